Source: an optimization exercise on an open RTL-to-GDS flow (aim: small area, a short achievable clock period and few clock cycles). Production flows keep margins and buffers that such runs may drop. RTL that was checked went through simulation tests only; none was proved equivalent to the original. Order is by start time. A run may have started before the one above it ended, and the first run may already hold edits. Not every run is shown, and edits may drop behaviour that the tests do not exercise. For runs 2, 4 and 5, only the layout was checked, not whether the RTL still works.

<file path="flow/run.sh">
#!/bin/bash
# synth_recipe.tcl (not shown) runs the flow's synth.tcl, then flattens the netlist and writes it again
# the make line also repeats each setting of config.mk as NAME=value (left out here)
make -C /OpenROAD-flow-scripts/flow DESIGN_CONFIG=/design/flow/config.mk WORK_HOME=/design/flow/orfs CLKGATE_MAP_FILE= SYNTH_SCRIPT=/design/flow/synth_recipe.tcl finish
</file>
<file path="flow/config.mk">
export PLATFORM = sky130hd
export DESIGN_NAME = level_lut_remapper
export DESIGN_NICKNAME = level_lut_remapper
export VERILOG_FILES = /design/flow/design.v
export SDC_FILE = /design/flow/constraint.sdc
export NUM_CORES = 4
export LEC_CHECK = 0
export CAP_MARGIN = 20
export CORE_MARGIN = 2
export CORE_UTILIZATION = 25
export PLACE_DENSITY = 0.4
export SLEW_MARGIN = 20
</file>
<file path="flow/constraint.sdc">
create_clock -name core_clock -period 12.0 [get_ports {clk}]
set_input_delay 2.4000 -clock core_clock [delete_from_list [all_inputs] [get_ports {clk}]]
set_output_delay 2.4000 -clock core_clock [all_outputs]
set_load 0.01 [all_outputs]
</file>
<file path="flow/design.v">
module level_lut_remapper (
    input  wire        clk,
    input  wire        rst,
    input  wire        cmd_valid,
    output wire        cmd_ready,
    input  wire [63:0] cmd_data,
    output reg         rsp_valid,
    output reg  [63:0] rsp_data,
    output reg         mem_valid,
    output reg         mem_we,
    output reg  [31:0] mem_addr,
    output reg  [3:0]  mem_wstrb,
    output reg  [31:0] mem_wdata,
    input  wire        mem_ready,
    input  wire [31:0] mem_rdata
);
    localparam [7:0] OP_WRREG  = 8'h01;
    localparam [7:0] OP_RDREG  = 8'h02;
    localparam [7:0] OP_RDLUT  = 8'h03;
    localparam [7:0] OP_LUTBLD = 8'h04;
    localparam [7:0] OP_LEVEL  = 8'h10;
    localparam [7:0] OP_UNPACK = 8'h11;
    localparam [7:0] ST_OK  = 8'h00;
    localparam [7:0] ST_CFG = 8'h01;
    localparam [7:0] ST_PRE = 8'h02;
    localparam [31:0] E_ILLEGAL     = 32'd1;
    localparam [31:0] E_UNKNOWN_REG = 32'd2;
    localparam [31:0] E_RANGE       = 32'd3;
    localparam [31:0] E_LAYOUT      = 32'd4;
    localparam [31:0] E_WIDTH3      = 32'd5;
    localparam [31:0] E_STRIDE4     = 32'd6;
    localparam [31:0] E_STRIDE_SML  = 32'd7;
    localparam [31:0] E_BASE        = 32'd8;
    localparam [31:0] E_WRAPS       = 32'd9;
    localparam [31:0] E_SRC_SMALL   = 32'd1;
    localparam [31:0] E_DST_SMALL   = 32'd2;
    localparam [4:0] S_IDLE     = 5'd0;
    localparam [4:0] S_DECODE   = 5'd1;
    localparam [4:0] S_LUT_ENT  = 5'd2;
    localparam [4:0] S_LUT_DIV  = 5'd3;
    localparam [4:0] S_VAL      = 5'd4;
    localparam [4:0] S_MUL_SRC  = 5'd5;
    localparam [4:0] S_MUL_DST  = 5'd6;
    localparam [4:0] S_ROW      = 5'd7;
    localparam [4:0] S_LV_RD    = 5'd8;
    localparam [4:0] S_LV_WR    = 5'd9;
    localparam [4:0] S_IB_RD    = 5'd10;
    localparam [4:0] S_IB_WR    = 5'd11;
    localparam [4:0] S_TB_RD0   = 5'd12;
    localparam [4:0] S_TB_RD1   = 5'd13;
    localparam [4:0] S_TB_WR0   = 5'd14;
    localparam [4:0] S_TB_WR1   = 5'd15;
    localparam [4:0] S_TB_WR2   = 5'd16;
    reg [4:0] state;
    reg [16:0] lv_lowin, lv_highin, lv_lowout, lv_highout;
    reg [31:0] lv_width, lv_height, lv_instride, lv_outstride;
    reg [1:0]  lv_format;
    reg [31:0] lv_srcbase, lv_srcsize, lv_dstbase, lv_dstsize;
    reg [15:0] up_offset;
    reg [3:0]  up_shift;
    reg        up_swap;
    reg [15:0] up_lumamask, up_chromamask;
    reg [31:0] up_width, up_height, up_instride, up_outstride, up_layout;
    reg [31:0] up_srcbase, up_srcsize, up_dstbase, up_dstsize;
    reg [7:0] lut [0:255];
    reg  [63:0] cmd;
    wire [7:0]  c_op  = cmd[63:56];
    wire [7:0]  c_reg = cmd[55:48];
    wire [15:0] c_z   = cmd[47:32];
    wire [31:0] c_imm = cmd[31:0];
    assign cmd_ready = (state == S_IDLE);
    reg c_illegal;
    always @(*) begin
        case (c_op)
            OP_WRREG:  c_illegal = (c_z != 16'd0);
            OP_RDREG:  c_illegal = (c_z != 16'd0) || (c_imm != 32'd0);
            OP_RDLUT:  c_illegal = (c_reg != 8'd0) || (c_z != 16'd0) || (c_imm[31:8] != 24'd0);
            OP_LUTBLD,
            OP_LEVEL,
            OP_UNPACK: c_illegal = (c_reg != 8'd0) || (c_z != 16'd0) || (c_imm != 32'd0);
            default:   c_illegal = 1'b1;
        endcase
    end
    wire reg_known = (c_reg <= 8'h0C) || (c_reg >= 8'h10 && c_reg <= 8'h1D);
    reg range_bad;
    always @(*) begin
        case (c_reg)
            8'h00, 8'h01, 8'h02, 8'h03: range_bad = (c_imm > 32'd65536);
            8'h08:                      range_bad = (c_imm > 32'd3);
            8'h10, 8'h13, 8'h14:        range_bad = (c_imm > 32'h0000FFFF);
            8'h11:                      range_bad = (c_imm > 32'd15);
            8'h12:                      range_bad = (c_imm > 32'd1);
            default:                    range_bad = 1'b0;
        endcase
    end
    reg [31:0] reg_rdval;
    always @(*) begin
        case (c_reg)
            8'h00: reg_rdval = {15'd0, lv_lowin};
            8'h01: reg_rdval = {15'd0, lv_highin};
            8'h02: reg_rdval = {15'd0, lv_lowout};
            8'h03: reg_rdval = {15'd0, lv_highout};
            8'h04: reg_rdval = lv_width;
            8'h05: reg_rdval = lv_height;
            8'h06: reg_rdval = lv_instride;
            8'h07: reg_rdval = lv_outstride;
            8'h08: reg_rdval = {30'd0, lv_format};
            8'h09: reg_rdval = lv_srcbase;
            8'h0A: reg_rdval = lv_srcsize;
            8'h0B: reg_rdval = lv_dstbase;
            8'h0C: reg_rdval = lv_dstsize;
            8'h10: reg_rdval = {16'd0, up_offset};
            8'h11: reg_rdval = {28'd0, up_shift};
            8'h12: reg_rdval = {31'd0, up_swap};
            8'h13: reg_rdval = {16'd0, up_lumamask};
            8'h14: reg_rdval = {16'd0, up_chromamask};
            8'h15: reg_rdval = up_width;
            8'h16: reg_rdval = up_height;
            8'h17: reg_rdval = up_instride;
            8'h18: reg_rdval = up_outstride;
            8'h19: reg_rdval = up_layout;
            8'h1A: reg_rdval = up_srcbase;
            8'h1B: reg_rdval = up_srcsize;
            8'h1C: reg_rdval = up_dstbase;
            8'h1D: reg_rdval = up_dstsize;
            default: reg_rdval = 32'd0;
        endcase
    end
    function [7:0] byte255;
        input [16:0] k;
        reg   [24:0] p;
        begin
            p = {k, 8'd0} - {8'd0, k};
            byte255 = p[23:16];
        end
    endfunction
    wire [7:0] lo_in  = byte255(lv_lowin);
    wire [7:0] hi_in  = byte255(lv_highin);
    wire [7:0] lo_out = byte255(lv_lowout);
    wire [7:0] hi_out = byte255(lv_highout);
    wire        slope_neg = (lv_highout < lv_lowout);
    wire [16:0] dq        = slope_neg ? (lv_lowout - lv_highout) : (lv_highout - lv_lowout);
    wire [16:0] dab       = lv_highin - lv_lowin;
    reg  [7:0]  lut_i;
    wire [7:0]  ramp_n = lut_i - lo_in;
    reg  [23:0] div_quot;
    reg  [24:0] div_rem;
    reg  [4:0]  div_cnt;
    wire [24:0] div_trial = {div_rem[23:0], div_quot[23]};
    wire        div_take  = (div_trial >= {8'd0, dab});
    wire [7:0]  ramp_q    = div_quot[7:0];
    wire [7:0]  ramp_val  = slope_neg ? (lo_out - ramp_q) : (lo_out + ramp_q);
    reg        is_unpack;
    reg [31:0] f_w, f_h, f_is, f_os, f_sb, f_ss, f_db, f_ds;
    function [1:0] mod3;
        input [31:0] v;
        integer k;
        reg [6:0] s;
        begin
            s = 7'd0;
            for (k = 0; k < 16; k = k + 1)
                s = s + {5'd0, v[2*k +: 2]};
            s = s % 7'd3;
            mod3 = s[1:0];
        end
    endfunction
    wire        tbp        = (up_layout == 32'd1);
    wire        layout_bad = (up_layout != 32'd1) && (up_layout != 32'd2);
    wire        width3_bad = tbp && (mod3(up_width) != 2'd0);
    wire        stride4_bad = (f_is[1:0] != 2'd0) || (f_os[1:0] != 2'd0);
    wire [34:0] is_x3      = {3'd0, f_is} + {2'd0, f_is, 1'b0};
    wire [34:0] w_x8       = {f_w, 3'd0};
    wire        is_small   = !is_unpack ? ({1'b0, f_is} < {f_w, 1'b0}) :
                             tbp        ? (is_x3 < w_x8) :
                                          ({1'b0, f_is} < {f_w, 1'b0});
    wire        os_small   = !is_unpack ? (f_os < f_w) : ({1'b0, f_os} < {f_w, 1'b0});
    wire        base_bad   = (f_sb[1:0] != 2'd0) || (f_db[1:0] != 2'd0);
    wire [32:0] src_end    = {1'b0, f_sb} + {1'b0, f_ss};
    wire [32:0] dst_end    = {1'b0, f_db} + {1'b0, f_ds};
    wire        wraps      = (src_end > 33'h1_0000_0000) || (dst_end > 33'h1_0000_0000);
    reg [63:0] mul_acc;
    reg [63:0] mul_a;
    reg [31:0] mul_b;
    reg [5:0]  mul_cnt;
    reg [31:0] row;           
    reg [31:0] col;           
    reg [31:0] src_row;       
    reg [31:0] dst_row;       
    reg [31:0] src_off;       
    reg [31:0] dst_off;       
    reg [31:0] rd_word0;
    reg [15:0] res1, res2;
    wire [31:0] src_addr = src_row + src_off;
    wire [31:0] dst_addr = dst_row + dst_off;
    function [7:0] level_index;
        input [15:0] s;
        input        signed_in;
        reg   [15:0] u;
        reg   [15:0] t;
        begin
            u = s ^ 16'h8000;
            t = (u == 16'd0) ? 16'd0 : (u - 16'd1);
            level_index = signed_in ? t[15:8] : s[15:8];
        end
    endfunction
    wire [15:0] lv_half  = src_addr[1] ? mem_rdata[31:16] : mem_rdata[15:0];
    wire [15:0] lv_samp  = lv_format[0] ? {lv_half[7:0], lv_half[15:8]} : lv_half;
    wire [7:0]  lv_idx   = level_index(lv_samp, lv_format[1]);
    wire [7:0]  lut_ridx = (state == S_DECODE) ? c_imm[7:0] : lv_idx;
    wire [7:0]  lut_rd   = lut[lut_ridx];
    function [15:0] combine;
        input [9:0] chroma_in;
        input [9:0] luma_in;
        reg   [9:0] ch, lu;
        reg   [15:0] ct, lt;
        reg   [31:0] sh;
        begin
            if (up_swap) begin
                ch = luma_in;
                lu = chroma_in;
            end else begin
                ch = chroma_in;
                lu = luma_in;
            end
            ct = ({6'd0, ch} + up_offset) & up_chromamask;
            lt = ({6'd0, lu} + up_offset) & up_lumamask;
            sh = {16'd0, lt} << up_shift;
            combine = ct | sh[15:0];
        end
    endfunction
    wire [15:0] ib_half = src_addr[1] ? mem_rdata[31:16] : mem_rdata[15:0];
    integer j;
    task respond;
        input [7:0]  st;
        input [31:0] data;
        begin
            rsp_valid <= 1'b1;
            rsp_data  <= {st, 24'd0, data};
            state     <= S_IDLE;
        end
    endtask
    task mem_read;
        input [31:0] a;
        begin
            mem_valid <= 1'b1;
            mem_we    <= 1'b0;
            mem_addr  <= {a[31:2], 2'b00};
            mem_wstrb <= 4'b0000;
        end
    endtask
    task mem_write16;
        input [31:0] a;
        input [15:0] d;
        begin
            mem_valid <= 1'b1;
            mem_we    <= 1'b1;
            mem_addr  <= {a[31:2], 2'b00};
            mem_wstrb <= a[1] ? 4'b1100 : 4'b0011;
            mem_wdata <= {d, d};
        end
    endtask
    task mem_idle;
        begin
            mem_valid <= 1'b0;
            mem_we    <= 1'b0;
            mem_wstrb <= 4'b0000;
        end
    endtask
    wire mem_done = mem_valid && mem_ready;
    always @(posedge clk) begin
        if (rst) begin
            state         <= S_IDLE;
            rsp_valid     <= 1'b0;
            rsp_data      <= 64'd0;
            mem_valid     <= 1'b0;
            mem_we        <= 1'b0;
            mem_addr      <= 32'd0;
            mem_wstrb     <= 4'd0;
            mem_wdata     <= 32'd0;
            cmd           <= 64'd0;
            lv_lowin      <= 17'd0;
            lv_highin     <= 17'd0;
            lv_lowout     <= 17'd0;
            lv_highout    <= 17'd0;
            lv_width      <= 32'd0;
            lv_height     <= 32'd0;
            lv_instride   <= 32'd0;
            lv_outstride  <= 32'd0;
            lv_format     <= 2'd0;
            lv_srcbase    <= 32'd0;
            lv_srcsize    <= 32'd0;
            lv_dstbase    <= 32'd0;
            lv_dstsize    <= 32'd0;
            up_offset     <= 16'd0;
            up_shift      <= 4'd0;
            up_swap       <= 1'b0;
            up_lumamask   <= 16'd0;
            up_chromamask <= 16'd0;
            up_width      <= 32'd0;
            up_height     <= 32'd0;
            up_instride   <= 32'd0;
            up_outstride  <= 32'd0;
            up_layout     <= 32'd0;
            up_srcbase    <= 32'd0;
            up_srcsize    <= 32'd0;
            up_dstbase    <= 32'd0;
            up_dstsize    <= 32'd0;
            for (j = 0; j < 256; j = j + 1)
                lut[j] <= 8'd0;
            lut_i     <= 8'd0;
            div_quot  <= 24'd0;
            div_rem   <= 25'd0;
            div_cnt   <= 5'd0;
            is_unpack <= 1'b0;
            f_w <= 32'd0; f_h <= 32'd0; f_is <= 32'd0; f_os <= 32'd0;
            f_sb <= 32'd0; f_ss <= 32'd0; f_db <= 32'd0; f_ds <= 32'd0;
            mul_acc <= 64'd0;
            mul_a   <= 64'd0;
            mul_b   <= 32'd0;
            mul_cnt <= 6'd0;
            row <= 32'd0; col <= 32'd0;
            src_row <= 32'd0; dst_row <= 32'd0;
            src_off <= 32'd0; dst_off <= 32'd0;
            rd_word0 <= 32'd0;
            res1 <= 16'd0; res2 <= 16'd0;
        end else begin
            rsp_valid <= 1'b0;
            case (state)
            S_IDLE: begin
                if (cmd_valid) begin
                    cmd   <= cmd_data;
                    state <= S_DECODE;
                end
            end
            S_DECODE: begin
                if (c_illegal) begin
                    respond(ST_CFG, E_ILLEGAL);
                end else begin
                    case (c_op)
                    OP_WRREG: begin
                        if (!reg_known)
                            respond(ST_CFG, E_UNKNOWN_REG);
                        else if (range_bad)
                            respond(ST_CFG, E_RANGE);
                        else begin
                            case (c_reg)
                                8'h00: lv_lowin      <= c_imm[16:0];
                                8'h01: lv_highin     <= c_imm[16:0];
                                8'h02: lv_lowout     <= c_imm[16:0];
                                8'h03: lv_highout    <= c_imm[16:0];
                                8'h04: lv_width      <= c_imm;
                                8'h05: lv_height     <= c_imm;
                                8'h06: lv_instride   <= c_imm;
                                8'h07: lv_outstride  <= c_imm;
                                8'h08: lv_format     <= c_imm[1:0];
                                8'h09: lv_srcbase    <= c_imm;
                                8'h0A: lv_srcsize    <= c_imm;
                                8'h0B: lv_dstbase    <= c_imm;
                                8'h0C: lv_dstsize    <= c_imm;
                                8'h10: up_offset     <= c_imm[15:0];
                                8'h11: up_shift      <= c_imm[3:0];
                                8'h12: up_swap       <= c_imm[0];
                                8'h13: up_lumamask   <= c_imm[15:0];
                                8'h14: up_chromamask <= c_imm[15:0];
                                8'h15: up_width      <= c_imm;
                                8'h16: up_height     <= c_imm;
                                8'h17: up_instride   <= c_imm;
                                8'h18: up_outstride  <= c_imm;
                                8'h19: up_layout     <= c_imm;
                                8'h1A: up_srcbase    <= c_imm;
                                8'h1B: up_srcsize    <= c_imm;
                                8'h1C: up_dstbase    <= c_imm;
                                8'h1D: up_dstsize    <= c_imm;
                                default: ;
                            endcase
                            if (c_reg <= 8'h03) begin
                                lut_i    <= 8'd0;
                                state    <= S_LUT_ENT;
                            end else begin
                                respond(ST_OK, 32'd0);
                            end
                        end
                    end
                    OP_RDREG: begin
                        if (!reg_known)
                            respond(ST_CFG, E_UNKNOWN_REG);
                        else
                            respond(ST_OK, reg_rdval);
                    end
                    OP_RDLUT: begin
                        respond(ST_OK, {24'd0, lut_rd});
                    end
                    OP_LUTBLD: begin
                        lut_i    <= 8'd0;
                        state    <= S_LUT_ENT;
                    end
                    default: begin  
                        is_unpack <= (c_op == OP_UNPACK);
                        if (c_op == OP_UNPACK) begin
                            f_w  <= up_width;     f_h  <= up_height;
                            f_is <= up_instride;  f_os <= up_outstride;
                            f_sb <= up_srcbase;   f_ss <= up_srcsize;
                            f_db <= up_dstbase;   f_ds <= up_dstsize;
                        end else begin
                            f_w  <= lv_width;     f_h  <= lv_height;
                            f_is <= lv_instride;  f_os <= lv_outstride;
                            f_sb <= lv_srcbase;   f_ss <= lv_srcsize;
                            f_db <= lv_dstbase;   f_ds <= lv_dstsize;
                        end
                        state <= S_VAL;
                    end
                    endcase
                end
            end
            S_LUT_ENT: begin
                if (lut_i < lo_in) begin
                    lut[lut_i] <= lo_out;
                    lut_i      <= lut_i + 8'd1;
                    if (lut_i == 8'd255) respond(ST_OK, 32'd0);
                end else if (lut_i < hi_in) begin
                    div_quot <= ramp_n * dq;
                    div_rem  <= 25'd0;
                    div_cnt  <= 5'd0;
                    state    <= S_LUT_DIV;
                end else begin
                    lut[lut_i] <= hi_out;
                    lut_i      <= lut_i + 8'd1;
                    if (lut_i == 8'd255) respond(ST_OK, 32'd0);
                end
            end
            S_LUT_DIV: begin
                div_rem  <= div_take ? (div_trial - {8'd0, dab}) : div_trial;
                div_quot <= {div_quot[22:0], div_take};
                div_cnt  <= div_cnt + 5'd1;
                if (div_cnt == 5'd24) begin
                    div_quot   <= div_quot;
                    div_rem    <= div_rem;
                    lut[lut_i] <= ramp_val;
                    lut_i      <= lut_i + 8'd1;
                    if (lut_i == 8'd255) respond(ST_OK, 32'd0);
                    else                 state <= S_LUT_ENT;
                end
            end
            S_VAL: begin
                if (is_unpack && layout_bad)
                    respond(ST_CFG, E_LAYOUT);
                else if (is_unpack && width3_bad)
                    respond(ST_CFG, E_WIDTH3);
                else if (stride4_bad)
                    respond(ST_CFG, E_STRIDE4);
                else if (is_small || os_small)
                    respond(ST_CFG, E_STRIDE_SML);
                else if (base_bad)
                    respond(ST_CFG, E_BASE);
                else if (wraps)
                    respond(ST_CFG, E_WRAPS);
                else begin
                    mul_acc <= 64'd0;
                    mul_a   <= {32'd0, f_is};
                    mul_b   <= f_h;
                    mul_cnt <= 6'd0;
                    state   <= S_MUL_SRC;
                end
            end
            S_MUL_SRC: begin
                if (mul_cnt == 6'd32) begin
                    if (mul_acc > {32'd0, f_ss}) begin
                        respond(ST_PRE, E_SRC_SMALL);
                    end else begin
                        mul_acc <= 64'd0;
                        mul_a   <= {32'd0, f_os};
                        mul_b   <= f_h;
                        mul_cnt <= 6'd0;
                        state   <= S_MUL_DST;
                    end
                end else begin
                    if (mul_b[0]) mul_acc <= mul_acc + mul_a;
                    mul_a   <= {mul_a[62:0], 1'b0};
                    mul_b   <= {1'b0, mul_b[31:1]};
                    mul_cnt <= mul_cnt + 6'd1;
                end
            end
            S_MUL_DST: begin
                if (mul_cnt == 6'd32) begin
                    if (mul_acc > {32'd0, f_ds}) begin
                        respond(ST_PRE, E_DST_SMALL);
                    end else if (f_w == 32'd0 || f_h == 32'd0) begin
                        respond(ST_OK, 32'd0);
                    end else begin
                        row     <= 32'd0;
                        src_row <= f_sb;
                        dst_row <= f_db;
                        state   <= S_ROW;
                    end
                end else begin
                    if (mul_b[0]) mul_acc <= mul_acc + mul_a;
                    mul_a   <= {mul_a[62:0], 1'b0};
                    mul_b   <= {1'b0, mul_b[31:1]};
                    mul_cnt <= mul_cnt + 6'd1;
                end
            end
            S_ROW: begin
                col     <= 32'd0;
                src_off <= 32'd0;
                dst_off <= 32'd0;
                if (!is_unpack) begin
                    mem_read(src_row);
                    state <= S_LV_RD;
                end else if (tbp) begin
                    mem_read(src_row);
                    state <= S_TB_RD0;
                end else begin
                    mem_read(src_row);
                    state <= S_IB_RD;
                end
            end
            S_LV_RD: begin
                if (mem_done) begin
                    mem_valid <= 1'b1;
                    mem_we    <= 1'b1;
                    mem_addr  <= {dst_addr[31:2], 2'b00};
                    mem_wstrb <= 4'b0001 << dst_addr[1:0];
                    mem_wdata <= {4{lut_rd}};
                    state     <= S_LV_WR;
                end
            end
            S_LV_WR: begin
                if (mem_done) begin
                    if (col + 32'd1 == f_w) begin
                        mem_idle;
                        if (row + 32'd1 == f_h) begin
                            respond(ST_OK, 32'd0);
                        end else begin
                            row     <= row + 32'd1;
                            src_row <= src_row + f_is;
                            dst_row <= dst_row + f_os;
                            state   <= S_ROW;
                        end
                    end else begin
                        col     <= col + 32'd1;
                        src_off <= src_off + 32'd2;
                        dst_off <= dst_off + 32'd1;
                        mem_read(src_addr + 32'd2);
                        state   <= S_LV_RD;
                    end
                end
            end
            S_IB_RD: begin
                if (mem_done) begin
                    mem_write16(dst_addr, combine({2'b00, ib_half[7:0]}, {2'b00, ib_half[15:8]}));
                    state <= S_IB_WR;
                end
            end
            S_IB_WR: begin
                if (mem_done) begin
                    if (col + 32'd1 == f_w) begin
                        mem_idle;
                        if (row + 32'd1 == f_h) begin
                            respond(ST_OK, 32'd0);
                        end else begin
                            row     <= row + 32'd1;
                            src_row <= src_row + f_is;
                            dst_row <= dst_row + f_os;
                            state   <= S_ROW;
                        end
                    end else begin
                        col     <= col + 32'd1;
                        src_off <= src_off + 32'd2;
                        dst_off <= dst_off + 32'd2;
                        mem_read(src_addr + 32'd2);
                        state   <= S_IB_RD;
                    end
                end
            end
            S_TB_RD0: begin
                if (mem_done) begin
                    rd_word0 <= mem_rdata;
                    mem_read(src_addr + 32'd4);
                    state    <= S_TB_RD1;
                end
            end
            S_TB_RD1: begin
                if (mem_done) begin
                    res1 <= combine(rd_word0[29:20], mem_rdata[9:0]);
                    res2 <= combine(mem_rdata[19:10], mem_rdata[29:20]);
                    mem_write16(dst_addr, combine(rd_word0[9:0], rd_word0[19:10]));
                    state <= S_TB_WR0;
                end
            end
            S_TB_WR0: begin
                if (mem_done) begin
                    mem_write16(dst_addr + 32'd2, res1);
                    state <= S_TB_WR1;
                end
            end
            S_TB_WR1: begin
                if (mem_done) begin
                    mem_write16(dst_addr + 32'd4, res2);
                    state <= S_TB_WR2;
                end
            end
            S_TB_WR2: begin
                if (mem_done) begin
                    if (col + 32'd3 == f_w) begin
                        mem_idle;
                        if (row + 32'd1 == f_h) begin
                            respond(ST_OK, 32'd0);
                        end else begin
                            row     <= row + 32'd1;
                            src_row <= src_row + f_is;
                            dst_row <= dst_row + f_os;
                            state   <= S_ROW;
                        end
                    end else begin
                        col     <= col + 32'd3;
                        src_off <= src_off + 32'd8;
                        dst_off <= dst_off + 32'd6;
                        mem_read(src_addr + 32'd8);
                        state   <= S_TB_RD0;
                    end
                end
            end
            default: state <= S_IDLE;
            endcase
        end
    end
endmodule
</file>
==> results of run 1 <==
-- stage by stage --
step / setup WS, ns / area [um^2] / hold WS [ns] / std cells
floorplan: 3.21 / 202000 / 0.432 / 22800
global placement: 1.39 / 215000 / 0.438 / 32300
detailed placement: 1.79 / 215000 / 0.445 / 32400
CTS: 1.80 / 229000 / 0.453 / 33200
global route: 0.945 / 229000 / 0.469 / 33200
finish: 1.72 / 229000 / 0.455 / 33200
-- kinds of logic (layout without fill, tap and decap cells) --
logic type	after synthesis	after routing	synth area share, %
other	1	55	0.00186
DFF	3608	3608	46.0
xor gates and xnor gates	595	595	2.59
AOI/OAI and AO/OA	5078	5078	16.7
buffers and inverters	2262	2072	4.61
muxes	711	711	3.79
and+or+nand+nor	9596	9596	20.3
adders and majority gates	876	876	5.95
-- sequential cells by signal, summed over array words and instances, names as in the netlist, 34 cells and up --
| name | cells |
|---|---|
| rsp_data | 34 |
| lut | 2048 |
| mul_a | 64 |
| mul_acc | 64 |
| cmd | 64 |
-- cell usage after synthesis (44+ instances only) --
| master | instances |
|---|---|
| buf_4 | 120 |
| nor2_1 | 3104 |
| nor3_1 | 543 |
| a221oi_1 | 183 |
| clkbuf_1 | 1264 |
| o21a_1 | 90 |
| a32o_1 | 64 |
| ha_1 | 739 |
| a32oi_1 | 63 |
| and3_1 | 196 |
| mux2i_1 | 526 |
| a21oi_1 | 1692 |
| o21bai_1 | 76 |
| or2_2 | 46 |
| o31ai_1 | 44 |
| a21o_1 | 263 |
| o21ai_0 | 682 |
| mux2_2 | 159 |
| fa_1 | 137 |
| a311oi_1 | 192 |
| nand4_1 | 174 |
| a22o_1 | 129 |
| o22ai_1 | 79 |
| a222oi_1 | 100 |
| inv_1 | 517 |
| nand2b_1 | 96 |
| a31oi_1 | 179 |
| and2_1 | 91 |
| nand3_1 | 747 |
| xor2_1 | 217 |
| buf_1 | 107 |
| buf_2 | 242 |
| nand2_1 | 4100 |
| or3_1 | 79 |
| edfxtp_1 | 2048 |
| nor2b_1 | 99 |
| a22oi_1 | 240 |
| a211oi_1 | 450 |
| nor4_1 | 129 |
| o211ai_1 | 105 |
| dfxtp_1 | 1560 |
| xnor2_1 | 378 |
-- final cells by class --
class	instances	share of cell area, %
Multi-Input combinational cell	16900	43.8
Sequential cell	3608	40.5
Tap cell	10600	5.78
Clock buffer	601	5.27
Timing Repair Buffer	742	2.90
Clock inverter	207	0.895
Inverter	522	0.858
Antenna cell	23	0.0251
-- worst min-delay path: cells and delay by family (launching register included) --
| kind | cells | cell delay [ns] |
|---|---|---|
| DFF | 1 | 0.31 |
| and+or+nand+nor | 1 | 0.05 |
| AOI/OAI and AO/OA | 1 | 0.05 |
-- placed cells by master (no fill, tap or decap), types with 77 or more instances in the layout --
master           count
a211oi_1           449
a21o_1             262
a21oi_1           1686
a221oi_1           183
a222oi_1           100
a22o_1             128
a22oi_1            239
a311oi_1           191
a31oi_1            177
and2_1              77
and3_1             190
buf_4              494
clkbuf_1           116
clkbuf_16          441
clkdlybuf4s50_1    202
dfxtp_1           1544
edfxtp_1          2048
fa_1               137
ha_1               738
inv_1              516
mux2_2             158
mux2i_1            522
nand2_1           4093
nand2b_1            94
nand3_1            742
nand4_1            174
nor2_1            3072
nor2b_1             97
nor3_1             514
nor4_1             122
o211ai_1           105
o21a_1              86
o21ai_0            672
o22ai_1             79
or3_1               78
xnor2_1            378
xor2_1             217
-- worst paths after layout --
path                             startpoint                        end  slack, ns
setup reg to reg   lv_lowin[8]$_SDFFE_PP0P_  div_quot[23]$_SDFFE_PP0P_       1.72
setup / recovery   lv_lowin[8]$_SDFFE_PP0P_  div_quot[23]$_SDFFE_PP0P_       1.72
hold / removal    mem_addr[15]$_SDFFE_PP0P_  mem_addr[15]$_SDFFE_PP0P_       0.45
hold reg to reg   mem_addr[15]$_SDFFE_PP0P_  mem_addr[15]$_SDFFE_PP0P_       0.45
-- routing by layer --
metal	up-vias	global-route usage [%]	routed length, um
li1	80400	-	-
met5	-	0	281
met2	6751	36.2	435000
met3	1513	3.45	64100
met1	89100	31.3	428000
met4	42	9.22	46500
==> results.py, run 1 <==
metrics = {
    "run_status": {
        "status": "no timing/DRC/antenna violations",
    },
    "logic_synthesis": {
        "synth_top_cell_by_area": "edfxtp_1",
        "synth-seq-cells": 3608,
        "syn_inst": 22700,
        "avgSynthCellArea_um2": 8.86,
        "synth_async_sr_flop_share_pct": 0,
        "synth.yosys.seq_area_share_pct": 46.0,
        "yosys_warnings": 1,
        "syn-cell-area_mm2": 0.201,
        "synth_top_area_share_pct": 30.5,
        "yosys-top-cells-area": "edfxtp_1, dfxtp_1, nand2_1",
        "synth_cell_types": 119,
        "synth_edf_count": 2048,
        "ys.flop_type": "edfxtp_1",
    },
    "clocking": {
        "root_buffer": "clkbuf_16",
        "post_cts_resized": 0,
        "cts_tree": "done",
        "clock-sinks": 3608,
        "clk_latency_ns": 1.13,
        "post_cts_buffers": 0,
        "cts_buffers": 438,
        "cts.path.max_buffers": 4,
        "cts_hold_buf": 0,
        "h-tree-depth": 5,
        "cts.clk_slew.worst_paths_ns": 0.06,
    },
    "floorplanning": {
        "fp.dieH_um": 902,
        "start_util_pct": 25.1,
        "ioPinCount": 236,
        "row_count": 329,
        "fp.coreArea_mm2": 0.803,
        "dieWidth_um": 902,
        "dieArea_mm2": 0.813,
    },
    "worst_setup_path": {
        "worst-path-buf-inv": 4,
        "crit_cells": 42,
        "path_delay_family": "compound AO/OA/AOI/OAI gates",
        "start_kind": "register",
        "critPathArrivalTime_ns": 11.26,
        "max_stage_delay_ns": 0.68,
        "end_kind": "register",
        "cp_max_fo": 17,
        "reg2reg_depth": 42,
        "crit_type": "register to register",
        "cp.required_ns": 12.97,
        "critical_path.slowest_cell": "a2111oi_0",
        "path_common_cell": "a21o_1",
    },
    "layout": {
        "final_core_util_pct": 28.6,
        "drive_gt1_share_pct": 7.27,
        "multi_input_area_mm2": 0.100,
        "fin_nets": 23200,
        "area_growth_pct": 13.8,
        "seqCellArea_mm2": 0.0928,
        "fillerInstances": 85200,
    },
    "timing": {
        "rsz0062_at_grt": "no",
        "fin_crit_sh_pct": 85.7,
        "finalSetupTns_ns": 0,
        "relSlewSlack_pct": 12.8,
        "tightest_slew_ns": 1.27,
        "fin_worst_skew_ns": 0.121,
        "finalSetupViolCount": 0,
        "slew_violations": 0,
        "min_period_ns": 10.28,
        "max_freq_ghz": 0.0973,
        "timing_hold_violations_final": 0,
    },
    "global_route": {
        "first_global_vias": 168000,
        "grt_max_degree": 171,
        "grt_pass1_wl_mm": 1350,
        "antenna_found_initial": 103,
        "grtUsageTotal_pct": 22.9,
        "grt_overflow_total": 0,
    },
    "drt": {
        "vias": 178000,
        "drt-vias-per-instance": 5.36,
        "wirelength_mm": 973,
        "avgRoutedWirePerCell_um": 29.3,
        "drt_iter0_drc": 19800,
        "drcViolationCount": 0,
        "postRouteAntennaNets": 0,
        "drt_first_pass_iters": 9,
    },
    "place": {
        "dp_hpwl_mm": 671,
        "gp_congestion": 0.934,
        "numPortBuffers": 203,
    },
    "worst_hold_path": {
        "whs_path_depth": 2,
        "min_path_type": "register to register",
    },
    "job": {
        "drv_cap": 0,
    },
}
Testbench counts, summed over its fixed seeds: cycles 166,155.
Power of run 1 is not shown: the default activity estimate is doubtful for this run.
==> run 2: changes to the inputs <==
==> flow/design.v (replaced) <==
module level_lut_remapper (
    input  wire        clk,
    input  wire        rst,
    input  wire        cmd_valid,
    output wire        cmd_ready,
    input  wire [63:0] cmd_data,
    output reg         rsp_valid,
    output wire [63:0] rsp_data,
    output reg         mem_valid,
    output reg         mem_we,
    output wire [31:0] mem_addr,
    output reg  [3:0]  mem_wstrb,
    output reg  [31:0] mem_wdata,
    input  wire        mem_ready,
    input  wire [31:0] mem_rdata
);
    reg [16:0] lv_a, lv_b, lv_p, lv_q;
    reg [31:0] lv_w, lv_h, lv_is, lv_os;
    reg [1:0]  lv_fmt;
    reg [31:0] lv_sb, lv_ss, lv_db, lv_ds;
    reg [15:0] up_off;
    reg [3:0]  up_sh;
    reg        up_swap;
    reg [15:0] up_lm, up_cm;
    reg [31:0] up_w, up_h, up_is, up_os, up_lay;
    reg [31:0] up_sb, up_ss, up_db, up_ds;
    localparam [2:0] S_VAL  = 3'd0;    
    localparam [2:0] S_MUL  = 3'd1;    
    localparam [2:0] S_CHK  = 3'd2;    
    localparam [2:0] S_RUN  = 3'd3;    
    localparam [2:0] S_LUT  = 3'd4;    
    localparam [2:0] S_LUT2 = 3'd5;    
    reg        idle;
    reg [2:0]  st;
    reg        unp;                    
    reg        m_lv, m_tb;             
    assign cmd_ready = idle;
    reg  [1:0]  rsp_st;
    reg  [31:0] rsp_dat;
    assign rsp_data = {6'd0, rsp_st, 24'd0, rsp_dat};
    wire [7:0]  c_op  = cmd_data[63:56];
    wire [7:0]  c_reg = cmd_data[55:48];
    wire [31:0] c_imm = cmd_data[31:0];
    wire        z_nz  = |cmd_data[47:32];
    wire        rg_nz = |c_reg;
    wire        imm_hi_nz = |c_imm[31:8];
    wire        imm_nz    = imm_hi_nz | (|c_imm[7:0]);
    wire op_wr  = (c_op == 8'h01);
    wire op_rd  = (c_op == 8'h02);
    wire op_lut = (c_op == 8'h03);
    wire op_bld = (c_op == 8'h04);
    wire op_lv  = (c_op == 8'h10);
    wire op_up  = (c_op == 8'h11);
    wire c_legal = !z_nz && (op_wr || (op_rd && !imm_nz) ||
                             (op_lut && !rg_nz && !imm_hi_nz) ||
                             ((op_bld || op_lv || op_up) && !rg_nz && !imm_nz));
    wire reg_known = (c_reg[7:5] == 3'd0) &&
                     (c_reg[4] ? (c_reg[3:0] <= 4'd13) : (c_reg[3:0] <= 4'd12));
    reg range_bad;
    always @(*) begin
        case (c_reg)
            8'h00, 8'h01, 8'h02, 8'h03:
                range_bad = (|c_imm[31:17]) || (c_imm[16] && (|c_imm[15:0]));
            8'h08:                range_bad = |c_imm[31:2];
            8'h10, 8'h13, 8'h14:  range_bad = |c_imm[31:16];
            8'h11:                range_bad = |c_imm[31:4];
            8'h12:                range_bad = |c_imm[31:1];
            default:              range_bad = 1'b0;
        endcase
    end
    reg [31:0] reg_rdval;
    always @(*) begin
        case (c_reg)
            8'h00: reg_rdval = {15'd0, lv_a};
            8'h01: reg_rdval = {15'd0, lv_b};
            8'h02: reg_rdval = {15'd0, lv_p};
            8'h03: reg_rdval = {15'd0, lv_q};
            8'h04: reg_rdval = lv_w;
            8'h05: reg_rdval = lv_h;
            8'h06: reg_rdval = lv_is;
            8'h07: reg_rdval = lv_os;
            8'h08: reg_rdval = {30'd0, lv_fmt};
            8'h09: reg_rdval = lv_sb;
            8'h0A: reg_rdval = lv_ss;
            8'h0B: reg_rdval = lv_db;
            8'h0C: reg_rdval = lv_ds;
            8'h10: reg_rdval = {16'd0, up_off};
            8'h11: reg_rdval = {28'd0, up_sh};
            8'h12: reg_rdval = {31'd0, up_swap};
            8'h13: reg_rdval = {16'd0, up_lm};
            8'h14: reg_rdval = {16'd0, up_cm};
            8'h15: reg_rdval = up_w;
            8'h16: reg_rdval = up_h;
            8'h17: reg_rdval = up_is;
            8'h18: reg_rdval = up_os;
            8'h19: reg_rdval = up_lay;
            8'h1A: reg_rdval = up_sb;
            8'h1B: reg_rdval = up_ss;
            8'h1C: reg_rdval = up_db;
            8'h1D: reg_rdval = up_ds;
            default: reg_rdval = 32'd0;
        endcase
    end
    wire acc    = cmd_valid && idle;
    wire wr_ok  = acc && c_legal && op_wr && reg_known && !range_bad;
    function [7:0] byte255;            
        input [16:0] k;
        reg   [24:0] p;
        begin
            p = {k, 8'd0} - {8'd0, k};
            byte255 = p[23:16];
        end
    endfunction
    wire [7:0]  lo_in  = byte255(lv_a);
    wire [7:0]  hi_in  = byte255(lv_b);
    wire [7:0]  lo_out = byte255(lv_p);
    wire [7:0]  hi_out = byte255(lv_q);
    wire        slope_neg = (lv_q < lv_p);
    wire [16:0] dq  = slope_neg ? (lv_p - lv_q) : (lv_q - lv_p);
    wire [16:0] dab = lv_b - lv_a;
    reg  [31:0] dm;                    
    reg  [16:0] drem;
    reg  [5:0]  dcnt;
    reg         dbusy, dload;
    wire [17:0] d_trial = {drem, dm[31]};
    wire        d_take  = (d_trial >= {1'b0, dab});
    wire [31:0] fW  = unp ? up_w  : lv_w;
    wire [31:0] fH  = unp ? up_h  : lv_h;
    wire [31:0] fIS = unp ? up_is : lv_is;
    wire [31:0] fOS = unp ? up_os : lv_os;
    wire [31:0] fSB = unp ? up_sb : lv_sb;
    wire [31:0] fSS = unp ? up_ss : lv_ss;
    wire [31:0] fDB = unp ? up_db : lv_db;
    wire [31:0] fDS = unp ? up_ds : lv_ds;
    function [1:0] mod3;
        input [31:0] v;
        integer k;
        reg [6:0] s;
        begin
            s = 7'd0;
            for (k = 0; k < 16; k = k + 1)
                s = s + {5'd0, v[2*k +: 2]};
            s = s % 7'd3;
            mod3 = s[1:0];
        end
    endfunction
    wire lay_tb = (up_lay == 32'd1);
    wire lay_ib = (up_lay == 32'd2);
    wire [34:0] is_x3 = {3'd0, fIS} + {2'd0, fIS, 1'b0};
    wire        is_small = (unp && lay_tb) ? (is_x3 < {fW, 3'd0})
                                           : ({1'b0, fIS} < {fW, 1'b0});
    wire        os_small = unp ? ({1'b0, fOS} < {fW, 1'b0}) : (fOS < fW);
    wire [32:0] src_end  = {1'b0, fSB} + {1'b0, fSS};
    wire [32:0] dst_end  = {1'b0, fDB} + {1'b0, fDS};
    wire e4 = unp && !lay_tb && !lay_ib;
    wire e5 = unp && lay_tb && (mod3(up_w) != 2'd0);
    wire e6 = (|fIS[1:0]) || (|fOS[1:0]);
    wire e7 = is_small || os_small;
    wire e8 = (|fSB[1:0]) || (|fDB[1:0]);
    wire e9 = (src_end[32] && (|src_end[31:0])) || (dst_end[32] && (|dst_end[31:0]));
    function [4:0] msb32;
        input [31:0] v;
        integer k;
        begin
            msb32 = 5'd0;
            for (k = 0; k < 32; k = k + 1)
                if (v[k]) msb32 = k[4:0];
        end
    endfunction
    reg  [4:0]  hidx;
    reg         ovs, ovd;
    reg  [31:0] srow, drow;           
    reg  [29:0] sp, dp;               
    reg  [31:0] pc;                   
    reg  [31:0] rows;                 
    reg         tph;                  
    reg         rd_done;
    reg  [9:0]  thold;                
    reg  [19:0] q0, q1;               
    reg         q0v, q1v;
    reg  [1:0]  q0t, q1t;             
    reg  [15:0] sa;                   
    reg         sav;
    reg  [1:0]  sat;
    reg         sa_below, sa_ramp;
    reg  [23:0] pk;                   
    reg  [1:0]  pos;
    reg         wr_eor, wr_eof;
    assign mem_addr = {(mem_we ? dp : sp), 2'b00};
    wire adv     = !mem_valid || mem_ready;
    wire rd_fire = mem_valid && !mem_we && mem_ready;
    wire wr_fire = mem_valid && mem_we && mem_ready;
    wire run     = !idle && (st == S_RUN);
    wire        w_two  = m_tb ? tph : (pc != 32'd1);
    wire        w_eor  = m_tb ? (tph && (pc == 32'd3)) : (pc <= 32'd2);
    wire        w_eof  = w_eor && (rows == 32'd1);
    wire [15:0] lh0 = lv_fmt[0] ? {mem_rdata[7:0],   mem_rdata[15:8]}  : mem_rdata[15:0];
    wire [15:0] lh1 = lv_fmt[0] ? {mem_rdata[23:16], mem_rdata[31:24]} : mem_rdata[31:16];
    reg  [19:0] it0, it1;
    always @(*) begin
        if (m_lv) begin
            it0 = {4'd0, lh0};
            it1 = {4'd0, lh1};
        end else if (m_tb) begin
            it0 = tph ? {mem_rdata[9:0], thold} : mem_rdata[19:0];
            it1 = mem_rdata[29:10];
        end else begin
            it0 = {2'd0, mem_rdata[15:8],  2'd0, mem_rdata[7:0]};
            it1 = {2'd0, mem_rdata[31:24], 2'd0, mem_rdata[23:16]};
        end
    end
    wire [1:0]  wtag  = {w_eof, w_eor};
    wire [1:0]  npush = rd_fire ? (w_two ? 2'd2 : 2'd1) : 2'd0;
    wire [1:0]  nq_after = {1'b0, q1v} + npush;
    wire        rd_done_n = rd_done || (rd_fire && w_eof);
    wire        tph_n     = m_tb && (rd_fire ? !tph : tph);
    wire        need1     = m_tb && !tph_n;
    wire        room      = need1 ? (nq_after <= 2'd2) : (nq_after <= 2'd1);
    wire [15:0] s0  = q0[15:0];
    wire [15:0] u0  = s0 ^ 16'h8000;
    wire        u0z = (u0[7:0] == 8'd0);
    wire [7:0]  idx_sg = u0[15:8] - {7'd0, (u0z && (u0[15:8] != 8'd0))};
    wire        sgn  = lv_fmt[1] && (st != S_LUT);
    wire [7:0]  idx  = sgn ? idx_sg : s0[15:8];
    wire [7:0]  k0   = idx - lo_in;
    wire        below0 = (idx < lo_in);
    wire        ramp0  = (idx < hi_in);
    wire [9:0]  ch_in = up_swap ? q0[19:10] : q0[9:0];
    wire [9:0]  lu_in = up_swap ? q0[9:0]   : q0[19:10];
    wire [15:0] ct    = ({6'd0, ch_in} + up_off) & up_cm;
    wire [15:0] lt    = ({6'd0, lu_in} + up_off) & up_lm;
    wire [15:0] lts   = lt << up_sh;
    wire [15:0] comb  = ct | lts;
    wire [39:0] prod  = sa[7:0] * dm + {32'd0, sa[7:0]};
    wire [7:0]  tq    = prod[31:24];
    wire [7:0]  rampv = slope_neg ? (lo_out - tq) : (lo_out + tq);
    wire [7:0]  lvb   = sa_below ? lo_out : (sa_ramp ? rampv : hi_out);
    wire [15:0] od    = m_lv ? {8'd0, lvb} : sa;
    wire [2:0]  pos_end  = {1'b0, pos} + (m_lv ? 3'd1 : 3'd2);
    wire        complete = sav && (pos_end[2] || sat[0]);
    wire [7:0]  pb0 = (pos == 2'd0) ? od[7:0] : pk[7:0];
    wire [7:0]  pb1 = (pos == 2'd1) ? od[7:0] : ((pos == 2'd0 && !m_lv) ? od[15:8] : pk[15:8]);
    wire [7:0]  pb2 = (pos == 2'd2) ? od[7:0] : pk[23:16];
    wire [7:0]  pb3 = (pos == 2'd3) ? od[7:0] : od[15:8];
    wire [3:0]  pstrb = pos_end[2] ? 4'b1111 :
                        (pos_end[1:0] == 2'd1) ? 4'b0001 :
                        (pos_end[1:0] == 2'd2) ? 4'b0011 : 4'b0111;
    wire        rd_next = !complete && !rd_done_n && room && !(m_lv && dbusy);
    wire        hbit   = fH[hidx];
    wire [32:0] s_add  = (st == S_MUL) ? ({srow, 1'b0} + (hbit ? {1'b0, fIS} : 33'd0))
                                       : ({1'b0, srow} + {1'b0, fIS});
    wire [32:0] d_add  = (st == S_MUL) ? ({drow, 1'b0} + (hbit ? {1'b0, fOS} : 33'd0))
                                       : ({1'b0, drow} + {1'b0, fOS});
    integer j;
    always @(posedge clk) begin
        if (rst) begin
            idle      <= 1'b1;
            st        <= S_VAL;
            rsp_valid <= 1'b0;
            mem_valid <= 1'b0;
            mem_we    <= 1'b0;
            dbusy     <= 1'b0;
            dload     <= 1'b0;
            q0v       <= 1'b0;
            q1v       <= 1'b0;
            sav       <= 1'b0;
            lv_a <= 17'd0; lv_b <= 17'd0; lv_p <= 17'd0; lv_q <= 17'd0;
            lv_w <= 32'd0; lv_h <= 32'd0; lv_is <= 32'd0; lv_os <= 32'd0;
            lv_fmt <= 2'd0;
            lv_sb <= 32'd0; lv_ss <= 32'd0; lv_db <= 32'd0; lv_ds <= 32'd0;
            up_off <= 16'd0; up_sh <= 4'd0; up_swap <= 1'b0;
            up_lm <= 16'd0; up_cm <= 16'd0;
            up_w <= 32'd0; up_h <= 32'd0; up_is <= 32'd0; up_os <= 32'd0;
            up_lay <= 32'd0;
            up_sb <= 32'd0; up_ss <= 32'd0; up_db <= 32'd0; up_ds <= 32'd0;
        end else begin
            rsp_valid <= 1'b0;
            if (dload) begin
                dload <= 1'b0;
                dm    <= {dq[7:0], 24'd0};
                drem  <= {8'd0, dq[16:8]};
                dcnt  <= 6'd0;
            end else if (dbusy) begin
                drem <= d_take ? (d_trial[16:0] - dab) : d_trial[16:0];
                dm   <= {dm[30:0], d_take};
                dcnt <= dcnt + 6'd1;
                if (dcnt == 6'd31) dbusy <= 1'b0;
            end
            if (acc) begin
                rsp_st  <= 2'd0;
                rsp_dat <= 32'd0;
                if (!c_legal) begin
                    rsp_valid <= 1'b1; rsp_st <= 2'd1; rsp_dat <= 32'd1;
                end else if (op_wr) begin
                    rsp_valid <= 1'b1;
                    if (!reg_known) begin
                        rsp_st <= 2'd1; rsp_dat <= 32'd2;
                    end else if (range_bad) begin
                        rsp_st <= 2'd1; rsp_dat <= 32'd3;
                    end else if (c_reg[7:2] == 6'd0) begin
                        dbusy <= 1'b1;
                        dload <= 1'b1;
                    end
                end else if (op_rd) begin
                    rsp_valid <= 1'b1;
                    if (!reg_known) begin
                        rsp_st <= 2'd1; rsp_dat <= 32'd2;
                    end else
                        rsp_dat <= reg_rdval;
                end else if (op_lut) begin
                    idle     <= 1'b0;
                    st       <= S_LUT;
                    q0[15:8] <= c_imm[7:0];
                end else if (op_bld) begin
                    rsp_valid <= 1'b1;
                end else begin
                    idle <= 1'b0;
                    st   <= S_VAL;
                    unp  <= op_up;
                end
            end
            if (wr_ok) begin
                case (c_reg)
                    8'h00: lv_a    <= c_imm[16:0];
                    8'h01: lv_b    <= c_imm[16:0];
                    8'h02: lv_p    <= c_imm[16:0];
                    8'h03: lv_q    <= c_imm[16:0];
                    8'h04: lv_w    <= c_imm;
                    8'h05: lv_h    <= c_imm;
                    8'h06: lv_is   <= c_imm;
                    8'h07: lv_os   <= c_imm;
                    8'h08: lv_fmt  <= c_imm[1:0];
                    8'h09: lv_sb   <= c_imm;
                    8'h0A: lv_ss   <= c_imm;
                    8'h0B: lv_db   <= c_imm;
                    8'h0C: lv_ds   <= c_imm;
                    8'h10: up_off  <= c_imm[15:0];
                    8'h11: up_sh   <= c_imm[3:0];
                    8'h12: up_swap <= c_imm[0];
                    8'h13: up_lm   <= c_imm[15:0];
                    8'h14: up_cm   <= c_imm[15:0];
                    8'h15: up_w    <= c_imm;
                    8'h16: up_h    <= c_imm;
                    8'h17: up_is   <= c_imm;
                    8'h18: up_os   <= c_imm;
                    8'h19: up_lay  <= c_imm;
                    8'h1A: up_sb   <= c_imm;
                    8'h1B: up_ss   <= c_imm;
                    8'h1C: up_db   <= c_imm;
                    8'h1D: up_ds   <= c_imm;
                    default: ;
                endcase
            end
            if (!idle) begin
                case (st)
                S_LUT: begin
                    if (!dbusy) begin
                        sa       <= {8'd0, k0};
                        sa_below <= below0;
                        sa_ramp  <= ramp0;
                        st       <= S_LUT2;
                    end
                end
                S_LUT2: begin
                    rsp_valid <= 1'b1;
                    rsp_st    <= 2'd0;
                    rsp_dat   <= {24'd0, lvb};
                    idle      <= 1'b1;
                end
                S_VAL: begin
                    rsp_st <= 2'd1;
                    if (e4 || e5 || e6 || e7 || e8 || e9) begin
                        rsp_valid <= 1'b1;
                        idle      <= 1'b1;
                        rsp_dat   <= e4 ? 32'd4 : e5 ? 32'd5 : e6 ? 32'd6 :
                                     e7 ? 32'd7 : e8 ? 32'd8 : 32'd9;
                    end else if (fH == 32'd0) begin
                        rsp_valid <= 1'b1;
                        idle      <= 1'b1;
                        rsp_st    <= 2'd0;
                        rsp_dat   <= 32'd0;
                    end else begin
                        srow <= fIS;
                        drow <= fOS;
                        ovs  <= 1'b0;
                        ovd  <= 1'b0;
                        hidx <= msb32(fH) - 5'd1;
                        st   <= (fH == 32'd1) ? S_CHK : S_MUL;
                    end
                end
                S_MUL: begin
                    srow <= s_add[31:0];
                    drow <= d_add[31:0];
                    ovs  <= ovs || srow[31] || s_add[32];
                    ovd  <= ovd || drow[31] || d_add[32];
                    hidx <= hidx - 5'd1;
                    if (hidx == 5'd0) st <= S_CHK;
                end
                S_CHK: begin
                    rsp_dat <= 32'd0;
                    if (ovs || (srow > fSS)) begin
                        rsp_valid <= 1'b1; idle <= 1'b1; rsp_st <= 2'd2; rsp_dat <= 32'd1;
                    end else if (ovd || (drow > fDS)) begin
                        rsp_valid <= 1'b1; idle <= 1'b1; rsp_st <= 2'd2; rsp_dat <= 32'd2;
                    end else if (fW == 32'd0) begin
                        rsp_valid <= 1'b1; idle <= 1'b1; rsp_st <= 2'd0;
                    end else begin
                        rsp_st  <= 2'd0;
                        st      <= S_RUN;
                        m_lv    <= !unp;
                        m_tb    <= unp && lay_tb;
                        srow    <= fSB;
                        drow    <= fDB;
                        sp      <= fSB[31:2];
                        dp      <= fDB[31:2];
                        pc      <= fW;
                        rows    <= fH;
                        tph     <= 1'b0;
                        rd_done <= 1'b0;
                        q0v     <= 1'b0;
                        q1v     <= 1'b0;
                        sav     <= 1'b0;
                        pos     <= 2'd0;
                    end
                end
                S_RUN: begin
                    if (adv) begin
                        if (rd_fire) begin
                            if (w_eor && !w_eof) begin
                                srow <= s_add[31:0];
                                sp   <= s_add[31:2];
                                pc   <= fW;
                                rows <= rows - 32'd1;
                            end else begin
                                sp <= sp + 30'd1;
                                if (!m_tb)    pc <= pc - 32'd2;
                                else if (tph) pc <= pc - 32'd3;
                            end
                            if (m_tb) begin
                                tph <= !tph && !w_eor;
                                if (!tph) thold <= mem_rdata[29:20];
                            end
                        end
                        rd_done <= rd_done_n;
                        if (q1v) begin
                            q0  <= q1;
                            q0t <= q1t;
                            q0v <= 1'b1;
                            q1v <= (npush != 2'd0);
                            q1  <= it0;
                            q1t <= w_two ? 2'b00 : wtag;
                        end else begin
                            q0v <= (npush != 2'd0);
                            q0  <= it0;
                            q0t <= w_two ? 2'b00 : wtag;
                            q1v <= (npush == 2'd2);
                            q1  <= it1;
                            q1t <= wtag;
                        end
                        sav      <= q0v;
                        sat      <= q0t;
                        sa       <= m_lv ? {8'd0, k0} : comb;
                        sa_below <= below0;
                        sa_ramp  <= ramp0;
                        if (sav) begin
                            if (complete) begin
                                mem_wdata <= {pb3, pb2, pb1, pb0};
                                mem_wstrb <= pstrb;
                                wr_eor    <= sat[0];
                                wr_eof    <= sat[1];
                                pos       <= 2'd0;
                            end else begin
                                pk  <= {pb2, pb1, pb0};
                                pos <= pos_end[1:0];
                            end
                        end
                        if (wr_fire) begin
                            if (wr_eor) begin
                                drow <= d_add[31:0];
                                dp   <= d_add[31:2];
                            end else
                                dp <= dp + 30'd1;
                            if (wr_eof) begin
                                rsp_valid <= 1'b1;
                                rsp_st    <= 2'd0;
                                rsp_dat   <= 32'd0;
                                idle      <= 1'b1;
                            end
                        end
                        mem_valid <= complete || rd_next;
                        mem_we    <= complete;
                    end
                end
                default: ;
                endcase
            end
        end
    end
endmodule
==> results.py, run 2 <==
metrics = {
    "run_status": {
        "status": "no timing/DRC/antenna violations",
    },
    "worst_setup_path": {
        "cp.required_ns": 12.46,
        "r2r_start": "up_w[1]$_SDFFE_PP0P_",
        "cp_max_fo": 32,
        "crit_type": "register to register",
        "r2r_end": "drow[27]$_DFFE_PP_",
        "start_kind": "register",
        "r2r_slack_ns": 2.97,
        "critPathArrivalTime_ns": 9.49,
        "end_kind": "register",
        "reg2reg_depth": 26,
    },
    "timing": {
        "rsz0062_at_grt": "no",
        "setup_ws_ns": 2.97,
        "tightest_slew_ns": 1.24,
        "finalSetupTns_ns": 0,
        "slew_violations": 0,
        "relSlewSlack_pct": 17.2,
        "max_freq_ghz": 0.111,
        "fin_crit_sh_pct": 75.3,
        "min_period_ns": 9.03,
        "fin_worst_skew_ns": 0.102,
        "timing_hold_violations_final": 0,
        "finalSetupViolCount": 0,
    },
    "drt": {
        "avgRoutedWirePerCell_um": 29.9,
        "wl_met2_mm": 196,
        "top_layer": "met5",
        "wirelength_mm": 452,
        "drt-met1-wl_mm": 192,
        "vias": 81800,
        "postRouteAntennaNets": 0,
        "drt_iter0_drc": 8751,
        "routed-wl-met3_mm": 28.9,
        "drt-vias-per-instance": 5.42,
        "drcViolationCount": 0,
        "drt_first_pass_iters": 8,
    },
    "clocking": {
        "cts_tree": "done",
        "clock-sinks": 1105,
        "cts.path.max_buffers": 4,
        "h-tree-depth": 4,
        "cts_hold_buf": 0,
        "cts.clk_slew.worst_paths_ns": 0.07,
        "clk_latency_ns": 0.92,
        "cts_buffers": 152,
        "post_cts_buffers": 0,
        "root_buffer": "clkbuf_16",
        "post_cts_resized": 0,
    },
    "worst_hold_path": {
        "whs_endpoint": "wr_eof$_DFFE_PP_",
        "whs_path_depth": 0,
        "min_path_type": "register to register",
        "min_from": "sat[1]$_DFFE_PP_",
    },
    "logic_synthesis": {
        "yosysMostFrequentCell": "nand2_1",
        "synth.yosys.seq_area_share_pct": 30.9,
        "syn-cell-area_mm2": 0.0855,
        "synth-seq-cells": 1105,
        "ys.flop_type": "dfxtp_1",
        "synthTopCellsByCount": "nand2_1, a21oi_1, dfxtp_1",
        "synth_async_sr_flop_share_pct": 0,
        "synth_top_cell_by_area": "dfxtp_1",
        "syn_inst": 10500,
        "avgSynthCellArea_um2": 8.15,
        "yosys_warnings": 1,
        "yosys-top-cells-area": "dfxtp_1, edfxtp_1, ha_1",
        "synth_top_area_share_pct": 15.9,
        "synth_cell_types": 106,
        "synth_edf_count": 426,
    },
    "layout": {
        "fin_nets": 11400,
        "drive_gt1_share_pct": 7.71,
        "mostFrequentLayoutCell": "nand2_1",
        "final_cell_mix": "nand2_1, a21oi_1, dfxtp_1",
        "area_growth_pct": 14.4,
    },
    "global_route": {
        "first_global_vias": 77800,
        "grtUsageTotal_pct": 25.1,
        "grt_overflow_total": 0,
        "grt_pass1_wl_mm": 622,
        "antenna_found_initial": 29,
        "grt_max_degree": 92,
    },
    "floorplanning": {
        "fp.dieH_um": 589,
        "ioPinCount": 236,
        "fp.coreArea_mm2": 0.340,
        "row_count": 214,
        "dieArea_mm2": 0.347,
        "dieWidth_um": 589,
        "start_util_pct": 25.1,
    },
    "job": {
        "drv_cap": 0,
    },
    "place": {
        "dp_hpwl_mm": 338,
        "pre_cts_slack_ns": 3.01,
        "gp_congestion": 0.958,
        "numPortBuffers": 202,
    },
}
[run 2: changes by cell type after synthesis, sizes merged, moves of 165 or more]
cell / before / now
nor2: 3108 / 612
nand2: 4104 / 1943
o21ai: 697 / 470
mux2i: 527 / 289
edfxtp: 2048 / 426
buf: 474 / 161
nor3: 551 / 120
a311oi: 192 / 12
and3: 196 / 31
a211oi: 451 / 76
dfxtp: 1560 / 679
clkbuf: 1266 / 504
a21oi: 1694 / 1248
nand3: 747 / 158
[run 2: metal layers]
metal | GRT usage, % | vias to the layer above
li1 | - | 36900
met1 | 33.1 | 40400
met2 | 38.6 | 3608
met3 | 2.98 | 866
met4 | 16.8 | 10
met5 | 0 | -
[run 2: area by class of cell]
type                       instances  area [um^2]
clock inverter                    68          707
fill                           36400       242000
inverter                         580         2180
antenna                            5         12.5
tap                             4536         5680
clock buffer                     202         4330
timing repair buffer             425         3750
sequential                      1105        26400
multi-input combinational       8169        54800
[run 2: cells by family (layout without fill, tap and decap cells)]
logic type | count (synthesis) | after routing | synth area share [%]
buf+inv | 1245 | 1275 | 5.79
simple gates | 3571 | 3571 | 18.5
flops | 1105 | 1105 | 30.9
fa+ha+maj | 840 | 840 | 14.1
other cells | 2 | 38 | 0.00879
compound gates | 2842 | 2842 | 20.6
xor+xnor | 396 | 396 | 4.08
mux | 487 | 487 | 6.14
[run 2: worst max-delay path, stage by stage, from the launching register on]
cell	delay [ns]
dfxtp_1	0.43
inv_1	0.10
fa_1	0.55
inv_1	0.09
fa_1	0.61
fa_1	0.47
fa_1	0.56
fa_1	0.43
ha_1	0.24
fa_1	0.44
a21o_1	0.20
a21o_1	0.24
xnor2_1	0.37
o21ai_0	0.14
o21bai_1	0.16
ha_1	0.28
o21ai_0	0.26
nand2_1	0.09
o211ai_1	0.10
nand2_1	0.09
nor4_2	0.20
mux2i_1	0.78
o211a_1	0.38
and3b_2	0.27
nand3_1	0.32
a21oi_4	0.25
buf_4	0.50
[run 2: worst max-delay path by stage]
| stage | cells after the start | to | start |
|---|---|---|---|
| CTS | 26 | srow[25]$_DFFE_PP_ | up_w[1]$_SDFFE_PP0P_ |
| global placement | 31 | mem_wdata[23]$_DFFE_PP_ | sa[7]$_DFFE_PP_ |
| floorplan | 24 | pc[0]$_DFFE_PP_ | unp$_DFFE_PP_ |
| detailed placement | 31 | mem_wdata[7]$_DFFE_PP_ | sa[7]$_DFFE_PP_ |
| finish | 26 | drow[27]$_DFFE_PP_ | up_w[1]$_SDFFE_PP0P_ |
| global route | 31 | pk[23]$_DFFE_PP_ | sa[7]$_DFFE_PP_ |
[run 2: metrics by stage]
| step | utilization [%] | instances | area, um^2 | hold WS (ns) |
|---|---|---|---|---|
| after floorplan | - | 10500 | 85600 | 0.400 |
| after global placement | 27.2 | 14800 | 92600 | 0.414 |
| after detailed placement | 27.3 | 14800 | 92700 | 0.414 |
| after CTS | 28.7 | 15100 | 97700 | 0.424 |
| after global routing | 28.8 | 15100 | 97800 | 0.430 |
| final | 28.8 | 15100 | 97800 | 0.425 |
Power of run 2 is not shown: the default activity estimate is doubtful for this run.
==> run 3: changes to the inputs <==
--- a/flow/design.v
+++ b/flow/design.v
@@ -16,26 +16,2 @@
 );
-    reg [16:0] lv_a, lv_b, lv_p, lv_q;
-    reg [31:0] lv_w, lv_h, lv_is, lv_os;
-    reg [1:0]  lv_fmt;
-    reg [31:0] lv_sb, lv_ss, lv_db, lv_ds;
-    reg [15:0] up_off;
-    reg [3:0]  up_sh;
-    reg        up_swap;
-    reg [15:0] up_lm, up_cm;
-    reg [31:0] up_w, up_h, up_is, up_os, up_lay;
-    reg [31:0] up_sb, up_ss, up_db, up_ds;
-    localparam [2:0] S_VAL  = 3'd0;    
-    localparam [2:0] S_MUL  = 3'd1;    
-    localparam [2:0] S_CHK  = 3'd2;    
-    localparam [2:0] S_RUN  = 3'd3;    
-    localparam [2:0] S_LUT  = 3'd4;    
-    localparam [2:0] S_LUT2 = 3'd5;    
-    reg        idle;
-    reg [2:0]  st;
-    reg        unp;                    
-    reg        m_lv, m_tb;             
-    assign cmd_ready = idle;
-    reg  [1:0]  rsp_st;
-    reg  [31:0] rsp_dat;
-    assign rsp_data = {6'd0, rsp_st, 24'd0, rsp_dat};
     wire [7:0]  c_op  = cmd_data[63:56];
@@ -70,2 +46,52 @@
     end
+    reg         idle;
+    wire        acc   = cmd_valid && idle;
+    wire        wr_ok = acc && c_legal && op_wr && reg_known && !range_bad;
+    wire [31:0] wdat = rst ? 32'd0 : c_imm;
+    wire [31:0] wen;
+    genvar gi;
+    generate
+        for (gi = 0; gi < 32; gi = gi + 1) begin : g_wen
+            assign wen[gi] = rst || (wr_ok && (c_reg[4:0] == gi));
+        end
+    endgenerate
+    reg [16:0] lv_a, lv_b, lv_p, lv_q;
+    reg [31:0] lv_w, lv_h, lv_is, lv_os;
+    reg [1:0]  lv_fmt;
+    reg [31:0] lv_sb, lv_ss, lv_db, lv_ds;
+    reg [15:0] up_off;
+    reg [3:0]  up_sh;
+    reg        up_swap;
+    reg [15:0] up_lm, up_cm;
+    reg [31:0] up_w, up_h, up_is, up_os, up_lay;
+    reg [31:0] up_sb, up_ss, up_db, up_ds;
+    always @(posedge clk) begin
+        if (wen[5'h00]) lv_a    <= wdat[16:0];
+        if (wen[5'h01]) lv_b    <= wdat[16:0];
+        if (wen[5'h02]) lv_p    <= wdat[16:0];
+        if (wen[5'h03]) lv_q    <= wdat[16:0];
+        if (wen[5'h04]) lv_w    <= wdat;
+        if (wen[5'h05]) lv_h    <= wdat;
+        if (wen[5'h06]) lv_is   <= wdat;
+        if (wen[5'h07]) lv_os   <= wdat;
+        if (wen[5'h08]) lv_fmt  <= wdat[1:0];
+        if (wen[5'h09]) lv_sb   <= wdat;
+        if (wen[5'h0A]) lv_ss   <= wdat;
+        if (wen[5'h0B]) lv_db   <= wdat;
+        if (wen[5'h0C]) lv_ds   <= wdat;
+        if (wen[5'h10]) up_off  <= wdat[15:0];
+        if (wen[5'h11]) up_sh   <= wdat[3:0];
+        if (wen[5'h12]) up_swap <= wdat[0];
+        if (wen[5'h13]) up_lm   <= wdat[15:0];
+        if (wen[5'h14]) up_cm   <= wdat[15:0];
+        if (wen[5'h15]) up_w    <= wdat;
+        if (wen[5'h16]) up_h    <= wdat;
+        if (wen[5'h17]) up_is   <= wdat;
+        if (wen[5'h18]) up_os   <= wdat;
+        if (wen[5'h19]) up_lay  <= wdat;
+        if (wen[5'h1A]) up_sb   <= wdat;
+        if (wen[5'h1B]) up_ss   <= wdat;
+        if (wen[5'h1C]) up_db   <= wdat;
+        if (wen[5'h1D]) up_ds   <= wdat;
+    end
     reg [31:0] reg_rdval;
@@ -103,10 +129,30 @@
     end
-    wire acc    = cmd_valid && idle;
-    wire wr_ok  = acc && c_legal && op_wr && reg_known && !range_bad;
-    function [7:0] byte255;            
-        input [16:0] k;
-        reg   [24:0] p;
+    localparam [3:0] S_VA   = 4'd0;    
+    localparam [3:0] S_VB   = 4'd1;    
+    localparam [3:0] S_VC   = 4'd2;    
+    localparam [3:0] S_VD   = 4'd3;    
+    localparam [3:0] S_MUL  = 4'd4;    
+    localparam [3:0] S_CHK  = 4'd5;    
+    localparam [3:0] S_RUN  = 4'd6;    
+    localparam [3:0] S_LUT  = 4'd7;    
+    localparam [3:0] S_LUT1 = 4'd8;    
+    localparam [3:0] S_LUT2 = 4'd9;    
+    reg [3:0]  st;
+    reg        unp;                    
+    reg        m_lv, m_tb;             
+    assign cmd_ready = idle;
+    reg  [1:0]  rsp_st;
+    reg  [31:0] rsp_dat;
+    assign rsp_data = {6'd0, rsp_st, 24'd0, rsp_dat};
+    function [7:0] byte255;
+        input [16:0] x;
+        reg   [8:0]  h;
+        reg   [7:0]  l;
+        reg          c;
         begin
-            p = {k, 8'd0} - {8'd0, k};
-            byte255 = p[23:16];
+            h = x[16:8];
+            l = x[7:0];
+            c = (h > {1'b0, l}) || ((h == {1'b0, l}) && (l != 8'd0));
+            h = h - {8'd0, c};
+            byte255 = h[7:0];
         end
@@ -117,11 +163,20 @@
     wire [7:0]  hi_out = byte255(lv_q);
-    wire        slope_neg = (lv_q < lv_p);
-    wire [16:0] dq  = slope_neg ? (lv_p - lv_q) : (lv_q - lv_p);
-    wire [16:0] dab = lv_b - lv_a;
     reg  [31:0] dm;                    
     reg  [16:0] drem;
+    reg  [16:0] dvs;                   
     reg  [5:0]  dcnt;
-    reg         dbusy, dload;
-    wire [17:0] d_trial = {drem, dm[31]};
-    wire        d_take  = (d_trial >= {1'b0, dab});
+    reg  [1:0]  dph;                   
+    reg         dbusy;
+    reg         neg;                   
+    reg  [17:0] dx, dy;
+    always @(*) begin
+        case (dph)
+            2'd1:    begin dx = {1'b0, lv_b}; dy = {1'b0, lv_a}; end
+            2'd2:    begin dx = {1'b0, lv_q}; dy = {1'b0, lv_p}; end
+            2'd3:    begin dx = {1'b0, lv_p}; dy = {1'b0, lv_q}; end
+            default: begin dx = {drem, dm[31]}; dy = {1'b0, dvs}; end
+        endcase
+    end
+    wire [18:0] dsub = {1'b0, dx} - {1'b0, dy};
+    wire        d_take = !dsub[18];
     wire [31:0] fW  = unp ? up_w  : lv_w;
@@ -148,8 +203,2 @@
     wire lay_ib = (up_lay == 32'd2);
-    wire [34:0] is_x3 = {3'd0, fIS} + {2'd0, fIS, 1'b0};
-    wire        is_small = (unp && lay_tb) ? (is_x3 < {fW, 3'd0})
-                                           : ({1'b0, fIS} < {fW, 1'b0});
-    wire        os_small = unp ? ({1'b0, fOS} < {fW, 1'b0}) : (fOS < fW);
-    wire [32:0] src_end  = {1'b0, fSB} + {1'b0, fSS};
-    wire [32:0] dst_end  = {1'b0, fDB} + {1'b0, fDS};
     wire e4 = unp && !lay_tb && !lay_ib;
@@ -157,5 +206,3 @@
     wire e6 = (|fIS[1:0]) || (|fOS[1:0]);
-    wire e7 = is_small || os_small;
     wire e8 = (|fSB[1:0]) || (|fDB[1:0]);
-    wire e9 = (src_end[32] && (|src_end[31:0])) || (dst_end[32] && (|dst_end[31:0]));
     function [4:0] msb32;
@@ -185,2 +232,6 @@
     reg         sa_below, sa_ramp;
+    reg  [16:0] sb;                   
+    reg         sbv;
+    reg  [1:0]  sbt;
+    reg         sb_below, sb_ramp;
     reg  [23:0] pk;                   
@@ -192,6 +243,7 @@
     wire wr_fire = mem_valid && mem_we && mem_ready;
-    wire run     = !idle && (st == S_RUN);
+    wire        pc_le2 = (pc[31:2] == 30'd0) && (pc[1:0] != 2'd3);
     wire        w_two  = m_tb ? tph : (pc != 32'd1);
-    wire        w_eor  = m_tb ? (tph && (pc == 32'd3)) : (pc <= 32'd2);
+    wire        w_eor  = pc_le2 && (!m_tb || tph);
     wire        w_eof  = w_eor && (rows == 32'd1);
+    wire [31:0] pc_dec = pc - ((m_tb && !tph) ? 32'd1 : 32'd2);
     wire [15:0] lh0 = lv_fmt[0] ? {mem_rdata[7:0],   mem_rdata[15:8]}  : mem_rdata[15:0];
@@ -213,3 +265,3 @@
     wire [1:0]  npush = rd_fire ? (w_two ? 2'd2 : 2'd1) : 2'd0;
-    wire [1:0]  nq_after = {1'b0, q1v} + npush;
+    wire [1:0]  nq_after  = {1'b0, q1v} + npush;
     wire        rd_done_n = rd_done || (rd_fire && w_eof);
@@ -224,4 +276,4 @@
     wire [7:0]  idx  = sgn ? idx_sg : s0[15:8];
-    wire [7:0]  k0   = idx - lo_in;
-    wire        below0 = (idx < lo_in);
+    wire [8:0]  kx   = {1'b0, idx} - {1'b0, lo_in};
+    wire        below0 = kx[8];
     wire        ramp0  = (idx < hi_in);
@@ -233,9 +285,10 @@
     wire [15:0] comb  = ct | lts;
-    wire [39:0] prod  = sa[7:0] * dm + {32'd0, sa[7:0]};
-    wire [7:0]  tq    = prod[31:24];
-    wire [7:0]  rampv = slope_neg ? (lo_out - tq) : (lo_out + tq);
-    wire [7:0]  lvb   = sa_below ? lo_out : (sa_ramp ? rampv : hi_out);
-    wire [15:0] od    = m_lv ? {8'd0, lvb} : sa;
+    wire [24:0] plo   = sa[7:0] * dm[15:0] + {17'd0, sa[7:0]};
+    wire [24:0] phi   = sb[7:0] * dm[31:16] + {16'd0, sb[16:8]};
+    wire [7:0]  tq    = phi[15:8];
+    wire [7:0]  rampv = neg ? (lo_out - tq) : (lo_out + tq);
+    wire [7:0]  lvb   = sb_below ? lo_out : (sb_ramp ? rampv : hi_out);
+    wire [15:0] od    = m_lv ? {8'd0, lvb} : sb[15:0];
     wire [2:0]  pos_end  = {1'b0, pos} + (m_lv ? 3'd1 : 3'd2);
-    wire        complete = sav && (pos_end[2] || sat[0]);
+    wire        complete = sbv && (pos_end[2] || sbt[0]);
     wire [7:0]  pb0 = (pos == 2'd0) ? od[7:0] : pk[7:0];
@@ -248,8 +301,17 @@
     wire        rd_next = !complete && !rd_done_n && room && !(m_lv && dbusy);
+    wire        dbl    = (st == S_VB) || (st == S_MUL);
     wire        hbit   = fH[hidx];
-    wire [32:0] s_add  = (st == S_MUL) ? ({srow, 1'b0} + (hbit ? {1'b0, fIS} : 33'd0))
-                                       : ({1'b0, srow} + {1'b0, fIS});
-    wire [32:0] d_add  = (st == S_MUL) ? ({drow, 1'b0} + (hbit ? {1'b0, fOS} : 33'd0))
-                                       : ({1'b0, drow} + {1'b0, fOS});
-    integer j;
+    reg  [31:0] sopd, dopd;
+    always @(*) begin
+        case (st)
+            S_VC:    begin sopd = ~fW;  dopd = ~fW;  end
+            S_VD:    begin sopd = fSS;  dopd = fDS;  end
+            S_CHK:   begin sopd = ~fSS; dopd = ~fDS; end
+            S_MUL:   begin sopd = hbit ? fIS : 32'd0; dopd = hbit ? fOS : 32'd0; end
+            default: begin sopd = fIS;  dopd = fOS;  end
+        endcase
+    end
+    wire        cin    = (st == S_VC);
+    wire [33:0] s_add  = (dbl ? {1'b0, srow, 1'b0} : {2'b0, srow}) + {2'b0, sopd} + {33'd0, cin};
+    wire [33:0] d_add  = (dbl ? {1'b0, drow, 1'b0} : {2'b0, drow}) + {2'b0, dopd} + {33'd0, cin};
     always @(posedge clk) begin
@@ -257,3 +319,3 @@
             idle      <= 1'b1;
-            st        <= S_VAL;
+            st        <= S_VA;
             rsp_valid <= 1'b0;
@@ -262,3 +324,4 @@
             dbusy     <= 1'b0;
-            dload     <= 1'b0;
+            dph       <= 2'd0;
+            neg       <= 1'b0;
             q0v       <= 1'b0;
@@ -266,23 +329,29 @@
             sav       <= 1'b0;
-            lv_a <= 17'd0; lv_b <= 17'd0; lv_p <= 17'd0; lv_q <= 17'd0;
-            lv_w <= 32'd0; lv_h <= 32'd0; lv_is <= 32'd0; lv_os <= 32'd0;
-            lv_fmt <= 2'd0;
-            lv_sb <= 32'd0; lv_ss <= 32'd0; lv_db <= 32'd0; lv_ds <= 32'd0;
-            up_off <= 16'd0; up_sh <= 4'd0; up_swap <= 1'b0;
-            up_lm <= 16'd0; up_cm <= 16'd0;
-            up_w <= 32'd0; up_h <= 32'd0; up_is <= 32'd0; up_os <= 32'd0;
-            up_lay <= 32'd0;
-            up_sb <= 32'd0; up_ss <= 32'd0; up_db <= 32'd0; up_ds <= 32'd0;
+            sbv       <= 1'b0;
         end else begin
             rsp_valid <= 1'b0;
-            if (dload) begin
-                dload <= 1'b0;
-                dm    <= {dq[7:0], 24'd0};
-                drem  <= {8'd0, dq[16:8]};
-                dcnt  <= 6'd0;
-            end else if (dbusy) begin
-                drem <= d_take ? (d_trial[16:0] - dab) : d_trial[16:0];
-                dm   <= {dm[30:0], d_take};
-                dcnt <= dcnt + 6'd1;
-                if (dcnt == 6'd31) dbusy <= 1'b0;
+            if (dbusy) begin
+                case (dph)
+                2'd1: begin
+                    dvs <= dsub[16:0];
+                    dph <= 2'd2;
+                end
+                2'd2, 2'd3: begin
+                    if (dph == 2'd2 && !d_take) begin
+                        dph <= 2'd3;
+                    end else begin
+                        neg  <= (dph == 2'd3);
+                        dm   <= {dsub[7:0], 24'd0};
+                        drem <= {8'd0, dsub[16:8]};
+                        dcnt <= 6'd0;
+                        dph  <= 2'd0;
+                    end
+                end
+                default: begin
+                    drem <= d_take ? dsub[16:0] : dx[16:0];
+                    dm   <= {dm[30:0], d_take};
+                    dcnt <= dcnt + 6'd1;
+                    if (dcnt == 6'd31) dbusy <= 1'b0;
+                end
+                endcase
             end
@@ -301,3 +370,3 @@
                         dbusy <= 1'b1;
-                        dload <= 1'b1;
+                        dph   <= 2'd1;
                     end
@@ -317,3 +386,3 @@
                     idle <= 1'b0;
-                    st   <= S_VAL;
+                    st   <= S_VA;
                     unp  <= op_up;
@@ -321,34 +390,2 @@
             end
-            if (wr_ok) begin
-                case (c_reg)
-                    8'h00: lv_a    <= c_imm[16:0];
-                    8'h01: lv_b    <= c_imm[16:0];
-                    8'h02: lv_p    <= c_imm[16:0];
-                    8'h03: lv_q    <= c_imm[16:0];
-                    8'h04: lv_w    <= c_imm;
-                    8'h05: lv_h    <= c_imm;
-                    8'h06: lv_is   <= c_imm;
-                    8'h07: lv_os   <= c_imm;
-                    8'h08: lv_fmt  <= c_imm[1:0];
-                    8'h09: lv_sb   <= c_imm;
-                    8'h0A: lv_ss   <= c_imm;
-                    8'h0B: lv_db   <= c_imm;
-                    8'h0C: lv_ds   <= c_imm;
-                    8'h10: up_off  <= c_imm[15:0];
-                    8'h11: up_sh   <= c_imm[3:0];
-                    8'h12: up_swap <= c_imm[0];
-                    8'h13: up_lm   <= c_imm[15:0];
-                    8'h14: up_cm   <= c_imm[15:0];
-                    8'h15: up_w    <= c_imm;
-                    8'h16: up_h    <= c_imm;
-                    8'h17: up_is   <= c_imm;
-                    8'h18: up_os   <= c_imm;
-                    8'h19: up_lay  <= c_imm;
-                    8'h1A: up_sb   <= c_imm;
-                    8'h1B: up_ss   <= c_imm;
-                    8'h1C: up_db   <= c_imm;
-                    8'h1D: up_ds   <= c_imm;
-                    default: ;
-                endcase
-            end
             if (!idle) begin
@@ -357,8 +394,14 @@
                     if (!dbusy) begin
-                        sa       <= {8'd0, k0};
+                        sa       <= {8'd0, kx[7:0]};
                         sa_below <= below0;
                         sa_ramp  <= ramp0;
-                        st       <= S_LUT2;
+                        st       <= S_LUT1;
                     end
                 end
+                S_LUT1: begin
+                    sb       <= {plo[24:16], sa[7:0]};
+                    sb_below <= sa_below;
+                    sb_ramp  <= sa_ramp;
+                    st       <= S_LUT2;
+                end
                 S_LUT2: begin
@@ -369,14 +412,36 @@
                 end
-                S_VAL: begin
+                S_VA: begin
                     rsp_st <= 2'd1;
-                    if (e4 || e5 || e6 || e7 || e8 || e9) begin
+                    if (e4 || e5 || e6) begin
                         rsp_valid <= 1'b1;
                         idle      <= 1'b1;
-                        rsp_dat   <= e4 ? 32'd4 : e5 ? 32'd5 : e6 ? 32'd6 :
-                                     e7 ? 32'd7 : e8 ? 32'd8 : 32'd9;
+                        rsp_dat   <= e4 ? 32'd4 : e5 ? 32'd5 : 32'd6;
+                    end else begin
+                        srow <= (unp && lay_tb) ? fIS : {1'b0, fIS[31:1]};
+                        drow <= unp ? {1'b0, fOS[31:1]} : fOS;
+                        st   <= (unp && lay_tb) ? S_VB : S_VC;
+                    end
+                end
+                S_VB: begin
+                    srow <= {1'b0, s_add[33:3]};
+                    st   <= S_VC;
+                end
+                S_VC: begin
+                    rsp_st <= 2'd1;
+                    if (!s_add[32] || !d_add[32]) begin
+                        rsp_valid <= 1'b1; idle <= 1'b1; rsp_dat <= 32'd7;
+                    end else if (e8) begin
+                        rsp_valid <= 1'b1; idle <= 1'b1; rsp_dat <= 32'd8;
+                    end else begin
+                        srow <= fSB;
+                        drow <= fDB;
+                        st   <= S_VD;
+                    end
+                end
+                S_VD: begin
+                    rsp_dat <= 32'd0;
+                    if ((s_add[32] && (|s_add[31:0])) || (d_add[32] && (|d_add[31:0]))) begin
+                        rsp_valid <= 1'b1; idle <= 1'b1; rsp_st <= 2'd1; rsp_dat <= 32'd9;
                     end else if (fH == 32'd0) begin
-                        rsp_valid <= 1'b1;
-                        idle      <= 1'b1;
-                        rsp_st    <= 2'd0;
-                        rsp_dat   <= 32'd0;
+                        rsp_valid <= 1'b1; idle <= 1'b1; rsp_st <= 2'd0;
                     end else begin
@@ -393,4 +458,4 @@
                     drow <= d_add[31:0];
-                    ovs  <= ovs || srow[31] || s_add[32];
-                    ovd  <= ovd || drow[31] || d_add[32];
+                    ovs  <= ovs || s_add[33] || s_add[32];
+                    ovd  <= ovd || d_add[33] || d_add[32];
                     hidx <= hidx - 5'd1;
@@ -400,5 +465,5 @@
                     rsp_dat <= 32'd0;
-                    if (ovs || (srow > fSS)) begin
+                    if (ovs || s_add[32]) begin
                         rsp_valid <= 1'b1; idle <= 1'b1; rsp_st <= 2'd2; rsp_dat <= 32'd1;
-                    end else if (ovd || (drow > fDS)) begin
+                    end else if (ovd || d_add[32]) begin
                         rsp_valid <= 1'b1; idle <= 1'b1; rsp_st <= 2'd2; rsp_dat <= 32'd2;
@@ -422,2 +487,3 @@
                         sav     <= 1'b0;
+                        sbv     <= 1'b0;
                         pos     <= 2'd0;
@@ -435,4 +501,3 @@
                                 sp <= sp + 30'd1;
-                                if (!m_tb)    pc <= pc - 32'd2;
-                                else if (tph) pc <= pc - 32'd3;
+                                pc <= pc_dec;
                             end
@@ -461,6 +526,11 @@
                         sat      <= q0t;
-                        sa       <= m_lv ? {8'd0, k0} : comb;
+                        sa       <= m_lv ? {8'd0, kx[7:0]} : comb;
                         sa_below <= below0;
                         sa_ramp  <= ramp0;
-                        if (sav) begin
+                        sbv      <= sav;
+                        sbt      <= sat;
+                        sb       <= m_lv ? {plo[24:16], sa[7:0]} : {1'b0, sa};
+                        sb_below <= sa_below;
+                        sb_ramp  <= sa_ramp;
+                        if (sbv) begin
                             if (complete) begin
@@ -468,4 +538,4 @@
                                 mem_wstrb <= pstrb;
-                                wr_eor    <= sat[0];
-                                wr_eof    <= sat[1];
+                                wr_eor    <= sbt[0];
+                                wr_eof    <= sbt[1];
                                 pos       <= 2'd0;
--- a/flow/config.mk
+++ b/flow/config.mk
@@ -9,4 +9,4 @@
 export CORE_MARGIN = 2
-export CORE_UTILIZATION = 25
-export PLACE_DENSITY = 0.4
+export CORE_UTILIZATION = 50
+export PLACE_DENSITY = 0.65
 export SLEW_MARGIN = 20
==> results.py, run 3 <==
metrics = {
    "run_status": {
        "status": "no timing/DRC/antenna violations",
    },
    "worst_hold_path": {
        "min_from": "sat[0]$_DFFE_PP_",
        "min_path_type": "register to register",
    },
    "logic_synthesis": {
        "synthTopCellsByCount": "edfxtp_1, nand2_1, nor2_1",
        "synth_cell_types": 106,
        "synth_top_cell_by_area": "edfxtp_1",
        "synth_edf_count": 1131,
        "avgSynthCellArea_um2": 10.5,
        "ys.flop_type": "edfxtp_1",
        "yosys_warnings": 1,
        "syn_inst": 7154,
        "syn-cell-area_mm2": 0.0752,
        "synth.yosys.seq_area_share_pct": 45.6,
        "yosysMostFrequentCell": "edfxtp_1",
        "yosys-top-cells-area": "edfxtp_1, fa_1, ha_1",
        "synth_top_area_share_pct": 45.2,
        "synth_async_sr_flop_share_pct": 0,
        "synth-seq-cells": 1147,
    },
    "worst_setup_path": {
        "start_kind": "register",
        "crit_type": "register to register",
        "critPathArrivalTime_ns": 10.42,
        "cp_max_fo": 137,
        "worstSetupStartpoint": "unp$_DFFE_PP_",
        "r2r_start": "unp$_DFFE_PP_",
        "cp.required_ns": 12.43,
        "end_kind": "register",
    },
    "clocking": {
        "cts_hold_buf": 0,
        "clock-sinks": 1147,
        "root_buffer": "clkbuf_16",
        "cts_buffers": 133,
        "cts_tree": "done",
        "post_cts_resized": 0,
        "post_cts_buffers": 0,
        "clk_latency_ns": 0.82,
        "cts.clk_slew.worst_paths_ns": 0.06,
        "h-tree-depth": 4,
        "cts.path.max_buffers": 3,
    },
    "drt": {
        "drt-met1-wl_mm": 125,
        "routed-wl-met3_mm": 53.2,
        "top_layer": "met5",
        "vias": 63700,
        "wirelength_mm": 318,
        "drt_iter0_drc": 10900,
        "postRouteAntennaNets": 0,
        "avgRoutedWirePerCell_um": 34.0,
        "drcViolationCount": 0,
        "drt_first_pass_iters": 10,
        "drt-vias-per-instance": 6.81,
        "wl_met2_mm": 126,
    },
    "timing": {
        "min_period_ns": 9.99,
        "tightest_slew_ns": 1.41,
        "setup_ws_ns": 2.01,
        "fin_worst_skew_ns": 0.0374,
        "max_freq_ghz": 0.100,
        "relSlewSlack_pct": 3.31,
        "slew_violations": 0,
        "timing_hold_violations_final": 0,
        "rsz0062_at_grt": "no",
        "finalSetupViolCount": 0,
        "finalSetupTns_ns": 0,
        "fin_crit_sh_pct": 83.3,
        "holdWs_ns": 0.413,
    },
    "floorplanning": {
        "ioPinCount": 236,
        "fp.dieH_um": 392,
        "dieArea_mm2": 0.154,
        "fp.coreArea_mm2": 0.150,
        "start_util_pct": 50.3,
        "row_count": 142,
        "dieWidth_um": 392,
    },
    "place": {
        "numPortBuffers": 202,
        "pre_cts_slack_ns": 2.30,
        "gp_congestion": 1.06,
        "dp_hpwl_mm": 233,
    },
    "global_route": {
        "grt_pass1_wl_mm": 441,
        "grtUsageTotal_pct": 40.7,
        "antenna_found_initial": 16,
        "first_global_vias": 58600,
        "grt_overflow_total": 0,
        "grt_max_degree": 138,
    },
    "layout": {
        "drive_gt1_share_pct": 9.63,
        "final_cell_mix": "edfxtp_1, nand2_1, nor2_1",
        "fin_nets": 7795,
        "area_growth_pct": 11.7,
        "mostFrequentLayoutCell": "edfxtp_1",
        "fillerInstances": 13100,
    },
    "job": {
        "drv_cap": 0,
    },
}
==> run 3: final cells by class <==
type	count	area (um^2)	share of cell area [%]
multi-input combinational	5222	38400	45.7
antenna	3	7.51	0.00893
tap	2016	2520	3.00
clock buffer	160	3480	4.14
timing repair buffer	343	3130	3.73
inverter	389	1460	1.74
clock inverter	74	758	0.902
sequential	1147	34300	40.8
==> run 3: cell families after synthesis <==
family / after synthesis / share of synthesized area [%]
and+or+nand+nor: 2115 / 13.2
AOI/OAI and AO/OA: 1826 / 16.2
DFF: 1147 / 45.6
buffers and inverters: 816 / 4.38
muxes: 515 / 7.81
adders and majority gates: 459 / 9.58
xor gates and xnor gates: 274 / 3.21
other: 2 / 0.00999
==> run 3: path summary, 6_finish.rpt <==
| path | end | slack, ns | cells after the start |
|---|---|---|---|
| max | dp[28]$_DFFE_PP_ | 2.01 | 22 |
| min | sbt[0]$_DFFE_PP_ | 0.41 | 0 |
| max reg2reg | dp[28]$_DFFE_PP_ | 2.01 | 22 |
| min reg2reg | sbt[0]$_DFFE_PP_ | 0.41 | 0 |
==> run 3: metrics by stage <==
stage,area [um^2],utilization [%],cells
CTS,83900,56.1,9349
detailed placement,79700,53.3,9115
finish,84000,56.2,9354
global route,84000,56.2,9351
global placement,79700,53.2,9114
floorplan,75300,-,7185
==> run 3: layer usage <==
| layer | global-route usage [%] | vias up |
|---|---|---|
| met4 | 15.1 | 10 |
| met2 | 54.4 | 4876 |
| met1 | 56.3 | 31300 |
| met5 | 0 | - |
| li1 | - | 26800 |
| met3 | 19.7 | 733 |
==> run 3: critical path, stage by stage, from the launching register on <==
cell	delay [ns]
edfxtp_1	0.41
buf_12	0.62
mux2_2	0.56
nor2_1	0.13
a21oi_1	0.05
mux4_2	0.46
mux4_2	0.47
nand2_2	0.44
a21oi_1	0.17
fa_1	0.51
fa_1	0.51
a211oi_1	0.37
o21ai_1	0.28
a211oi_1	0.57
nor3_2	0.17
a2111oi_2	0.58
o31ai_2	0.22
xor2_1	0.32
a41oi_1	0.41
a21oi_1	0.29
o21ai_0	0.15
or3_1	0.75
nor2_4	0.93
Testbench counts for the RTL of run 3, summed over its fixed seeds: cycles 24,509.
Power of run 3 is not shown: the default activity estimate is doubtful for this run.
==> run 4: changes to the inputs <==
--- a/flow/design.v
+++ b/flow/design.v
@@ -34,2 +34,7 @@
                      (c_reg[4] ? (c_reg[3:0] <= 4'd13) : (c_reg[3:0] <= 4'd12));
+    wire ok_lvp = !(|c_imm[31:17]) && !(c_imm[16] && (|c_imm[15:0]));    
+    wire ok_fmt = !(|c_imm[31:2]);
+    wire ok_16  = !(|c_imm[31:16]);
+    wire ok_sh  = !(|c_imm[31:4]);
+    wire ok_sw  = !(|c_imm[31:1]);
     reg range_bad;
@@ -37,9 +42,8 @@
         case (c_reg)
-            8'h00, 8'h01, 8'h02, 8'h03:
-                range_bad = (|c_imm[31:17]) || (c_imm[16] && (|c_imm[15:0]));
-            8'h08:                range_bad = |c_imm[31:2];
-            8'h10, 8'h13, 8'h14:  range_bad = |c_imm[31:16];
-            8'h11:                range_bad = |c_imm[31:4];
-            8'h12:                range_bad = |c_imm[31:1];
-            default:              range_bad = 1'b0;
+            8'h00, 8'h01, 8'h02, 8'h03: range_bad = !ok_lvp;
+            8'h08:                      range_bad = !ok_fmt;
+            8'h10, 8'h13, 8'h14:        range_bad = !ok_16;
+            8'h11:                      range_bad = !ok_sh;
+            8'h12:                      range_bad = !ok_sw;
+            default:                    range_bad = 1'b0;
         endcase
@@ -48,4 +52,13 @@
     wire        acc   = cmd_valid && idle;
-    wire        wr_ok = acc && c_legal && op_wr && reg_known && !range_bad;
+    wire        wbase = acc && op_wr && !z_nz;
     wire [31:0] wdat = rst ? 32'd0 : c_imm;
+    reg  [31:0] wok;
+    always @(*) begin
+        wok = 32'hFFFFFFFF;
+        wok[5'h00] = ok_lvp; wok[5'h01] = ok_lvp; wok[5'h02] = ok_lvp; wok[5'h03] = ok_lvp;
+        wok[5'h08] = ok_fmt;
+        wok[5'h10] = ok_16;  wok[5'h13] = ok_16;  wok[5'h14] = ok_16;
+        wok[5'h11] = ok_sh;
+        wok[5'h12] = ok_sw;
+    end
     wire [31:0] wen;
@@ -54,3 +67,3 @@
         for (gi = 0; gi < 32; gi = gi + 1) begin : g_wen
-            assign wen[gi] = rst || (wr_ok && (c_reg[4:0] == gi));
+            assign wen[gi] = rst || (wbase && (c_reg == gi) && wok[gi]);
         end
@@ -96,35 +109,2 @@
     end
-    reg [31:0] reg_rdval;
-    always @(*) begin
-        case (c_reg)
-            8'h00: reg_rdval = {15'd0, lv_a};
-            8'h01: reg_rdval = {15'd0, lv_b};
-            8'h02: reg_rdval = {15'd0, lv_p};
-            8'h03: reg_rdval = {15'd0, lv_q};
-            8'h04: reg_rdval = lv_w;
-            8'h05: reg_rdval = lv_h;
-            8'h06: reg_rdval = lv_is;
-            8'h07: reg_rdval = lv_os;
-            8'h08: reg_rdval = {30'd0, lv_fmt};
-            8'h09: reg_rdval = lv_sb;
-            8'h0A: reg_rdval = lv_ss;
-            8'h0B: reg_rdval = lv_db;
-            8'h0C: reg_rdval = lv_ds;
-            8'h10: reg_rdval = {16'd0, up_off};
-            8'h11: reg_rdval = {28'd0, up_sh};
-            8'h12: reg_rdval = {31'd0, up_swap};
-            8'h13: reg_rdval = {16'd0, up_lm};
-            8'h14: reg_rdval = {16'd0, up_cm};
-            8'h15: reg_rdval = up_w;
-            8'h16: reg_rdval = up_h;
-            8'h17: reg_rdval = up_is;
-            8'h18: reg_rdval = up_os;
-            8'h19: reg_rdval = up_lay;
-            8'h1A: reg_rdval = up_sb;
-            8'h1B: reg_rdval = up_ss;
-            8'h1C: reg_rdval = up_db;
-            8'h1D: reg_rdval = up_ds;
-            default: reg_rdval = 32'd0;
-        endcase
-    end
     localparam [3:0] S_VA   = 4'd0;    
@@ -135,6 +115,9 @@
     localparam [3:0] S_CHK  = 4'd5;    
-    localparam [3:0] S_RUN  = 4'd6;    
-    localparam [3:0] S_LUT  = 4'd7;    
-    localparam [3:0] S_LUT1 = 4'd8;    
-    localparam [3:0] S_LUT2 = 4'd9;    
+    localparam [3:0] S_CHK2 = 4'd6;    
+    localparam [3:0] S_RUN  = 4'd7;    
+    localparam [3:0] S_LUT  = 4'd8;    
+    localparam [3:0] S_LUT1 = 4'd9;    
+    localparam [3:0] S_LUT2 = 4'd10;   
+    localparam [3:0] S_LUT3 = 4'd11;   
+    localparam [3:0] S_RD   = 4'd12;   
     reg [3:0]  st;
@@ -142,6 +125,6 @@
     reg        m_lv, m_tb;             
+    reg [4:0]  rsel;                   
     assign cmd_ready = idle;
     reg  [1:0]  rsp_st;
-    reg  [31:0] rsp_dat;
-    assign rsp_data = {6'd0, rsp_st, 24'd0, rsp_dat};
+    assign rsp_data = {6'd0, rsp_st, 24'd0, mem_wdata};
     function [7:0] byte255;
@@ -189,2 +172,27 @@
     wire [31:0] fDS = unp ? up_ds : lv_ds;
+    reg [31:0] reg_rdval;
+    always @(*) begin
+        case (rsel)
+            5'h00: reg_rdval = {15'd0, lv_a};
+            5'h01: reg_rdval = {15'd0, lv_b};
+            5'h02: reg_rdval = {15'd0, lv_p};
+            5'h03: reg_rdval = {15'd0, lv_q};
+            5'h04, 5'h15: reg_rdval = fW;
+            5'h05, 5'h16: reg_rdval = fH;
+            5'h06, 5'h17: reg_rdval = fIS;
+            5'h07, 5'h18: reg_rdval = fOS;
+            5'h08: reg_rdval = {30'd0, lv_fmt};
+            5'h09, 5'h1A: reg_rdval = fSB;
+            5'h0A, 5'h1B: reg_rdval = fSS;
+            5'h0B, 5'h1C: reg_rdval = fDB;
+            5'h0C, 5'h1D: reg_rdval = fDS;
+            5'h10: reg_rdval = {16'd0, up_off};
+            5'h11: reg_rdval = {28'd0, up_sh};
+            5'h12: reg_rdval = {31'd0, up_swap};
+            5'h13: reg_rdval = {16'd0, up_lm};
+            5'h14: reg_rdval = {16'd0, up_cm};
+            5'h19: reg_rdval = up_lay;
+            default: reg_rdval = 32'd0;
+        endcase
+    end
     function [1:0] mod3;
@@ -216,4 +224,7 @@
     endfunction
-    reg  [4:0]  hidx;
+    reg  [4:0]  hidx;                 
+    reg         hb;                   
+    reg         hdone, hz;
     reg         ovs, ovd;
+    reg         f7, f9, f10, f11;
     reg  [31:0] srow, drow;           
@@ -225,5 +236,5 @@
     reg  [9:0]  thold;                
-    reg  [19:0] q0, q1;               
-    reg         q0v, q1v;
-    reg  [1:0]  q0t, q1t;             
+    reg  [19:0] q0, q1, q2;           
+    reg         q0v, q1v, q2v;
+    reg  [1:0]  q0t, q1t, q2t;        
     reg  [15:0] sa;                   
@@ -236,2 +247,6 @@
     reg         sb_below, sb_ramp;
+    reg  [15:0] sc;                   
+    reg         scv;
+    reg  [1:0]  sct;
+    reg         sc_below, sc_ramp;
     reg  [23:0] pk;                   
@@ -265,3 +280,4 @@
     wire [1:0]  npush = rd_fire ? (w_two ? 2'd2 : 2'd1) : 2'd0;
-    wire [1:0]  nq_after  = {1'b0, q1v} + npush;
+    wire [1:0]  nrem      = {1'b0, q1v} + {1'b0, q2v};
+    wire [2:0]  nq_after  = {1'b0, nrem} + {1'b0, npush};
     wire        rd_done_n = rd_done || (rd_fire && w_eof);
@@ -269,3 +285,3 @@
     wire        need1     = m_tb && !tph_n;
-    wire        room      = need1 ? (nq_after <= 2'd2) : (nq_after <= 2'd1);
+    wire        room      = need1 ? (nq_after <= 3'd3) : (nq_after <= 3'd2);
     wire [15:0] s0  = q0[15:0];
@@ -287,8 +303,8 @@
     wire [24:0] phi   = sb[7:0] * dm[31:16] + {16'd0, sb[16:8]};
-    wire [7:0]  tq    = phi[15:8];
+    wire [7:0]  tq    = sc[7:0];
     wire [7:0]  rampv = neg ? (lo_out - tq) : (lo_out + tq);
-    wire [7:0]  lvb   = sb_below ? lo_out : (sb_ramp ? rampv : hi_out);
-    wire [15:0] od    = m_lv ? {8'd0, lvb} : sb[15:0];
+    wire [7:0]  lvb   = sc_below ? lo_out : (sc_ramp ? rampv : hi_out);
+    wire [15:0] od    = m_lv ? {8'd0, lvb} : sc;
     wire [2:0]  pos_end  = {1'b0, pos} + (m_lv ? 3'd1 : 3'd2);
-    wire        complete = sbv && (pos_end[2] || sbt[0]);
+    wire        complete = scv && (pos_end[2] || sct[0]);
     wire [7:0]  pb0 = (pos == 2'd0) ? od[7:0] : pk[7:0];
@@ -302,3 +318,2 @@
     wire        dbl    = (st == S_VB) || (st == S_MUL);
-    wire        hbit   = fH[hidx];
     reg  [31:0] sopd, dopd;
@@ -309,3 +324,3 @@
             S_CHK:   begin sopd = ~fSS; dopd = ~fDS; end
-            S_MUL:   begin sopd = hbit ? fIS : 32'd0; dopd = hbit ? fOS : 32'd0; end
+            S_MUL:   begin sopd = hb ? fIS : 32'd0; dopd = hb ? fOS : 32'd0; end
             default: begin sopd = fIS;  dopd = fOS;  end
@@ -316,2 +331,4 @@
     wire [33:0] d_add  = (dbl ? {1'b0, drow, 1'b0} : {2'b0, drow}) + {2'b0, dopd} + {33'd0, cin};
+    wire [4:0]  hmsb   = msb32(fH);
+    wire [4:0]  hnext  = (st == S_VD) ? (hmsb - 5'd1) : (hidx - 5'd1);
     always @(posedge clk) begin
@@ -328,4 +345,6 @@
             q1v       <= 1'b0;
+            q2v       <= 1'b0;
             sav       <= 1'b0;
             sbv       <= 1'b0;
+            scv       <= 1'b0;
         end else begin
@@ -358,6 +377,6 @@
             if (acc) begin
-                rsp_st  <= 2'd0;
-                rsp_dat <= 32'd0;
+                rsp_st    <= 2'd0;
+                mem_wdata <= 32'd0;
                 if (!c_legal) begin
-                    rsp_valid <= 1'b1; rsp_st <= 2'd1; rsp_dat <= 32'd1;
+                    rsp_valid <= 1'b1; rsp_st <= 2'd1; mem_wdata <= 32'd1;
                 end else if (op_wr) begin
@@ -365,5 +384,5 @@
                     if (!reg_known) begin
-                        rsp_st <= 2'd1; rsp_dat <= 32'd2;
+                        rsp_st <= 2'd1; mem_wdata <= 32'd2;
                     end else if (range_bad) begin
-                        rsp_st <= 2'd1; rsp_dat <= 32'd3;
+                        rsp_st <= 2'd1; mem_wdata <= 32'd3;
                     end else if (c_reg[7:2] == 6'd0) begin
@@ -373,7 +392,10 @@
                 end else if (op_rd) begin
-                    rsp_valid <= 1'b1;
                     if (!reg_known) begin
-                        rsp_st <= 2'd1; rsp_dat <= 32'd2;
-                    end else
-                        rsp_dat <= reg_rdval;
+                        rsp_valid <= 1'b1; rsp_st <= 2'd1; mem_wdata <= 32'd2;
+                    end else begin
+                        idle <= 1'b0;
+                        st   <= S_RD;
+                        rsel <= c_reg[4:0];
+                        unp  <= c_reg[4];
+                    end
                 end else if (op_lut) begin
@@ -392,4 +414,9 @@
                 case (st)
+                S_RD: begin
+                    rsp_valid <= 1'b1;
+                    mem_wdata <= reg_rdval;
+                    idle      <= 1'b1;
+                end
                 S_LUT: begin
-                    if (!dbusy) begin
+                    if (!dbusy || below0 || !ramp0) begin
                         sa       <= {8'd0, kx[7:0]};
@@ -407,5 +434,10 @@
                 S_LUT2: begin
+                    sc       <= {8'd0, phi[15:8]};
+                    sc_below <= sb_below;
+                    sc_ramp  <= sb_ramp;
+                    st       <= S_LUT3;
+                end
+                S_LUT3: begin
                     rsp_valid <= 1'b1;
-                    rsp_st    <= 2'd0;
-                    rsp_dat   <= {24'd0, lvb};
+                    mem_wdata <= {24'd0, lvb};
                     idle      <= 1'b1;
@@ -417,3 +449,3 @@
                         idle      <= 1'b1;
-                        rsp_dat   <= e4 ? 32'd4 : e5 ? 32'd5 : 32'd6;
+                        mem_wdata <= e4 ? 32'd4 : e5 ? 32'd5 : 32'd6;
                     end else begin
@@ -429,42 +461,55 @@
                 S_VC: begin
+                    f7   <= !s_add[32] || !d_add[32];
+                    srow <= fSB;
+                    drow <= fDB;
+                    st   <= S_VD;
+                end
+                S_VD: begin
                     rsp_st <= 2'd1;
-                    if (!s_add[32] || !d_add[32]) begin
-                        rsp_valid <= 1'b1; idle <= 1'b1; rsp_dat <= 32'd7;
+                    if (f7) begin
+                        rsp_valid <= 1'b1; idle <= 1'b1; mem_wdata <= 32'd7;
                     end else if (e8) begin
-                        rsp_valid <= 1'b1; idle <= 1'b1; rsp_dat <= 32'd8;
+                        rsp_valid <= 1'b1; idle <= 1'b1; mem_wdata <= 32'd8;
                     end else begin
-                        srow <= fSB;
-                        drow <= fDB;
-                        st   <= S_VD;
+                        f9    <= (s_add[32] && (|s_add[31:0])) || (d_add[32] && (|d_add[31:0]));
+                        srow  <= fIS;
+                        drow  <= fOS;
+                        ovs   <= 1'b0;
+                        ovd   <= 1'b0;
+                        hz    <= (fH == 32'd0);
+                        hdone <= (fH[31:1] == 31'd0);
+                        hidx  <= hnext;
+                        hb    <= fH[hnext];
+                        st    <= S_MUL;
                     end
                 end
-                S_VD: begin
-                    rsp_dat <= 32'd0;
-                    if ((s_add[32] && (|s_add[31:0])) || (d_add[32] && (|d_add[31:0]))) begin
-                        rsp_valid <= 1'b1; idle <= 1'b1; rsp_st <= 2'd1; rsp_dat <= 32'd9;
-                    end else if (fH == 32'd0) begin
-                        rsp_valid <= 1'b1; idle <= 1'b1; rsp_st <= 2'd0;
+                S_MUL: begin
+                    rsp_st <= 2'd0;
+                    if (f9) begin
+                        rsp_valid <= 1'b1; idle <= 1'b1; rsp_st <= 2'd1; mem_wdata <= 32'd9;
+                    end else if (hz) begin
+                        rsp_valid <= 1'b1; idle <= 1'b1;
+                    end else if (hdone) begin
+                        st <= S_CHK;
                     end else begin
-                        srow <= fIS;
-                        drow <= fOS;
-                        ovs  <= 1'b0;
-                        ovd  <= 1'b0;
-                        hidx <= msb32(fH) - 5'd1;
-                        st   <= (fH == 32'd1) ? S_CHK : S_MUL;
+                        srow  <= s_add[31:0];
+                        drow  <= d_add[31:0];
+                        ovs   <= ovs || s_add[33] || s_add[32];
+                        ovd   <= ovd || d_add[33] || d_add[32];
+                        hidx  <= hnext;
+                        hb    <= fH[hnext];
+                        hdone <= (hidx == 5'd0);
                     end
                 end
-                S_MUL: begin
-                    srow <= s_add[31:0];
-                    drow <= d_add[31:0];
-                    ovs  <= ovs || s_add[33] || s_add[32];
-                    ovd  <= ovd || d_add[33] || d_add[32];
-                    hidx <= hidx - 5'd1;
-                    if (hidx == 5'd0) st <= S_CHK;
-                end
                 S_CHK: begin
-                    rsp_dat <= 32'd0;
-                    if (ovs || s_add[32]) begin
-                        rsp_valid <= 1'b1; idle <= 1'b1; rsp_st <= 2'd2; rsp_dat <= 32'd1;
-                    end else if (ovd || d_add[32]) begin
-                        rsp_valid <= 1'b1; idle <= 1'b1; rsp_st <= 2'd2; rsp_dat <= 32'd2;
+                    f10 <= ovs || s_add[32];
+                    f11 <= ovd || d_add[32];
+                    st  <= S_CHK2;
+                end
+                S_CHK2: begin
+                    rsp_st <= 2'd2;
+                    if (f10) begin
+                        rsp_valid <= 1'b1; idle <= 1'b1; mem_wdata <= 32'd1;
+                    end else if (f11) begin
+                        rsp_valid <= 1'b1; idle <= 1'b1; mem_wdata <= 32'd2;
                     end else if (fW == 32'd0) begin
@@ -486,5 +531,9 @@
                         q1v     <= 1'b0;
+                        q2v     <= 1'b0;
                         sav     <= 1'b0;
                         sbv     <= 1'b0;
+                        scv     <= 1'b0;
                         pos     <= 2'd0;
+                        mem_valid <= unp || !dbusy;
+                        mem_we    <= 1'b0;
                     end
@@ -509,16 +558,19 @@
                         rd_done <= rd_done_n;
-                        if (q1v) begin
-                            q0  <= q1;
-                            q0t <= q1t;
-                            q0v <= 1'b1;
+                        if (q2v) begin
+                            q0  <= q1;  q0t <= q1t;  q0v <= 1'b1;
+                            q1  <= q2;  q1t <= q2t;  q1v <= 1'b1;
+                            q2  <= it0; q2t <= w_two ? 2'b00 : wtag;
+                            q2v <= (npush != 2'd0);
+                        end else if (q1v) begin
+                            q0  <= q1;  q0t <= q1t;  q0v <= 1'b1;
+                            q1  <= it0; q1t <= w_two ? 2'b00 : wtag;
                             q1v <= (npush != 2'd0);
-                            q1  <= it0;
-                            q1t <= w_two ? 2'b00 : wtag;
+                            q2  <= it1; q2t <= wtag;
+                            q2v <= (npush == 2'd2);
                         end else begin
+                            q0  <= it0; q0t <= w_two ? 2'b00 : wtag;
                             q0v <= (npush != 2'd0);
-                            q0  <= it0;
-                            q0t <= w_two ? 2'b00 : wtag;
+                            q1  <= it1; q1t <= wtag;
                             q1v <= (npush == 2'd2);
-                            q1  <= it1;
-                            q1t <= wtag;
+                            q2v <= 1'b0;
                         end
@@ -534,3 +586,8 @@
                         sb_ramp  <= sa_ramp;
-                        if (sbv) begin
+                        scv      <= sbv;
+                        sct      <= sbt;
+                        sc       <= m_lv ? {8'd0, phi[15:8]} : sb[15:0];
+                        sc_below <= sb_below;
+                        sc_ramp  <= sb_ramp;
+                        if (scv) begin
                             if (complete) begin
@@ -538,4 +595,4 @@
                                 mem_wstrb <= pstrb;
-                                wr_eor    <= sbt[0];
-                                wr_eof    <= sbt[1];
+                                wr_eor    <= sct[0];
+                                wr_eof    <= sct[1];
                                 pos       <= 2'd0;
@@ -555,3 +612,3 @@
                                 rsp_st    <= 2'd0;
-                                rsp_dat   <= 32'd0;
+                                mem_wdata <= 32'd0;
                                 idle      <= 1'b1;
==> results.py, run 4 <==
metrics = {
    "run_status": {
        "status": "no timing/DRC/antenna violations",
    },
    "timing": {
        "fin_crit_sh_pct": 73.5,
        "timing_hold_violations_final": 0,
        "tightest_slew_ns": 1.31,
        "rsz0062_at_grt": "no",
        "slew_violations": 0,
        "min_period_ns": 8.82,
        "fin_worst_skew_ns": 0.0379,
        "finalSetupTns_ns": 0,
        "relSlewSlack_pct": 10.2,
        "max_freq_ghz": 0.113,
        "finalSetupViolCount": 0,
    },
    "layout": {
        "drive_gt1_share_pct": 10.5,
        "area_growth_pct": 12.2,
        "fin_nets": 7871,
        "fillerInstances": 13000,
        "final_cell_mix": "edfxtp_1, nand2_1, nor2_1",
        "mostFrequentLayoutCell": "edfxtp_1",
    },
    "worst_setup_path": {
        "critPathArrivalTime_ns": 9.22,
        "worstSetupStartpoint": "up_w[27]$_DFFE_PP_",
        "end_kind": "register",
        "worst-path-buf-inv": 2,
        "max_stage_delay_ns": 0.88,
        "cp_cell_sequence": "inv_1 > fa_1 > fa_1 > inv_1 > fa_1 > fa_1 > fa_1 > ha_1 > fa_1 > a21o_1 > a21oi_2 > xor2_1 > o211ai_1 > a21o_1 > nand2_1 > ha_1 > or4b_2 > a21o_1 > a31oi_1 > nor3_1 > o21ai_0 > and3_1 > and3_2",
        "cp.required_ns": 12.40,
        "path_delay_family": "adder cells",
        "cp_max_fo": 32,
        "start_kind": "register",
        "path_common_cell": "fa_1",
        "r2r_start": "up_w[27]$_DFFE_PP_",
        "crit_type": "register to register",
        "critical_path.slowest_cell": "and3_2",
    },
    "job": {
        "drv_cap": 0,
    },
    "logic_synthesis": {
        "syn-cell-area_mm2": 0.0756,
        "synth_top_area_share_pct": 45.8,
        "yosysMostFrequentCell": "edfxtp_1",
        "ys.flop_type": "edfxtp_1",
        "avgSynthCellArea_um2": 10.5,
        "yosys_warnings": 1,
        "synth_cell_types": 103,
        "syn_inst": 7182,
        "yosys-top-cells-area": "edfxtp_1, fa_1, ha_1",
        "synth_top_cell_by_area": "edfxtp_1",
        "synth_async_sr_flop_share_pct": 0,
        "synth_edf_count": 1153,
        "synthTopCellsByCount": "edfxtp_1, nand2_1, nor2_1",
        "synth.yosys.seq_area_share_pct": 46.3,
        "synth-seq-cells": 1171,
    },
    "drt": {
        "drcViolationCount": 0,
        "postRouteAntennaNets": 0,
        "avgRoutedWirePerCell_um": 31.7,
        "drt_iter0_drc": 9588,
        "wirelength_mm": 300,
        "vias": 62300,
        "drt_first_pass_iters": 7,
        "drt-vias-per-instance": 6.60,
    },
    "global_route": {
        "grtUsageTotal_pct": 38.3,
        "grt_pass1_wl_mm": 422,
        "grt_max_degree": 126,
        "antenna_found_initial": 17,
        "first_global_vias": 57900,
        "grt_overflow_total": 0,
    },
    "floorplanning": {
        "start_util_pct": 50.4,
        "fp.dieH_um": 393,
        "ioPinCount": 236,
        "fp.coreArea_mm2": 0.150,
        "dieWidth_um": 393,
        "dieArea_mm2": 0.154,
        "row_count": 142,
    },
    "place": {
        "numPortBuffers": 202,
        "dp_hpwl_mm": 219,
        "gp_congestion": 1.07,
    },
    "clocking": {
        "post_cts_buffers": 0,
        "h-tree-depth": 4,
        "clock-sinks": 1171,
        "cts.path.max_buffers": 3,
        "cts.clk_slew.worst_paths_ns": 0.07,
        "cts_hold_buf": 0,
        "cts_tree": "done",
        "cts_buffers": 136,
        "root_buffer": "clkbuf_16",
        "clk_latency_ns": 0.80,
        "post_cts_resized": 0,
    },
    "worst_hold_path": {
        "min_from": "sb_ramp$_DFFE_PP_",
        "min_path_type": "register to register",
    },
}
run 4: cell types whose count changed after synthesis, moves of 36 or more:
cell	previous run	this run
o22ai_1	20	78
buf_4	35	79
o21ai_0	331	381
a211oi_1	128	69
a22oi_1	214	52
o211ai_1	48	89
clkbuf_1	311	275
a22o_1	71	18
nor3_1	84	122
nand2_1	729	817
nand4_1	89	42
run 4: through the flow:
step | instance area, um^2 | util [%] | hold slack [ns] | worst slack, ns | cells
detailed placement | 80200 | 53.5 | 0.405 | 3.25 | 9186
floorplan | 75700 | - | 0.400 | 2.78 | 7213
global route | 84800 | 56.5 | 0.410 | 2.80 | 9435
global placement | 80200 | 53.5 | 0.401 | 3.36 | 9186
finish | 84800 | 56.6 | 0.405 | 3.18 | 9439
CTS | 84700 | 56.5 | 0.395 | 3.20 | 9433
run 4: worst reg2reg max path, cell delays in order, from the launching register on:
cell and delay [ns]:
edfxtp_1 0.46, inv_1 0.11, fa_1 0.44, fa_1 0.50, inv_1 0.05, fa_1 0.48, fa_1 0.59, fa_1 0.43
ha_1 0.23, fa_1 0.47, a21o_1 0.21, a21oi_2 0.27, xor2_1 0.11, o211ai_1 0.33, a21o_1 0.17, nand2_1 0.05
ha_1 0.22, or4b_2 0.61, a21o_1 0.19, a31oi_1 0.39, nor3_1 0.14, o21ai_0 0.69, and3_1 0.32, and3_2 0.88
run 4: layer usage:
metal / routed length (um) / track usage, %
met1: 121000 / 55.1
met2: 121000 / 52.8
met3: 43800 / 12.8
met4: 14100 / 15.2
met5: 51 / 0
run 4: cells by family after synthesis:
kind of cell | after synthesis | share of synthesized area, %
other | 2 | 0.00994
AND/OR/NAND/NOR | 2213 | 13.6
multiplexers | 538 | 8.39
adder cells (fa/ha/maj) | 461 | 9.58
AO/OA/AOI/OAI | 1685 | 14.3
buffers and inverters | 834 | 4.64
XOR/XNOR | 278 | 3.24
flip-flops | 1171 | 46.3
run 4: area by class of cell:
type	instances	area [um^2]	area share, %
Multi-Input combinational cell	5208	37700	44.5
Tap cell	2016	2520	2.97
Clock buffer	162	3570	4.21
Inverter	404	1520	1.79
Antenna cell	4	10.0	0.0118
Sequential cell	1171	35000	41.3
Timing Repair Buffer	389	3470	4.09
Clock inverter	85	972	1.15
run 4: path summary, 6_finish.rpt:
kind	slack [ns]	end	cells past startpoint
worst max-delay path	3.18	drow[19]$_DFFE_PP_	23
worst min register to register	0.41	sc_ramp$_DFFE_PP_	0
worst max register to register	3.18	drow[19]$_DFFE_PP_	23
worst min-delay path	0.41	sc_ramp$_DFFE_PP_	0
Power of run 4 is not shown: the default activity estimate is doubtful for this run.
==> run 5: changes to the inputs <==
--- a/flow/design.v
+++ b/flow/design.v
@@ -197,2 +197,10 @@
     end
+    function [1:0] m3add;
+        input [1:0] a, b;
+        reg   [2:0] t;
+        begin
+            t = {1'b0, a} + {1'b0, b};
+            m3add = (t >= 3'd3) ? (t[1:0] - 2'd3) : t[1:0];
+        end
+    endfunction
     function [1:0] mod3;
@@ -200,9 +208,10 @@
         integer k;
-        reg [6:0] s;
+        reg [1:0] d [0:15];
         begin
-            s = 7'd0;
             for (k = 0; k < 16; k = k + 1)
-                s = s + {5'd0, v[2*k +: 2]};
-            s = s % 7'd3;
-            mod3 = s[1:0];
+                d[k] = (v[2*k +: 2] == 2'd3) ? 2'd0 : v[2*k +: 2];
+            for (k = 0; k < 8; k = k + 1) d[k] = m3add(d[2*k], d[2*k+1]);
+            for (k = 0; k < 4; k = k + 1) d[k] = m3add(d[2*k], d[2*k+1]);
+            for (k = 0; k < 2; k = k + 1) d[k] = m3add(d[2*k], d[2*k+1]);
+            mod3 = m3add(d[0], d[1]);
         end
@@ -500,3 +509,3 @@
                         hb    <= fH[hnext];
-                        hdone <= (hidx == 5'd0);
+                        if (hidx == 5'd0) st <= S_CHK;
                     end
--- a/flow/config.mk
+++ b/flow/config.mk
@@ -11,2 +11,3 @@
 export PLACE_DENSITY = 0.65
+export SETUP_SLACK_MARGIN = 5
 export SLEW_MARGIN = 20
==> results.py, run 5 <==
metrics = {
    "floorplanning": {
        "dieArea_mm2": 0.154,
        "row_count": 142,
        "ioPinCount": 236,
        "fp.dieH_um": 393,
        "start_util_pct": 50.4,
        "fp.coreArea_mm2": 0.150,
        "dieWidth_um": 393,
    },
    "worst_setup_path": {
        "end_kind": "register",
        "path_common_cell": "ha_2",
        "max_stage_delay_ns": 0.47,
        "worst-path-buf-inv": 3,
        "critical_path.slowest_cell": "edfxtp_1",
        "cp.required_ns": 12.56,
        "reg2reg_depth": 30,
        "start_kind": "register",
        "r2r_slack_ns": 4.37,
        "path_delay_family": "adder cells",
        "crit_type": "register to register",
        "r2r_start": "up_w[27]$_DFFE_PP_",
        "critPathArrivalTime_ns": 8.19,
        "cp_max_fo": 8,
        "r2r_end": "mem_wdata[21]$_DFFE_PN_",
    },
    "layout": {
        "mostFrequentLayoutCell": "edfxtp_1",
        "area_growth_pct": 13.1,
        "fin_nets": 7880,
        "final_cell_mix": "edfxtp_1, nand2_1, nor2_1",
        "fillerInstances": 12700,
        "fin_cells": 9445,
        "drive_gt1_share_pct": 11.0,
    },
    "global_route": {
        "grt_pass1_wl_mm": 410,
        "grt_max_degree": 114,
        "grt_overflow_total": 0,
        "antenna_found_initial": 20,
        "grtUsageTotal_pct": 37.1,
        "first_global_vias": 57700,
    },
    "timing": {
        "max_freq_ghz": 0.131,
        "timing_hold_violations_final": 0,
        "finalSetupViolCount": 0,
        "min_period_ns": 7.63,
        "slew_violations": 0,
        "rsz0062_at_grt": "yes",
        "tightest_slew_ns": 1.25,
        "relSlewSlack_pct": 14.1,
        "fin_crit_sh_pct": 63.6,
        "fin_worst_skew_ns": 0.0304,
        "finalSetupTns_ns": 0,
        "holdWs_ns": 0.419,
    },
    "logic_synthesis": {
        "ys.flop_type": "edfxtp_1",
        "synth_cell_types": 102,
        "synth_top_cell_by_area": "edfxtp_1",
        "synth-seq-cells": 1171,
        "yosys-top-cells-area": "edfxtp_1, fa_1, mux2i_1",
        "synth_async_sr_flop_share_pct": 0,
        "yosys_warnings": 2,
        "synth_edf_count": 1153,
        "syn_inst": 7151,
        "avgSynthCellArea_um2": 10.6,
        "syn-cell-area_mm2": 0.0755,
        "yosysMostFrequentCell": "edfxtp_1",
        "synthTopCellsByCount": "edfxtp_1, nand2_1, nor2_1",
        "synth_top_area_share_pct": 45.9,
        "synth.yosys.seq_area_share_pct": 46.4,
    },
    "worst_hold_path": {
        "min_path_type": "register to register",
        "min_from": "sat[0]$_DFFE_PP_",
        "whs_endpoint": "sbt[0]$_DFFE_PP_",
        "whs_path_depth": 0,
    },
    "place": {
        "dp_cells": 9145,
        "gp_congestion": 1.07,
        "dp_hpwl_mm": 209,
        "numPortBuffers": 202,
    },
    "run_status": {
        "status": "no timing/DRC/antenna violations",
    },
    "drt": {
        "drt_iter0_drc": 9719,
        "drt_first_pass_iters": 7,
        "wirelength_mm": 292,
        "vias": 62300,
        "avgRoutedWirePerCell_um": 30.9,
        "postRouteAntennaNets": 0,
        "drt-vias-per-instance": 6.59,
        "drcViolationCount": 0,
    },
    "clocking": {
        "cts_tree": "done",
        "cts_buffers": 137,
        "clk_latency_ns": 0.82,
        "cts.clk_slew.worst_paths_ns": 0.06,
        "clock-sinks": 1171,
        "cts_hold_buf": 0,
        "root_buffer": "clkbuf_16",
        "cts.path.max_buffers": 3,
        "h-tree-depth": 4,
    },
    "job": {
        "drv_cap": 0,
    },
}
run 5: layout make-up:
cell class              instances  area (um^2)  area share, %
clock inverters                86          868           1.02
repair buffers                424         4000           4.68
diodes                          5         12.5         0.0147
multi-input cells            5222        38000           44.5
inverters                     354         1330           1.56
well taps                    2016         2520           2.95
clock buffers                 167         3650           4.27
flip-flops and latches       1171        35000           41.0
run 5: worst max path at each step:
| stage | startpoint | to | slack, ns | depth (start not counted) |
|---|---|---|---|---|
| floorplan | up_w[18]$_DFFE_PP_ | drow[0]$_DFFE_PP_ | 4.58 | 27 |
| global placement | up_w[22]$_DFFE_PP_ | mem_wdata[31]$_DFFE_PN_ | 3.80 | 28 |
| detailed placement | up_w[22]$_DFFE_PP_ | mem_wdata[31]$_DFFE_PN_ | 3.65 | 28 |
| global route | up_w[27]$_DFFE_PP_ | mem_wdata[15]$_DFFE_PN_ | 4.22 | 30 |
| finish | up_w[27]$_DFFE_PP_ | mem_wdata[21]$_DFFE_PN_ | 4.37 | 30 |
| CTS | up_w[22]$_DFFE_PP_ | drow[14]$_DFFE_PP_ | 4.49 | 29 |
run 5: per-layer routing:
| metal | global-route usage (%) | vias up | part of all wire, % |
|---|---|---|---|
| li1 | - | 26700 | - |
| met1 | 52.3 | 30500 | 40 |
| met2 | 50.4 | 4365 | 40 |
| met3 | 15.6 | 634 | 16 |
| met4 | 14.0 | 20 | 4.4 |
| met5 | 0 | - | 0.051 |
run 5: worst register-to-register path: cells and delay by family (launching register included):
kind	cells	cell delay (ns)
mux	1	0.21
simple gates	7	1.57
fa+ha+maj	12	3.42
buf+inv	3	0.43
compound gates	7	1.31
flops	1	0.47
run 5: timing repair:
item | CTS | global route
pin swaps | 26 | 9
resized for setup | 68 | 33
cloned | 3 | 7
setup buffers | 26 | 6
setup endpoints to repair | 101 | 105
run 5: cells by family (layout without fill, tap and decap cells):
kind of cell / after synthesis / after routing / synth area share (%)
buffers and inverters: 789 / 1031 / 4.39
other: 2 / 38 / 0.00995
multiplexers: 562 / 562 / 8.54
adder cells (fa/ha/maj): 471 / 471 / 9.65
flip-flops: 1171 / 1171 / 46.4
AO/OA/AOI/OAI: 1680 / 1680 / 14.3
XOR/XNOR: 258 / 258 / 3.01
AND/OR/NAND/NOR: 2218 / 2218 / 13.8
run 5: through the flow:
step           cell area, um^2  worst slack, ns  util (%)
3_3_place_gp             80000             3.80      53.4
4_1_cts                  85000             4.49      56.8
5_1_grt                  85400             4.22      57.0
2_1_floorplan            75700             4.58         -
6_report                 85400             4.37      57.0
3_5_place_dp             80000             3.65      53.4
Power of run 5 is not shown: the default activity estimate is doubtful for this run.
==> run 6: changes to the inputs <==
--- a/flow/design.v
+++ b/flow/design.v
@@ -79,2 +79,3 @@
     reg [31:0] up_w, up_h, up_is, up_os, up_lay;
+    reg        w3bad;
     reg [31:0] up_sb, up_ss, up_db, up_ds;
@@ -100,2 +101,3 @@
         if (wen[5'h15]) up_w    <= wdat;
+        if (wen[5'h15]) w3bad   <= (mod3(wdat) != 2'd0);    
         if (wen[5'h16]) up_h    <= wdat;
@@ -142,6 +144,3 @@
     endfunction
-    wire [7:0]  lo_in  = byte255(lv_a);
-    wire [7:0]  hi_in  = byte255(lv_b);
-    wire [7:0]  lo_out = byte255(lv_p);
-    wire [7:0]  hi_out = byte255(lv_q);
+    reg  [7:0]  lo_in, hi_in, lo_out, hi_out;
     reg  [31:0] dm;                    
@@ -199,6 +198,9 @@
         input [1:0] a, b;
-        reg   [2:0] t;
         begin
-            t = {1'b0, a} + {1'b0, b};
-            m3add = (t >= 3'd3) ? (t[1:0] - 2'd3) : t[1:0];
+            case ({a, b})
+                4'b0000: m3add = 2'd0;  4'b0001: m3add = 2'd1;  4'b0010: m3add = 2'd2;
+                4'b0100: m3add = 2'd1;  4'b0101: m3add = 2'd2;  4'b0110: m3add = 2'd0;
+                4'b1000: m3add = 2'd2;  4'b1001: m3add = 2'd0;  4'b1010: m3add = 2'd1;
+                default: m3add = 2'd0;
+            endcase
         end
@@ -221,3 +223,3 @@
     wire e4 = unp && !lay_tb && !lay_ib;
-    wire e5 = unp && lay_tb && (mod3(up_w) != 2'd0);
+    wire e5 = unp && lay_tb && w3bad;
     wire e6 = (|fIS[1:0]) || (|fOS[1:0]);
@@ -234,3 +236,4 @@
     reg  [4:0]  hidx;                 
-    reg         hb;                   
+    reg  [31:0] os_r, od_r;           
+    reg         dbl_r, cin_r;         
     reg         hdone, hz;
@@ -263,3 +266,5 @@
     reg         wr_eor, wr_eof;
-    assign mem_addr = {(mem_we ? dp : sp), 2'b00};
+    wire [29:0] acur = mem_we ? dp : sp;    
+    wire [29:0] ainc = acur + 30'd1;        
+    assign mem_addr = {acur, 2'b00};
     wire adv     = !mem_valid || mem_ready;
@@ -326,18 +331,5 @@
     wire        rd_next = !complete && !rd_done_n && room && !(m_lv && dbusy);
-    wire        dbl    = (st == S_VB) || (st == S_MUL);
-    reg  [31:0] sopd, dopd;
-    always @(*) begin
-        case (st)
-            S_VC:    begin sopd = ~fW;  dopd = ~fW;  end
-            S_VD:    begin sopd = fSS;  dopd = fDS;  end
-            S_CHK:   begin sopd = ~fSS; dopd = ~fDS; end
-            S_MUL:   begin sopd = hb ? fIS : 32'd0; dopd = hb ? fOS : 32'd0; end
-            default: begin sopd = fIS;  dopd = fOS;  end
-        endcase
-    end
-    wire        cin    = (st == S_VC);
-    wire [33:0] s_add  = (dbl ? {1'b0, srow, 1'b0} : {2'b0, srow}) + {2'b0, sopd} + {33'd0, cin};
-    wire [33:0] d_add  = (dbl ? {1'b0, drow, 1'b0} : {2'b0, drow}) + {2'b0, dopd} + {33'd0, cin};
-    wire [4:0]  hmsb   = msb32(fH);
-    wire [4:0]  hnext  = (st == S_VD) ? (hmsb - 5'd1) : (hidx - 5'd1);
+    wire [33:0] s_add  = (dbl_r ? {1'b0, srow, 1'b0} : {2'b0, srow}) + {2'b0, os_r} + {33'd0, cin_r};
+    wire [33:0] d_add  = (dbl_r ? {1'b0, drow, 1'b0} : {2'b0, drow}) + {2'b0, od_r} + {33'd0, cin_r};
+    wire [4:0]  hnext  = hidx - 5'd1;
     always @(posedge clk) begin
@@ -351,2 +343,6 @@
             dph       <= 2'd0;
+            lo_in     <= 8'd0;
+            hi_in     <= 8'd0;
+            lo_out    <= 8'd0;
+            hi_out    <= 8'd0;
             neg       <= 1'b0;
@@ -363,4 +359,8 @@
                 2'd1: begin
-                    dvs <= dsub[16:0];
-                    dph <= 2'd2;
+                    dvs    <= dsub[16:0];
+                    dph    <= 2'd2;
+                    lo_in  <= byte255(lv_a);
+                    hi_in  <= byte255(lv_b);
+                    lo_out <= byte255(lv_p);
+                    hi_out <= byte255(lv_q);
                 end
@@ -429,3 +429,3 @@
                 S_LUT: begin
-                    if (!dbusy || below0 || !ramp0) begin
+                    if (!dbusy || (dph != 2'd1 && (below0 || !ramp0))) begin
                         sa       <= {8'd0, kx[7:0]};
@@ -460,5 +460,10 @@
                     end else begin
-                        srow <= (unp && lay_tb) ? fIS : {1'b0, fIS[31:1]};
-                        drow <= unp ? {1'b0, fOS[31:1]} : fOS;
-                        st   <= (unp && lay_tb) ? S_VB : S_VC;
+                        srow  <= (unp && lay_tb) ? fIS : {1'b0, fIS[31:1]};
+                        drow  <= unp ? {1'b0, fOS[31:1]} : fOS;
+                        hidx  <= msb32(fH) - 5'd1;
+                        dbl_r <= unp && lay_tb;
+                        cin_r <= !(unp && lay_tb);
+                        os_r  <= (unp && lay_tb) ? fIS : ~fW;
+                        od_r  <= ~fW;
+                        st    <= (unp && lay_tb) ? S_VB : S_VC;
                     end
@@ -466,10 +471,16 @@
                 S_VB: begin
-                    srow <= {1'b0, s_add[33:3]};
-                    st   <= S_VC;
+                    srow  <= {1'b0, s_add[33:3]};
+                    dbl_r <= 1'b0;
+                    cin_r <= 1'b1;
+                    os_r  <= ~fW;
+                    st    <= S_VC;
                 end
                 S_VC: begin
-                    f7   <= !s_add[32] || !d_add[32];
-                    srow <= fSB;
-                    drow <= fDB;
-                    st   <= S_VD;
+                    f7    <= !s_add[32] || !d_add[32];
+                    srow  <= fSB;
+                    drow  <= fDB;
+                    cin_r <= 1'b0;
+                    os_r  <= fSS;
+                    od_r  <= fDS;
+                    st    <= S_VD;
                 end
@@ -489,4 +500,5 @@
                         hdone <= (fH[31:1] == 31'd0);
-                        hidx  <= hnext;
-                        hb    <= fH[hnext];
+                        dbl_r <= 1'b1;
+                        os_r  <= fH[hidx] ? fIS : 32'd0;
+                        od_r  <= fH[hidx] ? fOS : 32'd0;
                         st    <= S_MUL;
@@ -501,3 +513,6 @@
                     end else if (hdone) begin
-                        st <= S_CHK;
+                        dbl_r <= 1'b0;
+                        os_r  <= ~fSS;
+                        od_r  <= ~fDS;
+                        st    <= S_CHK;
                     end else begin
@@ -508,4 +523,11 @@
                         hidx  <= hnext;
-                        hb    <= fH[hnext];
-                        if (hidx == 5'd0) st <= S_CHK;
+                        if (hidx == 5'd0) begin
+                            dbl_r <= 1'b0;
+                            os_r  <= ~fSS;
+                            od_r  <= ~fDS;
+                            st    <= S_CHK;
+                        end else begin
+                            os_r  <= fH[hnext] ? fIS : 32'd0;
+                            od_r  <= fH[hnext] ? fOS : 32'd0;
+                        end
                     end
@@ -513,5 +535,7 @@
                 S_CHK: begin
-                    f10 <= ovs || s_add[32];
-                    f11 <= ovd || d_add[32];
-                    st  <= S_CHK2;
+                    f10  <= ovs || s_add[32];
+                    f11  <= ovd || d_add[32];
+                    os_r <= fIS;
+                    od_r <= fOS;
+                    st   <= S_CHK2;
                 end
@@ -558,3 +582,3 @@
                             end else begin
-                                sp <= sp + 30'd1;
+                                sp <= ainc;
                                 pc <= pc_dec;
@@ -617,3 +641,3 @@
                             end else
-                                dp <= dp + 30'd1;
+                                dp <= ainc;
                             if (wr_eof) begin
--- a/flow/config.mk
+++ b/flow/config.mk
@@ -9,5 +9,4 @@
 export CORE_MARGIN = 2
-export CORE_UTILIZATION = 50
-export PLACE_DENSITY = 0.65
-export SETUP_SLACK_MARGIN = 5
+export CORE_UTILIZATION = 40
+export PLACE_DENSITY = 0.55
 export SLEW_MARGIN = 20
==> results.py, run 6 <==
metrics = {
    "run_status": {
        "status": "no timing/DRC/antenna violations",
    },
    "worst_setup_path": {
        "worstSetupStartpoint": "dph[1]$_SDFF_PP0_",
        "cp_max_fo": 59,
        "crit_end": "dm[19]$_SDFFCE_PN0P_",
        "start_kind": "register",
        "crit_type": "register to register",
        "end_kind": "register",
        "reg2reg_depth": 16,
        "r2r_end": "dm[19]$_SDFFCE_PN0P_",
        "critPathArrivalTime_ns": 6.93,
        "r2r_slack_ns": 5.50,
        "r2r_start": "dph[1]$_SDFF_PP0_",
        "cp.required_ns": 12.43,
    },
    "drt": {
        "wirelength_mm": 327,
        "vias": 64600,
        "drt_first_pass_iters": 6,
        "avgRoutedWirePerCell_um": 31.6,
        "drcViolationCount": 0,
        "drt-vias-per-instance": 6.25,
        "drt_iter0_drc": 9663,
        "postRouteAntennaNets": 0,
    },
    "global_route": {
        "grt_pass1_wl_mm": 455,
        "grt_overflow_total": 0,
        "antenna_found_initial": 43,
        "first_global_vias": 59500,
        "grt_max_degree": 139,
        "grtUsageTotal_pct": 31.4,
    },
    "clocking": {
        "clk_latency_ns": 0.83,
        "h-tree-depth": 4,
        "cts_hold_buf": 0,
        "clock-sinks": 1269,
        "cts.path.max_buffers": 3,
        "cts_buffers": 146,
        "root_buffer": "clkbuf_16",
        "post_cts_resized": 0,
        "cts_tree": "done",
        "cts.clk_slew.worst_paths_ns": 0.06,
        "post_cts_buffers": 0,
    },
    "floorplanning": {
        "start_util_pct": 40.2,
        "row_count": 163,
        "dieWidth_um": 450,
        "fp.coreArea_mm2": 0.197,
        "fp.dieH_um": 450,
        "ioPinCount": 236,
        "dieArea_mm2": 0.202,
    },
    "timing": {
        "max_freq_ghz": 0.154,
        "tightest_slew_ns": 1.32,
        "fin_worst_skew_ns": 0.0436,
        "relSlewSlack_pct": 9.68,
        "slew_violations": 0,
        "finalSetupTns_ns": 0,
        "finalSetupViolCount": 0,
        "min_period_ns": 6.50,
        "rsz0062_at_grt": "no",
        "fin_crit_sh_pct": 54.2,
        "timing_hold_violations_final": 0,
    },
    "place": {
        "gp_congestion": 1.01,
        "numPortBuffers": 202,
        "dp_hpwl_mm": 244,
    },
    "layout": {
        "area_growth_pct": 13.4,
        "mostFrequentLayoutCell": "edfxtp_1",
        "fin_nets": 8091,
        "drive_gt1_share_pct": 11.3,
        "final_cell_mix": "edfxtp_1, nand2_1, nor2_1",
    },
    "logic_synthesis": {
        "yosysMostFrequentCell": "edfxtp_1",
        "synth.yosys.seq_area_share_pct": 47.3,
        "synth_top_cell_by_area": "edfxtp_1",
        "synth_fa_ha_area_share_pct": 8.55,
        "yosys.area_share.simple_pct": 12.2,
        "synth-seq-cells": 1269,
        "synthTopCellsByCount": "edfxtp_1, nand2_1, nor2_1",
        "yosys_warnings": 2,
        "yosys-top-cells-area": "edfxtp_1, mux2i_1, fa_1",
        "synth_mux_area_share_pct": 8.91,
        "synth_comb_area_leader": "compound AO/OA/AOI/OAI gates",
        "synth_cell_types": 109,
        "synth_async_sr_flop_share_pct": 0,
        "avgSynthCellArea_um2": 10.7,
        "synth_edf_count": 1219,
        "synthXorXnorAreaFrac_pct": 2.74,
        "synth-compound-area-share_pct": 15.6,
        "ys.flop_type": "edfxtp_1",
        "syn_inst": 7439,
        "synth_top_area_share_pct": 46.1,
        "syn-cell-area_mm2": 0.0794,
    },
    "job": {
        "drv_cap": 0,
    },
    "worst_hold_path": {
        "min_path_type": "register to register",
    },
}
-- run 6: kinds of logic (layout without fill, tap and decap cells) --
kind of cell / after synthesis / after routing
flip-flops: 1269 / 1269
buffers and inverters: 901 / 1103
multiplexers: 622 / 622
adder cells (fa/ha/maj): 441 / 441
other: 2 / 49
AO/OA/AOI/OAI: 1895 / 1895
XOR/XNOR: 248 / 248
AND/OR/NAND/NOR: 2061 / 2061
-- run 6: how the worst min path moves through the flow --
stage          depth (start not counted)             start          endpoint
4_1_cts                                0  q0t[1]$_DFFE_PP_  sat[1]$_DFFE_PP_
2_1_floorplan                          0  q0t[0]$_DFFE_PP_  sat[0]$_DFFE_PP_
5_1_grt                                0  sbt[1]$_DFFE_PP_  sct[1]$_DFFE_PP_
3_3_place_gp                           0  sbt[1]$_DFFE_PP_  sct[1]$_DFFE_PP_
3_5_place_dp                           0  q0t[1]$_DFFE_PP_  sat[1]$_DFFE_PP_
6_report                               0  q0t[1]$_DFFE_PP_  sat[1]$_DFFE_PP_
-- run 6: per-stage QoR --
stage	util, %	hold slack (ns)	instances	area (um^2)	setup slack [ns]
finish	45.6	0.421	10300	90000	5.50
global route	45.6	0.436	10300	90000	5.06
CTS	45.5	0.420	10300	89800	5.61
detailed placement	43.0	0.407	10000	84800	4.97
global placement	42.9	0.403	10000	84800	5.11
floorplan	-	0.400	7470	79500	0.871
-- run 6: layout make-up --
| class | count | area (um^2) |
|---|---|---|
| timing repair buffer | 415 | 3790 |
| fill | 18300 | 107000 |
| inverter | 418 | 1570 |
| tap | 2640 | 3300 |
| clock inverter | 97 | 1090 |
| multi-input combinational | 5300 | 38700 |
| clock buffer | 173 | 3890 |
| sequential | 1269 | 37600 |
| antenna | 16 | 40.0 |
-- run 6: metal layers --
| metal | wire [um] | track usage [%] | up-vias |
|---|---|---|---|
| met1 | 140000 | 45.8 | 32100 |
| met2 | 128000 | 41.9 | 4053 |
| met3 | 46200 | 12.1 | 554 |
| met5 | 245 | 0.284 | - |
| li1 | - | - | 27900 |
| met4 | 12100 | 10.4 | 24 |
-- run 6: critical path: stages (launching register included) --
cell,delay (ns)
dfxtp_4,0.72
buf_4,0.77
mux4_2,0.59
inv_1,0.07
ha_1,0.19
nor2b_1,0.15
o21ai_1,0.08
a21boi_1,0.20
o21ai_1,0.11
a21boi_1,0.27
o22ai_1,0.21
o2111ai_1,0.32
nor3b_1,0.43
o31a_1,0.56
nor3_1,0.20
a2111oi_2,0.51
buf_4,0.61
Testbench counts for the RTL of run 6, summed over its fixed seeds: cycles 23,821.
Power of run 6 is not shown: the default activity estimate is doubtful for this run.
==> run 7: changes to the inputs <==
--- a/flow/design.v
+++ b/flow/design.v
@@ -259,3 +259,3 @@
     reg         sb_below, sb_ramp;
-    reg  [15:0] sc;                   
+    reg  [7:0]  sc;                   
     reg         scv;
@@ -317,8 +317,10 @@
     wire [24:0] phi   = sb[7:0] * dm[31:16] + {16'd0, sb[16:8]};
-    wire [7:0]  tq    = sc[7:0];
+    wire [7:0]  tq    = sc;
     wire [7:0]  rampv = neg ? (lo_out - tq) : (lo_out + tq);
     wire [7:0]  lvb   = sc_below ? lo_out : (sc_ramp ? rampv : hi_out);
-    wire [15:0] od    = m_lv ? {8'd0, lvb} : sc;
+    wire        pv    = m_lv ? scv : sav;
+    wire [1:0]  pt    = m_lv ? sct : sat;
+    wire [15:0] od    = m_lv ? {8'd0, lvb} : sa;
     wire [2:0]  pos_end  = {1'b0, pos} + (m_lv ? 3'd1 : 3'd2);
-    wire        complete = scv && (pos_end[2] || sct[0]);
+    wire        complete = pv && (pos_end[2] || pt[0]);
     wire [7:0]  pb0 = (pos == 2'd0) ? od[7:0] : pk[7:0];
@@ -443,3 +445,3 @@
                 S_LUT2: begin
-                    sc       <= {8'd0, phi[15:8]};
+                    sc       <= phi[15:8];
                     sc_below <= sb_below;
@@ -616,3 +618,3 @@
                         sbt      <= sat;
-                        sb       <= m_lv ? {plo[24:16], sa[7:0]} : {1'b0, sa};
+                        sb       <= {plo[24:16], sa[7:0]};
                         sb_below <= sa_below;
@@ -621,6 +623,6 @@
                         sct      <= sbt;
-                        sc       <= m_lv ? {8'd0, phi[15:8]} : sb[15:0];
+                        sc       <= phi[15:8];
                         sc_below <= sb_below;
                         sc_ramp  <= sb_ramp;
-                        if (scv) begin
+                        if (pv) begin
                             if (complete) begin
@@ -628,4 +630,4 @@
                                 mem_wstrb <= pstrb;
-                                wr_eor    <= sct[0];
-                                wr_eof    <= sct[1];
+                                wr_eor    <= pt[0];
+                                wr_eof    <= pt[1];
                                 pos       <= 2'd0;
==> results.py, run 7 <==
metrics = {
    "logic_synthesis": {
        "synth-seq-cells": 1261,
        "syn-cell-area_mm2": 0.0788,
        "yosysMostFrequentCell": "edfxtp_1",
        "synth_edf_count": 1211,
        "synth.yosys.seq_area_share_pct": 47.4,
        "synthTopCellsByCount": "edfxtp_1, nand2_1, nor2_1",
        "yosys-top-cells-area": "edfxtp_1, fa_1, ha_1",
        "syn_inst": 7329,
        "ys.flop_type": "edfxtp_1",
        "synth_top_area_share_pct": 46.1,
        "synth_top_cell_by_area": "edfxtp_1",
        "yosys_warnings": 2,
        "synth_cell_types": 102,
        "avgSynthCellArea_um2": 10.8,
        "synth_async_sr_flop_share_pct": 0,
    },
    "worst_setup_path": {
        "r2r_start": "dbl_r$_DFFE_PP_",
        "end_kind": "register",
        "r2r_end": "f9$_DFFE_PP_",
        "critPathArrivalTime_ns": 6.55,
        "reg2reg_depth": 15,
        "start_kind": "register",
        "cp_max_fo": 43,
        "crit_type": "register to register",
        "r2r_slack_ns": 6.01,
        "cp.required_ns": 12.56,
    },
    "layout": {
        "seqCellArea_mm2": 0.0374,
        "mostFrequentLayoutCell": "edfxtp_1",
        "final_cell_mix": "edfxtp_1, nand2_1, nor2_1",
        "fin_nets": 8003,
        "fillerInstances": 18300,
        "area_growth_pct": 13.3,
        "drive_gt1_share_pct": 11.8,
        "multi_input_area_mm2": 0.0385,
    },
    "timing": {
        "finalSetupViolCount": 0,
        "fin_crit_sh_pct": 49.9,
        "finalSetupTns_ns": 0,
        "fin_worst_skew_ns": 0.0411,
        "rsz0062_at_grt": "no",
        "min_period_ns": 5.99,
        "relSlewSlack_pct": 13.0,
        "slew_violations": 0,
        "timing_hold_violations_final": 0,
        "tightest_slew_ns": 1.31,
        "holdWs_ns": 0.422,
        "max_freq_ghz": 0.167,
    },
    "clocking": {
        "h-tree-depth": 4,
        "post_cts_resized": 0,
        "root_buffer": "clkbuf_16",
        "cts.path.max_buffers": 3,
        "cts.clk_slew.worst_paths_ns": 0.06,
        "cts_tree": "done",
        "clock-sinks": 1261,
        "cts_hold_buf": 0,
        "clk_latency_ns": 0.83,
        "cts_buffers": 148,
        "post_cts_buffers": 0,
    },
    "global_route": {
        "antenna_found_initial": 28,
        "grt_pass1_wl_mm": 449,
        "grtUsageTotal_pct": 31.4,
        "grt_overflow_total": 0,
        "first_global_vias": 60000,
        "grt_max_degree": 111,
    },
    "worst_hold_path": {
        "min_from": "q0t[1]$_DFFE_PP_",
        "min_path_type": "register to register",
        "whs_endpoint": "sat[1]$_DFFE_PP_",
        "whs_path_depth": 0,
    },
    "drt": {
        "drt_iter0_drc": 9210,
        "wl_met2_mm": 144,
        "avgRoutedWirePerCell_um": 31.7,
        "top_layer": "met5",
        "drt-vias-per-instance": 6.28,
        "drt-met1-wl_mm": 123,
        "postRouteAntennaNets": 0,
        "routed-wl-met3_mm": 30.5,
        "vias": 64100,
        "wirelength_mm": 324,
        "drt_first_pass_iters": 9,
        "drcViolationCount": 0,
    },
    "floorplanning": {
        "dieWidth_um": 448,
        "start_util_pct": 40.4,
        "row_count": 162,
        "fp.dieH_um": 448,
        "dieArea_mm2": 0.201,
        "fp.coreArea_mm2": 0.195,
        "ioPinCount": 236,
    },
    "place": {
        "gp_congestion": 0.997,
        "dp_hpwl_mm": 231,
        "numPortBuffers": 202,
    },
    "run_status": {
        "status": "no timing/DRC/antenna violations",
    },
    "job": {
        "drv_cap": 0,
    },
}
-- run 7: cell count changes in the layout (fill, tap and decap cells not counted), moves of 25 or more --
cell	before	now
a21oi_1	492	467
a222oi_1	18	61
mux2_2	232	268
nand2_1	672	613
nor2_1	566	538
o21ai_0	342	380
-- run 7: cell families (layout without fill, tap and decap cells) --
group / count (synthesis) / after routing / synth area share (%)
other cells: 2 / 45 / 0.00952
flops: 1261 / 1261 / 47.4
compound gates: 1819 / 1819 / 15.1
xor+xnor: 241 / 241 / 2.68
simple gates: 2043 / 2043 / 12.3
fa+ha+maj: 441 / 441 / 8.62
buf+inv: 874 / 1090 / 4.57
mux: 648 / 648 / 9.34
-- run 7: worst max-delay path, stage by stage, from the launching register on --
cell	delay (ns)
edfxtp_1	0.35
buf_4	0.56
mux2_2	0.41
ha_1	0.40
o211ai_1	0.12
nor2_1	0.25
o2111ai_1	0.21
or4_1	0.72
a31o_2	0.39
o21ai_2	0.31
xor2_1	0.11
buf_4	0.22
nor4_1	0.30
nand4b_1	0.49
or4_1	0.63
o2bb2ai_1	0.17
-- run 7: how the worst max path moves through the flow --
stage	startpoint	to	slack [ns]	cells past startpoint
finish	dbl_r$_DFFE_PP_	f9$_DFFE_PP_	6.01	15
global route	rst	w3bad$_DFFE_PP_	5.73	16
CTS	rst	w3bad$_DFFE_PP_	6.13	16
detailed placement	rst	w3bad$_DFFE_PP_	5.30	16
global placement	rst	w3bad$_DFFE_PP_	5.30	16
floorplan	dph[0]$_SDFF_PP0_	dcnt[0]$_SDFFCE_PN0P_	1.39	15
-- run 7: final cells by class --
| type | instances | area share [%] |
|---|---|---|
| Multi-Input combinational cell | 5225 | 43.1 |
| Sequential cell | 1261 | 41.8 |
| Clock buffer | 183 | 4.40 |
| Timing Repair Buffer | 419 | 4.13 |
| Tap cell | 2624 | 3.67 |
| Inverter | 407 | 1.71 |
| Clock inverter | 81 | 1.17 |
| Antenna cell | 12 | 0.0336 |
-- run 7: per-layer routing --
layer	up-vias	GRT usage (%)
met3	897	6.16
li1	27600	-
met2	3661	48.6
met5	-	0
met4	12	20.7
met1	31900	40.2
-- run 7: through the flow --
step	util [%]	std cells	instance area, um^2	worst slack [ns]
3_3_place_gp	43.1	9931	84300	5.30
3_5_place_dp	43.1	9931	84300	5.30
2_1_floorplan	-	7360	79000	1.39
6_report	45.7	10200	89400	6.01
5_1_grt	45.7	10200	89300	5.73
4_1_cts	45.7	10200	89300	6.13
Testbench counts for the RTL of run 7, summed over its fixed seeds: cycles 23,688.
Power of run 7 is not shown: the default activity estimate is doubtful for this run.
==> run 8: changes to the inputs <==
--- a/flow/design.v
+++ b/flow/design.v
@@ -369,11 +369,7 @@
                 2'd2, 2'd3: begin
-                    if (dph == 2'd2 && !d_take) begin
-                        dph <= 2'd3;
-                    end else begin
-                        neg  <= (dph == 2'd3);
-                        dm   <= {dsub[7:0], 24'd0};
-                        drem <= {8'd0, dsub[16:8]};
-                        dcnt <= 6'd0;
-                        dph  <= 2'd0;
-                    end
+                    neg  <= (dph == 2'd3);
+                    dm   <= {dsub[7:0], 24'd0};
+                    drem <= {8'd0, dsub[16:8]};
+                    dcnt <= 6'd0;
+                    dph  <= (dph == 2'd2 && !d_take) ? 2'd3 : 2'd0;
                 end
--- a/flow/config.mk
+++ b/flow/config.mk
@@ -10,2 +10,3 @@
 export CORE_UTILIZATION = 40
+export CTS_BUF_LIST = sky130_fd_sc_hd__clkbuf_8
 export PLACE_DENSITY = 0.55
==> results.py, run 8 <==
metrics = {
    "run_status": {
        "status": "no timing/DRC/antenna violations",
    },
    "clocking": {
        "cts.clk_slew.worst_paths_ns": 0.07,
        "cts_tree": "done",
        "root_buffer": "clkbuf_8",
        "cts.path.max_buffers": 3,
        "post_cts_resized": 0,
        "post_cts_buffers": 0,
        "clk_latency_ns": 1.06,
        "clock-sinks": 1261,
        "h-tree-depth": 4,
        "cts_hold_buf": 0,
        "cts_buffers": 220,
    },
    "worst_setup_path": {
        "cp_max_fo": 44,
        "critPathArrivalTime_ns": 7.60,
        "r2r_end": "os_r[11]$_DFFE_PP_",
        "reg2reg_depth": 11,
        "r2r_start": "unp$_DFFE_PP_",
        "r2r_slack_ns": 5.40,
        "cp.required_ns": 12.76,
        "end_kind": "register",
        "crit_type": "primary input to register",
        "start_kind": "primary input",
    },
    "drt": {
        "drt_iter0_drc": 9366,
        "avgRoutedWirePerCell_um": 31.4,
        "vias": 63800,
        "drt_first_pass_iters": 9,
        "postRouteAntennaNets": 0,
        "drcViolationCount": 0,
        "drt-vias-per-instance": 6.21,
        "wirelength_mm": 322,
    },
    "logic_synthesis": {
        "ys.flop_type": "edfxtp_1",
        "yosys_warnings": 2,
        "syn-cell-area_mm2": 0.0787,
        "synth_async_sr_flop_share_pct": 0,
        "synthTopCellsByCount": "edfxtp_1, nand2_1, nor2_1",
        "yosysMostFrequentCell": "edfxtp_1",
        "synth_cell_types": 105,
        "synth_fa_ha_area_share_pct": 8.64,
        "syn_inst": 7250,
        "synth-seq-cells": 1261,
        "synth_top_area_share_pct": 46.2,
        "avgSynthCellArea_um2": 10.8,
        "yosys-top-cells-area": "edfxtp_1, fa_1, ha_1",
        "synth.yosys.seq_area_share_pct": 47.5,
        "synth_edf_count": 1211,
        "synth_comb_area_leader": "compound AO/OA/AOI/OAI gates",
        "yosys.area_share.simple_pct": 11.9,
        "synthXorXnorAreaFrac_pct": 2.64,
        "synth-compound-area-share_pct": 15.5,
        "synth_top_cell_by_area": "edfxtp_1",
        "synth_mux_area_share_pct": 9.13,
    },
    "timing": {
        "min_period_ns": 6.84,
        "relSlewSlack_pct": 13.8,
        "rsz0062_at_grt": "no",
        "tightest_slew_ns": 1.29,
        "finalSetupViolCount": 0,
        "slew_violations": 0,
        "max_freq_ghz": 0.146,
        "fin_crit_sh_pct": 57.0,
        "finalSetupTns_ns": 0,
        "timing_hold_violations_final": 0,
        "fin_worst_skew_ns": 0.0848,
    },
    "global_route": {
        "antenna_found_initial": 36,
        "first_global_vias": 59900,
        "grtUsageTotal_pct": 31.6,
        "grt_max_degree": 125,
        "grt_pass1_wl_mm": 451,
        "grt_overflow_total": 0,
    },
    "floorplanning": {
        "dieWidth_um": 447,
        "ioPinCount": 236,
        "fp.dieH_um": 447,
        "fp.coreArea_mm2": 0.195,
        "row_count": 162,
        "start_util_pct": 40.3,
        "dieArea_mm2": 0.200,
    },
    "worst_hold_path": {
        "min_from": "sb_ramp$_DFFE_PP_",
        "whs_path_depth": 0,
        "whs_endpoint": "sc_ramp$_DFFE_PP_",
        "min_path_type": "register to register",
    },
    "layout": {
        "fillerInstances": 18300,
        "final_area_mm2": 0.0885,
        "fin_nets": 7997,
        "final_core_util_pct": 45.3,
        "mostFrequentLayoutCell": "edfxtp_1",
        "area_growth_pct": 12.5,
        "final_cell_mix": "edfxtp_1, nand2_1, nor2_1",
        "drive_gt1_share_pct": 12.6,
    },
    "place": {
        "placed_cell_area_mm2": 0.0842,
        "numPortBuffers": 202,
        "gp_congestion": 1.01,
        "dp_hpwl_mm": 236,
    },
    "job": {
        "drv_cap": 0,
    },
}
==> run 8: cell count changes in the layout (fill, tap and decap cells not counted), moves of 28 or more <==
cell,change
clkinv_1,+29
nand2_1,-41
a221oi_1,-28
o22a_1,+50
o21ai_0,-30
clkbuf_16,-153
inv_1,+98
clkbuf_1,-30
clkbuf_8,+229
==> run 8: per-layer routing <==
metal  global-route usage, %  share of wire (%)  up-vias
li1                        -                  -    27500
met3                    10.5                 13      729
met4                    15.1                5.3       22
met2                    44.5                 41     3810
met5                   0.757              0.098        -
met1                    43.2                 41    31700
==> run 8: cells by family (layout without fill, tap and decap cells) <==
logic type | Yosys count | in the layout
DFF | 1261 | 1261
muxes | 626 | 626
adders and majority gates | 441 | 441
buffers and inverters | 889 | 1246
other | 2 | 42
AOI/OAI and AO/OA | 1841 | 1841
xor gates and xnor gates | 237 | 237
and+or+nand+nor | 1953 | 1953
==> run 8: worst max-delay path, cell delays in order <==
cell,delay [ns]
buf_4,0.21
inv_4,0.17
buf_4,0.66
nand2_1,0.17
inv_1,0.89
ha_1,0.41
nor3_1,0.17
o21ai_0,0.12
o311ai_0,0.24
nor2b_1,0.16
a32oi_1,0.51
nand2_1,0.18
o311a_1,0.38
nand4_2,0.15
nor3_1,0.08
o31a_1,0.30
a2111oi_0,0.35
==> run 8: through the flow <==
step | hold slack (ns) | setup slack (ns) | instances
floorplan | 0.400 | 4.15 | 7281
global placement | 0.405 | 4.23 | 9854
finish | 0.418 | 5.16 | 10300
detailed placement | 0.406 | 4.16 | 9856
global route | 0.424 | 4.63 | 10300
CTS | 0.419 | 5.26 | 10300
==> run 8: how the worst max path moves through the flow <==
stage | start | endpoint | slack (ns) | cells after the start
6_report | rst | w3bad$_DFFE_PP_ | 5.16 | 17
5_1_grt | rst | w3bad$_DFFE_PP_ | 4.63 | 17
4_1_cts | rst | w3bad$_DFFE_PP_ | 5.26 | 17
3_5_place_dp | rst | w3bad$_DFFE_PP_ | 4.16 | 17
3_3_place_gp | rst | w3bad$_DFFE_PP_ | 4.23 | 17
2_1_floorplan | rst | dcnt[0]$_SDFFCE_PN0P_ | 4.15 | 6
==> run 8: cell type report <==
cell class / instances / area [um^2] / share of cell area [%]
sequential: 1261 / 37400 / 42.2
inverter: 419 / 1580 / 1.78
antenna: 9 / 22.5 / 0.0254
clock buffer: 230 / 3170 / 3.58
tap: 2624 / 3280 / 3.71
clock inverter: 174 / 1060 / 1.19
multi-input combinational: 5131 / 38300 / 43.3
timing repair buffer: 423 / 3700 / 4.18
Testbench counts for the RTL of run 8, summed over its fixed seeds: cycles 23,688.
Power of run 8 is not shown: the default activity estimate is doubtful for this run.
==> run 9: changes to the inputs <==
--- a/flow/design.v
+++ b/flow/design.v
@@ -82,2 +82,8 @@
     always @(posedge clk) begin
+        if (rst)
+            w3bad <= 1'b0;
+        else if (wbase && (c_reg == 8'h15))
+            w3bad <= (mod3(c_imm) != 2'd0);
+    end
+    always @(posedge clk) begin
         if (wen[5'h00]) lv_a    <= wdat[16:0];
@@ -101,3 +107,2 @@
         if (wen[5'h15]) up_w    <= wdat;
-        if (wen[5'h15]) w3bad   <= (mod3(wdat) != 2'd0);    
         if (wen[5'h16]) up_h    <= wdat;
@@ -240,3 +245,4 @@
     reg         ovs, ovd;
-    reg         f7, f9, f10, f11;
+    reg         f7, f10, f11;
+    reg  [3:0]  f9v;                  
     reg  [31:0] srow, drow;           
@@ -491,3 +497,3 @@
                     end else begin
-                        f9    <= (s_add[32] && (|s_add[31:0])) || (d_add[32] && (|d_add[31:0]));
+                        f9v   <= {s_add[32], |s_add[31:0], d_add[32], |d_add[31:0]};
                         srow  <= fIS;
@@ -506,3 +512,3 @@
                     rsp_st <= 2'd0;
-                    if (f9) begin
+                    if ((f9v[3] && f9v[2]) || (f9v[1] && f9v[0])) begin
                         rsp_valid <= 1'b1; idle <= 1'b1; rsp_st <= 2'd1; mem_wdata <= 32'd9;
--- a/flow/config.mk
+++ b/flow/config.mk
@@ -10,3 +10,2 @@
 export CORE_UTILIZATION = 40
-export CTS_BUF_LIST = sky130_fd_sc_hd__clkbuf_8
 export PLACE_DENSITY = 0.55
==> results.py, run 9 <==
metrics = {
    "timing": {
        "max_freq_ghz": 0.165,
        "fin_crit_sh_pct": 50.6,
        "fin_worst_skew_ns": 0.0393,
        "setup_ws_ns": 5.92,
        "finalSetupViolCount": 0,
        "min_period_ns": 6.08,
        "finalSetupTns_ns": 0,
        "rsz0062_at_grt": "no",
        "tightest_slew_ns": 1.32,
        "slew_violations": 0,
        "relSlewSlack_pct": 9.22,
        "holdWs_ns": 0.420,
        "timing_hold_violations_final": 0,
    },
    "logic_synthesis": {
        "synthTopCellsByCount": "edfxtp_1, nand2_1, nor2_1",
        "yosys_warnings": 2,
        "syn_inst": 7346,
        "synth_async_sr_flop_share_pct": 0,
        "synth_top_cell_by_area": "edfxtp_1",
        "avgSynthCellArea_um2": 10.7,
        "synth_cell_types": 95,
        "ys.flop_type": "edfxtp_1",
        "yosysMostFrequentCell": "edfxtp_1",
        "syn-cell-area_mm2": 0.0788,
        "synth-seq-cells": 1264,
        "yosys-top-cells-area": "edfxtp_1, ha_1, fa_1",
        "synth_edf_count": 1213,
        "synth_top_area_share_pct": 46.2,
        "synth.yosys.seq_area_share_pct": 47.5,
    },
    "place": {
        "dp_hpwl_mm": 242,
        "gp_congestion": 1.03,
        "pre_cts_slack_ns": 5.15,
        "numPortBuffers": 202,
    },
    "floorplanning": {
        "fp.dieH_um": 448,
        "dieWidth_um": 448,
        "start_util_pct": 40.3,
        "ioPinCount": 236,
        "fp.coreArea_mm2": 0.195,
        "dieArea_mm2": 0.200,
        "row_count": 162,
    },
    "worst_setup_path": {
        "crit_type": "primary input to register",
        "r2r_start": "unp$_DFFE_PP_",
        "r2r_slack_ns": 6.02,
        "r2r_end": "od_r[30]$_DFFE_PP_",
        "cp.required_ns": 12.45,
        "critPathArrivalTime_ns": 6.52,
        "reg2reg_depth": 11,
        "end_kind": "register",
        "start_kind": "primary input",
        "cp_max_fo": 32,
    },
    "clocking": {
        "post_cts_buffers": 0,
        "cts_tree": "done",
        "cts.clk_slew.worst_paths_ns": 0.06,
        "root_buffer": "clkbuf_16",
        "clock-sinks": 1264,
        "clk_latency_ns": 0.85,
        "post_cts_resized": 0,
        "cts_hold_buf": 0,
        "h-tree-depth": 4,
        "cts.path.max_buffers": 3,
        "cts_buffers": 148,
    },
    "layout": {
        "fin_nets": 8020,
        "fillerInstances": 18100,
        "drive_gt1_share_pct": 11.3,
        "mostFrequentLayoutCell": "edfxtp_1",
        "area_growth_pct": 13.2,
        "final_cell_mix": "edfxtp_1, nand2_1, nor2_1",
    },
    "global_route": {
        "grt_overflow_total": 0,
        "antenna_found_initial": 45,
        "first_global_vias": 58700,
        "grt_max_degree": 120,
        "grtUsageTotal_pct": 31.8,
        "grt_pass1_wl_mm": 450,
    },
    "worst_hold_path": {
        "whs_path_depth": 0,
        "whs_endpoint": "sb_ramp$_DFFE_PP_",
        "min_path_type": "register to register",
        "min_from": "sa_ramp$_DFFE_PP_",
    },
    "job": {
        "drv_cap": 0,
    },
    "drt": {
        "drt_first_pass_iters": 12,
        "vias": 63300,
        "drcViolationCount": 0,
        "postRouteAntennaNets": 0,
        "drt-vias-per-instance": 6.19,
        "avgRoutedWirePerCell_um": 31.8,
        "drt_iter0_drc": 10200,
        "wirelength_mm": 325,
    },
    "run_status": {
        "status": "no timing/DRC/antenna violations",
    },
}
-- run 9: cell count changes in the layout (fill, tap and decap cells not counted), moves of 35 or more --
cell / before / now
o22ai_1: 128 / 164
nor2_1: 530 / 576
clkbuf_8: 230 / 0
clkbuf_16: 0 / 150
nand2_1: 572 / 607
inv_1: 495 / 417
-- run 9: final cells by class --
class,instances,area (um^2),share of cell area (%)
sequential,1264,37500,42.0
timing repair buffer,407,3610,4.05
clock inverter,92,978,1.10
multi-input combinational,5225,38400,43.0
inverter,425,1600,1.79
tap,2624,3280,3.68
antenna,11,27.5,0.0309
clock buffer,177,3850,4.32
-- run 9: worst max path at each step --
stage	endpoint	start	slack, ns
after floorplan	up_ds[0]$_DFFE_PP_	cmd_data[61]	4.25
after global placement	lv_is[30]$_DFFE_PP_	cmd_data[61]	5.08
after detailed placement	up_h[3]$_DFFE_PP_	cmd_data[61]	5.15
after CTS	up_h[8]$_DFFE_PP_	cmd_data[61]	6.01
after global routing	lv_is[16]$_DFFE_PP_	cmd_data[61]	5.69
final	lv_os[29]$_DFFE_PP_	cmd_data[61]	5.92
-- run 9: worst max-delay path, stage by stage --
cell             delay [ns]
clkdlybuf4s50_1        0.39
or4_1                  0.70
nor3_1                 0.51
nand2_1                0.21
nor3_1                 0.37
nand3_1                0.25
nor3b_1                0.59
nand3_1                0.19
nand2_2                0.84
-- run 9: per-layer routing --
metal,routed length (um),up-vias,track usage [%]
met5,269,-,0.488
met1,139000,31500,45.5
met2,131000,3731,43.8
met4,12400,22,11.5
met3,42700,545,11.4
li1,-,27500,-
-- run 9: cell families after synthesis --
group / share of synthesized area (%)
AND/OR/NAND/NOR: 12.2
AO/OA/AOI/OAI: 15.0
flip-flops: 47.5
buffers and inverters: 4.58
multiplexers: 9.13
adder cells (fa/ha/maj): 8.75
XOR/XNOR: 2.82
other: 0.00954
-- run 9: stage by stage --
step / area [um^2] / std cells / util [%]
floorplan: 78900 / 7377 / -
finish: 89200 / 10200 / 45.7
CTS: 89000 / 10200 / 45.6
detailed placement: 84200 / 9942 / 43.1
global route: 89200 / 10200 / 45.7
global placement: 84200 / 9940 / 43.1
Testbench counts for the RTL of run 9, summed over its fixed seeds: cycles 23,688.
Power of run 9 is not shown: the default activity estimate is doubtful for this run.
==> run 10: changes to the inputs <==
--- a/flow/config.mk
+++ b/flow/config.mk
@@ -9,4 +9,5 @@
 export CORE_MARGIN = 2
-export CORE_UTILIZATION = 40
-export PLACE_DENSITY = 0.55
+export CORE_UTILIZATION = 50
+export CTS_BUF_LIST = sky130_fd_sc_hd__clkbuf_8
+export PLACE_DENSITY = 0.65
 export SLEW_MARGIN = 20
==> results.py, run 10 <==
metrics = {
    "drt": {
        "vias": 64400,
        "drcViolationCount": 0,
        "avgRoutedWirePerCell_um": 31.8,
        "drt_iter0_drc": 10400,
        "wirelength_mm": 311,
        "drt-vias-per-instance": 6.58,
        "drt_first_pass_iters": 10,
        "postRouteAntennaNets": 0,
    },
    "floorplanning": {
        "fp.coreArea_mm2": 0.156,
        "dieWidth_um": 401,
        "dieArea_mm2": 0.161,
        "start_util_pct": 50.4,
        "ioPinCount": 236,
        "row_count": 145,
        "fp.dieH_um": 401,
    },
    "layout": {
        "mostFrequentLayoutCell": "edfxtp_1",
        "drive_gt1_share_pct": 11.8,
        "fillerInstances": 13500,
        "area_growth_pct": 11.6,
        "fin_nets": 8066,
        "final_cell_mix": "edfxtp_1, nand2_1, nor2_1",
    },
    "timing": {
        "max_freq_ghz": 0.160,
        "finalSetupViolCount": 0,
        "fin_worst_skew_ns": 0.0603,
        "timing_hold_violations_final": 0,
        "tightest_slew_ns": 1.36,
        "slew_violations": 0,
        "holdWs_ns": 0.421,
        "rsz0062_at_grt": "no",
        "relSlewSlack_pct": 7.08,
        "min_period_ns": 6.24,
        "fin_crit_sh_pct": 52.0,
        "finalSetupTns_ns": 0,
    },
    "worst_setup_path": {
        "cp_cell_sequence": "buf_4 > buf_12 > buf_4 > mux2i_1 > buf_4 > mux4_2 > mux4_2 > nand2b_1 > nand3_1 > nand2_2 > buf_4 > inv_2 > buf_4 > o221a_2 > mux2i_1",
        "worst-path-buf-inv": 7,
        "path_common_cell": "buf_4",
        "worstSetupStartpoint": "unp$_DFFE_PP_",
        "r2r_slack_ns": 5.76,
        "max_stage_delay_ns": 0.78,
        "critical_path.slowest_cell": "buf_4",
        "end_kind": "register",
        "path_delay_family": "buffers and inverters",
        "r2r_start": "unp$_DFFE_PP_",
        "cp.required_ns": 12.68,
        "critPathArrivalTime_ns": 6.92,
        "start_kind": "register",
        "crit_type": "register to register",
        "cp_max_fo": 86,
    },
    "logic_synthesis": {
        "synth-seq-cells": 1264,
        "ys.flop_type": "edfxtp_1",
        "syn-cell-area_mm2": 0.0788,
        "avgSynthCellArea_um2": 10.7,
        "synth_cell_types": 95,
        "synthTopCellsByCount": "edfxtp_1, nand2_1, nor2_1",
        "yosys_warnings": 2,
        "syn_inst": 7346,
        "synth_edf_count": 1213,
        "yosysMostFrequentCell": "edfxtp_1",
        "synth_async_sr_flop_share_pct": 0,
        "synth_top_cell_by_area": "edfxtp_1",
        "synth_top_area_share_pct": 46.2,
        "synth.yosys.seq_area_share_pct": 47.5,
        "yosys-top-cells-area": "edfxtp_1, ha_1, fa_1",
    },
    "clocking": {
        "clock-sinks": 1264,
        "cts_tree": "done",
        "h-tree-depth": 4,
        "cts.clk_slew.worst_paths_ns": 0.07,
        "cts_hold_buf": 0,
        "root_buffer": "clkbuf_8",
        "clk_latency_ns": 1.01,
        "post_cts_resized": 0,
        "cts_buffers": 216,
        "cts.path.max_buffers": 3,
        "post_cts_buffers": 0,
    },
    "global_route": {
        "grt_max_degree": 87,
        "antenna_found_initial": 43,
        "grt_pass1_wl_mm": 435,
        "first_global_vias": 59300,
        "grtUsageTotal_pct": 37.8,
        "grt_overflow_total": 0,
    },
    "worst_hold_path": {
        "min_path_type": "register to register",
        "min_from": "sbt[1]$_DFFE_PP_",
    },
    "place": {
        "gp_congestion": 1.04,
        "numPortBuffers": 202,
        "dp_hpwl_mm": 231,
    },
    "run_status": {
        "status": "no timing/DRC/antenna violations",
    },
    "job": {
        "drv_cap": 0,
    },
}
-- run 10: cell counts after synthesis --
Identical to the previous run, type by type.
-- run 10: worst paths after layout --
kind | cells after the start | to
setup / recovery | 15 | os_r[1]$_DFFE_PP_
setup reg to reg | 15 | os_r[1]$_DFFE_PP_
hold reg to reg | 0 | sct[1]$_DFFE_PP_
hold / removal | 0 | sct[1]$_DFFE_PP_
-- run 10: through the flow --
| stage | setup WS, ns | utilization (%) | std cells | cell area, um^2 |
|---|---|---|---|---|
| floorplan | 4.25 | - | 7377 | 78900 |
| global placement | 4.96 | 53.3 | 9350 | 83300 |
| detailed placement | 4.93 | 53.3 | 9354 | 83400 |
| CTS | 5.96 | 56.1 | 9751 | 87700 |
| global route | 5.64 | 56.2 | 9759 | 87800 |
| finish | 5.76 | 56.2 | 9778 | 87900 |
-- run 10: cells by family (layout without fill, tap and decap cells) --
kind of cell,after synthesis,after routing,share of synthesized area [%]
AND/OR/NAND/NOR,2035,2035,12.2
AO/OA/AOI/OAI,1824,1824,15.0
flip-flops,1264,1264,47.5
buffers and inverters,888,1207,4.58
multiplexers,630,630,9.13
adder cells (fa/ha/maj),449,449,8.75
XOR/XNOR,254,254,2.82
other,2,57,0.00954
-- run 10: layout make-up --
cell class,count,area (um^2),share of cell area [%]
inverters,425,1600,1.82
flip-flops and latches,1264,37500,42.6
repair buffers,385,3450,3.92
well taps,2058,2570,2.93
clock buffers,221,3040,3.46
clock inverters,176,1260,1.44
diodes,24,60.1,0.0683
multi-input cells,5225,38400,43.7
-- run 10: layer usage --
metal  part of all wire, %  track usage [%]
met5                 0.089                0
met4                   4.3             14.0
met3                    15             14.9
met2                    39             50.1
met1                    42             55.1
Power of run 10 is not shown: the default activity estimate is doubtful for this run.
==> run 11: changes to the inputs <==
--- a/flow/config.mk
+++ b/flow/config.mk
@@ -9,5 +9,5 @@
 export CORE_MARGIN = 2
-export CORE_UTILIZATION = 50
+export CORE_UTILIZATION = 40
 export CTS_BUF_LIST = sky130_fd_sc_hd__clkbuf_8
-export PLACE_DENSITY = 0.65
+export PLACE_DENSITY = 0.55
 export SLEW_MARGIN = 20
==> results.py, run 11 <==
metrics = {
    "timing": {
        "min_period_ns": 5.92,
        "relSlewSlack_pct": 8.68,
        "fin_crit_sh_pct": 49.3,
        "holdWs_ns": 0.420,
        "tightest_slew_ns": 1.33,
        "timing_hold_violations_final": 0,
        "finalSetupViolCount": 0,
        "finalSetupTns_ns": 0,
        "rsz0062_at_grt": "no",
        "slew_violations": 0,
        "fin_worst_skew_ns": 0.0691,
        "max_freq_ghz": 0.169,
    },
    "global_route": {
        "grt_overflow_total": 0,
        "grt_pass1_wl_mm": 452,
        "first_global_vias": 59400,
        "grt_max_degree": 120,
        "grtUsageTotal_pct": 31.9,
        "antenna_found_initial": 49,
    },
    "drt": {
        "drt-vias-per-instance": 6.17,
        "drt_iter0_drc": 9899,
        "avgRoutedWirePerCell_um": 31.5,
        "wirelength_mm": 326,
        "vias": 63900,
        "postRouteAntennaNets": 0,
        "drcViolationCount": 0,
        "drt_first_pass_iters": 9,
    },
    "worst_setup_path": {
        "r2r_end": "f9v[0]$_DFFE_PP_",
        "r2r_slack_ns": 6.08,
        "max_stage_delay_ns": 0.70,
        "cp_max_fo": 67,
        "end_kind": "register",
        "critPathArrivalTime_ns": 6.66,
        "reg2reg_depth": 16,
        "cp.required_ns": 12.75,
        "critical_path.slowest_cell": "buf_4",
        "crit_type": "register to register",
        "r2r_start": "dbl_r$_DFFE_PP_",
        "start_kind": "register",
        "path_common_cell": "or4_1",
        "cp_cell_sequence": "buf_4 > nor2b_1 > fa_1 > inv_1 > fa_1 > nor2b_4 > o21ai_0 > a21oi_2 > or4b_1 > or4_1 > or3_1 > or4_1 > nor4b_2 > nand4b_1 > or4_1 > or4_1",
    },
    "clocking": {
        "cts_buffers": 218,
        "post_cts_resized": 0,
        "h-tree-depth": 4,
        "post_cts_buffers": 0,
        "clk_latency_ns": 1.04,
        "clock-sinks": 1264,
        "cts.clk_slew.worst_paths_ns": 0.07,
        "cts_tree": "done",
        "cts_hold_buf": 0,
        "cts.path.max_buffers": 3,
        "root_buffer": "clkbuf_8",
    },
    "floorplanning": {
        "fp.coreArea_mm2": 0.195,
        "fp.dieH_um": 448,
        "start_util_pct": 40.3,
        "row_count": 162,
        "dieArea_mm2": 0.200,
        "dieWidth_um": 448,
        "ioPinCount": 236,
    },
    "worst_hold_path": {
        "whs_endpoint": "sct[1]$_DFFE_PP_",
        "min_from": "sbt[1]$_DFFE_PP_",
        "min_path_type": "register to register",
        "whs_path_depth": 0,
    },
    "layout": {
        "fin_nets": 8092,
        "drive_gt1_share_pct": 12.2,
        "fillerInstances": 18200,
        "area_growth_pct": 12.8,
        "mostFrequentLayoutCell": "edfxtp_1",
        "final_cell_mix": "edfxtp_1, nand2_1, nor2_1",
        "final_core_util_pct": 45.5,
    },
    "logic_synthesis": {
        "synth_edf_count": 1213,
        "yosys-top-cells-area": "edfxtp_1, ha_1, fa_1",
        "avgSynthCellArea_um2": 10.7,
        "synth_top_area_share_pct": 46.2,
        "syn-cell-area_mm2": 0.0788,
        "synth.yosys.seq_area_share_pct": 47.5,
        "syn_inst": 7346,
        "synthTopCellsByCount": "edfxtp_1, nand2_1, nor2_1",
        "yosys_warnings": 2,
        "synth_cell_types": 95,
        "synth-seq-cells": 1264,
        "yosysMostFrequentCell": "edfxtp_1",
        "synth_async_sr_flop_share_pct": 0,
        "synth_top_cell_by_area": "edfxtp_1",
        "ys.flop_type": "edfxtp_1",
    },
    "place": {
        "numPortBuffers": 202,
        "dp_hpwl_mm": 242,
        "gp_congestion": 1.03,
    },
    "run_status": {
        "status": "no timing/DRC/antenna violations",
    },
    "job": {
        "drv_cap": 0,
    },
}
## run 11: cell counts after synthesis
Identical to the previous run, type by type.
## run 11: worst max-delay path, delay by kind of cell, from the launching register on
| family | cells | cell delay (ns) |
|---|---|---|
| buffers and inverters | 2 | 0.79 |
| adders and majority gates | 2 | 0.69 |
| AOI/OAI and AO/OA | 2 | 0.31 |
| DFF | 1 | 0.34 |
| and+or+nand+nor | 10 | 3.47 |
## run 11: worst max-delay path by stage
stage                                start             endpoint  slack (ns)  cells past startpoint
after floorplan               cmd_data[61]   up_ds[0]$_DFFE_PP_        4.25                      6
after global routing       sa[5]$_DFFE_PP_     sb[16]$_DFFE_PP_        5.85                     18
after detailed placement      cmd_data[61]    up_h[3]$_DFFE_PP_        5.15                      9
after global placement        cmd_data[61]  lv_is[30]$_DFFE_PP_        5.08                      9
after CTS                 q0[13]$_DFFE_PN_      sa[5]$_DFFE_PP_        6.05                     17
final                      dbl_r$_DFFE_PP_     f9v[0]$_DFFE_PP_        6.08                     16
## run 11: kinds of logic (layout without fill, tap and decap cells)
logic type,count (synthesis),after routing,synth area share (%)
AO/OA/AOI/OAI,1824,1824,15.0
XOR/XNOR,254,254,2.82
adder cells (fa/ha/maj),449,449,8.75
buffers and inverters,888,1243,4.58
flip-flops,1264,1264,47.5
multiplexers,630,630,9.13
other,2,45,0.00954
AND/OR/NAND/NOR,2035,2035,12.2
## run 11: cell type report
class | count | area (um^2) | area share [%]
flip-flops and latches | 1264 | 37500 | 42.2
diodes | 12 | 30.0 | 0.0338
inverters | 425 | 1600 | 1.80
clock buffers | 232 | 3190 | 3.59
well taps | 2624 | 3280 | 3.70
clock inverters | 177 | 1230 | 1.38
multi-input cells | 5225 | 38400 | 43.2
repair buffers | 409 | 3670 | 4.13
## run 11: metal layers
| layer | vias to the layer above | global-route usage, % | wire (um) | share of wire, % |
|---|---|---|---|---|
| li1 | 27700 | - | - | - |
| met1 | 31600 | 45.3 | 138000 | 42 |
| met2 | 3955 | 43.9 | 131000 | 40 |
| met3 | 613 | 11.7 | 43500 | 13 |
| met4 | 22 | 11.8 | 13300 | 4.1 |
| met5 | - | 0 | 138 | 0.042 |
## run 11: stage by stage
stage / std cells / setup WS (ns) / cell area (um^2)
5_1_grt: 10400 / 5.85 / 88800
6_report: 10400 / 6.08 / 88800
3_5_place_dp: 9942 / 5.15 / 84200
2_1_floorplan: 7377 / 4.25 / 78900
4_1_cts: 10400 / 6.05 / 88600
3_3_place_gp: 9940 / 5.08 / 84200
Power of run 11 is not shown: the default activity estimate is doubtful for this run.

## re-timing with driven ports
The results above use ideal ports. As a check the final layouts listed here were re-extracted and re-timed, cells and wires unchanged. Step 1 sets driving cells, clkbuf_16 on the clock port and buf_2 on the other inputs (assumed; they add their load-dependent delay and slew). Step 2 moves the port delays by t, midway between the first and last clock arrival at a register: inputs arrive t later, outputs are due t later. That takes back most of the time a late clock gives input paths. Three values: ideal, step 1, step 2; two values: the first two.
run	t, ns	setup WS [ns]	clock arrival spread, ns	cell pins on the clock port's net
run 1	1.205	1.718 / 1.718 / 1.718	0.123 / 0.123	1
run 2	0.968	2.967 / 2.967 / 2.967	0.104 / 0.104	1
run 3	0.881	2.009 / 2.009 / 2.009	0.037 / 0.038	1
run 4	0.871	3.183 / 3.183 / 3.183	0.039 / 0.039	1
run 5	0.893	4.370 / 4.370 / 4.370	0.031 / 0.031	1
run 6	0.906	5.500 / 5.500 / 4.964	0.044 / 0.044	1
run 7	0.899	6.008 / 6.008 / 5.231	0.041 / 0.041	1
run 8	1.100	5.156 / 5.213 / 4.113	0.090 / 0.090	1
run 9	0.908	5.924 / 5.981 / 5.073	0.050 / 0.050	1
run 10	1.052	5.760 / 5.760 / 4.870	0.071 / 0.072	1
run 11	1.082	6.082 / 6.082 / 5.071	0.082 / 0.083	1
After both steps every run listed still meets setup and hold. For run 8, which loses most, drivers alone change the setup slack by +0.057 ns; drivers and shift together by -1.043 ns.
